From an optimization exercise on the open Yosys and OpenROAD flow, aimed at small area, a short achievable clock period and few clock cycles per item; shortcuts taken in it are not production practice.
RTL that was checked went through simulation tests only; none was proved equivalent to the original.
Order is by start time. A run may have started before the one above it ended, and the first run may already hold edits.
Not every run is shown, and edits may drop behaviour that the tests do not exercise.
No functional check of the RTL was part of runs 2 to 5, 8 to 12 and 33.
No activity file was given, so power comes from the tool's default toggle rates.

===== flow/run.sh =====
#!/bin/bash
# synth_recipe.tcl (not shown) runs the flow's synth.tcl, then flattens the netlist and writes it again
# the make line also repeats each setting of config.mk as NAME=value (left out here)
make -C /OpenROAD-flow-scripts/flow DESIGN_CONFIG=/design/flow/config.mk WORK_HOME=/design/flow/orfs CLKGATE_MAP_FILE= SYNTH_SCRIPT=/design/flow/synth_recipe.tcl finish

===== flow/config.mk =====
export PLATFORM = sky130hd
export DESIGN_NAME = bqc_block_decoder
export DESIGN_NICKNAME = bqc_block_decoder
export VERILOG_FILES = /design/flow/design.v
export SDC_FILE = /design/flow/constraint.sdc
export NUM_CORES = 4
export LEC_CHECK = 0
export CAP_MARGIN = 20
export CORE_MARGIN = 2
export CORE_UTILIZATION = 35
export SLEW_MARGIN = 20

===== flow/constraint.sdc =====
create_clock -name core_clock -period 20.0 [get_ports {clk}]
set_input_delay 4.0000 -clock core_clock [delete_from_list [all_inputs] [get_ports {clk}]]
set_output_delay 4.0000 -clock core_clock [all_outputs]
set_load 0.01 [all_outputs]

===== flow/design.v =====
module bqc_block_decoder (
    input  wire        clk,
    input  wire        rst,         
    input  wire        in_valid,
    output wire        in_ready,
    input  wire [15:0] in_data,
    output wire        out_valid,
    input  wire        out_ready,
    output wire [63:0] out_row,
    output wire        out_we,      
    output wire        out_last     
);
    localparam [1:0] S_HDR  = 2'd0,
                     S_PAY  = 2'd1,
                     S_CALC = 2'd2,
                     S_EMIT = 2'd3;
    reg  [1:0]  state;
    reg  [7:0]  ctrl, rng;
    reg  [7:0]  pay [0:31];       
    reg  [3:0]  pbeat;            
    reg  [5:0]  pidx;             
    reg  [7:0]  pix [0:63];
    reg  [2:0]  orow;
    wire [1:0]  mode = ctrl[1:0];
    wire [3:0]  pay_last = (mode == 2'd1) ? 4'd1 :
                           (mode == 2'd2) ? 4'd7 : 4'd15;
    wire [2:0]  px = pidx[2:0];
    wire [2:0]  py = pidx[5:3];
    wire [7:0]  b2  = pay[pidx[5:2]];
    wire [1:0]  l2  = b2[2*pidx[1:0] +: 2];
    wire [7:0]  b4  = pay[pidx[5:1]];
    wire [3:0]  l4  = b4[4*pidx[0] +: 4];
    wire [11:0] full2_raw = (l2 * rng) / 3 + ctrl;
    wire [11:0] full4_raw = (l4 * rng) / 15 + ctrl;
    wire [7:0]  full2_v   = (full2_raw > 12'd255) ? 8'd255 : full2_raw[7:0];
    wire [7:0]  full4_v   = (full4_raw > 12'd255) ? 8'd255 : full4_raw[7:0];
    wire [1:0]  i0 = px[2:1];
    wire [1:0]  i1 = (px[0] && i0 != 2'd3) ? i0 + 2'd1 : i0;
    wire [1:0]  j0 = py[2:1];
    wire [1:0]  j1 = (py[0] && j0 != 2'd3) ? j0 + 2'd1 : j0;
    wire [7:0]  base_h = {ctrl[7:2], 2'b10};
    wire [3:0]  gi00 = {j0, i0};
    wire [3:0]  gi01 = {j0, i1};
    wire [3:0]  gi10 = {j1, i0};
    wire [3:0]  gi11 = {j1, i1};
    wire [7:0]  gb00 = pay[gi00[3:2]];
    wire [7:0]  gb01 = pay[gi01[3:2]];
    wire [7:0]  gb10 = pay[gi10[3:2]];
    wire [7:0]  gb11 = pay[gi11[3:2]];
    wire [1:0]  gl00 = gb00[2*gi00[1:0] +: 2];
    wire [1:0]  gl01 = gb01[2*gi01[1:0] +: 2];
    wire [1:0]  gl10 = gb10[2*gi10[1:0] +: 2];
    wire [1:0]  gl11 = gb11[2*gi11[1:0] +: 2];
    wire [11:0] gr00 = (gl00 * rng) / 3 + base_h;
    wire [11:0] gr01 = (gl01 * rng) / 3 + base_h;
    wire [11:0] gr10 = (gl10 * rng) / 3 + base_h;
    wire [11:0] gr11 = (gl11 * rng) / 3 + base_h;
    wire [7:0]  g00  = (gr00 > 12'd255) ? 8'd255 : gr00[7:0];
    wire [7:0]  g01  = (gr01 > 12'd255) ? 8'd255 : gr01[7:0];
    wire [7:0]  g10  = (gr10 > 12'd255) ? 8'd255 : gr10[7:0];
    wire [7:0]  g11  = (gr11 > 12'd255) ? 8'd255 : gr11[7:0];
    wire [8:0]  sum2h = g00 + g01;
    wire [8:0]  sum2v = g00 + g10;
    wire [9:0]  sum4  = g00 + g01 + g10 + g11;
    reg  [7:0]  half_v;
    always @* begin
        case ({py[0], px[0]})
        2'b00:   half_v = g00;
        2'b01:   half_v = sum2h[8:1];
        2'b10:   half_v = sum2v[8:1];
        default: half_v = sum4[9:2];
        endcase
    end
    reg [7:0] pix_v;
    always @* begin
        case (mode)
        2'd0:    pix_v = rng;
        2'd1:    pix_v = half_v;
        2'd2:    pix_v = full2_v;
        default: pix_v = full4_v;
        endcase
    end
    genvar gx;
    generate
        for (gx = 0; gx < 8; gx = gx + 1) begin : g_out
            assign out_row[8*gx +: 8] = pix[{orow, gx[2:0]}];
        end
    endgenerate
    assign in_ready  = (state == S_HDR) || (state == S_PAY);
    assign out_valid = (state == S_EMIT);
    assign out_we    = !(mode == 2'd0 && rng == 8'd0);
    assign out_last  = (orow == 3'd7);
    always @(posedge clk) begin
        if (rst) begin
            state <= S_HDR;
            pbeat <= 4'd0;
            pidx  <= 6'd0;
            orow  <= 3'd0;
        end else begin
            case (state)
            S_HDR: if (in_valid) begin
                ctrl  <= in_data[7:0];
                rng   <= in_data[15:8];
                pbeat <= 4'd0;
                pidx  <= 6'd0;
                state <= (in_data[1:0] == 2'd0) ? S_CALC : S_PAY;
            end
            S_PAY: if (in_valid) begin
                pay[{pbeat, 1'b0}] <= in_data[7:0];
                pay[{pbeat, 1'b1}] <= in_data[15:8];
                pbeat <= pbeat + 4'd1;
                if (pbeat == pay_last)
                    state <= S_CALC;
            end
            S_CALC: begin
                pix[pidx] <= pix_v;
                pidx      <= pidx + 6'd1;
                if (pidx == 6'd63) begin
                    orow  <= 3'd0;
                    state <= S_EMIT;
                end
            end
            S_EMIT: if (out_ready) begin
                orow <= orow + 3'd1;
                if (out_last)
                    state <= S_HDR;
            end
            endcase
        end
    end
endmodule

==> flow_summary.yaml, run 1 <==
status:
  status: "finished clean"
sta:
  report.final.slew_viol_count: 0
  layout_min_cycle_time_ps: 14290
  finalSetupViolCount: 0
  relSlewSlack_pct: 25.3
  rsz0062_at_grt: "no"
  clock_skew_ps: 64.3
  finalHoldViolCount: 0
  period_share_pct: 71.5
  fmax_mhz: 70.0
  timing.setup.tns_ps: 0
  worst_pin_slew_ps: 1110
final_layout:
  final_cell_mix: "784 x edfxtp_1, 273 x mux4_2, 239 x nor2_1"
  antenna_cells: 0
  layout.nets: 3444
  area_delta_synth_final_pct: 12.3
  layout-drive-gt1-share_pct: 17.7
  final.fill_count: 11500
  final_common_cell: "edfxtp_1"
yosys:
  synth_edf_count: 784
  syn_area_mm2: 0.0441
  yosys.area_share.simple_pct: 9.08
  synth-xor-area-share_pct: 2.09
  synth.distinct_cells: 113
  muxShareOfSynthArea_pct: 16.6
  synthCells: 3156
  synth_adder_area_share_pct: 5.92
  async_flop_share_pct: 0
  ys_warn_count: 1
  seq_area_frac_synth_pct: 54.4
  syn_avg_cell_area_um2: 14.0
  synth_top_flop_cell: "edfxtp_1"
  synth_compound_area_share_pct: 9.75
  synth_fp_nets: 3360
  ys_seq_elements: 807
  synth_comb_area_leader: "multiplexers"
setup_path:
  ff2ff_path_depth: 52
  slowest_delay_ps: 770
  cp-start-kind: "flop"
  crit_required_ps: 20310
  setup.worst_path.end_class: "flop"
  crit_path_max_fanout: 64
  slowest_stage: "dfxtp_1"
  crit_type: "flop to flop"
  crit_arrival_ps: 14600
clock_network:
  post_cts_resized: 0
  cts_tree: "done"
  post_cts_buffers: 0
  clkLatencyLatePin_ps: 670
  clock-sinks: 807
  clk_path_buf_depth: 3
  numCtsBuffers: 79
  cts.clk_slew.worst_paths_ps: 60
  htreeDepth: 3
  cts_root_buf: "clkbuf_16"
  postCtsHoldBufs: 0
detailed_routing:
  firstDrtPassIters: 5
  drt-vias-per-instance: 5.57
  drt-wirelength-per-cell_um: 21.7
  ant_nets: 0
  dr.first_iter.drc_count: 2459
  drc: 0
  via_count: 27600
  wl_um: 107000
place:
  portBuffers: 87
  place_congestion: 0.862
  hpwl_um: 72300
global_route:
  grt-ovfl-total: 0
  antenna_found_initial: 2
  met2_usage_pct: 27.0
  met1_usage_pct: 22.9
  grt_max_degree: 66
  grtUsageTotal_pct: 16.3
  gr-usage-met3_pct: 2.27
  grt_pass1_wl_um: 165000
  grt.busiest_layer: "met2"
  grt_pass1_vias: 27100
floorplan:
  coreArea_mm2: 0.125
  dieWidth_um: 359
  initial_utilization_pct: 35.2
  row_count: 130
  die_h_um: 359
  pin_count: 88
  dieArea_mm2: 0.129
flow_run:
  maxCapViolations: 0
hold_path:
  whs_path_depth: 2
  hold_path_class: "flop to flop"
==> worst max-delay path: cells and delay by family, from the launching register on <==
kind,cells,cell delay (ps)
flip-flops,1,770
AND/OR/NAND/NOR,17,3150
AO/OA/AOI/OAI,21,4920
buffers and inverters,3,940
adder cells (fa/ha/maj),9,3400
multiplexers,2,720
==> metal layers <==
metal / routed length [um] / vias to the layer above
li1: - / 12700
met1: 48300 / 14000
met2: 51600 / 775
met3: 5460 / 126
met4: 2040 / 0
met5: 0 / -
==> sequential cells by signal, summed over array words and instances (netlist names), named ones only <==
name and count:
pbeat 4, state 2, ctrl 8, pix 512
pidx 6, orow 3, rng 8, pay 256
==> metrics by stage <==
stage	cell area, um^2	utilization [%]	cells	hold slack, ps	worst slack, ps
5_1_grt	49600	39.5	4949	604	4580
2_1_floorplan	44100	-	3156	508	3900
3_3_place_gp	47100	37.6	4809	547	5850
3_5_place_dp	47100	37.6	4809	545	5770
4_1_cts	49600	39.5	4949	562	5710
6_report	49600	39.5	4949	565	5710
==> cells in the mapped netlist (17+ instances only) <==
library cell | instances | share of area (%)
a211oi_1 | 24 | 0.41
a21o_1 | 47 | 0.80
a21oi_1 | 141 | 1.6
a31oi_1 | 29 | 0.41
and2_1 | 97 | 1.4
buf_1 | 24 | 0.20
clkbuf_1 | 98 | 0.83
dfxtp_1 | 23 | 1.0
edfxtp_1 | 784 | 53
fa_1 | 40 | 1.8
ha_1 | 144 | 4.1
inv_1 | 110 | 0.94
mux2_2 | 77 | 2.0
mux2i_1 | 30 | 0.68
mux4_2 | 273 | 14
nand2_1 | 179 | 1.5
nand2b_1 | 31 | 0.44
nand3_1 | 46 | 0.52
nand4_1 | 21 | 0.30
nor2_1 | 239 | 2.0
nor2b_1 | 25 | 0.35
nor3_1 | 60 | 0.68
o211ai_1 | 35 | 0.60
o21a_1 | 25 | 0.43
o21ai_0 | 98 | 1.1
o21bai_1 | 27 | 0.46
or2_2 | 17 | 0.24
xnor2_1 | 72 | 1.4
xor2_1 | 29 | 0.58
==> cell families after synthesis <==
| kind of cell | count (synthesis) |
|---|---|
| AOI/OAI and AO/OA | 621 |
| xor gates and xnor gates | 103 |
| adders and majority gates | 185 |
| buffers and inverters | 249 |
| DFF | 807 |
| muxes | 381 |
| and+or+nand+nor | 810 |
==> final cells by class <==
| type | count | area (um^2) | share of cell area [%] |
|---|---|---|---|
| sequential | 807 | 24000 | 48.5 |
| multi-input combinational | 2100 | 19300 | 39.0 |
| tap | 1650 | 2060 | 4.16 |
| clock buffer | 99 | 2060 | 4.16 |
| timing repair buffer | 138 | 1250 | 2.53 |
| inverter | 114 | 428 | 0.863 |
| clock inverter | 41 | 404 | 0.815 |
==> path summary, 6_finish.rpt <==
| path | to | start | slack [ps] |
|---|---|---|---|
| worst min-delay path | orow[1] | orow[1] | 560 |
| worst max register to register | pix[36][7] | pidx[1] | 5710 |
| worst max-delay path | pix[36][7] | pidx[1] | 5710 |
| worst min register to register | orow[1] | orow[1] | 560 |
Testbench counts, summed over its fixed seeds: cycles 185,746, records 2,400.
Power of run 1 is left out: the tool's default activity adds up to more than one toggle a clock period on the data nets, which glitch-free logic cannot reach.
==> run 2, diff against run 1 <==
==> flow/design.v (replaced) <==
module bqc_block_decoder (
    input  wire        clk,
    input  wire        rst,         
    input  wire        in_valid,
    output wire        in_ready,
    input  wire [15:0] in_data,
    output wire        out_valid,
    input  wire        out_ready,
    output wire [63:0] out_row,
    output wire        out_we,      
    output wire        out_last     
);
    reg  [15:0] slot [0:15];      
    reg         w_pay;            
    reg  [3:0]  wcnt;             
    reg  [7:0]  nc, nr;           
    reg         nb;               
    reg         n_full;           
    reg         in_rdy;
    reg  [7:0]  cc, cr;
    reg         cb;               
    reg         c_act;            
    reg  [2:0]  ry;               
    reg  [63:0] orow;
    reg         o_v, o_we, o_last;
    wire [1:0]  nm = nc[1:0];
    wire [1:0]  cm = cc[1:0];
    wire [2:0]  pidx = (cm == 2'd3) ? ry :
                       (cm == 2'd2) ? {1'b0, ry[2:1]} : {2'b10, cb};
    wire [31:0] pdat = {slot[{pidx, 1'b1}], slot[{pidx, 1'b0}]};
    wire [15:0] hdat = ry[0] ? pdat[31:16] : pdat[15:0];
    wire [7:0]  base = {cc[7:2], 2'b10};
    wire [16:0] m1x  = cr * 9'd171;
    wire [17:0] m2x  = {cr, 1'b0} * 9'd171;
    wire [7:0]  q1   = m1x[16:9];                    
    wire [7:0]  q2   = m2x[16:9];                    
    wire [9:0]  s1   = base + q1;
    wire [9:0]  s2   = base + q2;
    wire [9:0]  s3   = base + cr;
    wire [7:0]  t0   = base;
    wire [7:0]  t1   = s1[9:8] != 0 ? 8'hFF : s1[7:0];
    wire [7:0]  t2   = s2[9:8] != 0 ? 8'hFF : s2[7:0];
    wire [7:0]  t3   = s3[9:8] != 0 ? 8'hFF : s3[7:0];
    wire [1:0]  j0 = ry[2:1];
    wire [1:0]  j1 = (ry[0] && j0 != 2'd3) ? j0 + 2'd1 : j0;
    wire [7:0]  hb0 = pdat[8*j0 +: 8];
    wire [7:0]  hb1 = pdat[8*j1 +: 8];
    wire [15:0] hlv = {hb1, hb0};
    wire [4:0]  a4 = cr / 8'd15;
    wire [3:0]  b4 = cr - a4 * 8'd15;
    reg  [7:0]  g  [0:7];
    reg  [8:0]  cs [0:3];
    reg  [7:0]  hv [0:7];
    reg  [7:0]  fv [0:7];
    reg  [63:0] rowv;
    integer k;
    reg  [1:0]  lv;
    reg  [3:0]  l4;
    reg  [9:0]  f4;
    reg  [9:0]  hs;
    always @* begin
        for (k = 0; k < 8; k = k + 1) begin
            lv = (cm == 2'd2) ? hdat[2*k +: 2] : hlv[2*k +: 2];
            case (lv)
            2'd0: g[k] = t0;
            2'd1: g[k] = t1;
            2'd2: g[k] = t2;
            default: g[k] = t3;
            endcase
        end
        for (k = 0; k < 4; k = k + 1)
            cs[k] = g[k] + g[k+4];
        for (k = 0; k < 4; k = k + 1) begin
            hv[2*k] = cs[k][8:1];
            hs = cs[k] + cs[(k == 3) ? 3 : k + 1];
            hv[2*k+1] = hs[9:2];
        end
        for (k = 0; k < 8; k = k + 1) begin
            l4 = pdat[4*k +: 4];
            f4 = l4 * a4 + (l4 * b4) / 15 + cc;
            fv[k] = f4[9:8] != 0 ? 8'hFF : f4[7:0];
        end
        for (k = 0; k < 8; k = k + 1)
            case (cm)
            2'd0:    rowv[8*k +: 8] = cr;
            2'd1:    rowv[8*k +: 8] = hv[k];
            2'd2:    rowv[8*k +: 8] = g[k];
            default: rowv[8*k +: 8] = fv[k];
            endcase
    end
    wire xfer  = o_v & out_ready;
    wire load  = c_act & (~o_v | xfer);
    wire cdone = ~c_act | (load & (ry == 3'd7));    
    wire move  = cdone & n_full;
    wire take  = in_valid & in_rdy;
    wire [3:0]  wslot = (nm == 2'd1) ? {2'b10, nb, wcnt[0]} : wcnt;
    wire [3:0]  plast = (nm == 2'd1) ? 4'd1 : (nm == 2'd2) ? 4'd7 : 4'd15;
    reg         w_pay_n, n_full_n, c_act_n, nb_n, cb_n;
    reg  [3:0]  wcnt_n;
    reg  [2:0]  ry_n;
    reg  [1:0]  nm_n, cm_n;
    reg  [3:0]  wslot_n;
    reg         busy_n;
    always @* begin
        w_pay_n  = w_pay;
        wcnt_n   = wcnt;
        n_full_n = n_full;
        nb_n     = nb;
        nm_n     = nm;
        c_act_n  = c_act;
        ry_n     = ry;
        cm_n     = cm;
        cb_n     = cb;
        if (load) begin
            ry_n = ry + 3'd1;
            if (ry == 3'd7) c_act_n = 1'b0;
        end
        if (move) begin
            c_act_n  = 1'b1;
            ry_n     = 3'd0;
            cm_n     = nm;
            cb_n     = nb;
            n_full_n = 1'b0;
        end
        if (take) begin
            if (!w_pay) begin
                nm_n = in_data[1:0];
                wcnt_n = 4'd0;
                if (in_data[1:0] == 2'd0) n_full_n = 1'b1;
                else w_pay_n = 1'b1;
                if (in_data[1:0] == 2'd1) nb_n = ~nb;
            end else begin
                wcnt_n = wcnt + 4'd1;
                if (wcnt == plast) begin
                    w_pay_n = 1'b0;
                    n_full_n = 1'b1;
                end
            end
        end
        wslot_n = (nm_n == 2'd1) ? {2'b10, nb_n, wcnt_n[0]} : wcnt_n;
        busy_n = 1'b0;
        if (c_act_n)
            case (cm_n)
            2'd1: busy_n = (wslot_n[3:1] == {2'b10, cb_n});
            2'd2: busy_n = !wslot_n[3] && (wslot_n[2:0] >= ry_n);
            2'd3: busy_n = (wslot_n[3:1] >= ry_n);
            default: busy_n = 1'b0;
            endcase
    end
    assign in_ready  = in_rdy;
    assign out_valid = o_v;
    assign out_row   = orow;
    assign out_we    = o_we;
    assign out_last  = o_last;
    integer i;
    always @(posedge clk) begin
        if (take && w_pay)
            for (i = 0; i < 16; i = i + 1)
                if (wslot == i) slot[i] <= in_data;
        if (take && !w_pay) begin
            nc <= in_data[7:0];
            nr <= in_data[15:8];
        end
        if (move) begin
            cc <= nc;
            cr <= nr;
        end
        if (load) begin
            orow   <= rowv;
            o_we   <= !(cm == 2'd0 && cr == 8'd0);
            o_last <= (ry == 3'd7);
        end
        if (rst) begin
            w_pay  <= 1'b0;
            wcnt   <= 4'd0;
            n_full <= 1'b0;
            nb     <= 1'b0;
            cb     <= 1'b0;
            c_act  <= 1'b0;
            ry     <= 3'd0;
            o_v    <= 1'b0;
            in_rdy <= 1'b1;
        end else begin
            w_pay  <= w_pay_n;
            wcnt   <= wcnt_n;
            n_full <= n_full_n;
            nb     <= nb_n;
            cb     <= cb_n;
            c_act  <= c_act_n;
            ry     <= ry_n;
            if (load) o_v <= 1'b1;
            else if (xfer) o_v <= 1'b0;
            in_rdy <= w_pay_n ? !busy_n : !n_full_n;
        end
    end
endmodule
==> run 2 against run 1 <==
  * Final cell count grew 9.8%
  * Still clean
  * First-iteration DRC count grew 37%
  * Design area shrank 16%
  * Register-to-register slack lost 3300 ps
  * Hold slack lost 160 ps
  * Highest routed layer is now met5
  * Critical endpoint is now orow[53]
==> flow_summary.yaml, run 2 <==
sta:
  worst_pin_slew_ps: 1150
  clock_skew_ps: 52.8
  fmax_mhz: 56.9
  finalHoldViolCount: 0
  timing.setup.tns_ps: 0
  rsz0062_at_grt: "no"
  relSlewSlack_pct: 23.0
  layout_min_cycle_time_ps: 17560
  report.final.slew_viol_count: 0
  period_share_pct: 87.8
  finalSetupViolCount: 0
detailed_routing:
  via_count: 31400
  wl_um: 125000
  drt-vias-per-instance: 5.78
  dr.first_iter.drc_count: 3363
  firstDrtPassIters: 6
  drt-wirelength-per-cell_um: 23.0
  ant_nets: 0
  drc: 0
clock_network:
  post_cts_buffers: 0
  clock-sinks: 368
  cts_tree: "done"
  clk_path_buf_depth: 3
  htreeDepth: 2
  cts.clk_slew.worst_paths_ps: 90
  postCtsHoldBufs: 0
  clkLatencyLatePin_ps: 640
  numCtsBuffers: 43
  cts_root_buf: "clkbuf_16"
  post_cts_resized: 0
yosys:
  async_flop_share_pct: 0
  yosysMostFrequentCell: "nor2_1"
  synth_top_flop_cell: "edfxtp_1"
  synthCells: 3949
  synth_fp_nets: 4544
  ys_seq_elements: 368
  syn_area_mm2: 0.0373
  synth_top_area_share_pct: 28.5
  ys_warn_count: 6
  synthTopCellsByCount: "494 x nor2_1, 378 x ha_1, 354 x edfxtp_1"
  synth.distinct_cells: 120
  synth_area_leader_cell: "edfxtp_1"
  synth_edf_count: 354
  seq_area_frac_synth_pct: 29.2
  syn_avg_cell_area_um2: 9.45
  ys_top_cells_by_area: "edfxtp_1 28%, ha_1 13%, fa_1 11%"
final_layout:
  finalInstanceArea_mm2: 0.0415
  regMostFlops: "slot"
  layout-drive-gt1-share_pct: 8.14
  final_common_cell: "nor2_1"
  area_delta_synth_final_pct: 11.0
  largest_reg_flops: 256
  layout.nets: 4604
  reg_top3: "slot: 256 flops, orow: 64 flops"
  final_cell_mix: "492 x nor2_1, 378 x ha_1, 354 x edfxtp_1"
floorplan:
  pin_count: 88
  die_h_um: 331
  initial_utilization_pct: 35.4
  dieArea_mm2: 0.109
  coreArea_mm2: 0.106
  row_count: 119
  dieWidth_um: 331
power_and_ir_drop:
  p_sw_share_pct: 50.1
  seq_power_share_pct: 14.1
  p_leak_nw: 16.9
  ir_drop_mv: 0.0904
  power_switching_mw: 3.20
  power_density_mw_per_mm2: 154
  p_int_mw: 3.19
  pwr-share-clk_pct: 13.1
  p_comb_share_pct: 72.8
setup_path:
  critPathMostFrequentCell: "ha_1"
  r2r-start: "cr[2]"
  startpoint: "cr[2]"
  cp-start-kind: "flop"
  setup.worst_path.end_class: "flop"
  r2r_slack_ps: 2440
  ff2ff_path_depth: 63
  r2r-end: "orow[53]"
  crit_arrival_ps: 17870
  crit_required_ps: 20310
  worstSetupEndpoint: "orow[53]"
  slowest_delay_ps: 850
  slowest_stage: "edfxtp_1"
  crit_type: "flop to flop"
  crit_path_max_fanout: 37
global_route:
  antenna_found_initial: 7
  grt_pass1_wl_um: 187000
  grt-ovfl-total: 0
  grtUsageTotal_pct: 22.5
  grt_max_degree: 68
  grt_pass1_vias: 29900
place:
  portBuffers: 87
  hpwl_um: 92800
  placed_cell_area_mm2: 0.0400
  place_congestion: 1.02
status:
  status: "finished clean"
hold_path:
  hold_path_class: "flop to flop"
flow_run:
  maxCapViolations: 0
-- run 2: changes by cell type after synthesis, moves of 58 or more --
cell,before,now
nand2_1,179,289
and2_1,97,26
mux2i_1,30,88
a21oi_1,141,204
fa_1,40,197
edfxtp_1,784,354
mux4_2,273,15
ha_1,144,378
inv_1,110,308
nor2_1,239,494
-- run 2: cells by family (layout without fill, tap and decap cells) --
kind of cell | after synthesis | after routing | share of synthesized area, %
AO/OA/AOI/OAI | 937 | 937 | 17.8
XOR/XNOR | 155 | 155 | 3.66
other | 0 | 1 | 0
AND/OR/NAND/NOR | 1311 | 1311 | 16.9
multiplexers | 129 | 129 | 4.06
flip-flops | 368 | 368 | 29.2
buffers and inverters | 472 | 567 | 5.08
adder cells (fa/ha/maj) | 577 | 577 | 23.3
-- run 2: how the worst min path moves through the flow --
stage                     startpoint  slack [ps]  cells after the start  endpoint
after floorplan                nc[2]         400                      0     cc[2]
after global placement         nr[4]         400                      0     cr[4]
after detailed placement       nr[4]         400                      0     cr[4]
after CTS                      nc[3]         410                      0     cc[3]
after global routing           nr[4]         430                      0     cr[4]
final                          nc[3]         400                      0     cc[3]
-- run 2: power groups by stage --
stage                     Sequential (mW)  Clock (mW)  Combinational (mW)
after global placement              0.917           0                4.50
final                               0.902       0.836                4.65
after floorplan                     0.918           0                3.27
after CTS                           0.901       0.847                4.58
after detailed placement            0.918           0                4.54
after global routing                0.902       0.877                5.12
-- run 2: metal layers --
metal  share of wire, %  vias up  global-route usage (%)
met5              0.022        -                       0
met3                9.1      194                    3.85
met4                2.9        4                    5.68
met1                 44    15300                    32.2
li1                   -    14500                       -
met2                 44     1399                    35.2
-- run 2: final cells by class --
type / instances / area (um^2)
diodes: 1 / 2.50
well taps: 1391 / 1740
repair buffers: 170 / 1490
inverters: 317 / 1190
multi-input cells: 3109 / 24600
fillers: 10400 / 64100
flip-flops and latches: 368 / 10900
clock buffers: 47 / 1090
clock inverters: 33 / 389
-- run 2: worst max-delay path, delay by kind of cell (launching register included) --
| family | cells | cell delay [ps] |
|---|---|---|
| xor+xnor | 4 | 1330 |
| mux | 1 | 180 |
| compound gates | 17 | 3840 |
| flops | 1 | 850 |
| simple gates | 20 | 3640 |
| buf+inv | 6 | 1840 |
| fa+ha+maj | 15 | 5490 |
-- run 2: metrics by stage --
stage	utilization (%)	setup WS, ps	total power [mW]	cells	hold WS (ps)
2_1_floorplan	-	4620	4.19	3949	400
3_3_place_gp	37.9	3140	5.42	5355	401
3_5_place_dp	37.9	2750	5.46	5355	405
4_1_cts	39.3	2670	6.33	5435	406
5_1_grt	39.3	1390	6.90	5435	428
6_report	39.3	2440	6.39	5436	404
==> run 3, diff against run 2 <==
==> flow/design.v (replaced) <==
module bqc_block_decoder (
    input  wire        clk,
    input  wire        rst,         
    input  wire        in_valid,
    output wire        in_ready,
    input  wire [15:0] in_data,
    output wire        out_valid,
    input  wire        out_ready,
    output wire [63:0] out_row,
    output wire        out_we,      
    output wire        out_last     
);
    localparam NU = 4;
    localparam NP = 8 / NU;
    localparam PW = (NP > 1) ? $clog2(NP) : 1;
    reg  [15:0] slot [0:15];      
    reg         w_pay;            
    reg  [3:0]  wcnt;             
    reg  [7:0]  nc, nr;           
    reg         nb;               
    reg         n_full;           
    reg         in_rdy;
    reg  [1:0]  cm;               
    reg         cb;               
    reg         c_more;           
    reg  [2:0]  frow;             
    reg  [PW-1:0] fph;            
    reg  [7:0]  t0, t1, t2, t3;   
    reg         c_we;
    reg         a_v;
    reg  [15:0] lv;
    reg  [PW-1:0] a_ph;
    reg         a_lrow, a_lpart;
    reg  [63:0] orow;
    reg         o_v, o_we, o_last;
    wire [1:0]  nm = nc[1:0];
    wire [1:0]  fm = c_more ? cm   : nm;       
    wire [2:0]  fr = c_more ? frow : 3'd0;
    wire [PW-1:0] fp = c_more ? fph : {PW{1'b0}};
    wire        fb = c_more ? cb   : nb;
    wire        flast = (fm != 2'd3) || (fp == NP - 1);    
    wire [2:0]  pidx = (fm == 2'd3) ? fr :
                       (fm == 2'd2) ? {1'b0, fr[2:1]} : {2'b10, fb};
    wire [31:0] pdat = {slot[{pidx, 1'b1}], slot[{pidx, 1'b0}]};
    wire        hsel = (fm == 2'd3) ? fp[PW-1] : fr[0];
    wire [15:0] hdat = hsel ? pdat[31:16] : pdat[15:0];
    wire [15:0] l23;
    generate
        if (NU == 2) begin : g_q
            assign l23 = (fm == 2'd3) ? {8'd0, fp[0] ? hdat[15:8] : hdat[7:0]} : hdat;
        end else begin : g_h
            assign l23 = hdat;
        end
    endgenerate
    wire [1:0]  j0 = fr[2:1];
    wire [1:0]  j1 = (fr[0] && j0 != 2'd3) ? j0 + 2'd1 : j0;
    wire [15:0] l1 = {pdat[8*j1 +: 8], pdat[8*j0 +: 8]};
    wire [15:0] lv_f = (fm == 2'd1) ? l1 : l23;
    wire [7:0]  base = {nc[7:2], 2'b10};
    wire [16:0] m1x  = nr * 9'd171;
    wire [17:0] m2x  = {nr, 1'b0} * 9'd171;
    wire [18:0] m15  = nr * 8'd137;
    wire [7:0]  q1   = m1x[16:9];                   
    wire [7:0]  q2   = m2x[16:9];                   
    wire [4:0]  a15  = m15[15:11];                  
    wire [3:0]  b15  = nr - {a15, 4'd0} + a15;      
    wire [8:0]  s1   = base + q1;
    wire [8:0]  s2   = base + q2;
    wire [8:0]  s3   = base + nr;
    reg  [7:0]  t0_n, t1_n, t2_n, t3_n;
    always @* begin
        case (nm)
        2'd0: begin
            t0_n = nr; t1_n = nr; t2_n = nr; t3_n = nr;
        end
        2'd3: begin
            t0_n = nc; t1_n = {3'd0, a15}; t2_n = {4'd0, b15}; t3_n = 8'd0;
        end
        default: begin
            t0_n = base;
            t1_n = s1[8] ? 8'hFF : s1[7:0];
            t2_n = s2[8] ? 8'hFF : s2[7:0];
            t3_n = s3[8] ? 8'hFF : s3[7:0];
        end
        endcase
    end
    reg  [7:0]  g  [0:7];
    reg  [8:0]  cs [0:3];
    reg  [7:0]  hv [0:7];
    reg  [7:0]  fv [0:NU-1];
    reg  [63:0] rowv;
    integer k;
    reg  [3:0]  l4;
    reg  [9:0]  f4;
    reg  [9:0]  hs;
    always @* begin
        for (k = 0; k < 8; k = k + 1)
            case (lv[2*k +: 2])
            2'd0: g[k] = t0;
            2'd1: g[k] = t1;
            2'd2: g[k] = t2;
            default: g[k] = t3;
            endcase
        for (k = 0; k < 4; k = k + 1)
            cs[k] = g[k] + g[k+4];
        for (k = 0; k < 4; k = k + 1) begin
            hv[2*k] = cs[k][8:1];
            hs = cs[k] + cs[(k == 3) ? 3 : k + 1];
            hv[2*k+1] = hs[9:2];
        end
        for (k = 0; k < NU; k = k + 1) begin
            l4 = lv[4*k +: 4];
            f4 = l4 * t1[4:0] + (l4 * t2[3:0]) / 15 + t0;
            fv[k] = f4[9:8] != 0 ? 8'hFF : f4[7:0];
        end
        for (k = 0; k < 8; k = k + 1)
            case (cm)
            2'd1:    rowv[8*k +: 8] = hv[k];
            2'd3:    rowv[8*k +: 8] = fv[k % NU];
            default: rowv[8*k +: 8] = g[k];
            endcase
    end
    wire xfer   = o_v & out_ready;
    wire a_take = a_v & (~o_v | xfer);            
    wire fetch  = (c_more | n_full) & (~a_v | a_take);
    wire move   = fetch & ~c_more;                
    wire take   = in_valid & in_rdy;
    function [3:0] wslot_f(input [1:0] m, input b, input [3:0] n);
        wslot_f = (m == 2'd1) ? {2'b10, b, n[0]} : n;
    endfunction
    function busy_f(input [3:0] s);
        busy_f = 1'b0;
        if (c_more)
            case (cm)
            2'd1: busy_f = (s[3:1] == {2'b10, cb});
            2'd2: busy_f = !s[3] && (s[2:0] >= frow);
            2'd3: busy_f = (s[3:1] >= frow);
            default: busy_f = 1'b0;
            endcase
    endfunction
    wire [3:0]  plast = (nm == 2'd1) ? 4'd1 : (nm == 2'd2) ? 4'd7 : 4'd15;
    wire [3:0]  wslot = wslot_f(nm, nb, wcnt);
    wire        busy_cur  = busy_f(wslot);
    wire        busy_nxt  = busy_f(wslot_f(nm, nb, wcnt + 4'd1));
    wire        busy_h1   = busy_f({2'b10, ~nb, 1'b0});    
    wire        busy_h0   = busy_f(4'd0);                  
    reg in_rdy_n;
    always @* begin
        if (!w_pay) begin
            if (n_full)
                in_rdy_n = move;
            else if (take)
                in_rdy_n = (in_data[1:0] == 2'd0) ? 1'b0 :
                           (in_data[1:0] == 2'd1) ? !busy_h1 : !busy_h0;
            else
                in_rdy_n = 1'b1;
        end else begin
            if (take)
                in_rdy_n = (wcnt == plast) ? 1'b0 : !busy_nxt;
            else
                in_rdy_n = !busy_cur;
        end
    end
    assign in_ready  = in_rdy;
    assign out_valid = o_v;
    assign out_row   = orow;
    assign out_we    = o_we;
    assign out_last  = o_last;
    integer i;
    always @(posedge clk) begin
        if (take && w_pay)
            for (i = 0; i < 16; i = i + 1)
                if (wslot == i) slot[i] <= in_data;
        if (take && !w_pay) begin
            nc <= in_data[7:0];
            nr <= in_data[15:8];
        end
        if (move) begin
            cm   <= nm;
            cb   <= nb;
            t0   <= t0_n;
            t1   <= t1_n;
            t2   <= t2_n;
            t3   <= t3_n;
            c_we <= !(nm == 2'd0 && nr == 8'd0);
        end
        if (fetch) begin
            lv      <= lv_f;
            a_ph    <= fp;
            a_lrow  <= (fr == 3'd7);
            a_lpart <= flast;
            if (flast) begin
                frow <= fr + 3'd1;
                fph  <= {PW{1'b0}};
            end else begin
                frow <= fr;
                fph  <= fp + 1'b1;
            end
        end
        for (i = 0; i < NP; i = i + 1)
            if (a_take && (cm != 2'd3 || a_ph == i))
                orow[64/NP*i +: 64/NP] <= rowv[64/NP*i +: 64/NP];
        if (a_take && a_lpart) begin
            o_we   <= c_we;
            o_last <= a_lrow;
        end
        if (rst) begin
            w_pay  <= 1'b0;
            wcnt   <= 4'd0;
            n_full <= 1'b0;
            nb     <= 1'b0;
            cb     <= 1'b0;
            c_more <= 1'b0;
            a_v    <= 1'b0;
            o_v    <= 1'b0;
            in_rdy <= 1'b1;
        end else begin
            in_rdy <= in_rdy_n;
            if (take) begin
                if (!w_pay) begin
                    wcnt <= 4'd0;
                    if (in_data[1:0] == 2'd0) n_full <= 1'b1;
                    else w_pay <= 1'b1;
                    if (in_data[1:0] == 2'd1) nb <= ~nb;
                end else begin
                    wcnt <= wcnt + 4'd1;
                    if (wcnt == plast) begin
                        w_pay  <= 1'b0;
                        n_full <= 1'b1;
                    end
                end
            end
            if (move)
                n_full <= 1'b0;
            if (fetch)
                c_more <= !(fr == 3'd7 && flast);
            if (fetch) a_v <= 1'b1;
            else if (a_take) a_v <= 1'b0;
            if (a_take && a_lpart) o_v <= 1'b1;
            else if (xfer) o_v <= 1'b0;
        end
    end
endmodule
==> run 3 against run 2 <==
  * Via count down 28%
  * Clock power up 1%
  * Clock-buffer cell count up 6
  * Synthesized cell count down 28%
  * Highest routed layer is now met4
  * Area after synthesis down 18%
  * Critical path depth down 28
  * Still clean
  * First-iteration DRC count down 44%
  * Final cell count down 24%
  * Flip-flop and latch count up 40
==> flow_summary.yaml, run 3 <==
status:
  status: "finished clean"
yosys:
  ys_warn_count: 6
  synth_edf_count: 396
  synth_comb_area_leader: "adder cells"
  seq_area_frac_synth_pct: 39.8
  syn_area_mm2: 0.0305
  synth_area_leader_cell: "edfxtp_1"
  synth_fp_nets: 3260
  yosysMostFrequentCell: "edfxtp_1"
  syn_avg_cell_area_um2: 10.7
  async_flop_share_pct: 0
  muxShareOfSynthArea_pct: 7.33
  synth_adder_area_share_pct: 18.9
  synth.distinct_cells: 90
  synthTopCellsByCount: "396 x edfxtp_1, 291 x nand2_1, 286 x ha_1"
  ys_top_cells_by_area: "edfxtp_1 39%, ha_1 12%, fa_1 7.1%"
  yosys.area_share.simple_pct: 11.8
  synth_compound_area_share_pct: 14.3
  synth_top_flop_cell: "edfxtp_1"
  synth_top_area_share_pct: 39.0
  ys_seq_elements: 408
  synth-xor-area-share_pct: 3.28
  synthCells: 2846
detailed_routing:
  via_count: 22500
  drt-vias-per-instance: 5.48
  drt-wirelength-per-cell_um: 20.9
  drc: 0
  ant_nets: 0
  dr.first_iter.drc_count: 1876
  firstDrtPassIters: 8
  wl_um: 86100
setup_path:
  cp-start-kind: "flop"
  crit_required_ps: 20320
  crit_path_max_fanout: 24
  crit_type: "flop to flop"
  slowest_delay_ps: 920
  crit_arrival_ps: 10550
  slowest_stage: "edfxtp_1"
  setup.worst_path.end_class: "flop"
final_layout:
  layout.nets: 3336
  largest_reg_flops: 256
  final_cell_mix: "396 x edfxtp_1, 291 x nand2_1, 286 x ha_1"
  regMostFlops: "slot"
  area_delta_synth_final_pct: 12.9
  antenna_cells: 0
  final_common_cell: "edfxtp_1"
  final_util_pct: 39.8
  finalInstanceArea_mm2: 0.0344
  reg_top3: "slot: 256 flops, orow: 64 flops, lv: 16 flops"
  layout-drive-gt1-share_pct: 8.49
place:
  hpwl_um: 62100
  placed_cell_area_mm2: 0.0329
  place_congestion: 0.891
  portBuffers: 87
sta:
  clock_skew_ps: 53.1
  fmax_mhz: 97.8
  timing.setup.tns_ps: 0
  period_share_pct: 51.1
  report.final.slew_viol_count: 0
  finalSetupViolCount: 0
  fin_hold_ws_ps: 417
  finalHoldViolCount: 0
  layout_min_cycle_time_ps: 10230
  worst_pin_slew_ps: 1110
  rsz0062_at_grt: "no"
  relSlewSlack_pct: 25.7
clock_network:
  cts_tree: "done"
  clk_path_buf_depth: 3
  htreeDepth: 2
  postCtsHoldBufs: 0
  clkLatencyLatePin_ps: 620
  cts_root_buf: "clkbuf_16"
  post_cts_resized: 0
  numCtsBuffers: 44
  clock-sinks: 408
  cts.clk_slew.worst_paths_ps: 60
  post_cts_buffers: 0
floorplan:
  coreArea_mm2: 0.0865
  pin_count: 88
  dieWidth_um: 299
  row_count: 108
  die_h_um: 299
  initial_utilization_pct: 35.2
  dieArea_mm2: 0.0895
power_and_ir_drop:
  p_leak_nw: 13.7
  finalPower_mw: 4.11
  ir_drop_mv: 0.0710
  power_density_mw_per_mm2: 119
global_route:
  antenna_found_initial: 0
  grtUsageTotal_pct: 19.2
  grt_pass1_wl_um: 133000
  grt_pass1_vias: 22200
  grt_max_degree: 63
  grt-ovfl-total: 0
flow_run:
  maxCapViolations: 0
hold_path:
  hold_path_class: "flop to flop"
## run 3: cell types whose count changed after synthesis, sizes merged, moves of 53 or more
cell	change
a21oi	-53
and2	+61
buf	-64
fa	-89
ha	-92
inv	-62
mux4	+57
nand2b	-59
nor2	-325
nor3	-53
## run 3: kinds of logic (layout without fill, tap and decap cells)
group / Yosys count / after routing
flip-flops: 408 / 408
adder cells (fa/ha/maj): 395 / 395
XOR/XNOR: 114 / 114
AND/OR/NAND/NOR: 758 / 758
buffers and inverters: 378 / 488
AO/OA/AOI/OAI: 661 / 661
multiplexers: 132 / 132
## run 3: layout make-up
cell class / count / area [um^2]
multi-input cells: 2060 / 17000
clock inverters: 27 / 350
well taps: 1155 / 1450
fillers: 8426 / 52100
repair buffers: 153 / 1370
clock buffers: 53 / 1160
flip-flops and latches: 408 / 12100
inverters: 255 / 957
## run 3: stage by stage
stage	instances	worst slack, ps
5_1_grt	4111	9150
4_1_cts	4110	9810
3_3_place_gp	4030	9930
2_1_floorplan	2846	10740
6_report	4111	9770
3_5_place_dp	4030	9740
## run 3: critical path, delay by kind of cell, from the launching register on
family          cells  cell delay (ps)
fa+ha+maj          10             3590
buf+inv             3              270
mux                 1              280
flops               1              920
compound gates     11             2670
simple gates       10             2230
## run 3: where the power goes
part | total (mW) | internal [mW] | switching (mW)
registers | 1.04 | 1.00 | 0.0392
clock network | 0.848 | 0.496 | 0.352
logic | 2.22 | 0.903 | 1.32
## run 3: routing by layer
layer	vias up	track usage [%]	wire length, um
met3	150	2.66	5180
met2	731	31.8	40900
li1	10600	-	-
met1	11100	25.8	37200
met5	-	0	0
met4	0	6.57	2820
## run 3: worst paths after layout
path | from | to | slack (ps) | cells past startpoint
worst max-delay path | t2[1] | orow[8] | 9770 | 35
worst min-delay path | a_lrow | o_last | 420 | 0
worst max register to register | t2[1] | orow[8] | 9770 | 35
worst min register to register | a_lrow | o_last | 420 | 0
==> run 4, diff against run 3 <==
--- a/flow/design.v
+++ b/flow/design.v
@@ -12,3 +12,3 @@
 );
-    localparam NU = 4;
+    localparam NU = 2;
     localparam NP = 8 / NU;
==> run 4 against run 3 <==
  * Highest routed layer is now met5
  * Sequential power hardly changed
  * Maximum frequency is 4.3% higher
  * Via count is 15% lower
  * Flip-flop and latch count is 2 higher
  * Die area is 12% lower
  * Design area is 12% lower
  * Clock power is 5.5% lower
  * First-iteration DRC count is 3.6% higher
  * Global-route usage is 0.78 points lower
==> flow_summary.yaml, run 4 <==
place:
  dp_cells: 3338
  place_congestion: 0.895
  hpwl_um: 53300
  portBuffers: 87
  pre_cts_ws_ps: 10260
flow_run:
  maxCapViolations: 0
hold_path:
  whs_path_depth: 0
  min_to: "o_last"
  hp-start: "a_lrow"
  hold_path_class: "flop to flop"
yosys:
  seq_area_frac_synth_pct: 45.3
  synth_edf_count: 398
  synthTopCellsByCount: "398 x edfxtp_1, 229 x ha_1, 181 x nand2_1"
  synthCells: 2281
  synth_area_leader_cell: "edfxtp_1"
  yosysMostFrequentCell: "edfxtp_1"
  ys_warn_count: 6
  synth_top_flop_cell: "edfxtp_1"
  synth_top_area_share_pct: 44.4
  synth_fp_nets: 2594
  synth.distinct_cells: 96
  syn_avg_cell_area_um2: 11.8
  ys_top_cells_by_area: "edfxtp_1 44%, ha_1 11%, mux4_2 5.9%"
  syn_area_mm2: 0.0269
  ys_seq_elements: 410
  async_flop_share_pct: 0
final_layout:
  final_cell_mix: "398 x edfxtp_1, 229 x ha_1, 181 x nand2_1"
  reg_top3: "slot: 256 flops, orow: 64 flops, lv: 16 flops"
  layout-drive-gt1-share_pct: 10.6
  largest_reg_flops: 256
  area_delta_synth_final_pct: 13.2
  fin_cells: 3419
  layout.nets: 2667
  final_common_cell: "edfxtp_1"
  antenna_cells: 0
  regMostFlops: "slot"
sta:
  clock_skew_ps: 45.1
  rsz0062_at_grt: "no"
  worst_pin_slew_ps: 1070
  report.final.slew_viol_count: 0
  timing.setup.tns_ps: 0
  finalSetupViolCount: 0
  finalHoldViolCount: 0
  fmax_mhz: 102
  layout_min_cycle_time_ps: 9810
  setup_slack_ps: 10190
  relSlewSlack_pct: 28.0
  period_share_pct: 49.0
floorplan:
  coreArea_mm2: 0.0759
  initial_utilization_pct: 35.4
  dieArea_mm2: 0.0791
  die_h_um: 281
  dieWidth_um: 281
  pin_count: 88
  row_count: 101
detailed_routing:
  wl_um: 73300
  via_count: 19100
  drt-wirelength-per-cell_um: 21.4
  dr.first_iter.drc_count: 1943
  ant_nets: 0
  drc: 0
  firstDrtPassIters: 6
  drt-vias-per-instance: 5.60
setup_path:
  cp-start-kind: "flop"
  crit_path_max_fanout: 16
  critPathMostFrequentCell: "fa_1"
  slowest_delay_ps: 650
  r2r-end: "orow[3]"
  setup.worst_path.end_class: "flop"
  slowest_stage: "edfxtp_1"
  ff2ff_path_depth: 33
  r2r-start: "t2[3]"
  crit_arrival_ps: 10150
  crit_type: "flop to flop"
  crit_required_ps: 20340
  r2r_slack_ps: 10190
global_route:
  grt-ovfl-total: 0
  grt_max_degree: 52
  grtUsageTotal_pct: 18.4
  antenna_found_initial: 1
  grt_pass1_wl_um: 113000
  grt_pass1_vias: 19000
power_and_ir_drop:
  p_leak_nw: 11.7
  finalPower_mw: 3.16
  power_density_mw_per_mm2: 104
  ir_drop_mv: 0.0620
clock_network:
  clkLatencyLatePin_ps: 600
  numCtsBuffers: 44
  postCtsHoldBufs: 0
  post_cts_buffers: 0
  htreeDepth: 2
  clk_path_buf_depth: 3
  cts_tree: "done"
  cts_root_buf: "clkbuf_16"
  post_cts_resized: 0
  cts.clk_slew.worst_paths_ps: 60
  clock-sinks: 410
status:
  status: "finished clean"
-- run 4: cell types whose count changed after synthesis, moves of 12 or more --
cell / previous run / this run
o21ai_0: 147 / 76
inv_1: 251 / 174
a31oi_1: 33 / 14
mux2i_1: 50 / 36
nor2_1: 173 / 112
clkbuf_1: 115 / 93
and2_1: 85 / 52
ha_1: 286 / 229
a21oi_1: 155 / 138
a211oi_1: 11 / 23
nand2_1: 291 / 181
fa_1: 108 / 64
a22oi_1: 40 / 65
-- run 4: layer usage --
metal | up-vias | routed length, um | global-route usage (%)
met1 | 9611 | 33600 | 26.5
met2 | 686 | 33900 | 29.8
met5 | - | 13 | 0
li1 | 8736 | - | -
met3 | 112 | 4220 | 1.93
met4 | 2 | 1530 | 4.18
-- run 4: worst max-delay path by stage --
stage	endpoint	start	depth (start not counted)	slack, ps
after global placement	orow[2]	t2[3]	33	10480
after global routing	orow[47]	t2[3]	29	9520
after floorplan	orow[3]	lv[1]	36	11130
after detailed placement	orow[3]	t2[3]	34	10260
after CTS	orow[3]	t2[3]	33	10250
final	orow[3]	t2[3]	33	10190
-- run 4: cells by family after synthesis --
| kind of cell | count (synthesis) | share of synthesized area [%] |
|---|---|---|
| AO/OA/AOI/OAI | 558 | 14.3 |
| XOR/XNOR | 100 | 3.38 |
| adder cells (fa/ha/maj) | 293 | 15.4 |
| buffers and inverters | 281 | 4.07 |
| flip-flops | 410 | 45.3 |
| multiplexers | 131 | 8.35 |
| AND/OR/NAND/NOR | 508 | 9.15 |
-- run 4: power breakdown --
group	internal, mW	switching [mW]
Clock	0.449	0.352
Sequential	0.994	0.0312
Combinational	0.551	0.783
Total	1.99	1.17
-- run 4: cell type report --
type                       instances  area [um^2]
tap                             1030         1290
multi-input combinational       1590        13600
fill                            7101        45500
clock inverter                    26          269
timing repair buffer             131         1200
clock buffer                      55         1170
sequential                       410        12200
inverter                         177          677
-- run 4: through the flow --
step                utilization (%)  hold slack (ps)  instance area [um^2]
floorplan                         -              400                 26900
global placement               38.2              435                 29000
detailed placement             38.2              452                 29000
CTS                            40.1              433                 30400
global route                   40.1              450                 30400
finish                         40.1              434                 30400
-- run 4: critical path, delay by kind of cell, from the launching register on --
family | cells | cell delay, ps
DFF | 1 | 650
and+or+nand+nor | 11 | 2210
buffers and inverters | 2 | 170
adders and majority gates | 9 | 3560
muxes | 1 | 280
AOI/OAI and AO/OA | 10 | 2680
==> run 5, diff against run 4 <==
--- a/flow/design.v
+++ b/flow/design.v
@@ -12,3 +12,3 @@
 );
-    localparam NU = 2;
+    localparam NU = 2;         
     localparam NP = 8 / NU;
@@ -46,10 +46,23 @@
     wire [15:0] hdat = hsel ? pdat[31:16] : pdat[15:0];
-    wire [15:0] l23;
+    wire [4*NU-1:0] l4s;
     generate
         if (NU == 2) begin : g_q
-            assign l23 = (fm == 2'd3) ? {8'd0, fp[0] ? hdat[15:8] : hdat[7:0]} : hdat;
+            assign l4s = fp[0] ? hdat[15:8] : hdat[7:0];
         end else begin : g_h
-            assign l23 = hdat;
+            assign l4s = hdat;
         end
     endgenerate
+    reg  [15:0] l3;
+    reg  [7:0]  e;
+    reg  [8:0]  e2;
+    integer u;
+    always @* begin
+        l3 = 16'd0;
+        for (u = 0; u < NU; u = u + 1) begin
+            e  = l4s[4*u +: 4] * t2[3:0];
+            e2 = e + e[7:4] + 1'b1;                
+            l3[(16/NU)*u +: 8/NU*2] = (NU == 2) ? {e2[7:4], l4s[4*u +: 4]} : l4s[4*u +: 4];
+        end
+    end
+    wire [15:0] l23 = (fm == 2'd3) ? l3 : hdat;
     wire [1:0]  j0 = fr[2:1];
@@ -59,9 +72,10 @@
     wire [7:0]  base = {nc[7:2], 2'b10};
-    wire [16:0] m1x  = nr * 9'd171;
-    wire [17:0] m2x  = {nr, 1'b0} * 9'd171;
-    wire [18:0] m15  = nr * 8'd137;
-    wire [7:0]  q1   = m1x[16:9];                   
-    wire [7:0]  q2   = m2x[16:9];                   
-    wire [4:0]  a15  = m15[15:11];                  
-    wire [3:0]  b15  = nr - {a15, 4'd0} + a15;      
+    wire [8:0]  r1   = nr + 1'b1;
+    wire [15:0] m3x  = {r1, 6'd0} + {r1, 4'd0} + {r1, 2'd0} + r1;    
+    wire [12:0] m15  = {r1, 4'd0} + r1;                             
+    wire [7:0]  q1   = m3x[15:8];                   
+    wire [1:0]  rm3  = nr[1:0] - q1[1:0] - {q1[0], 1'b0};    
+    wire [7:0]  q2   = {q1[6:0], 1'b0} + (rm3 == 2'd2);      
+    wire [4:0]  a15  = m15[12:8];                   
+    wire [3:0]  b15  = nr[3:0] + a15[3:0];          
     wire [8:0]  s1   = base + q1;
@@ -111,4 +125,4 @@
         for (k = 0; k < NU; k = k + 1) begin
-            l4 = lv[4*k +: 4];
-            f4 = l4 * t1[4:0] + (l4 * t2[3:0]) / 15 + t0;
+            l4 = lv[(16/NU)*k +: 4];
+            f4 = l4 * t1[4:0] + ((NU == 2) ? lv[8*k+4 +: 4] : 4'd0) + t0;
             fv[k] = f4[9:8] != 0 ? 8'hFF : f4[7:0];
@@ -124,4 +138,5 @@
     wire a_take = a_v & (~o_v | xfer);            
-    wire fetch  = (c_more | n_full) & (~a_v | a_take);
-    wire move   = fetch & ~c_more;                
+    wire free   = ~a_v | a_take;
+    wire move   = free & ~c_more & n_full;        
+    wire fetch  = free & (c_more | (n_full & nm != 2'd3));
     wire take   = in_valid & in_rdy;
@@ -185,2 +200,6 @@
             c_we <= !(nm == 2'd0 && nr == 8'd0);
+        end
+        if (move && !fetch) begin
+            frow <= 3'd0;
+            fph  <= {PW{1'b0}};
         end
@@ -236,2 +255,4 @@
                 c_more <= !(fr == 3'd7 && flast);
+            else if (move)
+                c_more <= 1'b1;                   
             if (fetch) a_v <= 1'b1;
==> run 5 against run 4 <==
  * Flip-flop and latch count did not move
  * Highest routed layer is now met4
  * Area after synthesis fell by 2.6%
  * Still clean on timing, DRC and antenna
  * Largest power group unchanged
  * Routed wire length rose by 8.5%
==> flow_summary.yaml, run 5 <==
hold_path:
  hold_path_class: "flop to flop"
  whs_path_depth: 0
sta:
  fin_hold_ws_ps: 394
  worst_pin_slew_ps: 1170
  report.final.slew_viol_count: 0
  relSlewSlack_pct: 22.0
  clock_skew_ps: 68.2
  finalHoldViolCount: 0
  finalSetupViolCount: 0
  rsz0062_at_grt: "no"
  period_share_pct: 39.3
  layout_min_cycle_time_ps: 7860
  setup_slack_ps: 12140
  fmax_mhz: 127
  timing.setup.tns_ps: 0
clock_network:
  cts.clk_slew.worst_paths_ps: 60
  post_cts_resized: 0
  cts_root_buf: "clkbuf_16"
  htreeDepth: 2
  clock-sinks: 410
  clk_path_buf_depth: 3
  clkLatencyLatePin_ps: 620
  numCtsBuffers: 47
  cts_tree: "done"
  post_cts_buffers: 0
  postCtsHoldBufs: 0
yosys:
  muxShareOfSynthArea_pct: 9.08
  yosys.area_share.simple_pct: 9.74
  synth_adder_area_share_pct: 13.3
  synth_area_leader_cell: "edfxtp_1"
  synth-xor-area-share_pct: 3.34
  ys_seq_elements: 410
  synth_fp_nets: 2493
  synth_top_area_share_pct: 45.6
  synth.distinct_cells: 91
  ys_top_cells_by_area: "edfxtp_1 46%, ha_1 8.9%, mux4_2 5.7%"
  synth_edf_count: 398
  ys_warn_count: 6
  syn_area_mm2: 0.0262
  yosysMostFrequentCell: "edfxtp_1"
  async_flop_share_pct: 0
  synthTopCellsByCount: "398 x edfxtp_1, 186 x ha_1, 180 x nand2_1"
  syn_avg_cell_area_um2: 11.8
  synth_comb_area_leader: "compound AO/OA/AOI/OAI gates"
  synth_top_flop_cell: "edfxtp_1"
  seq_area_frac_synth_pct: 46.5
  synthCells: 2229
  synth_compound_area_share_pct: 14.2
setup_path:
  ff2ff_path_depth: 25
  path_delay_family: "compound AO/OA/AOI/OAI gates"
  cp-start-kind: "flop"
  startpoint: "frow[0]"
  crit_path_max_fanout: 34
  worstSetupEndpoint: "lv[7]"
  slowest_stage: "o211a_2"
  r2r-end: "lv[7]"
  setup.worst_path.end_class: "flop"
  r2r-start: "frow[0]"
  path_depth: 25
  r2r_slack_ps: 12140
  crit_type: "flop to flop"
  crit_buf_inv: 3
  crit_required_ps: 20340
  slowest_delay_ps: 610
  crit_arrival_ps: 8190
power_and_ir_drop:
  p_leak_nw: 11.2
  power_density_mw_per_mm2: 101
  ir_drop_mv: 0.0750
detailed_routing:
  dr.first_iter.drc_count: 1915
  drc: 0
  firstDrtPassIters: 6
  via_count: 19300
  wl_um: 79500
  drt-vias-per-instance: 5.82
  ant_nets: 0
  drt-wirelength-per-cell_um: 24.0
floorplan:
  dieWidth_um: 278
  dieArea_mm2: 0.0771
  die_h_um: 278
  pin_count: 88
  initial_utilization_pct: 35.3
  coreArea_mm2: 0.0743
  row_count: 100
final_layout:
  area_delta_synth_final_pct: 13.5
  regMostFlops: "slot"
  reg_top3: "slot: 256 flops, orow: 64 flops, lv: 16 flops"
  final_cell_mix: "398 x edfxtp_1, 186 x ha_1, 180 x nand2_1"
  layout.nets: 2572
  largest_reg_flops: 256
  antenna_cells: 0
  layout-drive-gt1-share_pct: 9.69
  final_common_cell: "edfxtp_1"
place:
  place_congestion: 0.890
  pre_cts_ws_ps: 12190
  hpwl_um: 56100
  portBuffers: 87
global_route:
  grtUsageTotal_pct: 20.3
  antenna_found_initial: 1
  grt_max_degree: 70
  grt-ovfl-total: 0
  grt_pass1_vias: 19100
  grt_pass1_wl_um: 119000
status:
  status: "finished clean"
flow_run:
  maxCapViolations: 0
==> run 5: cell count changes after synthesis, sizes merged, moves of 25 or more <==
| cell | previous run | this run |
|---|---|---|
| a22oi | 65 | 32 |
| clkbuf | 93 | 68 |
| ha | 229 | 186 |
| inv | 174 | 149 |
| mux2i | 37 | 70 |
| nand3 | 26 | 56 |
==> run 5: kinds of logic (layout without fill, tap and decap cells) <==
logic type | after synthesis | count (layout)
DFF | 410 | 410
AOI/OAI and AO/OA | 543 | 543
adders and majority gates | 244 | 244
xor gates and xnor gates | 100 | 100
muxes | 152 | 152
and+or+nand+nor | 526 | 526
buffers and inverters | 254 | 367
==> run 5: cell type report <==
cell class	count	area [um^2]
clock inverters	28	284
inverters	152	571
fillers	7102	44600
multi-input cells	1565	13100
repair buffers	132	1210
flip-flops and latches	410	12200
well taps	969	1210
clock buffers	55	1210
==> run 5: per-stage QoR <==
stage	std cells	power, mW	util, %	area [um^2]
6_report	3311	3.00	40.0	29700
2_1_floorplan	2229	1.87	-	26200
5_1_grt	3311	3.17	40.0	29700
3_5_place_dp	3228	2.17	38.0	28200
4_1_cts	3311	3.00	40.0	29700
3_3_place_gp	3228	2.15	38.0	28200
==> run 5: per-layer routing <==
layer	wire (um)	GRT usage, %
met1	34200	27.5
met2	37200	33.0
met3	5970	3.53
met4	2170	6.51
met5	0	0
==> run 5: worst min path at each step <==
stage                  end  startpoint  slack (ps)
finish              o_last      a_lrow         390
CTS                 o_last      a_lrow         390
floorplan           o_last      a_lrow         400
detailed placement  o_last      a_lrow         430
global route        o_last      a_lrow         410
global placement    o_last      a_lrow         410
==> run 5: power by group <==
group	total, mW	internal, mW	switching [mW]
sequential	1.03	0.989	0.0385
combinational	1.14	0.486	0.657
clock	0.825	0.464	0.361
==> run 6, diff against run 5 <==
--- a/flow/design.v
+++ b/flow/design.v
@@ -14,3 +14,3 @@
     localparam NP = 8 / NU;
-    localparam PW = (NP > 1) ? $clog2(NP) : 1;
+    localparam PW = 2;          
     reg  [15:0] slot [0:15];      
==> run 6 against run 5 <==
  * Highest routed layer unchanged
  * Sequential share of layout area is the same
  * Critical endpoint unchanged
  * Flip-flop and latch count is the same
  * Maximum frequency is the same
  * Critical path type unchanged
==> flow_summary.yaml, run 6 <==
floorplan:
  die_h_um: 278
  pin_count: 88
  dieArea_mm2: 0.0771
  row_count: 100
  dieWidth_um: 278
  coreArea_mm2: 0.0743
  initial_utilization_pct: 35.3
global_route:
  antenna_found_initial: 1
  grt_pass1_vias: 19100
  grtUsageTotal_pct: 20.3
  grt-ovfl-total: 0
  grt_max_degree: 70
  grt_pass1_wl_um: 119000
final_layout:
  layout-drive-gt1-share_pct: 9.69
  final_util_pct: 40.0
  fin_cells: 3311
  antenna_cells: 0
  largest_reg_flops: 256
  final_cell_mix: "398 x edfxtp_1, 186 x ha_1, 180 x nand2_1"
  layout.nets: 2572
  finalInstanceArea_mm2: 0.0297
  final_common_cell: "edfxtp_1"
  regMostFlops: "slot"
  area_delta_synth_final_pct: 13.5
  reg_top3: "slot: 256 flops, orow: 64 flops, lv: 16 flops"
setup_path:
  crit_path_max_fanout: 34
  crit_required_ps: 20340
  setup.worst_path.end_class: "flop"
  crit_arrival_ps: 8190
  crit_type: "flop to flop"
  cp-start-kind: "flop"
place:
  portBuffers: 87
  dp_cells: 3228
  hpwl_um: 56100
  placed_cell_area_mm2: 0.0282
  place_congestion: 0.890
  pre_cts_ws_ps: 12190
clock_network:
  numCtsBuffers: 47
  cts_root_buf: "clkbuf_16"
  htreeDepth: 2
  cts_tree: "done"
  cts.clk_slew.worst_paths_ps: 60
  post_cts_buffers: 0
  clkLatencyLatePin_ps: 620
  clk_path_buf_depth: 3
  clock-sinks: 410
  post_cts_resized: 0
  postCtsHoldBufs: 0
yosys:
  seq_area_frac_synth_pct: 46.5
  ys_seq_elements: 410
  ys_top_cells_by_area: "edfxtp_1 46%, ha_1 8.9%, mux4_2 5.7%"
  synth_fp_nets: 2493
  async_flop_share_pct: 0
  syn_avg_cell_area_um2: 11.8
  synth_top_area_share_pct: 45.6
  synth_area_leader_cell: "edfxtp_1"
  synth_edf_count: 398
  synthTopCellsByCount: "398 x edfxtp_1, 186 x ha_1, 180 x nand2_1"
  synthCells: 2229
  syn_area_mm2: 0.0262
  synth.distinct_cells: 91
  yosysMostFrequentCell: "edfxtp_1"
  synth_top_flop_cell: "edfxtp_1"
  ys_warn_count: 6
sta:
  fmax_mhz: 127
  timing.setup.tns_ps: 0
  report.final.slew_viol_count: 0
  relSlewSlack_pct: 22.0
  period_share_pct: 39.3
  finalSetupViolCount: 0
  rsz0062_at_grt: "no"
  fin_hold_ws_ps: 394
  finalHoldViolCount: 0
  layout_min_cycle_time_ps: 7860
  clock_skew_ps: 68.2
  setup_slack_ps: 12140
  worst_pin_slew_ps: 1170
status:
  status: "finished clean"
detailed_routing:
  drt-wirelength-per-cell_um: 24.0
  wl_um: 79500
  via_count: 19300
  ant_nets: 0
  drt-vias-per-instance: 5.82
  dr.first_iter.drc_count: 1915
  firstDrtPassIters: 6
  drc: 0
power_and_ir_drop:
  finalPower_mw: 3.00
  power_density_mw_per_mm2: 101
  ir_drop_mv: 0.0750
  p_leak_nw: 11.2
hold_path:
  hold_path_class: "flop to flop"
flow_run:
  maxCapViolations: 0
## run 6: kinds of logic after synthesis
kind of cell	Yosys count	synth area share [%]
buffers and inverters	254	3.84
adder cells (fa/ha/maj)	244	13.3
multiplexers	152	9.08
XOR/XNOR	100	3.34
flip-flops	410	46.5
AND/OR/NAND/NOR	526	9.74
AO/OA/AOI/OAI	543	14.2
## run 6: cell type report
type                            count  area, um^2
Clock buffer                       55        1210
Clock inverter                     28         284
Fill cell                        7102       44600
Inverter                          152         571
Multi-Input combinational cell   1565       13100
Sequential cell                   410       12200
Tap cell                          969        1210
Timing Repair Buffer              132        1210
## run 6: critical path: stages, from the launching register on
cell and delay (ps):
edfxtp_1 370, buf_4 320, mux2i_2 440, o211a_2 610
buf_4 540, nand2_2 440, o21ai_0 240, o22ai_1 200
mux2_2 340, mux2i_1 290, nand2_1 130, fa_1 530
inv_1 60, fa_1 490, ha_1 310, a21o_1 180
a21oi_1 220, o21bai_1 90, a21oi_1 170, xnor2_1 120
ha_1 330, o21ai_0 130, a2111oi_0 550, xor2_1 140
a22o_1 220, o21bai_1 140
## run 6: power breakdown
| group | total (mW) | internal [mW] | leakage, nW | switching (mW) |
|---|---|---|---|---|
| Clock | 0.825 | 0.464 | 0.703 | 0.361 |
| Sequential | 1.03 | 0.989 | 3.70 | 0.0385 |
| Combinational | 1.14 | 0.486 | 6.83 | 0.657 |
| Total | 3.00 | 1.94 | 11.2 | 1.06 |
## run 6: path summary, 6_finish.rpt
path	startpoint	endpoint	slack, ps	cells after the start
max	frow[0]	lv[7]	12140	25
min	a_lrow	o_last	390	0
max reg2reg	frow[0]	lv[7]	12140	25
min reg2reg	a_lrow	o_last	390	0
## run 6: routing by layer
layer	global-route usage, %	vias up	wire length [um]
li1	-	8597	-
met5	0	-	0
met4	6.51	0	2170
met1	27.5	9660	34200
met2	33.0	873	37200
met3	3.53	156	5970
Testbench counts for the RTL of run 6, summed over its fixed seeds: cycles 25,285, records 2,400.
==> run 7, diff against run 6 <==
--- a/flow/config.mk
+++ b/flow/config.mk
@@ -7,2 +7,3 @@
 export LEC_CHECK = 0
+export ABC_CLOCK_PERIOD_IN_PS = 5000
 export CAP_MARGIN = 20
==> run 7 against run 6 <==
  * Register-to-register slack barely moved
  * Routed wire length did not move
  * Final cell count unchanged
  * Critical path depth stayed put
  * Via count unchanged
  * Clock-buffer cell count unchanged
  * Total power stayed put
  * Critical path type unchanged
  * Critical endpoint unchanged
==> flow_summary.yaml, run 7 <==
hold_path:
  hold_path_class: "flop to flop"
  hp-start: "a_lrow"
  min_to: "o_last"
  whs_path_depth: 0
floorplan:
  die_h_um: 278
  pin_count: 88
  dieWidth_um: 278
  row_count: 100
  initial_utilization_pct: 35.3
  coreArea_mm2: 0.0743
  dieArea_mm2: 0.0771
place:
  dp_cells: 3228
  place_congestion: 0.890
  hpwl_um: 56100
  portBuffers: 87
global_route:
  met2_usage_pct: 33.0
  met1_usage_pct: 27.5
  grtUsageTotal_pct: 20.3
  antenna_found_initial: 1
  grt_pass1_vias: 19100
  grt_max_degree: 70
  gr-usage-met3_pct: 3.53
  grt_pass1_wl_um: 119000
  grt-ovfl-total: 0
  grt.busiest_layer: "met2"
final_layout:
  layout.nets: 2572
  largest_reg_flops: 256
  final_common_cell: "edfxtp_1"
  reg_top3: "slot: 256 flops, orow: 64 flops, lv: 16 flops"
  area_delta_synth_final_pct: 13.5
  final_cell_mix: "398 x edfxtp_1, 186 x ha_1, 180 x nand2_1"
  final.fill_count: 7102
  fin_cells: 3311
  regMostFlops: "slot"
  antenna_cells: 0
  layout-drive-gt1-share_pct: 9.69
sta:
  period_share_pct: 39.3
  relSlewSlack_pct: 22.0
  layout_min_cycle_time_ps: 7860
  finalHoldViolCount: 0
  finalSetupViolCount: 0
  worst_pin_slew_ps: 1170
  report.final.slew_viol_count: 0
  fmax_mhz: 127
  clock_skew_ps: 68.2
  rsz0062_at_grt: "no"
  timing.setup.tns_ps: 0
clock_network:
  htreeDepth: 2
  post_cts_resized: 0
  post_cts_buffers: 0
  clock-sinks: 410
  clkLatencyLatePin_ps: 620
  clk_path_buf_depth: 3
  cts_tree: "done"
  cts.clk_slew.worst_paths_ps: 60
  numCtsBuffers: 47
  postCtsHoldBufs: 0
  cts_root_buf: "clkbuf_16"
power_and_ir_drop:
  ir_drop_mv: 0.0750
  seq_power_share_pct: 34.3
  pwr-share-clk_pct: 27.5
  p_int_mw: 1.94
  power_density_mw_per_mm2: 101
  p_leak_nw: 11.2
  p_comb_share_pct: 38.2
  power_switching_mw: 1.06
  p_sw_share_pct: 35.3
yosys:
  async_flop_share_pct: 0
  synthTopCellsByCount: "398 x edfxtp_1, 186 x ha_1, 180 x nand2_1"
  synth.distinct_cells: 91
  synth_edf_count: 398
  ys_warn_count: 6
  synthCells: 2229
  ys_seq_elements: 410
  synth_area_leader_cell: "edfxtp_1"
  syn_area_mm2: 0.0262
  yosysMostFrequentCell: "edfxtp_1"
  ys_top_cells_by_area: "edfxtp_1 46%, ha_1 8.9%, mux4_2 5.7%"
  synth_top_flop_cell: "edfxtp_1"
  synth_top_area_share_pct: 45.6
  synth_fp_nets: 2493
  seq_area_frac_synth_pct: 46.5
  syn_avg_cell_area_um2: 11.8
setup_path:
  startpoint: "frow[0]"
  path_delay_family: "compound AO/OA/AOI/OAI gates"
  r2r-start: "frow[0]"
  slowest_delay_ps: 610
  slowest_stage: "o211a_2"
  crit_buf_inv: 3
  crit_required_ps: 20340
  r2r-end: "lv[7]"
  ff2ff_path_depth: 25
  crit_type: "flop to flop"
  crit_arrival_ps: 8190
  r2r_slack_ps: 12140
  crit_path_max_fanout: 34
  setup.worst_path.end_class: "flop"
  cp-start-kind: "flop"
detailed_routing:
  wl_um: 79500
  drt-vias-per-instance: 5.82
  dr.first_iter.drc_count: 1915
  drc: 0
  ant_nets: 0
  firstDrtPassIters: 6
  drt-wirelength-per-cell_um: 24.0
  via_count: 19300
status:
  status: "finished clean"
flow_run:
  maxCapViolations: 0
-- run 7: worst max-delay path by stage --
stage / depth (start not counted) / to
finish: 25 / lv[7]
global placement: 25 / lv[7]
detailed placement: 25 / lv[7]
floorplan: 26 / lv[7]
CTS: 25 / lv[7]
global route: 25 / lv[7]
-- run 7: power groups by stage --
stage	sequential, mW	clock, mW	combinational (mW)
6_report	1.03	0.825	1.14
5_1_grt	1.03	0.875	1.27
4_1_cts	1.03	0.841	1.13
3_5_place_dp	1.04	0	1.13
3_3_place_gp	1.04	0	1.10
2_1_floorplan	1.02	0	0.848
-- run 7: cells by family (layout without fill, tap and decap cells) --
| logic type | count (synthesis) | in the layout | synth area share, % |
|---|---|---|---|
| AOI/OAI and AO/OA | 543 | 543 | 14.2 |
| and+or+nand+nor | 526 | 526 | 9.74 |
| DFF | 410 | 410 | 46.5 |
| buffers and inverters | 254 | 367 | 3.84 |
| adders and majority gates | 244 | 244 | 13.3 |
| muxes | 152 | 152 | 9.08 |
| xor gates and xnor gates | 100 | 100 | 3.34 |
-- run 7: metal layers --
metal / wire length, um / part of all wire [%]
met2: 37200 / 47
met1: 34200 / 43
met3: 5970 / 7.5
met5: 0 / 0
met4: 2170 / 2.7
-- run 7: layout make-up --
class | count | area (um^2) | share of cell area [%]
clock inverters | 28 | 284 | 0.955
flip-flops and latches | 410 | 12200 | 41.0
inverters | 152 | 571 | 1.92
repair buffers | 132 | 1210 | 4.07
multi-input cells | 1565 | 13100 | 43.9
well taps | 969 | 1210 | 4.08
clock buffers | 55 | 1210 | 4.06
-- run 7: worst register-to-register path: stages (launching register included) --
cell	delay [ps]
edfxtp_1	370
buf_4	320
mux2i_2	450
o211a_2	610
buf_4	550
nand2_2	460
o21ai_0	240
o22ai_1	200
mux2_2	340
mux2i_1	290
nand2_1	130
fa_1	530
inv_1	60
fa_1	490
ha_1	310
a21o_1	180
a21oi_1	220
o21bai_1	90
a21oi_1	170
xnor2_1	120
ha_1	330
o21ai_0	130
a2111oi_0	550
xor2_1	140
a22o_1	220
o21bai_1	140
-- run 7: per-stage QoR --
stage          cell area, um^2  total power, mW  utilization, %  hold WS [ps]  setup WS (ps)
2_1_floorplan            26200             1.87               -           400          13870
3_3_place_gp             28200             2.15            38.0           408          12490
3_5_place_dp             28200             2.17            38.0           433          12190
4_1_cts                  29700             3.00            40.0           386          12210
5_1_grt                  29700             3.17            40.0           411          11730
6_report                 29700             3.00            40.0           394          12140
==> run 8, diff against run 7 <==
--- a/flow/design.v
+++ b/flow/design.v
@@ -14,3 +14,3 @@
     localparam NP = 8 / NU;
-    localparam PW = 2;          
+    localparam PW = (NP == 4) ? 2 : 1;
     reg  [15:0] slot [0:15];      
@@ -46,23 +46,10 @@
     wire [15:0] hdat = hsel ? pdat[31:16] : pdat[15:0];
-    wire [4*NU-1:0] l4s;
+    wire [15:0] l23;
     generate
         if (NU == 2) begin : g_q
-            assign l4s = fp[0] ? hdat[15:8] : hdat[7:0];
+            assign l23 = (fm == 2'd3) ? {8'd0, fp[0] ? hdat[15:8] : hdat[7:0]} : hdat;
         end else begin : g_h
-            assign l4s = hdat;
+            assign l23 = hdat;
         end
     endgenerate
-    reg  [15:0] l3;
-    reg  [7:0]  e;
-    reg  [8:0]  e2;
-    integer u;
-    always @* begin
-        l3 = 16'd0;
-        for (u = 0; u < NU; u = u + 1) begin
-            e  = l4s[4*u +: 4] * t2[3:0];
-            e2 = e + e[7:4] + 1'b1;                
-            l3[(16/NU)*u +: 8/NU*2] = (NU == 2) ? {e2[7:4], l4s[4*u +: 4]} : l4s[4*u +: 4];
-        end
-    end
-    wire [15:0] l23 = (fm == 2'd3) ? l3 : hdat;
     wire [1:0]  j0 = fr[2:1];
@@ -72,5 +59,4 @@
     wire [7:0]  base = {nc[7:2], 2'b10};
-    wire [8:0]  r1   = nr + 1'b1;
-    wire [15:0] m3x  = {r1, 6'd0} + {r1, 4'd0} + {r1, 2'd0} + r1;    
-    wire [12:0] m15  = {r1, 4'd0} + r1;                             
+    wire [15:0] m3x  = nr * 8'd85 + 8'd85;
+    wire [12:0] m15  = nr * 5'd17 + 5'd17;
     wire [7:0]  q1   = m3x[15:8];                   
@@ -80,2 +66,3 @@
     wire [3:0]  b15  = nr[3:0] + a15[3:0];          
+    wire [12:0] rq   = {a15, b15, b15} + (b15 != 4'd0);      
     wire [8:0]  s1   = base + q1;
@@ -90,3 +77,3 @@
         2'd3: begin
-            t0_n = nc; t1_n = {3'd0, a15}; t2_n = {4'd0, b15}; t3_n = 8'd0;
+            t0_n = nc; t1_n = rq[7:0]; t2_n = {3'd0, rq[12:8]}; t3_n = 8'd0;
         end
@@ -108,2 +95,3 @@
     reg  [9:0]  f4;
+    reg  [17:0] fp4;
     reg  [9:0]  hs;
@@ -125,4 +113,5 @@
         for (k = 0; k < NU; k = k + 1) begin
-            l4 = lv[(16/NU)*k +: 4];
-            f4 = l4 * t1[4:0] + ((NU == 2) ? lv[8*k+4 +: 4] : 4'd0) + t0;
+            l4 = lv[4*k +: 4];
+            fp4 = l4 * {t2[4:0], t1} + {t0, 8'd0};
+            f4 = fp4[17:8];
             fv[k] = f4[9:8] != 0 ? 8'hFF : f4[7:0];
@@ -138,5 +127,4 @@
     wire a_take = a_v & (~o_v | xfer);            
-    wire free   = ~a_v | a_take;
-    wire move   = free & ~c_more & n_full;        
-    wire fetch  = free & (c_more | (n_full & nm != 2'd3));
+    wire fetch  = (c_more | n_full) & (~a_v | a_take);
+    wire move   = fetch & ~c_more;                
     wire take   = in_valid & in_rdy;
@@ -201,6 +189,2 @@
         end
-        if (move && !fetch) begin
-            frow <= 3'd0;
-            fph  <= {PW{1'b0}};
-        end
         if (fetch) begin
@@ -255,4 +239,2 @@
                 c_more <= !(fr == 3'd7 && flast);
-            else if (move)
-                c_more <= 1'b1;                   
             if (fetch) a_v <= 1'b1;
--- a/flow/config.mk
+++ b/flow/config.mk
@@ -7,3 +7,2 @@
 export LEC_CHECK = 0
-export ABC_CLOCK_PERIOD_IN_PS = 5000
 export CAP_MARGIN = 20
==> run 8 against run 7 <==
  * Die area rose by 3.6%
  * Worst setup slack improved by 1700 ps
  * Clock power down 1%
  * Highest routed layer is now met5
  * Routed wire length is 3.3% higher
  * Final cell count is 5.6% higher
  * Clock skew fell by 26 ps
==> flow_summary.yaml, run 8 <==
setup_path:
  r2r_slack_ps: 13800
  critPathMostFrequentCell: "ha_1"
  ff2ff_path_depth: 20
  r2r-start: "nr[1]"
  crit_path_max_fanout: 12
  slowest_stage: "edfxtp_1"
  cp-start-kind: "flop"
  path_delay_family: "adder cells"
  cp_cell_sequence: "ha_1 -> inv_1 -> fa_1 -> inv_1 -> fa_1 -> ha_1 -> ha_1 -> a21o_1 -> and2_1 -> o31ai_1 -> nor2b_1 -> nor2b_1 -> nor2_1 -> xnor2_1 -> ha_1 -> and2_1 -> o21ai_0 -> a31oi_1 -> a41o_1 -> or3_1"
  crit_arrival_ps: 6540
  setup.worst_path.end_class: "flop"
  crit_buf_inv: 2
  crit_required_ps: 20340
  crit_type: "flop to flop"
  slowest_delay_ps: 640
  r2r-end: "t1[5]"
status:
  status: "finished clean"
yosys:
  synth_top_area_share_pct: 44.0
  synth_top_flop_cell: "edfxtp_1"
  synthCells: 2365
  synth.distinct_cells: 96
  synth_fp_nets: 2668
  syn_area_mm2: 0.0272
  ys_warn_count: 6
  ys_seq_elements: 410
  yosysMostFrequentCell: "edfxtp_1"
  synth_edf_count: 398
  ys_top_cells_by_area: "edfxtp_1 44%, ha_1 9.5%, fa_1 5.7%"
  seq_area_frac_synth_pct: 44.9
  async_flop_share_pct: 0
  synth_area_leader_cell: "edfxtp_1"
  syn_avg_cell_area_um2: 11.5
  synthTopCellsByCount: "398 x edfxtp_1, 223 x nand2_1, 206 x ha_1"
floorplan:
  coreArea_mm2: 0.0771
  die_h_um: 283
  dieWidth_um: 283
  row_count: 102
  dieArea_mm2: 0.0798
  pin_count: 88
  initial_utilization_pct: 35.2
clock_network:
  clkLatencyLatePin_ps: 620
  cts_tree: "done"
  clk_path_buf_depth: 3
  postCtsHoldBufs: 0
  htreeDepth: 2
  post_cts_resized: 0
  cts_root_buf: "clkbuf_16"
  numCtsBuffers: 45
  post_cts_buffers: 0
  cts.clk_slew.worst_paths_ps: 60
  clock-sinks: 410
hold_path:
  whs_path_depth: 0
  min_to: "o_last"
  hold_path_class: "flop to flop"
  hp-start: "a_lrow"
final_layout:
  largest_reg_flops: 256
  layout-drive-gt1-share_pct: 9.13
  final_common_cell: "edfxtp_1"
  layout.nets: 2724
  reg_top3: "slot: 256 flops, orow: 64 flops, lv: 16 flops"
  finalInstanceArea_mm2: 0.0306
  final_cell_mix: "398 x edfxtp_1, 223 x nand2_1, 206 x ha_1"
  regMostFlops: "slot"
  area_delta_synth_final_pct: 12.6
detailed_routing:
  drt-wirelength-per-cell_um: 23.5
  ant_nets: 0
  drc: 0
  dr.first_iter.drc_count: 1913
  firstDrtPassIters: 5
  via_count: 19700
  wl_um: 82100
  drt-vias-per-instance: 5.64
power_and_ir_drop:
  p_sw_share_pct: 36.3
  seq_power_share_pct: 33.0
  ir_drop_mv: 0.0677
  p_int_mw: 1.99
  pwr-share-clk_pct: 26.2
  p_leak_nw: 11.8
  p_comb_share_pct: 40.8
  power_switching_mw: 1.14
  power_density_mw_per_mm2: 102
sta:
  relSlewSlack_pct: 25.5
  layout_min_cycle_time_ps: 6200
  report.final.slew_viol_count: 0
  timing.setup.tns_ps: 0
  finalSetupViolCount: 0
  clock_skew_ps: 42.4
  period_share_pct: 31.0
  fmax_mhz: 161
  setup_slack_ps: 13800
  finalHoldViolCount: 0
  rsz0062_at_grt: "no"
  worst_pin_slew_ps: 1100
global_route:
  grt-ovfl-total: 0
  antenna_found_initial: 2
  grt_pass1_vias: 19500
  grt_pass1_wl_um: 123000
  grtUsageTotal_pct: 20.4
  grt_max_degree: 53
place:
  pre_cts_ws_ps: 13420
  placed_cell_area_mm2: 0.0291
  hpwl_um: 60800
  place_congestion: 0.904
  portBuffers: 87
flow_run:
  maxCapViolations: 0
-- run 8: cell types whose count changed after synthesis, moves of 11 or more --
cell | before | now
inv_1 | 149 | 181
nor3_1 | 19 | 45
mux2i_1 | 69 | 43
o21bai_1 | 21 | 10
a221o_1 | 31 | 17
ha_1 | 186 | 206
o211ai_1 | 14 | 30
nand3_1 | 56 | 44
nand2_1 | 180 | 223
nor2_1 | 104 | 120
and2_1 | 44 | 63
fa_1 | 58 | 77
a21oi_1 | 142 | 106
-- run 8: stage by stage --
step	total power [mW]	utilization, %	instances	hold WS (ps)
finish	3.12	39.7	3495	451
global route	3.32	39.7	3494	476
CTS	3.13	39.6	3493	454
detailed placement	2.32	37.8	3413	440
global placement	2.30	37.8	3413	441
floorplan	1.98	-	2365	400
-- run 8: cell type report --
type / count / area, um^2
Multi-Input combinational cell: 1660 / 13800
Timing Repair Buffer: 121 / 1130
Clock inverter: 30 / 288
Tap cell: 1040 / 1300
Inverter: 183 / 687
Clock buffer: 50 / 1140
Sequential cell: 410 / 12200
Fill cell: 7416 / 46500
Antenna cell: 1 / 2.50
-- run 8: layer usage --
metal	part of all wire (%)	routed length, um	track usage [%]	up-vias
met2	47	38200	32.9	811
met4	2.4	1970	5.45	2
met5	0.013	11	0	-
li1	-	-	-	8959
met3	7.6	6260	3.61	116
met1	43	35700	28.2	9841
-- run 8: how the worst max path moves through the flow --
stage | startpoint | endpoint | slack [ps] | cells after the start
after floorplan | out_ready | in_rdy | 14040 | 7
after detailed placement | in_valid | slot[0][1] | 13420 | 6
after global placement | in_valid | slot[11][13] | 13530 | 5
after CTS | nr[1] | t1[5] | 13800 | 20
after global routing | nr[1] | t1[5] | 13440 | 20
final | nr[1] | t1[5] | 13800 | 20
-- run 8: kinds of logic after synthesis --
| kind of cell | Yosys count | share of synthesized area (%) |
|---|---|---|
| AOI/OAI and AO/OA | 530 | 13.8 |
| xor gates and xnor gates | 91 | 2.96 |
| adders and majority gates | 283 | 15.2 |
| buffers and inverters | 295 | 4.34 |
| DFF | 410 | 44.9 |
| muxes | 118 | 7.33 |
| and+or+nand+nor | 638 | 11.5 |
-- run 8: power groups by stage --
| stage | Clock, mW | Combinational (mW) | Sequential (mW) |
|---|---|---|---|
| 2_1_floorplan | 0 | 0.947 | 1.03 |
| 3_3_place_gp | 0 | 1.25 | 1.05 |
| 3_5_place_dp | 0 | 1.27 | 1.05 |
| 4_1_cts | 0.827 | 1.28 | 1.03 |
| 5_1_grt | 0.859 | 1.42 | 1.03 |
| 6_report | 0.817 | 1.28 | 1.03 |
==> run 9, diff against run 8 <==
==> flow/flow/run.sh (new file) <==
#!/bin/bash
# Standard layout, with the port buffers made of plain buffers instead of
# the delay buffers the resizer picks by default.
set -e
cp standard.sh standard.sh.txt
export BUFFER_PORTS_ARGS="-buffer_cell sky130_fd_sc_hd__buf_2"
bash standard.sh > standard.log 2>&1
==> flow/standard.sh (new file) <==
#!/bin/bash
# synth_recipe.tcl (not shown) runs the flow's synth.tcl, then flattens the netlist and writes it again
# the make line also repeats each setting of config.mk as NAME=value (left out here)
make -C /OpenROAD-flow-scripts/flow DESIGN_CONFIG=/design/flow/config.mk WORK_HOME=/design/flow/orfs CLKGATE_MAP_FILE= SYNTH_SCRIPT=/design/flow/synth_recipe.tcl "${@:-finish}"
removed: flow/run.sh
==> run 9 against run 8 <==
  * Routed wire length increased by 3.2%
  * Flip-flop and latch count unchanged
  * Core utilization decreased by 0.49 points
  * Largest cell class unchanged
  * Sequential share of layout area increased by 0.49 points
  * Die area unchanged
  * Maximum frequency increased by 1.1%
  * Non-clock buffer count decreased by 3
  * Design area decreased by 1.2%
  * Combinational power about the same
  * Still clean
  * Area after synthesis unchanged
==> flow_summary.yaml, run 9 <==
clock_network:
  clkLatencyLatePin_ps: 630
  post_cts_buffers: 0
  cts_tree: "done"
  numCtsBuffers: 47
  cts.clk_slew.worst_paths_ps: 60
  cts_root_buf: "clkbuf_16"
  htreeDepth: 2
  clk_path_buf_depth: 3
  post_cts_resized: 0
  clock-sinks: 410
  postCtsHoldBufs: 0
detailed_routing:
  drt-wirelength-per-cell_um: 24.2
  drc: 0
  drt-vias-per-instance: 5.75
  dr.first_iter.drc_count: 2173
  via_count: 20100
  firstDrtPassIters: 6
  ant_nets: 0
  wl_um: 84800
sta:
  rsz0062_at_grt: "no"
  report.final.slew_viol_count: 0
  timing.setup.tns_ps: 0
  worst_pin_slew_ps: 1080
  period_share_pct: 30.6
  finalSetupViolCount: 0
  fmax_mhz: 163
  relSlewSlack_pct: 27.8
  clock_skew_ps: 47.0
  finalHoldViolCount: 0
  layout_min_cycle_time_ps: 6130
setup_path:
  crit_type: "flop to flop"
  r2r-end: "t1[5]"
  worstSetupEndpoint: "t1[5]"
  r2r_slack_ps: 13870
  crit_required_ps: 20350
  cp-start-kind: "flop"
  crit_path_max_fanout: 12
  setup.worst_path.end_class: "flop"
  crit_arrival_ps: 6470
  ff2ff_path_depth: 20
  startpoint: "nr[1]"
  r2r-start: "nr[1]"
yosys:
  synth_edf_count: 398
  async_flop_share_pct: 0
  synthTopCellsByCount: "398 x edfxtp_1, 223 x nand2_1, 206 x ha_1"
  seq_area_frac_synth_pct: 44.9
  syn_area_mm2: 0.0272
  synth_top_flop_cell: "edfxtp_1"
  syn_avg_cell_area_um2: 11.5
  ys_seq_elements: 410
  synth.distinct_cells: 96
  synth_fp_nets: 2668
  synthCells: 2365
  ys_top_cells_by_area: "edfxtp_1 44%, ha_1 9.5%, fa_1 5.7%"
  ys_warn_count: 6
  yosysMostFrequentCell: "edfxtp_1"
  synth_top_area_share_pct: 44.0
  synth_area_leader_cell: "edfxtp_1"
final_layout:
  largest_reg_flops: 256
  final_util_pct: 39.2
  antenna_cells: 0
  finalInstanceArea_mm2: 0.0302
  regMostFlops: "slot"
  layout.nets: 2723
  final_common_cell: "edfxtp_1"
  area_delta_synth_final_pct: 11.2
  final_cell_mix: "398 x edfxtp_1, 222 x nand2_1, 206 x ha_1"
  final.fill_count: 7339
  fin_cells: 3496
  layout-drive-gt1-share_pct: 12.6
  reg_top3: "slot: 256 flops, orow: 64 flops, lv: 16 flops"
power_and_ir_drop:
  p_leak_nw: 11.8
  power_density_mw_per_mm2: 104
  ir_drop_mv: 0.0753
floorplan:
  row_count: 102
  initial_utilization_pct: 35.2
  dieWidth_um: 283
  die_h_um: 283
  pin_count: 88
  dieArea_mm2: 0.0798
  coreArea_mm2: 0.0771
place:
  place_congestion: 0.930
  placed_cell_area_mm2: 0.0287
  portBuffers: 87
  hpwl_um: 62600
  dp_cells: 3411
status:
  status: "finished clean"
global_route:
  grt-ovfl-total: 0
  grt_pass1_vias: 19900
  antenna_found_initial: 1
  grt_pass1_wl_um: 127000
  grt_max_degree: 53
  grtUsageTotal_pct: 21.1
hold_path:
  hold_path_class: "flop to flop"
flow_run:
  maxCapViolations: 0
## run 9: cell counts after synthesis
No cell type changed its count.
## run 9: area by class of cell
cell class / instances / area [um^2] / share of cell area [%]
inverters: 183 / 687 / 2.28
flip-flops and latches: 410 / 12200 / 40.4
well taps: 1040 / 1300 / 4.31
multi-input cells: 1660 / 13800 / 45.8
clock inverters: 29 / 297 / 0.982
repair buffers: 118 / 668 / 2.21
clock buffers: 56 / 1210 / 4.01
## run 9: worst min-delay path by stage
| stage | start | to | slack, ps | cells after the start |
|---|---|---|---|---|
| floorplan | a_lrow | o_last | 400 | 0 |
| global placement | a_lrow | o_last | 410 | 0 |
| detailed placement | a_lrow | o_last | 410 | 0 |
| CTS | a_lrow | o_last | 430 | 0 |
| global route | a_lrow | o_last | 440 | 0 |
| finish | a_lrow | o_last | 420 | 0 |
## run 9: cells by family after synthesis
group                    count (synthesis)  synth area share (%)
adder cells (fa/ha/maj)                283                  15.2
buffers and inverters                  295                  4.34
multiplexers                           118                  7.33
flip-flops                             410                  44.9
AO/OA/AOI/OAI                          530                  13.8
XOR/XNOR                                91                  2.96
AND/OR/NAND/NOR                        638                  11.5
## run 9: worst max-delay path, cell delays in order, from the launching register on
cell,delay [ps]
edfxtp_1,640
ha_1,450
inv_1,70
fa_1,480
inv_1,60
fa_1,480
ha_1,310
ha_1,330
a21o_1,230
and2_1,200
o31ai_1,440
nor2b_1,250
nor2b_1,70
nor2_1,110
xnor2_1,180
ha_1,320
and2_1,170
o21ai_0,260
a31oi_1,160
a41o_1,300
or3_1,370
## run 9: metrics by stage
stage	setup WS, ps	power (mW)	hold slack [ps]
final	13870	3.15	422
after global routing	13440	3.34	439
after CTS	13880	3.16	426
after detailed placement	13870	2.31	412
after global placement	13910	2.29	413
after floorplan	14040	1.98	400
## run 9: power by group
group	switching, mW	internal, mW	total, mW
clock network	0.363	0.475	0.839
logic	0.746	0.531	1.28
registers	0.0380	0.995	1.03
total	1.15	2.00	3.15
## run 9: metal layers
layer	vias up	track usage [%]	wire, um
li1	8973	-	-
met1	10000	28.0	35600
met2	950	35.4	40200
met3	164	3.10	6020
met4	0	7.18	2930
met5	-	0	0
==> run 10, diff against run 9 <==
--- a/flow/design.v
+++ b/flow/design.v
@@ -12,5 +12,5 @@
 );
-    localparam NU = 2;         
-    localparam NP = 8 / NU;
-    localparam PW = (NP == 4) ? 2 : 1;
+    localparam NU = 2;
+    localparam NP = 4;
+    localparam PW = 2;
     reg  [15:0] slot [0:15];      
@@ -22,2 +22,3 @@
     reg         in_rdy;
+    reg  [15:0] wsel;             
     reg  [1:0]  cm;               
@@ -59,12 +60,8 @@
     wire [7:0]  base = {nc[7:2], 2'b10};
-    wire [15:0] m3x  = nr * 8'd85 + 8'd85;
-    wire [12:0] m15  = nr * 5'd17 + 5'd17;
-    wire [7:0]  q1   = m3x[15:8];                   
-    wire [1:0]  rm3  = nr[1:0] - q1[1:0] - {q1[0], 1'b0};    
-    wire [7:0]  q2   = {q1[6:0], 1'b0} + (rm3 == 2'd2);      
-    wire [4:0]  a15  = m15[12:8];                   
-    wire [3:0]  b15  = nr[3:0] + a15[3:0];          
-    wire [12:0] rq   = {a15, b15, b15} + (b15 != 4'd0);      
-    wire [8:0]  s1   = base + q1;
-    wire [8:0]  s2   = base + q2;
+    wire [16:0] x1   = {base, 8'd0} + nr * 8'd85 + 8'd85;
+    wire [16:0] x2   = {base, 8'd0} + nr * 8'd171;
+    wire [20:0] xq   = nr * 13'd4369 + 8'd255;
+    wire [12:0] rq   = xq[20:8];
+    wire [8:0]  s1   = x1[16:8];
+    wire [8:0]  s2   = x2[16:8];
     wire [8:0]  s3   = base + nr;
@@ -149,2 +146,6 @@
     wire        busy_h0   = busy_f(4'd0);                  
+    wire [3:0]  wslot_n = !w_pay ? wslot_f(in_data[1:0], (in_data[1:0] == 2'd1) ? ~nb : nb, 4'd0) :
+                          take   ? wslot_f(nm, nb, wcnt + 4'd1) : wslot;
+    wire        wpay_n  = !w_pay ? (take && in_data[1:0] != 2'd0) :
+                          !(take && wcnt == plast);
     reg in_rdy_n;
@@ -173,5 +174,4 @@
     always @(posedge clk) begin
-        if (take && w_pay)
-            for (i = 0; i < 16; i = i + 1)
-                if (wslot == i) slot[i] <= in_data;
+        for (i = 0; i < 16; i = i + 1)
+            if (in_valid && wsel[i]) slot[i] <= in_data;
         if (take && !w_pay) begin
@@ -219,4 +219,7 @@
             in_rdy <= 1'b1;
+            wsel   <= 16'd0;
         end else begin
             in_rdy <= in_rdy_n;
+            for (i = 0; i < 16; i = i + 1)
+                wsel[i] <= in_rdy_n && wpay_n && (wslot_n == i);
             if (take) begin
==> flow/run.sh (new file) <==
#!/bin/bash
# synth_recipe.tcl (not shown) runs the flow's synth.tcl, then flattens the netlist and writes it again
# the make line also repeats each setting of config.mk as NAME=value (left out here)
make -C /OpenROAD-flow-scripts/flow DESIGN_CONFIG=/design/flow/config.mk WORK_HOME=/design/flow/orfs CLKGATE_MAP_FILE= SYNTH_SCRIPT=/design/flow/synth_recipe.tcl finish
removed: flow/flow/run.sh
removed: flow/standard.sh
==> run 10 against run 9 <==
  * Still clean
  * Hold slack got worse by 4.8 ps
  * Routed wire length shrank 6.0%
  * Global-route usage down 2.0 points
  * Register-to-register slack gained 80 ps
  * Core utilization rose by 0.66 points
  * Worst setup slack got worse by 370 ps
  * Die area is 3.4% higher
  * Critical path depth down 12
  * Critical path type is now input port to flop
==> flow_summary.yaml, run 10 <==
final_layout:
  finalInstanceArea_mm2: 0.0316
  final.fill_count: 7446
  antenna_cells: 0
  final_cell_mix: "398 x edfxtp_1, 244 x ha_1, 217 x inv_1"
  final_common_cell: "edfxtp_1"
  multi_input_area_mm2: 0.0143
  reg_top3: "slot: 256 flops, orow: 64 flops"
  layout.nets: 2781
  area_delta_synth_final_pct: 12.4
  layout-drive-gt1-share_pct: 8.45
  largest_reg_flops: 256
  fin_cells: 3501
  seq_area_mm2: 0.0125
  regMostFlops: "slot"
detailed_routing:
  firstDrtPassIters: 6
  via_count: 19800
  wl_um: 79700
  drt-wirelength-per-cell_um: 22.8
  dr.first_iter.drc_count: 2019
  ant_nets: 0
  drt-vias-per-instance: 5.66
  drc: 0
setup_path:
  crit_buf_inv: 1
  cp_cell_sequence: "clkdlybuf4s50_1 -> and2_1 -> nand2_1 -> a2111oi_0 -> a311oi_2 -> nor4b_1 -> o211ai_1 -> nor2_1"
  crit_type: "input port to flop"
  slowest_stage: "clkdlybuf4s50_1"
  slowest_delay_ps: 830
  cp-start-kind: "input port"
  path_delay_family: "simple AND/OR/NAND/NOR gates"
  crit_required_ps: 20510
  setup.worst_path.end_class: "flop"
  crit_path_max_fanout: 18
  crit_arrival_ps: 7010
yosys:
  seq_area_frac_synth_pct: 44.5
  syn_area_mm2: 0.0281
  muxShareOfSynthArea_pct: 6.39
  synth.distinct_cells: 89
  synth_adder_area_share_pct: 18.1
  synth_top_flop_cell: "edfxtp_1"
  synth_comb_area_leader: "adder cells"
  synth_area_leader_cell: "edfxtp_1"
  synthCells: 2370
  ys_seq_elements: 426
  syn_avg_cell_area_um2: 11.9
  ys_top_cells_by_area: "edfxtp_1 43%, ha_1 11%, fa_1 7.3%"
  synth_compound_area_share_pct: 14.1
  synth_edf_count: 398
  async_flop_share_pct: 0
  yosys.area_share.simple_pct: 9.42
  synth_fp_nets: 2736
  synth-xor-area-share_pct: 2.71
  synth_top_area_share_pct: 42.5
  synthTopCellsByCount: "398 x edfxtp_1, 244 x ha_1, 218 x inv_1"
  yosysMostFrequentCell: "edfxtp_1"
  ys_warn_count: 6
sta:
  clock_skew_ps: 36.8
  fmax_mhz: 154
  layout_min_cycle_time_ps: 6500
  rsz0062_at_grt: "no"
  relSlewSlack_pct: 22.7
  finalHoldViolCount: 0
  report.final.slew_viol_count: 0
  worst_pin_slew_ps: 1160
  timing.setup.tns_ps: 0
  fin_hold_ws_ps: 418
  period_share_pct: 32.5
  finalSetupViolCount: 0
floorplan:
  dieWidth_um: 287
  initial_utilization_pct: 35.4
  coreArea_mm2: 0.0793
  row_count: 103
  dieArea_mm2: 0.0825
  pin_count: 88
  die_h_um: 287
clock_network:
  clkLatencyLatePin_ps: 620
  postCtsHoldBufs: 0
  post_cts_buffers: 0
  post_cts_resized: 0
  clk_path_buf_depth: 3
  clock-sinks: 426
  cts_root_buf: "clkbuf_16"
  htreeDepth: 2
  cts_tree: "done"
  numCtsBuffers: 44
  cts.clk_slew.worst_paths_ps: 60
global_route:
  grt-ovfl-total: 0
  grt_pass1_vias: 20200
  grt_pass1_wl_um: 121000
  antenna_found_initial: 2
  grtUsageTotal_pct: 19.2
  grt_max_degree: 67
power_and_ir_drop:
  finalPower_mw: 3.05
  seq_power_share_pct: 34.8
  power_switching_mw: 1.06
  p_int_mw: 1.98
  p_sw_share_pct: 34.9
  p_comb_share_pct: 37.3
  p_leak_nw: 12.3
  power_density_mw_per_mm2: 96.5
  ir_drop_mv: 0.0702
  pwr-share-clk_pct: 27.9
status:
  status: "finished clean"
place:
  placed_cell_area_mm2: 0.0300
  portBuffers: 87
  dp_cells: 3419
  hpwl_um: 57600
  place_congestion: 0.873
hold_path:
  hold_path_class: "flop to flop"
flow_run:
  maxCapViolations: 0
-- run 10: cell families (layout without fill, tap and decap cells) --
logic type      Yosys count  count (layout)
xor+xnor                 87              87
buf+inv                 336             417
fa+ha+maj               346             346
simple gates            526             526
flops                   426             426
mux                      98              98
compound gates          551             551
-- run 10: per-layer routing --
layer / global-route usage (%) / up-vias / wire length (um)
li1: - / 8925 / -
met3: 2.94 / 115 / 5740
met2: 31.1 / 775 / 37300
met1: 26.7 / 10000 / 35000
met4: 5.03 / 2 / 1640
met5: 0 / - / 13
-- run 10: cell type report --
type	count	area share (%)
Inverter	220	2.62
Tap cell	1050	4.16
Clock inverter	30	0.983
Timing Repair Buffer	115	3.42
Sequential cell	426	39.6
Clock buffer	52	3.84
Multi-Input combinational cell	1608	45.3
-- run 10: worst paths after layout --
| check | slack [ps] | start | cells past startpoint | end |
|---|---|---|---|---|
| max reg2reg | 13950 | nr[0] | 17 | t2[2] |
| max | 13500 | in_valid | 8 | wsel[10] |
| min reg2reg | 420 | a_lrow | 0 | o_last |
| min | 420 | a_lrow | 0 | o_last |
-- run 10: power by group through the flow --
| stage | sequential, mW | clock [mW] | combinational (mW) |
|---|---|---|---|
| CTS | 1.06 | 0.864 | 1.13 |
| finish | 1.06 | 0.851 | 1.14 |
| global placement | 1.08 | 0 | 1.09 |
| global route | 1.06 | 0.898 | 1.26 |
| floorplan | 1.06 | 0 | 0.829 |
| detailed placement | 1.08 | 0 | 1.12 |
-- run 10: through the flow --
stage,worst slack (ps),utilization [%]
after detailed placement,12950,37.9
final,13500,39.8
after global placement,13140,37.9
after CTS,13630,39.8
after global routing,13260,39.8
after floorplan,13270,-
==> run 11, diff against run 10 <==
==> flow/flow/run.sh (new file) <==
#!/bin/bash
set -e
cp standard.sh standard.sh.txt
export BUFFER_PORTS_ARGS="-buffer_cell sky130_fd_sc_hd__buf_2"
export SETUP_SLACK_MARGIN=15
bash standard.sh > standard.log 2>&1
==> flow/standard.sh (new file) <==
#!/bin/bash
# synth_recipe.tcl (not shown) runs the flow's synth.tcl, then flattens the netlist and writes it again
# the make line also repeats each setting of config.mk as NAME=value (left out here)
make -C /OpenROAD-flow-scripts/flow DESIGN_CONFIG=/design/flow/config.mk WORK_HOME=/design/flow/orfs CLKGATE_MAP_FILE= SYNTH_SCRIPT=/design/flow/synth_recipe.tcl "${@:-finish}"
removed: flow/run.sh
==> run 11 against run 10 <==
  * Design area up 0.47%
  * Maximum frequency rose by 23%
  * Synthesized cell count is the same
  * Clock-buffer cell count increased by 2
  * Sequential share of layout area down 0.16 points
  * Sequential power about the same
  * First-iteration DRC count shrank 0.15%
  * Global-route usage is 0.31 points higher
  * Register-to-register slack improved by 1100 ps
  * Non-clock buffer count rose by 45
  * Critical path type is now flop to output port
==> flow_summary.yaml, run 11 <==
status:
  status: "finished clean"
setup_path:
  crit_arrival_ps: 1290
  r2r-end: "t2[2]"
  r2r_slack_ps: 15010
  path_delay_family: "flip-flops"
  crit_type: "flop to output port"
  r2r-start: "nr[0]"
  crit_required_ps: 16000
  setup.worst_path.end_class: "output port"
  cp-start-kind: "flop"
  ff2ff_path_depth: 17
  cp_cell_sequence: "buf_2"
  crit_buf_inv: 1
  crit_path_max_fanout: 1
  slowest_stage: "edfxtp_1"
  slowest_delay_ps: 500
sta:
  timing.setup.tns_ps: 0
  finalSetupViolCount: 0
  setup_slack_ps: 14710
  period_share_pct: 26.5
  relSlewSlack_pct: 30.5
  layout_min_cycle_time_ps: 5290
  rsz0062_at_grt: "yes"
  clock_skew_ps: 25.1
  fmax_mhz: 189
  worst_pin_slew_ps: 1040
  finalHoldViolCount: 0
  report.final.slew_viol_count: 0
yosys:
  ys_warn_count: 6
  syn_avg_cell_area_um2: 11.9
  syn_area_mm2: 0.0281
  ys_top_cells_by_area: "edfxtp_1 43%, ha_1 11%, fa_1 7.3%"
  synth_top_area_share_pct: 42.5
  synth_edf_count: 398
  synth_top_flop_cell: "edfxtp_1"
  ys_seq_elements: 426
  synth_fp_nets: 2736
  yosysMostFrequentCell: "edfxtp_1"
  synthTopCellsByCount: "398 x edfxtp_1, 244 x ha_1, 218 x inv_1"
  seq_area_frac_synth_pct: 44.5
  synth_area_leader_cell: "edfxtp_1"
  synthCells: 2370
  async_flop_share_pct: 0
  synth.distinct_cells: 89
global_route:
  antenna_found_initial: 2
  grtUsageTotal_pct: 19.5
  grt_max_degree: 67
  grt_pass1_wl_um: 123000
  grt_pass1_vias: 20100
  grt-ovfl-total: 0
floorplan:
  dieArea_mm2: 0.0825
  pin_count: 88
  coreArea_mm2: 0.0793
  die_h_um: 287
  dieWidth_um: 287
  initial_utilization_pct: 35.4
  row_count: 103
hold_path:
  hold_path_class: "flop to flop"
  min_to: "o_we"
  whs_path_depth: 0
  hp-start: "c_we"
detailed_routing:
  drt-wirelength-per-cell_um: 22.8
  via_count: 20000
  drc: 0
  wl_um: 80700
  dr.first_iter.drc_count: 2016
  drt-vias-per-instance: 5.65
  firstDrtPassIters: 5
  ant_nets: 0
final_layout:
  final_cell_mix: "398 x edfxtp_1, 243 x ha_1, 216 x inv_1"
  final_util_pct: 40.0
  layout.nets: 2826
  largest_reg_flops: 256
  regMostFlops: "slot"
  reg_top3: "slot: 256 flops, orow: 64 flops"
  layout-drive-gt1-share_pct: 14.6
  final_common_cell: "edfxtp_1"
  area_delta_synth_final_pct: 12.9
clock_network:
  htreeDepth: 2
  postCtsHoldBufs: 0
  clkLatencyLatePin_ps: 610
  clock-sinks: 426
  numCtsBuffers: 44
  cts_root_buf: "clkbuf_16"
  cts.clk_slew.worst_paths_ps: 60
  cts_tree: "done"
  clk_path_buf_depth: 3
place:
  pre_cts_ws_ps: 14110
  place_congestion: 0.898
  hpwl_um: 57400
  portBuffers: 87
power_and_ir_drop:
  ir_drop_mv: 0.0612
  finalPower_mw: 3.06
  p_leak_nw: 12.5
  power_density_mw_per_mm2: 96.3
flow_run:
  maxCapViolations: 0
run 11: cell count changes in the layout (fill, tap and decap cells not counted), moves of 5 or more:
cell	previous run	this run
buf_6	0	12
and2_2	0	11
buf_4	28	65
clkdlybuf4s50_1	87	0
clkbuf_8	6	1
and2_1	108	96
clkbuf_1	1	8
buf_2	0	79
run 11: per-layer routing:
| metal | track usage (%) | routed length (um) |
|---|---|---|
| met1 | 27.9 | 36400 |
| met2 | 31.0 | 37000 |
| met3 | 2.91 | 5690 |
| met4 | 4.62 | 1630 |
| met5 | 0 | 0 |
run 11: cell type report:
type | count | area [um^2]
sequential | 426 | 12500
tap | 1050 | 1310
clock inverter | 25 | 270
inverter | 220 | 826
clock buffer | 54 | 1170
multi-input combinational | 1608 | 14500
timing repair buffer | 160 | 1100
antenna | 2 | 5.00
fill | 7446 | 47500
run 11: worst max path at each step:
stage / slack (ps) / start / endpoint / cells after the start
2_1_floorplan: 14360 / out_ready / wsel[10] / 7
6_report: 14710 / o_we / out_we / 1
5_1_grt: 14690 / o_we / out_we / 1
4_1_cts: 14690 / o_we / out_we / 1
3_3_place_gp: 14180 / in_valid / wsel[2] / 8
3_5_place_dp: 14110 / in_valid / wsel[5] / 7
run 11: timing repair:
action | 4_1_cts | 5_1_grt
pin swaps | 4 | 11
endpoints found under the setup margin | 127 | 135
resized for setup | 22 | 24
setup buffers | 26 | 25
run 11: stage by stage:
| stage | instance area [um^2] | hold slack, ps | cells |
|---|---|---|---|
| floorplan | 28200 | 400 | 2370 |
| global placement | 29700 | 406 | 3413 |
| detailed placement | 29700 | 421 | 3413 |
| CTS | 31400 | 422 | 3518 |
| global route | 31700 | 438 | 3543 |
| finish | 31700 | 421 | 3545 |
run 11: cells by family after synthesis:
family          Yosys count  share of synthesized area, %
flops                   426                          44.5
simple gates            526                          9.42
compound gates          551                          14.1
fa+ha+maj               346                          18.1
mux                      98                          6.39
xor+xnor                 87                          2.71
buf+inv                 336                          4.74
run 11: power breakdown:
part	total, mW	internal, mW	switching [mW]
Combinational	1.18	0.493	0.687
Sequential	1.05	1.02	0.0279
Clock	0.825	0.462	0.363
==> run 12, diff against run 11 <==
--- a/flow/design.v
+++ b/flow/design.v
@@ -60,8 +60,12 @@
     wire [7:0]  base = {nc[7:2], 2'b10};
-    wire [16:0] x1   = {base, 8'd0} + nr * 8'd85 + 8'd85;
-    wire [16:0] x2   = {base, 8'd0} + nr * 8'd171;
-    wire [20:0] xq   = nr * 13'd4369 + 8'd255;
-    wire [12:0] rq   = xq[20:8];
-    wire [8:0]  s1   = x1[16:8];
-    wire [8:0]  s2   = x2[16:8];
+    wire [15:0] m3x  = nr * 8'd85 + 8'd85;
+    wire [12:0] m15  = nr * 5'd17 + 5'd17;
+    wire [7:0]  q1   = m3x[15:8];                   
+    wire [1:0]  rm3  = nr[1:0] - q1[1:0] - {q1[0], 1'b0};    
+    wire [7:0]  q2   = {q1[6:0], 1'b0} + (rm3 == 2'd2);      
+    wire [4:0]  a15  = m15[12:8];                   
+    wire [3:0]  b15  = nr[3:0] + a15[3:0];          
+    wire [12:0] rq   = {a15, b15, b15} + (b15 != 4'd0);      
+    wire [8:0]  s1   = base + q1;
+    wire [8:0]  s2   = base + q2;
     wire [8:0]  s3   = base + nr;
@@ -146,6 +150,2 @@
     wire        busy_h0   = busy_f(4'd0);                  
-    wire [3:0]  wslot_n = !w_pay ? wslot_f(in_data[1:0], (in_data[1:0] == 2'd1) ? ~nb : nb, 4'd0) :
-                          take   ? wslot_f(nm, nb, wcnt + 4'd1) : wslot;
-    wire        wpay_n  = !w_pay ? (take && in_data[1:0] != 2'd0) :
-                          !(take && wcnt == plast);
     reg in_rdy_n;
@@ -175,3 +175,6 @@
         for (i = 0; i < 16; i = i + 1)
-            if (in_valid && wsel[i]) slot[i] <= in_data;
+            if (in_valid && in_rdy && w_pay && wsel[i]) slot[i] <= in_data;
+        if (take)
+            wsel <= w_pay ? {wsel[14:0], 1'b0} :
+                    (in_data[1:0] == 2'd1) ? (nb ? 16'h0100 : 16'h0400) : 16'h0001;
         if (take && !w_pay) begin
@@ -219,7 +222,4 @@
             in_rdy <= 1'b1;
-            wsel   <= 16'd0;
         end else begin
             in_rdy <= in_rdy_n;
-            for (i = 0; i < 16; i = i + 1)
-                wsel[i] <= in_rdy_n && wpay_n && (wslot_n == i);
             if (take) begin
==> run 12 against run 11 <==
  * Design area increased by 0.66%
  * Non-clock buffer count grew 32
  * Clock skew increased by 14 ps
  * Flip-flop and latch count is the same
  * Sequential power is 5% higher
  * Clock power up 8.0%
  * Die area shrank 2.9%
  * Largest power group unchanged
  * Sequential share of layout area up 0.23 points
  * Critical path depth stayed put
  * Still clean on timing, DRC and antenna
  * Total power rose by 23%
==> flow_summary.yaml, run 12 <==
status:
  status: "finished clean"
sta:
  clock_skew_ps: 39.0
  fmax_mhz: 192
  period_share_pct: 26.0
  finalHoldViolCount: 0
  layout_min_cycle_time_ps: 5200
  setup_slack_ps: 14800
  rsz0062_at_grt: "yes"
  worst_pin_slew_ps: 1120
  report.final.slew_viol_count: 0
  finalSetupViolCount: 0
  timing.setup.tns_ps: 0
  relSlewSlack_pct: 24.9
detailed_routing:
  firstDrtPassIters: 6
  drc: 0
  ant_nets: 0
  drt-wirelength-per-cell_um: 22.8
  via_count: 19800
  dr.first_iter.drc_count: 1698
  wl_um: 81000
  drt-vias-per-instance: 5.59
setup_path:
  cp_cell_sequence: "buf_2"
  crit_required_ps: 16000
  slowest_delay_ps: 420
  crit_arrival_ps: 1200
  crit_type: "flop to output port"
  setup.worst_path.end_class: "output port"
  r2r-end: "t2[0]"
  path_delay_family: "flip-flops"
  slowest_stage: "edfxtp_1"
  r2r-start: "nr[1]"
  cp-start-kind: "flop"
  ff2ff_path_depth: 22
  crit_path_max_fanout: 1
  r2r_slack_ps: 14810
  crit_buf_inv: 1
clock_network:
  clock-sinks: 426
  cts_root_buf: "clkbuf_16"
  clk_path_buf_depth: 3
  numCtsBuffers: 46
  postCtsHoldBufs: 0
  cts_tree: "done"
  htreeDepth: 2
  cts.clk_slew.worst_paths_ps: 80
  clkLatencyLatePin_ps: 610
floorplan:
  pin_count: 88
  dieWidth_um: 283
  initial_utilization_pct: 35.3
  row_count: 102
  die_h_um: 283
  dieArea_mm2: 0.0802
  coreArea_mm2: 0.0773
global_route:
  grt_pass1_vias: 19800
  grt-ovfl-total: 0
  grtUsageTotal_pct: 19.7
  grt_max_degree: 61
  antenna_found_initial: 1
  grt_pass1_wl_um: 122000
yosys:
  syn_area_mm2: 0.0273
  synth_top_area_share_pct: 45.6
  synth_top_flop_cell: "edfxtp_1"
  seq_area_frac_synth_pct: 46.5
  synth_edf_count: 414
  synth_fp_nets: 2643
  ys_top_cells_by_area: "edfxtp_1 46%, ha_1 9.5%, fa_1 5.7%"
  synthTopCellsByCount: "414 x edfxtp_1, 212 x nand2_1, 206 x ha_1"
  yosysMostFrequentCell: "edfxtp_1"
  synthCells: 2340
  ys_seq_elements: 426
  ys_warn_count: 6
  async_flop_share_pct: 0
  synth.distinct_cells: 85
  synth_area_leader_cell: "edfxtp_1"
  syn_avg_cell_area_um2: 11.7
final_layout:
  reg_top3: "slot: 256 flops, orow: 64 flops"
  final_cell_mix: "414 x edfxtp_1, 208 x nand2_1, 189 x ha_1"
  final_common_cell: "edfxtp_1"
  regMostFlops: "slot"
  layout.nets: 2771
  antenna_cells: 0
  final_util_pct: 41.3
  largest_reg_flops: 256
  layout-drive-gt1-share_pct: 20.0
  area_delta_synth_final_pct: 17.1
  final.fill_count: 7282
power_and_ir_drop:
  p_leak_nw: 12.3
  power_switching_mw: 1.42
  ir_drop_mv: 0.0690
  p_sw_share_pct: 37.7
  finalPower_mw: 3.77
  pwr-share-clk_pct: 23.6
  p_comb_share_pct: 47.2
  p_int_mw: 2.35
  power_density_mw_per_mm2: 118
  seq_power_share_pct: 29.2
hold_path:
  whs_path_depth: 0
  hold_path_class: "flop to flop"
  hp-start: "a_lrow"
  min_to: "o_last"
place:
  hpwl_um: 57000
  pre_cts_ws_ps: 13950
  portBuffers: 87
  place_congestion: 0.892
flow_run:
  maxCapViolations: 0
## run 12: through the flow
step	area (um^2)	hold slack, ps	instances
detailed placement	28900	444	3371
CTS	31500	464	3517
global route	31900	472	3546
finish	31900	461	3546
global placement	28900	441	3371
floorplan	27500	400	2340
## run 12: cell type report
class	instances	area (um^2)	share of cell area, %
clock inverter	34	409	1.28
clock buffer	52	1170	3.68
inverter	175	662	2.07
multi-input combinational	1627	14400	45.0
tap	1040	1300	4.08
timing repair buffer	192	1330	4.17
sequential	426	12700	39.7
## run 12: cell families (layout without fill, tap and decap cells)
family	Yosys count	in the layout	share of synthesized area (%)
buf+inv	289	453	4.17
flops	426	426	46.5
fa+ha+maj	283	283	15.1
simple gates	626	627	11.0
compound gates	504	505	12.8
mux	125	125	7.68
xor+xnor	87	87	2.84
## run 12: power by group through the flow
stage | registers [mW] | logic, mW | clock network [mW]
after floorplan | 1.10 | 1.16 | 0
after global placement | 1.13 | 1.49 | 0
after global routing | 1.10 | 1.96 | 0.938
after CTS | 1.10 | 1.69 | 0.904
after detailed placement | 1.14 | 1.52 | 0
final | 1.10 | 1.78 | 0.891
## run 12: worst max path at each step
stage	startpoint	to	slack, ps	cells after the start
2_1_floorplan	out_ready	cb	14400	5
3_3_place_gp	out_ready	cb	13950	6
3_5_place_dp	out_ready	cb	13950	6
4_1_cts	o_we	out_we	14780	1
5_1_grt	nr[1]	t2[2]	14700	21
6_report	o_we	out_we	14800	1
## run 12: timing repair
item / CTS / global route
pin swaps: 52 / 37
gates cloned: 2 / 0
setup buffers: 58 / 29
setup endpoints to repair: 418 / 157
gates resized for setup: 91 / 50
## run 12: per-layer routing
layer,GRT usage (%),share of wire [%]
met5,0,0.0099
met3,2.52,6.0
met2,33.1,48
met4,5.81,3.1
met1,26.7,43
==> run 13, diff against run 12 <==
--- a/flow/design.v
+++ b/flow/design.v
@@ -16,11 +16,12 @@
     reg  [15:0] slot [0:15];      
+    reg  [4:0]  wp, rp;           
+    reg  [1:0]  qn;               
+    reg  [7:0]  e0c, e0r, e1c, e1r;
+    reg  [2:0]  e0b, e1b;         
     reg         w_pay;            
     reg  [3:0]  wcnt;             
-    reg  [7:0]  nc, nr;           
-    reg         nb;               
-    reg         n_full;           
+    reg  [1:0]  wm;               
     reg         in_rdy;
-    reg  [15:0] wsel;             
     reg  [1:0]  cm;               
-    reg         cb;               
+    reg  [2:0]  cbp;              
     reg         c_more;           
@@ -36,3 +37,5 @@
     reg         o_v, o_we, o_last;
+    wire [7:0]  nc = e0c, nr = e0r;
     wire [1:0]  nm = nc[1:0];
+    wire        e0_done = qn[1] | (qn[0] & ~w_pay);
     wire [1:0]  fm = c_more ? cm   : nm;       
@@ -40,17 +43,10 @@
     wire [PW-1:0] fp = c_more ? fph : {PW{1'b0}};
-    wire        fb = c_more ? cb   : nb;
+    wire [2:0]  fbp = c_more ? cbp : e0b;
     wire        flast = (fm != 2'd3) || (fp == NP - 1);    
-    wire [2:0]  pidx = (fm == 2'd3) ? fr :
-                       (fm == 2'd2) ? {1'b0, fr[2:1]} : {2'b10, fb};
+    wire [2:0]  poff = (fm == 2'd3) ? fr : (fm == 2'd2) ? {1'b0, fr[2:1]} : 3'd0;
+    wire [2:0]  pidx = fbp + poff;
     wire [31:0] pdat = {slot[{pidx, 1'b1}], slot[{pidx, 1'b0}]};
-    wire        hsel = (fm == 2'd3) ? fp[PW-1] : fr[0];
+    wire        hsel = (fm == 2'd3) ? fp[1] : fr[0];
     wire [15:0] hdat = hsel ? pdat[31:16] : pdat[15:0];
-    wire [15:0] l23;
-    generate
-        if (NU == 2) begin : g_q
-            assign l23 = (fm == 2'd3) ? {8'd0, fp[0] ? hdat[15:8] : hdat[7:0]} : hdat;
-        end else begin : g_h
-            assign l23 = hdat;
-        end
-    endgenerate
+    wire [15:0] l23 = (fm == 2'd3) ? {8'd0, fp[0] ? hdat[15:8] : hdat[7:0]} : hdat;
     wire [1:0]  j0 = fr[2:1];
@@ -128,40 +124,23 @@
     wire a_take = a_v & (~o_v | xfer);            
-    wire fetch  = (c_more | n_full) & (~a_v | a_take);
+    wire free   = ~a_v | a_take;
+    wire fetch  = free & (c_more | e0_done);
     wire move   = fetch & ~c_more;                
     wire take   = in_valid & in_rdy;
-    function [3:0] wslot_f(input [1:0] m, input b, input [3:0] n);
-        wslot_f = (m == 2'd1) ? {2'b10, b, n[0]} : n;
-    endfunction
-    function busy_f(input [3:0] s);
-        busy_f = 1'b0;
-        if (c_more)
-            case (cm)
-            2'd1: busy_f = (s[3:1] == {2'b10, cb});
-            2'd2: busy_f = !s[3] && (s[2:0] >= frow);
-            2'd3: busy_f = (s[3:1] >= frow);
-            default: busy_f = 1'b0;
-            endcase
-    endfunction
-    wire [3:0]  plast = (nm == 2'd1) ? 4'd1 : (nm == 2'd2) ? 4'd7 : 4'd15;
-    wire [3:0]  wslot = wslot_f(nm, nb, wcnt);
-    wire        busy_cur  = busy_f(wslot);
-    wire        busy_nxt  = busy_f(wslot_f(nm, nb, wcnt + 4'd1));
-    wire        busy_h1   = busy_f({2'b10, ~nb, 1'b0});    
-    wire        busy_h0   = busy_f(4'd0);                  
+    wire hdr    = take & ~w_pay;                  
+    wire pay    = take & w_pay;                   
+    wire [3:0]  plast = (wm == 2'd1) ? 4'd1 : (wm == 2'd2) ? 4'd7 : 4'd15;
+    wire        plst  = (wcnt == plast);
+    wire [1:0]  rel = !(fetch && flast) ? 2'd0 :
+                      (fm == 2'd3) ? 2'd2 :
+                      (fm == 2'd2) ? 2'd1 :
+                      (fm == 2'd1 && fr == 3'd7) ? 2'd2 : 2'd0;
+    wire [4:0]  occ = wp - rp;                    
+    wire [1:0]  qn_n   = qn - move + hdr;
+    wire        wpay_n = w_pay ? !(pay && plst) : (hdr && in_data[1:0] != 2'd0);
     reg in_rdy_n;
     always @* begin
-        if (!w_pay) begin
-            if (n_full)
-                in_rdy_n = move;
-            else if (take)
-                in_rdy_n = (in_data[1:0] == 2'd0) ? 1'b0 :
-                           (in_data[1:0] == 2'd1) ? !busy_h1 : !busy_h0;
-            else
-                in_rdy_n = 1'b1;
-        end else begin
-            if (take)
-                in_rdy_n = (wcnt == plast) ? 1'b0 : !busy_nxt;
-            else
-                in_rdy_n = !busy_cur;
-        end
+        if (!wpay_n)
+            in_rdy_n = (qn_n != 2'd2);
+        else
+            in_rdy_n = pay ? (occ < 5'd15) : (occ < 5'd16);
     end
@@ -175,9 +154,19 @@
         for (i = 0; i < 16; i = i + 1)
-            if (in_valid && in_rdy && w_pay && wsel[i]) slot[i] <= in_data;
-        if (take)
-            wsel <= w_pay ? {wsel[14:0], 1'b0} :
-                    (in_data[1:0] == 2'd1) ? (nb ? 16'h0100 : 16'h0400) : 16'h0001;
-        if (take && !w_pay) begin
-            nc <= in_data[7:0];
-            nr <= in_data[15:8];
+            if (in_valid && in_rdy && w_pay && wp[3:0] == i) slot[i] <= in_data;
+        if (move) begin
+            e0c <= e1c;
+            e0r <= e1r;
+            e0b <= e1b;
+        end
+        if (hdr) begin
+            if (qn - move == 2'd0) begin
+                e0c <= in_data[7:0];
+                e0r <= in_data[15:8];
+                e0b <= wp[3:1];
+            end else begin
+                e1c <= in_data[7:0];
+                e1r <= in_data[15:8];
+                e1b <= wp[3:1];
+            end
+            wm <= in_data[1:0];
         end
@@ -185,3 +174,3 @@
             cm   <= nm;
-            cb   <= nb;
+            cbp  <= e0b;
             t0   <= t0_n;
@@ -213,7 +202,7 @@
         if (rst) begin
+            wp     <= 5'd0;
+            rp     <= 5'd0;
+            qn     <= 2'd0;
             w_pay  <= 1'b0;
             wcnt   <= 4'd0;
-            n_full <= 1'b0;
-            nb     <= 1'b0;
-            cb     <= 1'b0;
             c_more <= 1'b0;
@@ -224,18 +213,8 @@
             in_rdy <= in_rdy_n;
-            if (take) begin
-                if (!w_pay) begin
-                    wcnt <= 4'd0;
-                    if (in_data[1:0] == 2'd0) n_full <= 1'b1;
-                    else w_pay <= 1'b1;
-                    if (in_data[1:0] == 2'd1) nb <= ~nb;
-                end else begin
-                    wcnt <= wcnt + 4'd1;
-                    if (wcnt == plast) begin
-                        w_pay  <= 1'b0;
-                        n_full <= 1'b1;
-                    end
-                end
-            end
-            if (move)
-                n_full <= 1'b0;
+            qn     <= qn_n;
+            w_pay  <= wpay_n;
+            if (hdr) wcnt <= 4'd0;
+            else if (pay) wcnt <= wcnt + 4'd1;
+            if (pay) wp <= wp + 5'd1;
+            rp <= rp + rel;
             if (fetch)
==> run 13 against run 12 <==
  * Clock skew increased by 12 ps
  * First-iteration DRC count decreased by 0.24%
  * Synthesized cell count increased by 1.9%
  * Global-route usage increased by 0.47 points
  * Sequential share of layout area decreased by 1.6 points
  * Register-to-register slack got worse by 190 ps
  * Still clean
==> flow_summary.yaml, run 13 <==
status:
  status: "finished clean"
clock_network:
  clock-sinks: 446
  clk_path_buf_depth: 3
  cts_root_buf: "clkbuf_16"
  postCtsHoldBufs: 0
  cts.clk_slew.worst_paths_ps: 70
  numCtsBuffers: 46
  clkLatencyLatePin_ps: 630
  cts_tree: "done"
  htreeDepth: 2
sta:
  report.final.slew_viol_count: 0
  relSlewSlack_pct: 29.0
  rsz0062_at_grt: "yes"
  finalHoldViolCount: 0
  finalSetupViolCount: 0
  fmax_mhz: 184
  timing.setup.tns_ps: 0
  clock_skew_ps: 50.7
  setup_slack_ps: 14550
  fin_hold_ws_ps: 438
  worst_pin_slew_ps: 1060
  period_share_pct: 27.2
  layout_min_cycle_time_ps: 5450
global_route:
  grt-ovfl-total: 0
  grt_pass1_vias: 20700
  grt_pass1_wl_um: 127000
  antenna_found_initial: 2
  grtUsageTotal_pct: 20.2
  grt_max_degree: 64
setup_path:
  cp-start-kind: "input port"
  r2r_slack_ps: 14620
  r2r-start: "e0r[2]"
  r2r-end: "t1[0]"
  crit_required_ps: 20300
  ff2ff_path_depth: 24
  crit_type: "input port to flop"
  slowest_stage: "a211oi_4"
  crit_arrival_ps: 5750
  setup.worst_path.end_class: "flop"
  crit_path_max_fanout: 5
  path_delay_family: "buffers and inverters"
  slowest_delay_ps: 260
  critPathMostFrequentCell: "clkinvlp_4"
  crit_buf_inv: 5
  cp_cell_sequence: "buf_8 -> nor2b_4 -> nand2_2 -> nand2b_4 -> clkinvlp_4 -> nand2_8 -> clkinvlp_4 -> ha_4 -> xnor2_4 -> a211oi_4 -> buf_6 -> buf_12"
final_layout:
  largest_reg_flops: 256
  area_delta_synth_final_pct: 20.6
  final.fill_count: 7413
  final_cell_mix: "406 x edfxtp_1, 189 x ha_1, 187 x nand2_1"
  layout.nets: 2866
  regMostFlops: "slot"
  antenna_cells: 0
  layout-drive-gt1-share_pct: 25.3
  final_util_pct: 42.5
  final_common_cell: "edfxtp_1"
  reg_top3: "slot: 256 flops, orow: 64 flops, lv: 16 flops"
detailed_routing:
  drt-wirelength-per-cell_um: 23.2
  maxUsedRoutingLayer: "met5"
  drc: 0
  firstDrtPassIters: 6
  wl_um: 85000
  ant_nets: 0
  drt-met1-wl_um: 35200
  via_count: 20500
  wl_met3_um: 5140
  met2RoutedLength_um: 40700
  drt-vias-per-instance: 5.60
  dr.first_iter.drc_count: 1694
yosys:
  synth_comb_area_leader: "adder cells"
  synth.distinct_cells: 79
  synth_compound_area_share_pct: 11.1
  ys_warn_count: 6
  synthCells: 2384
  async_flop_share_pct: 0
  synth_top_area_share_pct: 43.0
  synth-xor-area-share_pct: 3.27
  synth_adder_area_share_pct: 14.7
  synth_edf_count: 406
  ys_seq_elements: 446
  synth_fp_nets: 2690
  synthTopCellsByCount: "406 x edfxtp_1, 214 x nand2_1, 206 x ha_1"
  synth_area_leader_cell: "edfxtp_1"
  syn_area_mm2: 0.0284
  synth_top_flop_cell: "edfxtp_1"
  ys_top_cells_by_area: "edfxtp_1 43%, ha_1 9.1%, mux4_2 7.5%"
  seq_area_frac_synth_pct: 45.8
  muxShareOfSynthArea_pct: 10.9
  yosysMostFrequentCell: "edfxtp_1"
  syn_avg_cell_area_um2: 11.9
  yosys.area_share.simple_pct: 9.92
floorplan:
  die_h_um: 289
  coreArea_mm2: 0.0804
  dieWidth_um: 289
  initial_utilization_pct: 35.3
  dieArea_mm2: 0.0833
  pin_count: 88
  row_count: 104
hold_path:
  whs_path_depth: 0
  hold_path_class: "flop to flop"
  hp-start: "a_lrow"
  min_to: "o_last"
flow_run:
  maxCapViolations: 0
place:
  pre_cts_ws_ps: 11170
  hpwl_um: 58000
  place_congestion: 0.966
  portBuffers: 87
==> run 13: cell count changes in the layout (fill, tap and decap cells not counted), moves of 20 or more <==
| cell | change |
|---|---|
| mux2i_1 | +20 |
| nand2_1 | -21 |
| dfxtp_1 | +21 |
| buf_12 | +27 |
| mux4_2 | +28 |
| and2_1 | -23 |
==> run 13: how the worst max path moves through the flow <==
stage / start / cells after the start / to / slack, ps
finish: out_ready / 12 / e1c[0] / 14550
global route: e0r[2] / 23 / t1[7] / 14440
floorplan: out_ready / 10 / e1b[0] / 12840
global placement: out_ready / 11 / e0c[7] / 11340
CTS: e0r[2] / 23 / t1[5] / 14580
detailed placement: out_ready / 11 / e0c[7] / 11170
==> run 13: through the flow <==
| step | cells | cell area (um^2) |
|---|---|---|
| global route | 3658 | 34200 |
| global placement | 3436 | 30200 |
| CTS | 3619 | 33400 |
| floorplan | 2384 | 28900 |
| finish | 3658 | 34200 |
| detailed placement | 3436 | 30200 |
==> run 13: worst reg2reg max path, delay by kind of cell, from the launching register on <==
family	cells	cell delay (ps)
buffers and inverters	3	250
adders and majority gates	6	1830
AOI/OAI and AO/OA	8	1620
DFF	1	370
and+or+nand+nor	7	1040
==> run 13: layout make-up <==
| class | instances | area [um^2] | share of cell area, % |
|---|---|---|---|
| multi-input cells | 1643 | 15500 | 45.2 |
| flip-flops and latches | 446 | 13000 | 38.1 |
| repair buffers | 236 | 2100 | 6.15 |
| well taps | 1060 | 1330 | 3.88 |
| clock buffers | 50 | 1170 | 3.41 |
| inverters | 184 | 707 | 2.07 |
| clock inverters | 36 | 395 | 1.16 |
| repair inverters | 3 | 22.5 | 0.0658 |
==> run 13: routing by layer <==
layer	track usage (%)	up-vias
met1	26.3	10300
met3	2.72	190
met2	33.8	761
met4	8.90	4
met5	0	-
li1	-	9202
==> run 13: what timing repair did <==
action                     CTS  global route
gates cloned                14             0
pin swaps                   63            48
gates resized for setup    174            89
setup buffers               83            39
setup endpoints to repair  537           275
==> run 13: logic make-up after synthesis <==
| logic type | after synthesis |
|---|---|
| simple gates | 601 |
| compound gates | 462 |
| flops | 446 |
| buf+inv | 303 |
| fa+ha+maj | 286 |
| mux | 187 |
| xor+xnor | 99 |
Testbench counts for the RTL of run 13, summed over its fixed seeds: cycles 22,667, records 2,400.
Power of run 13 is left out: the tool's default activity adds up to more than one toggle a clock period on the data nets, which glitch-free logic cannot reach.
==> run 14, diff against run 13 <==
==> flow/flow/run.sh (replaced) <==
#!/bin/bash
set -e
cp standard.sh standard.sh.txt
export BUFFER_PORTS_ARGS="-buffer_cell sky130_fd_sc_hd__buf_2"
export SETUP_SLACK_MARGIN=14.7
bash standard.sh > standard.log 2>&1
==> run 14 against run 13 <==
  * Via count decreased by 0.75%
  * Maximum frequency decreased by 0.35%
  * Design area shrank 1.4%
  * Hold slack worse by 13 ps
  * First-iteration DRC count is 0.24% higher
  * Register-to-register slack got worse by 20 ps
  * Area after synthesis did not move
  * Core utilization is 0.59 points lower
  * Clock skew decreased by 13 ps
  * Die area unchanged
  * Critical endpoint is now e1b[0]
  * Largest cell class unchanged
==> flow_summary.yaml, run 14 <==
detailed_routing:
  met2RoutedLength_um: 40400
  firstDrtPassIters: 7
  drt-wirelength-per-cell_um: 23.1
  maxUsedRoutingLayer: "met5"
  dr.first_iter.drc_count: 1698
  drt-met1-wl_um: 35500
  drc: 0
  drt-vias-per-instance: 5.59
  wl_met3_um: 4840
  wl_um: 84300
  via_count: 20300
  ant_nets: 0
floorplan:
  coreArea_mm2: 0.0804
  initial_utilization_pct: 35.3
  dieArea_mm2: 0.0833
  dieWidth_um: 289
  die_h_um: 289
  row_count: 104
  pin_count: 88
final_layout:
  fin_cells: 3642
  layout.nets: 2851
  regMostFlops: "slot"
  area_delta_synth_final_pct: 18.9
  layout-drive-gt1-share_pct: 23.4
  largest_reg_flops: 256
  final_cell_mix: "406 x edfxtp_1, 203 x nand2_1, 184 x ha_1"
  final_common_cell: "edfxtp_1"
  reg_top3: "slot: 256 flops, orow: 64 flops, lv: 16 flops"
  antenna_cells: 0
hold_path:
  min_to: "o_last"
  hp-start: "a_lrow"
  hold_path_class: "flop to flop"
  whs_path_depth: 0
clock_network:
  cts.clk_slew.worst_paths_ps: 60
  clock-sinks: 446
  clkLatencyLatePin_ps: 630
  numCtsBuffers: 46
  cts_root_buf: "clkbuf_16"
  clk_path_buf_depth: 3
  htreeDepth: 2
  postCtsHoldBufs: 0
  cts_tree: "done"
place:
  portBuffers: 87
  dp_cells: 3438
  place_congestion: 0.920
  hpwl_um: 58000
sta:
  finalHoldViolCount: 0
  relSlewSlack_pct: 35.0
  layout_min_cycle_time_ps: 5470
  fmax_mhz: 183
  period_share_pct: 27.3
  finalSetupViolCount: 0
  report.final.slew_viol_count: 0
  fin_hold_ws_ps: 425
  clock_skew_ps: 37.9
  worst_pin_slew_ps: 971
  timing.setup.tns_ps: 0
  rsz0062_at_grt: "yes"
setup_path:
  crit_required_ps: 20320
  r2r_slack_ps: 14600
  cp-start-kind: "input port"
  crit_arrival_ps: 5790
  setup.worst_path.end_class: "flop"
  crit_type: "input port to flop"
  r2r-end: "t1[4]"
  ff2ff_path_depth: 25
  crit_path_max_fanout: 5
  r2r-start: "e0r[2]"
yosys:
  synthTopCellsByCount: "406 x edfxtp_1, 214 x nand2_1, 206 x ha_1"
  ys_seq_elements: 446
  synth_top_area_share_pct: 43.0
  syn_area_mm2: 0.0284
  ys_warn_count: 6
  seq_area_frac_synth_pct: 45.8
  syn_avg_cell_area_um2: 11.9
  yosysMostFrequentCell: "edfxtp_1"
  synth_top_flop_cell: "edfxtp_1"
  synth_edf_count: 406
  synth_area_leader_cell: "edfxtp_1"
  synth.distinct_cells: 79
  ys_top_cells_by_area: "edfxtp_1 43%, ha_1 9.1%, mux4_2 7.5%"
  async_flop_share_pct: 0
  synthCells: 2384
  synth_fp_nets: 2690
global_route:
  grt_max_degree: 44
  grt_pass1_wl_um: 126000
  grt_pass1_vias: 20400
  grt-ovfl-total: 0
  antenna_found_initial: 4
  grtUsageTotal_pct: 20.0
flow_run:
  maxCapViolations: 0
status:
  status: "finished clean"
[run 14: metrics by stage]
stage / instance area, um^2 / utilization (%) / setup WS [ps]
after floorplan: 28700 / - / 12840
after global placement: 30100 / 37.4 / 11380
after detailed placement: 30100 / 37.4 / 11210
after CTS: 32900 / 41.0 / 14440
after global routing: 33700 / 41.9 / 14430
final: 33700 / 41.9 / 14530
[run 14: cell families after synthesis]
kind of cell	synth area share, %
xor+xnor	3.27
simple gates	9.92
mux	10.9
flops	45.8
buf+inv	4.27
fa+ha+maj	14.7
compound gates	11.1
[run 14: worst max-delay path, stage by stage]
cell,delay (ps)
buf_8,110
nor2b_4,110
nand2_2,80
nand2b_4,90
clkinvlp_4,140
nand2_8,90
clkinvlp_4,160
ha_4,220
xnor2_4,140
a211oi_4,260
buf_6,160
buf_12,100
buf_16,100
[run 14: area by class of cell]
cell class / instances / area [um^2]
fill: 7470 / 46700
multi-input combinational: 1642 / 15200
sequential: 446 / 13000
timing repair buffer: 222 / 1820
tap: 1060 / 1330
clock buffer: 55 / 1260
inverter: 184 / 702
clock inverter: 30 / 368
timing repair inverter: 3 / 17.5
[run 14: how the worst max path moves through the flow]
stage | start | endpoint | slack [ps] | cells past startpoint
floorplan | out_ready | e1b[0] | 12840 | 10
global placement | out_ready | e0c[7] | 11380 | 11
detailed placement | out_ready | e0r[4] | 11210 | 11
CTS | e0r[2] | t1[6] | 14440 | 23
global route | e0r[2] | t1[0] | 14430 | 25
finish | out_ready | e1b[0] | 14530 | 13
[run 14: what timing repair did]
item,in CTS,in global routing
resized for setup,100,90
cloned,10,3
pin swaps,56,61
endpoints found under the setup margin,264,140
setup buffers,64,41
[run 14: metal layers]
metal  vias up  GRT usage (%)
met4         6           7.32
met3       178           2.58
met2       782           33.8
met1     10200           26.5
met5         -              0
li1       9167              -
Power of run 14 is left out for the same reason.
==> run 15, diff against run 14 <==
--- a/flow/design.v
+++ b/flow/design.v
@@ -18,4 +18,6 @@
     reg  [1:0]  qn;               
-    reg  [7:0]  e0c, e0r, e1c, e1r;
-    reg  [2:0]  e0b, e1b;         
+    reg         qr;               
+    reg  [7:0]  ec [0:1];         
+    reg  [7:0]  er [0:1];         
+    reg  [2:0]  eb [0:1];         
     reg         w_pay;            
@@ -25,3 +27,3 @@
     reg  [1:0]  cm;               
-    reg  [2:0]  cbp;              
+    reg  [2:0]  cpi;              
     reg         c_more;           
@@ -37,3 +39,4 @@
     reg         o_v, o_we, o_last;
-    wire [7:0]  nc = e0c, nr = e0r;
+    wire [7:0]  nc = ec[qr], nr = er[qr];
+    wire [2:0]  e0b = eb[qr];
     wire [1:0]  nm = nc[1:0];
@@ -43,6 +46,4 @@
     wire [PW-1:0] fp = c_more ? fph : {PW{1'b0}};
-    wire [2:0]  fbp = c_more ? cbp : e0b;
     wire        flast = (fm != 2'd3) || (fp == NP - 1);    
-    wire [2:0]  poff = (fm == 2'd3) ? fr : (fm == 2'd2) ? {1'b0, fr[2:1]} : 3'd0;
-    wire [2:0]  pidx = fbp + poff;
+    wire [2:0]  pidx = c_more ? cpi : e0b;
     wire [31:0] pdat = {slot[{pidx, 1'b1}], slot[{pidx, 1'b0}]};
@@ -58,5 +59,5 @@
     wire [12:0] m15  = nr * 5'd17 + 5'd17;
-    wire [7:0]  q1   = m3x[15:8];                   
+    wire [6:0]  q1   = m3x[14:8];                   
     wire [1:0]  rm3  = nr[1:0] - q1[1:0] - {q1[0], 1'b0};    
-    wire [7:0]  q2   = {q1[6:0], 1'b0} + (rm3 == 2'd2);      
+    wire [7:0]  q2   = {q1, 1'b0} + (rm3 == 2'd2);  
     wire [4:0]  a15  = m15[12:8];                   
@@ -64,4 +65,7 @@
     wire [12:0] rq   = {a15, b15, b15} + (b15 != 4'd0);      
-    wire [8:0]  s1   = base + q1;
-    wire [8:0]  s2   = base + q2;
+    reg  [14:0] tq;               
+    always @(posedge clk)
+        tq <= (nm == 2'd3) ? {2'd0, rq} : {q2, q1};
+    wire [8:0]  s1   = base + tq[6:0];
+    wire [8:0]  s2   = base + tq[14:7];
     wire [8:0]  s3   = base + nr;
@@ -74,3 +78,3 @@
         2'd3: begin
-            t0_n = nc; t1_n = rq[7:0]; t2_n = {3'd0, rq[12:8]}; t3_n = 8'd0;
+            t0_n = nc; t1_n = tq[7:0]; t2_n = {3'd0, tq[12:8]}; t3_n = 8'd0;
         end
@@ -132,3 +136,3 @@
     wire        plst  = (wcnt == plast);
-    wire [1:0]  rel = !(fetch && flast) ? 2'd0 :
+    wire [1:0]  rel = !flast ? 2'd0 :
                       (fm == 2'd3) ? 2'd2 :
@@ -138,2 +142,4 @@
     wire [1:0]  qn_n   = qn - move + hdr;
+    wire        qw     = qr ^ (qn != 2'd0);       
+    wire        tld    = ~c_more & free;
     wire        wpay_n = w_pay ? !(pay && plst) : (hdr && in_data[1:0] != 2'd0);
@@ -155,22 +161,11 @@
             if (in_valid && in_rdy && w_pay && wp[3:0] == i) slot[i] <= in_data;
-        if (move) begin
-            e0c <= e1c;
-            e0r <= e1r;
-            e0b <= e1b;
-        end
-        if (hdr) begin
-            if (qn - move == 2'd0) begin
-                e0c <= in_data[7:0];
-                e0r <= in_data[15:8];
-                e0b <= wp[3:1];
-            end else begin
-                e1c <= in_data[7:0];
-                e1r <= in_data[15:8];
-                e1b <= wp[3:1];
+        for (i = 0; i < 2; i = i + 1)
+            if (hdr && qw == i) begin
+                ec[i] <= in_data[7:0];
+                er[i] <= in_data[15:8];
+                eb[i] <= wp[3:1];
             end
+        if (hdr)
             wm <= in_data[1:0];
-        end
-        if (move) begin
-            cm   <= nm;
-            cbp  <= e0b;
+        if (tld) begin
             t0   <= t0_n;
@@ -179,2 +174,5 @@
             t3   <= t3_n;
+        end
+        if (move) begin
+            cm   <= nm;
             c_we <= !(nm == 2'd0 && nr == 8'd0);
@@ -182,2 +180,3 @@
         if (fetch) begin
+            cpi <= pidx + ((fm == 2'd3 && flast) || (fm == 2'd2 && fr[0]));
             lv      <= lv_f;
@@ -205,2 +204,3 @@
             qn     <= 2'd0;
+            qr     <= 1'b0;
             w_pay  <= 1'b0;
@@ -214,2 +214,3 @@
             qn     <= qn_n;
+            if (move) qr <= ~qr;
             w_pay  <= wpay_n;
@@ -218,3 +219,3 @@
             if (pay) wp <= wp + 5'd1;
-            rp <= rp + rel;
+            if (fetch) rp <= rp + rel;
             if (fetch)
==> run 15 against run 14 <==
  * Still clean on timing, DRC and antenna
  * Via count decreased by 2.8%
  * Maximum frequency increased by 2.6%
  * Register-to-register slack improved by 270 ps
  * Area after synthesis about the same
  * Clock skew increased by 8.5 ps
  * Sequential share of layout area increased by 3.5 points
  * Worst setup slack improved by 140 ps
  * Final cell count decreased by 2.0%
  * Synthesized cell count about the same
  * Critical path type unchanged
  * Critical endpoint is now orow[5]
  * Highest routed layer is now met4
==> flow_summary.yaml, run 15 <==
global_route:
  grt_pass1_wl_um: 121000
  grt_max_degree: 68
  grt_pass1_vias: 19500
  grt-ovfl-total: 0
  antenna_found_initial: 1
  grtUsageTotal_pct: 19.2
setup_path:
  crit_type: "input port to flop"
  r2r_slack_ps: 14870
  ff2ff_path_depth: 15
  cp-start-kind: "input port"
  crit_arrival_ps: 5530
  crit_required_ps: 20200
  r2r-end: "orow[46]"
  setup.worst_path.end_class: "flop"
  r2r-start: "lv[12]"
  crit_path_max_fanout: 16
yosys:
  async_flop_share_pct: 0
  synthTopCellsByCount: "425 x edfxtp_1, 206 x nand2_1, 200 x ha_1"
  synthCells: 2386
  ys_seq_elements: 462
  synth_fp_nets: 2685
  syn_area_mm2: 0.0284
  synth_top_area_share_pct: 45.0
  synth_top_flop_cell: "edfxtp_1"
  yosysMostFrequentCell: "edfxtp_1"
  syn_avg_cell_area_um2: 11.9
  ys_warn_count: 9
  synth_edf_count: 425
  ys_top_cells_by_area: "edfxtp_1 45%, ha_1 8.8%, fa_1 5.6%"
  synth_area_leader_cell: "edfxtp_1"
  synth.distinct_cells: 87
  seq_area_frac_synth_pct: 47.6
clock_network:
  cts_tree: "done"
  numCtsBuffers: 48
  clkLatencyLatePin_ps: 630
  clk_path_buf_depth: 3
  htreeDepth: 2
  cts.clk_slew.worst_paths_ps: 60
  postCtsHoldBufs: 0
  clock-sinks: 462
  cts_root_buf: "clkbuf_16"
place:
  place_congestion: 0.906
  placed_cell_area_mm2: 0.0301
  portBuffers: 87
  hpwl_um: 57800
final_layout:
  layout-drive-gt1-share_pct: 15.4
  reg_top3: "slot: 256 flops, orow: 64 flops"
  regMostFlops: "slot"
  largest_reg_flops: 256
  area_delta_synth_final_pct: 13.1
  final_common_cell: "edfxtp_1"
  final_cell_mix: "425 x edfxtp_1, 202 x nand2_1, 199 x ha_1"
  final.fill_count: 7630
  finalInstanceArea_mm2: 0.0321
  layout.nets: 2769
sta:
  worst_pin_slew_ps: 1090
  relSlewSlack_pct: 27.0
  finalHoldViolCount: 0
  finalSetupViolCount: 0
  clock_skew_ps: 46.4
  rsz0062_at_grt: "yes"
  report.final.slew_viol_count: 0
  timing.setup.tns_ps: 0
  layout_min_cycle_time_ps: 5330
  fmax_mhz: 188
  period_share_pct: 26.6
floorplan:
  pin_count: 88
  row_count: 104
  initial_utilization_pct: 35.3
  coreArea_mm2: 0.0804
  dieWidth_um: 289
  dieArea_mm2: 0.0834
  die_h_um: 289
detailed_routing:
  drc: 0
  ant_nets: 0
  dr.first_iter.drc_count: 1907
  wl_um: 80600
  via_count: 19800
  firstDrtPassIters: 6
  drt-vias-per-instance: 5.54
  drt-wirelength-per-cell_um: 22.6
hold_path:
  min_to: "wcnt[1]"
  whs_path_depth: 2
  hold_path_class: "flop to flop"
  hp-start: "wcnt[1]"
status:
  status: "finished clean"
flow_run:
  maxCapViolations: 0
[run 15: through the flow]
step	worst slack [ps]	hold WS [ps]	utilization (%)	std cells
after floorplan	14490	400	-	2386
after global placement	13690	496	37.4	3444
after detailed placement	13670	490	37.4	3444
after CTS	14700	522	39.5	3538
after global routing	14620	534	39.9	3567
final	14670	523	39.9	3568
[run 15: logic make-up after synthesis]
logic type / share of synthesized area (%)
DFF: 47.6
and+or+nand+nor: 9.85
buffers and inverters: 4.32
AOI/OAI and AO/OA: 11.8
xor gates and xnor gates: 3.38
adders and majority gates: 14.4
muxes: 8.63
[run 15: how the worst max path moves through the flow]
stage              start    endpoint
3_5_place_dp    in_valid       wp[4]
3_3_place_gp    in_valid       wp[4]
2_1_floorplan   in_valid  slot[7][0]
6_report       out_ready     orow[5]
4_1_cts        out_ready     orow[5]
5_1_grt        out_ready     orow[5]
[run 15: worst max-delay path, cell delays in order]
cell and delay, ps:
buf_2 70, nand2b_4 150, nand2_1 340, nor2_2 940
[run 15: layout make-up]
type / count / area, um^2 / area share (%)
multi-input cells: 1626 / 14000 / 43.7
flip-flops and latches: 462 / 13500 / 42.1
well taps: 1060 / 1330 / 4.13
clock buffers: 61 / 1250 / 3.90
repair buffers: 147 / 1010 / 3.14
inverters: 185 / 698 / 2.18
clock inverters: 26 / 260 / 0.811
diodes: 1 / 2.50 / 0.00780
[run 15: what timing repair did]
action	4_1_cts	5_1_grt
setup buffers	7	28
pin swaps	5	2
resized for setup	15	12
setup endpoints to repair	139	64
[run 15: routing by layer]
| metal | wire length, um | part of all wire [%] | vias up | global-route usage (%) |
|---|---|---|---|---|
| li1 | - | - | 8988 | - |
| met1 | 33700 | 42 | 9839 | 25.7 |
| met2 | 39100 | 48 | 810 | 32.3 |
| met3 | 5840 | 7.2 | 127 | 3.09 |
| met4 | 1940 | 2.4 | 0 | 5.08 |
| met5 | 0 | 0 | - | 0 |
Testbench counts for the RTL of run 15, summed over its fixed seeds: cycles 22,667, records 2,400.
Power of run 15 is left out for the same reason.
==> run 16, diff against run 15 <==
--- a/flow/config.mk
+++ b/flow/config.mk
@@ -10,2 +10,4 @@
 export CORE_UTILIZATION = 35
+export CTS_BUF_LIST = sky130_fd_sc_hd__clkbuf_8
+export CTS_CLUSTER_SIZE = 24
 export SLEW_MARGIN = 20
==> run 16 against run 15 <==
  * Register-to-register slack about the same
  * Worst setup slack better by 56 ps
  * Design area up 0.80%
  * Clock-buffer cell count rose by 18
  * Global-route usage up 0.071 points
  * Critical path depth fell by 3
  * Area after synthesis stayed put
  * Core utilization up 0.32 points
  * Hold slack got worse by 1.1 ps
  * Flip-flop and latch count did not move
==> flow_summary.yaml, run 16 <==
final_layout:
  reg_top3: "slot: 256 flops, orow: 64 flops"
  largest_reg_flops: 256
  final_cell_mix: "425 x edfxtp_1, 202 x nand2_1, 199 x ha_1"
  layout.nets: 2801
  regMostFlops: "slot"
  antenna_cells: 0
  final.fill_count: 7645
  layout-drive-gt1-share_pct: 17.0
  area_delta_synth_final_pct: 14.0
  final_common_cell: "edfxtp_1"
place:
  hpwl_um: 57800
  portBuffers: 87
  place_congestion: 0.906
yosys:
  ys_warn_count: 9
  synth_top_area_share_pct: 45.0
  async_flop_share_pct: 0
  synthTopCellsByCount: "425 x edfxtp_1, 206 x nand2_1, 200 x ha_1"
  syn_avg_cell_area_um2: 11.9
  synth_edf_count: 425
  ys_seq_elements: 462
  synth_top_flop_cell: "edfxtp_1"
  synth_fp_nets: 2685
  synthCells: 2386
  ys_top_cells_by_area: "edfxtp_1 45%, ha_1 8.8%, fa_1 5.6%"
  seq_area_frac_synth_pct: 47.6
  syn_area_mm2: 0.0284
  yosysMostFrequentCell: "edfxtp_1"
  synth.distinct_cells: 87
  synth_area_leader_cell: "edfxtp_1"
floorplan:
  dieWidth_um: 289
  die_h_um: 289
  pin_count: 88
  dieArea_mm2: 0.0834
  initial_utilization_pct: 35.3
  row_count: 104
  coreArea_mm2: 0.0804
global_route:
  grtUsageTotal_pct: 19.3
  grt-ovfl-total: 0
  antenna_found_initial: 2
  grt_pass1_vias: 19700
  grt_pass1_wl_um: 121000
  grt_max_degree: 68
clock_network:
  clk_path_buf_depth: 3
  cts_root_buf: "clkbuf_8"
  clkLatencyLatePin_ps: 710
  cts.clk_slew.worst_paths_ps: 60
  htreeDepth: 3
  clock-sinks: 462
  cts_tree: "done"
  postCtsHoldBufs: 0
  numCtsBuffers: 76
setup_path:
  slowest_stage: "edfxtp_1"
  cp-start-kind: "flop"
  slowest_delay_ps: 430
  crit_path_max_fanout: 1
  cp_cell_sequence: "buf_6"
  crit_required_ps: 16000
  r2r_slack_ps: 14870
  path_delay_family: "flip-flops"
  crit_arrival_ps: 1270
  crit_type: "flop to output port"
  setup.worst_path.end_class: "output port"
  crit_buf_inv: 1
status:
  status: "finished clean"
sta:
  period_share_pct: 26.4
  clock_skew_ps: 49.0
  relSlewSlack_pct: 24.8
  fmax_mhz: 190
  rsz0062_at_grt: "yes"
  timing.setup.tns_ps: 0
  report.final.slew_viol_count: 0
  worst_pin_slew_ps: 1120
  layout_min_cycle_time_ps: 5270
  finalHoldViolCount: 0
  finalSetupViolCount: 0
detailed_routing:
  firstDrtPassIters: 6
  via_count: 20000
  ant_nets: 0
  dr.first_iter.drc_count: 1796
  drc: 0
  drt-vias-per-instance: 5.52
  drt-wirelength-per-cell_um: 22.2
  wl_um: 80600
flow_run:
  maxCapViolations: 0
hold_path:
  hold_path_class: "flop to flop"
## run 16: what timing repair did
action | in CTS | in global routing
endpoints found under the setup margin | 104 | 87
gates resized for setup | 22 | 14
setup buffers | 5 | 34
cloned | 0 | 0
pin swaps | 4 | 3
## run 16: layout make-up
| cell class | count | area [um^2] | share of cell area (%) |
|---|---|---|---|
| clock buffer | 79 | 1090 | 3.36 |
| tap | 1060 | 1330 | 4.10 |
| sequential | 462 | 13500 | 41.8 |
| clock inverter | 62 | 601 | 1.86 |
| timing repair buffer | 151 | 1090 | 3.36 |
| multi-input combinational | 1626 | 14000 | 43.4 |
| inverter | 185 | 698 | 2.16 |
## run 16: metrics by stage
stage / cells / hold WS, ps / area (um^2) / util [%] / setup WS, ps
finish: 3625 / 522 / 32300 / 40.2 / 14730
global placement: 3444 / 496 / 30100 / 37.4 / 13690
CTS: 3590 / 521 / 31900 / 39.7 / 14640
floorplan: 2386 / 400 / 28600 / - / 14490
global route: 3625 / 531 / 32300 / 40.2 / 14670
detailed placement: 3444 / 490 / 30100 / 37.4 / 13670
## run 16: cells by family (layout without fill, tap and decap cells)
family,count (synthesis),in the layout,share of synthesized area [%]
multiplexers,157,157,8.63
buffers and inverters,298,477,4.32
flip-flops,462,462,47.6
XOR/XNOR,108,108,3.38
AND/OR/NAND/NOR,596,596,9.85
adder cells (fa/ha/maj),279,279,14.4
AO/OA/AOI/OAI,486,486,11.8
## run 16: path summary, 6_finish.rpt
| path | startpoint | endpoint | cells after the start |
|---|---|---|---|
| setup / recovery | orow[1] | out_row[1] | 1 |
| hold / removal | c_we | o_we | 0 |
| setup reg to reg | t2[3] | orow[13] | 14 |
| hold reg to reg | c_we | o_we | 0 |
## run 16: routing by layer
layer  vias to the layer above  part of all wire, %  global-route usage [%]  routed length (um)
met2                       832                   48                    32.4               39000
met1                      9981                   42                    25.5               33900
met3                       135                  7.1                    3.44                5680
met5                         -                    0                       0                   0
li1                       9065                    -                       -                   -
met4                         0                  2.5                    5.41                2020
Power of run 16 is left out for the same reason.
==> run 17, diff against run 16 <==
--- a/flow/design.v
+++ b/flow/design.v
@@ -68,5 +68,17 @@
         tq <= (nm == 2'd3) ? {2'd0, rq} : {q2, q1};
-    wire [8:0]  s1   = base + tq[6:0];
-    wire [8:0]  s2   = base + tq[14:7];
-    wire [8:0]  s3   = base + nr;
+    function [8:0] radd8(input [7:0] x, input [7:0] y);
+        integer b;
+        reg cy;
+        begin
+            cy = 1'b0;
+            for (b = 0; b < 8; b = b + 1) begin
+                radd8[b] = x[b] ^ y[b] ^ cy;
+                cy = (x[b] & y[b]) | (cy & (x[b] ^ y[b]));
+            end
+            radd8[8] = cy;
+        end
+    endfunction
+    wire [8:0]  s1   = radd8(base, {1'b0, tq[6:0]});
+    wire [8:0]  s2   = radd8(base, tq[14:7]);
+    wire [8:0]  s3   = radd8(base, nr);
     reg  [7:0]  t0_n, t1_n, t2_n, t3_n;
==> run 17 against run 16 <==
  * Clock skew up 18 ps
  * Design area down 0.98%
  * First-iteration DRC count up 4.0%
  * Final cell count down 2.2%
  * Area after synthesis down 0.41%
  * Hold slack worse by 100 ps
  * Worst setup slack worse by 26 ps
  * Critical path type unchanged
  * Sequential share of layout area up 0.42 points
  * Critical path depth unchanged
==> flow_summary.yaml, run 17 <==
sta:
  finalSetupViolCount: 0
  rsz0062_at_grt: "yes"
  worst_pin_slew_ps: 1140
  clock_skew_ps: 66.9
  period_share_pct: 26.5
  report.final.slew_viol_count: 0
  finalHoldViolCount: 0
  timing.setup.tns_ps: 0
  relSlewSlack_pct: 24.2
  layout_min_cycle_time_ps: 5300
  fmax_mhz: 189
clock_network:
  cts_tree: "done"
  clk_path_buf_depth: 3
  cts.clk_slew.worst_paths_ps: 60
  clock-sinks: 462
  cts_root_buf: "clkbuf_8"
  numCtsBuffers: 79
  htreeDepth: 3
  clkLatencyLatePin_ps: 720
setup_path:
  crit_arrival_ps: 1300
  crit_type: "flop to output port"
  crit_path_max_fanout: 1
  slowest_delay_ps: 440
  path_delay_family: "flip-flops"
  r2r_slack_ps: 14890
  slowest_stage: "edfxtp_1"
  crit_buf_inv: 1
  cp-start-kind: "flop"
  setup.worst_path.end_class: "output port"
  cp_cell_sequence: "buf_2"
  crit_required_ps: 16000
place:
  place_congestion: 0.890
  hpwl_um: 55700
  portBuffers: 87
yosys:
  synth_edf_count: 425
  synthTopCellsByCount: "425 x edfxtp_1, 184 x ha_1, 179 x nand2_1"
  ys_top_cells_by_area: "edfxtp_1 45%, ha_1 8.1%, fa_1 6.6%"
  synth_area_leader_cell: "edfxtp_1"
  ys_seq_elements: 462
  synth_fp_nets: 2606
  seq_area_frac_synth_pct: 47.8
  synthCells: 2309
  synth_top_area_share_pct: 45.2
  async_flop_share_pct: 0
  syn_area_mm2: 0.0283
  synth_top_flop_cell: "edfxtp_1"
  ys_warn_count: 9
  synth.distinct_cells: 89
  yosysMostFrequentCell: "edfxtp_1"
  syn_avg_cell_area_um2: 12.2
floorplan:
  die_h_um: 288
  row_count: 104
  pin_count: 88
  dieArea_mm2: 0.0830
  initial_utilization_pct: 35.2
  coreArea_mm2: 0.0803
  dieWidth_um: 288
detailed_routing:
  drt-wirelength-per-cell_um: 22.1
  firstDrtPassIters: 6
  wl_um: 78500
  ant_nets: 0
  drc: 0
  via_count: 19500
  drt-vias-per-instance: 5.49
  dr.first_iter.drc_count: 1867
final_layout:
  regMostFlops: "slot"
  final_cell_mix: "425 x edfxtp_1, 189 x inv_1, 182 x ha_1"
  area_delta_synth_final_pct: 13.3
  layout.nets: 2722
  final_common_cell: "edfxtp_1"
  reg_top3: "slot: 256 flops, orow: 64 flops"
  layout-drive-gt1-share_pct: 17.0
  largest_reg_flops: 256
flow_run:
  maxCapViolations: 0
global_route:
  grt_pass1_vias: 19800
  grt_pass1_wl_um: 119000
  grt_max_degree: 75
  grtUsageTotal_pct: 18.9
  antenna_found_initial: 2
  grt-ovfl-total: 0
status:
  status: "finished clean"
hold_path:
  hold_path_class: "flop to flop"
run 17: worst paths after layout:
kind,startpoint,end,depth (start not counted)
setup / recovery,o_we,out_we,1
setup reg to reg,t1[6],orow[12],15
hold reg to reg,c_we,o_we,0
hold / removal,c_we,o_we,0
run 17: kinds of logic (layout without fill, tap and decap cells):
family,after synthesis,after routing,share of synthesized area [%]
AOI/OAI and AO/OA,441,441,11.0
xor gates and xnor gates,81,81,2.61
adders and majority gates,277,277,14.7
buffers and inverters,275,451,4.15
DFF,462,462,47.8
muxes,155,155,9.26
other,0,2,0
and+or+nand+nor,618,618,10.5
run 17: layer usage:
layer	share of wire [%]	GRT usage, %	up-vias	wire length [um]
met4	3.7	7.53	0	2910
met1	43	24.7	9752	33400
met2	48	31.2	727	37300
li1	-	-	8842	-
met5	0	0	-	0
met3	6.2	3.47	167	4880
run 17: final cells by class:
cell class	count	area, um^2
fillers	7614	48300
multi-input cells	1572	13900
flip-flops and latches	462	13500
well taps	1060	1330
clock buffers	88	1210
repair buffers	142	950
inverters	168	642
clock inverters	53	443
diodes	2	5.00
run 17: repair_timing:
item                       4_1_cts  5_1_grt
setup endpoints to repair       90       71
setup buffers                    5       24
pin swaps                        3        3
cloned                           0        1
hold buffers                     0        0
resized for setup               11       20
run 17: through the flow:
step	area [um^2]	util (%)	cells	hold slack, ps	setup WS, ps
final	32000	39.9	3547	420	14700
after global routing	32000	39.9	3547	425	14660
after CTS	31700	39.5	3519	421	14630
after detailed placement	29900	37.2	3373	408	13740
after global placement	29900	37.2	3373	406	13780
after floorplan	28500	-	2309	400	14490
Testbench counts for the RTL of run 17, summed over its fixed seeds: cycles 22,667, records 2,400.
Power of run 17 is left out for the same reason.
==> run 18, diff against run 17 <==
--- a/flow/config.mk
+++ b/flow/config.mk
@@ -9,3 +9,3 @@
 export CORE_MARGIN = 2
-export CORE_UTILIZATION = 35
+export CORE_UTILIZATION = 50
 export CTS_BUF_LIST = sky130_fd_sc_hd__clkbuf_8
==> run 18 against run 17 <==
  * Core utilization up 16 points
  * Largest cell class unchanged
  * First-iteration DRC count down 9.0%
  * Critical endpoint unchanged
  * Area after synthesis unchanged
  * Via count up 0.64%
  * Clock skew down 17 ps
  * Still clean on timing, DRC and antenna
  * Hold slack better by 16 ps
==> flow_summary.yaml, run 18 <==
status:
  status: "finished clean"
detailed_routing:
  ant_nets: 0
  via_count: 19600
  dr.first_iter.drc_count: 1699
  firstDrtPassIters: 6
  drt-vias-per-instance: 6.04
  drc: 0
  drt-wirelength-per-cell_um: 24.7
  wl_um: 80100
yosys:
  synth_edf_count: 425
  synthCells: 2309
  ys_warn_count: 9
  yosysMostFrequentCell: "edfxtp_1"
  synth_top_area_share_pct: 45.2
  syn_avg_cell_area_um2: 12.2
  seq_area_frac_synth_pct: 47.8
  synth_area_leader_cell: "edfxtp_1"
  ys_seq_elements: 462
  async_flop_share_pct: 0
  synth_fp_nets: 2606
  synth_top_flop_cell: "edfxtp_1"
  ys_top_cells_by_area: "edfxtp_1 45%, ha_1 8.1%, fa_1 6.6%"
  synthTopCellsByCount: "425 x edfxtp_1, 184 x ha_1, 179 x nand2_1"
  synth.distinct_cells: 89
  syn_area_mm2: 0.0283
sta:
  relSlewSlack_pct: 29.8
  timing.setup.tns_ps: 0
  rsz0062_at_grt: "yes"
  clock_skew_ps: 50.2
  worst_pin_slew_ps: 1050
  fmax_mhz: 190
  finalSetupViolCount: 0
  layout_min_cycle_time_ps: 5250
  report.final.slew_viol_count: 0
  finalHoldViolCount: 0
  period_share_pct: 26.3
hold_path:
  hold_path_class: "flop to flop"
  whs_path_depth: 0
global_route:
  grt_max_degree: 64
  antenna_found_initial: 2
  grt_pass1_vias: 19800
  grt-ovfl-total: 0
  grt_pass1_wl_um: 122000
  grtUsageTotal_pct: 27.6
clock_network:
  clkLatencyLatePin_ps: 690
  postCtsHoldBufs: 0
  htreeDepth: 3
  cts_root_buf: "clkbuf_8"
  clk_path_buf_depth: 3
  cts_tree: "done"
  clock-sinks: 462
  cts.clk_slew.worst_paths_ps: 60
  numCtsBuffers: 78
setup_path:
  ff2ff_path_depth: 14
  setup.worst_path.end_class: "output port"
  slowest_stage: "edfxtp_1"
  crit_path_max_fanout: 1
  path_depth: 1
  cp-start-kind: "flop"
  crit_arrival_ps: 1250
  crit_required_ps: 16000
  crit_buf_inv: 1
  slowest_delay_ps: 440
  path_delay_family: "flip-flops"
  crit_type: "flop to output port"
  cp_cell_sequence: "buf_2"
final_layout:
  final_cell_mix: "425 x edfxtp_1, 196 x inv_1, 183 x ha_1"
  largest_reg_flops: 256
  regMostFlops: "slot"
  area_delta_synth_final_pct: 11.3
  layout.nets: 2725
  reg_top3: "slot: 256 flops, orow: 64 flops"
  layout-drive-gt1-share_pct: 16.5
  final_common_cell: "edfxtp_1"
floorplan:
  dieWidth_um: 242
  initial_utilization_pct: 50.3
  die_h_um: 242
  pin_count: 88
  dieArea_mm2: 0.0584
  row_count: 87
  coreArea_mm2: 0.0562
place:
  portBuffers: 87
  place_congestion: 0.914
  hpwl_um: 57300
flow_run:
  maxCapViolations: 0
-- run 18: cell counts after synthesis --
Identical to the previous run, type by type.
-- run 18: metal layers --
metal | GRT usage (%) | up-vias | wire [um]
met5 | 0 | - | 0
li1 | - | 8838 | -
met3 | 4.55 | 161 | 5110
met2 | 47.7 | 730 | 40100
met4 | 8.57 | 0 | 2330
met1 | 35.6 | 9883 | 32500
-- run 18: path summary, 6_finish.rpt --
| check | from | endpoint | slack (ps) |
|---|---|---|---|
| worst max-delay path | o_we | out_we | 14750 |
| worst max register to register | lv[6] | orow[60] | 14930 |
| worst min-delay path | a_lrow | o_last | 440 |
| worst min register to register | a_lrow | o_last | 440 |
-- run 18: cell families after synthesis --
group,synth area share [%]
compound gates,11.0
flops,47.8
mux,9.26
simple gates,10.5
fa+ha+maj,14.7
xor+xnor,2.61
buf+inv,4.15
-- run 18: through the flow --
step | worst slack [ps] | utilization (%) | instance area (um^2) | hold WS [ps] | cells
after global routing | 14570 | 56.0 | 31400 | 452 | 3247
final | 14750 | 56.0 | 31400 | 436 | 3247
after CTS | 14670 | 55.4 | 31100 | 438 | 3222
after detailed placement | 13650 | 52.7 | 29600 | 406 | 3075
after floorplan | 14490 | - | 28500 | 400 | 2309
after global placement | 13700 | 52.7 | 29600 | 414 | 3075
-- run 18: layout make-up --
class                      count  area [um^2]
timing repair buffer         146          990
sequential                   462        13500
multi-input combinational   1572        13900
clock buffer                  81         1110
fill                        4780        24700
clock inverter                61          322
tap                          756          946
antenna                        1         2.50
inverter                     168          638
-- run 18: timing repair --
action / in CTS / in global routing
gates resized for setup: 11 / 10
setup buffers: 5 / 23
setup endpoints to repair: 102 / 112
pin swaps: 5 / 7
endpoints found under the hold margin: 0 / 0
Power of run 18 is left out for the same reason.
==> run 19, diff against run 18 <==
--- a/flow/config.mk
+++ b/flow/config.mk
@@ -10,4 +10,4 @@
 export CORE_UTILIZATION = 50
-export CTS_BUF_LIST = sky130_fd_sc_hd__clkbuf_8
-export CTS_CLUSTER_SIZE = 24
+export CTS_CLUSTER_DIAMETER = 100
+export CTS_CLUSTER_SIZE = 26
 export SLEW_MARGIN = 20
==> run 19 against run 18 <==
  * Critical path depth rose by 10
  * Global-route usage fell by 0.71 points
  * Non-clock buffer count fell by 4
  * Design area is 2.2% lower
  * Hold slack lost 5.7 ps
  * Via count is 2.4% lower
  * Synthesized cell count did not move
  * Core utilization is 1.2 points lower
  * Clock-buffer cell count shrank 44
  * First-iteration DRC count is 5.8% lower
  * Clock skew shrank 12 ps
  * Largest cell class unchanged
==> flow_summary.yaml, run 19 <==
status:
  status: "finished clean"
sta:
  period_share_pct: 26.1
  finalSetupViolCount: 0
  layout_min_cycle_time_ps: 5220
  finalHoldViolCount: 0
  relSlewSlack_pct: 31.7
  timing.setup.tns_ps: 0
  clock_skew_ps: 37.9
  rsz0062_at_grt: "yes"
  fmax_mhz: 192
  report.final.slew_viol_count: 0
  worst_pin_slew_ps: 1020
yosys:
  synthCells: 2309
  seq_area_frac_synth_pct: 47.8
  synth_area_leader_cell: "edfxtp_1"
  ys_seq_elements: 462
  syn_area_mm2: 0.0283
  yosysMostFrequentCell: "edfxtp_1"
  synth.distinct_cells: 89
  async_flop_share_pct: 0
  syn_avg_cell_area_um2: 12.2
  synth_top_flop_cell: "edfxtp_1"
  ys_warn_count: 9
  synth_edf_count: 425
  ys_top_cells_by_area: "edfxtp_1 45%, ha_1 8.1%, fa_1 6.6%"
  synth_fp_nets: 2606
  synthTopCellsByCount: "425 x edfxtp_1, 184 x ha_1, 179 x nand2_1"
  synth_top_area_share_pct: 45.2
global_route:
  grt-ovfl-total: 0
  grt_max_degree: 64
  grtUsageTotal_pct: 26.9
  grt_pass1_vias: 19200
  antenna_found_initial: 1
  grt_pass1_wl_um: 120000
floorplan:
  pin_count: 88
  coreArea_mm2: 0.0562
  die_h_um: 242
  row_count: 87
  dieArea_mm2: 0.0584
  dieWidth_um: 242
  initial_utilization_pct: 50.3
final_layout:
  final_common_cell: "edfxtp_1"
  finalInstanceArea_mm2: 0.0308
  regMostFlops: "slot"
  final_cell_mix: "425 x edfxtp_1, 183 x ha_1, 175 x nand2_1"
  layout-drive-gt1-share_pct: 14.4
  reg_top3: "slot: 256 flops, orow: 64 flops"
  final_util_pct: 54.8
  area_delta_synth_final_pct: 8.83
  largest_reg_flops: 256
  layout.nets: 2667
setup_path:
  cp-start-kind: "input port"
  r2r_slack_ps: 14930
  crit_type: "input port to flop"
  crit_path_max_fanout: 5
  slowest_delay_ps: 290
  slowest_stage: "nor3_4"
  setup.worst_path.end_class: "flop"
  r2r-start: "qr"
  crit_arrival_ps: 5680
  ff2ff_path_depth: 18
  crit_required_ps: 20470
  r2r-end: "tq[5]"
  cp_cell_sequence: "buf_2 -> nand2b_4 -> nor2_4 -> nor3_4 -> ha_1 -> inv_1 -> ha_2 -> xor2_2 -> xnor2_2 -> nor3_2 -> o32ai_1"
  path_delay_family: "simple AND/OR/NAND/NOR gates"
  crit_buf_inv: 2
detailed_routing:
  drt-wirelength-per-cell_um: 24.9
  wl_um: 78400
  firstDrtPassIters: 6
  drc: 0
  drt-vias-per-instance: 6.09
  via_count: 19200
  dr.first_iter.drc_count: 1600
  ant_nets: 0
clock_network:
  cts_root_buf: "clkbuf_16"
  numCtsBuffers: 24
  cts.clk_slew.worst_paths_ps: 100
  cts_tree: "done"
  clk_path_buf_depth: 3
  clkLatencyLatePin_ps: 600
  clock-sinks: 462
  htreeDepth: 1
place:
  hpwl_um: 57300
  portBuffers: 87
  placed_cell_area_mm2: 0.0296
  place_congestion: 0.914
hold_path:
  hp-start: "c_we"
  whs_path_depth: 0
  min_to: "o_we"
  hold_path_class: "flop to flop"
flow_run:
  maxCapViolations: 0
-- run 19: cell count changes in the layout (fill, tap and decap cells not counted), moves of 8 or more --
cell and change:
clkinv_1 -11, clkbuf_16 +25, clkbuf_1 +12, clkinv_2 -8, inv_1 -32, clkbuf_8 -81
-- run 19: worst max-delay path by stage --
stage | startpoint | to | slack [ps] | cells past startpoint
final | out_ready | in_rdy | 14780 | 11
after global routing | qr | tq[9] | 14590 | 21
after CTS | qr | tq[9] | 14660 | 20
after detailed placement | in_valid | wp[4] | 13650 | 7
after global placement | in_valid | wp[4] | 13700 | 7
after floorplan | in_valid | slot[7][0] | 14490 | 4
-- run 19: layout make-up --
class	instances	area, um^2
fill	4807	25400
multi-input combinational	1572	13900
sequential	462	13500
tap	756	946
timing repair buffer	142	927
clock buffer	37	671
inverter	168	638
clock inverter	7	120
antenna	1	2.50
-- run 19: worst reg2reg max path, stage by stage (launching register included) --
cell and delay [ps]:
dfxtp_1 380, buf_12 220, mux2i_4 400, clkinvlp_4 230
ha_1 320, inv_1 110, fa_1 470, fa_1 460
fa_1 520, inv_1 40, ha_1 350, nand3_1 110
nand2_1 50, a41o_1 250, o41a_1 380, a21oi_1 190
xor2_1 160, nor2_1 100, o21bai_1 200
-- run 19: logic make-up after synthesis --
group / Yosys count / synth area share (%)
flip-flops: 462 / 47.8
adder cells (fa/ha/maj): 277 / 14.7
XOR/XNOR: 81 / 2.61
AND/OR/NAND/NOR: 618 / 10.5
buffers and inverters: 275 / 4.15
AO/OA/AOI/OAI: 441 / 11.0
multiplexers: 155 / 9.26
-- run 19: per-layer routing --
metal  up-vias  GRT usage (%)  part of all wire [%]
met4         0           6.28                   2.3
met1      9731           35.8                    42
li1       8677              -                     -
met3       112           3.02                   5.4
met5         -              0                     0
met2       630           47.2                    50
-- run 19: stage by stage --
| stage | cells | hold WS, ps | setup slack [ps] |
|---|---|---|---|
| global placement | 3075 | 414 | 13700 |
| floorplan | 2309 | 400 | 14490 |
| global route | 3144 | 448 | 14590 |
| detailed placement | 3075 | 406 | 13650 |
| CTS | 3127 | 430 | 14660 |
| finish | 3145 | 430 | 14780 |
-- run 19: timing repair --
item                                   in CTS  in global routing
setup buffers                               8                 17
hold buffers                                0                  0
pin swaps                                   3                  7
resized for setup                           9                 15
setup endpoints to repair                 113                 45
endpoints found under the hold margin       0                  0
Power of run 19 is left out for the same reason.
==> run 20, diff against run 19 <==
--- a/flow/config.mk
+++ b/flow/config.mk
@@ -9,5 +9,5 @@
 export CORE_MARGIN = 2
-export CORE_UTILIZATION = 50
+export CORE_UTILIZATION = 35
 export CTS_CLUSTER_DIAMETER = 100
-export CTS_CLUSTER_SIZE = 26
+export CTS_CLUSTER_SIZE = 30
 export SLEW_MARGIN = 20
==> run 20 against run 19 <==
  * Sequential share of layout area decreased by 0.49 points
  * Non-clock buffer count is 1 lower
  * Hold slack improved by 3.9 ps
  * Core utilization decreased by 16 points
==> flow_summary.yaml, run 20 <==
setup_path:
  crit_buf_inv: 1
  slowest_stage: "edfxtp_1"
  cp-start-kind: "flop"
  r2r_slack_ps: 14840
  crit_type: "flop to output port"
  cp_cell_sequence: "buf_2"
  path_delay_family: "flip-flops"
  crit_required_ps: 16000
  crit_arrival_ps: 1240
  setup.worst_path.end_class: "output port"
  slowest_delay_ps: 460
  crit_path_max_fanout: 1
sta:
  report.final.slew_viol_count: 0
  finalSetupViolCount: 0
  layout_min_cycle_time_ps: 5240
  period_share_pct: 26.2
  worst_pin_slew_ps: 1110
  rsz0062_at_grt: "yes"
  finalHoldViolCount: 0
  clock_skew_ps: 42.1
  relSlewSlack_pct: 26.1
  fmax_mhz: 191
  timing.setup.tns_ps: 0
clock_network:
  postCtsHoldBufs: 0
  cts_root_buf: "clkbuf_16"
  numCtsBuffers: 23
  clkLatencyLatePin_ps: 610
  cts_tree: "done"
  clock-sinks: 462
  cts.clk_slew.worst_paths_ps: 110
  htreeDepth: 1
  clk_path_buf_depth: 3
floorplan:
  initial_utilization_pct: 35.2
  dieArea_mm2: 0.0830
  coreArea_mm2: 0.0803
  row_count: 104
  pin_count: 88
  dieWidth_um: 288
  die_h_um: 288
place:
  hpwl_um: 55700
  place_congestion: 0.890
  portBuffers: 87
detailed_routing:
  wl_um: 76800
  drt-wirelength-per-cell_um: 22.3
  dr.first_iter.drc_count: 1783
  drt-vias-per-instance: 5.53
  via_count: 19100
  ant_nets: 0
  drc: 0
  firstDrtPassIters: 5
global_route:
  grt_pass1_vias: 19200
  grt_pass1_wl_um: 117000
  antenna_found_initial: 1
  grt_max_degree: 75
  grt-ovfl-total: 0
  grtUsageTotal_pct: 18.4
yosys:
  syn_area_mm2: 0.0283
  synth.distinct_cells: 89
  synthCells: 2309
  ys_warn_count: 9
  synth_fp_nets: 2606
  synthTopCellsByCount: "425 x edfxtp_1, 184 x ha_1, 179 x nand2_1"
  ys_seq_elements: 462
  async_flop_share_pct: 0
  yosysMostFrequentCell: "edfxtp_1"
  synth_area_leader_cell: "edfxtp_1"
  seq_area_frac_synth_pct: 47.8
  synth_edf_count: 425
  synth_top_flop_cell: "edfxtp_1"
  ys_top_cells_by_area: "edfxtp_1 45%, ha_1 8.1%, fa_1 6.6%"
  syn_avg_cell_area_um2: 12.2
  synth_top_area_share_pct: 45.2
final_layout:
  largest_reg_flops: 256
  area_delta_synth_final_pct: 10.1
  antenna_cells: 0
  final.fill_count: 7635
  final_cell_mix: "425 x edfxtp_1, 182 x ha_1, 175 x nand2_1"
  layout-drive-gt1-share_pct: 14.5
  layout.nets: 2665
  reg_top3: "slot: 256 flops, orow: 64 flops"
  regMostFlops: "slot"
  final_common_cell: "edfxtp_1"
status:
  status: "finished clean"
flow_run:
  maxCapViolations: 0
hold_path:
  hold_path_class: "flop to flop"
## run 20: cell counts after synthesis
Identical to the previous run, type by type.
## run 20: cells by family after synthesis
| group | Yosys count | share of synthesized area, % |
|---|---|---|
| buffers and inverters | 275 | 4.15 |
| DFF | 462 | 47.8 |
| AOI/OAI and AO/OA | 441 | 11.0 |
| xor gates and xnor gates | 81 | 2.61 |
| adders and majority gates | 277 | 14.7 |
| muxes | 155 | 9.26 |
| and+or+nand+nor | 618 | 10.5 |
## run 20: metrics by stage
step,worst slack [ps],instance area (um^2),hold WS [ps],util [%],cells
after floorplan,14490,28500,400,-,2309
after global placement,13780,29900,406,37.2,3373
after detailed placement,13740,29900,408,37.2,3373
after CTS,14650,30900,436,38.4,3425
after global routing,14660,31100,443,38.7,3445
final,14760,31100,434,38.7,3445
## run 20: routing by layer
layer	wire length (um)	global-route usage (%)	vias up
met5	0	0	-
met4	2470	5.95	0
met3	4310	2.09	111
met2	37100	31.2	657
met1	32900	24.8	9622
li1	-	-	8674
## run 20: path summary, 6_finish.rpt
check                           startpoint        to  cells past startpoint
worst min-delay path                  c_we      o_we                      0
worst max register to register       lv[6]  orow[12]                     15
worst min register to register        c_we      o_we                      0
worst max-delay path                  o_we    out_we                      1
## run 20: area by class of cell
cell class,count,area [um^2],share of cell area (%)
Clock buffer,32,609,1.96
Clock inverter,10,185,0.595
Inverter,168,642,2.06
Multi-Input combinational cell,1572,13900,44.8
Sequential cell,462,13500,43.4
Tap cell,1060,1330,4.26
Timing Repair Buffer,141,915,2.94
## run 20: timing repair
action                                 in CTS  in global routing
gates resized for setup                    10                 19
setup endpoints to repair                 113                 44
setup buffers                              10                 18
pin swaps                                   2                  2
cloned                                      0                  1
endpoints found under the hold margin       0                  0
Power of run 20 is left out for the same reason.
==> run 21, diff against run 20 <==
--- a/flow/config.mk
+++ b/flow/config.mk
@@ -11,3 +11,3 @@
 export CTS_CLUSTER_DIAMETER = 100
-export CTS_CLUSTER_SIZE = 30
+export CTS_CLUSTER_SIZE = 26
 export SLEW_MARGIN = 20
==> run 21 against run 20 <==
  * Clock-buffer cell count is 4 higher
  * Area after synthesis stayed put
  * Sequential share of layout area hardly changed
  * Flip-flop and latch count stayed put
  * Critical endpoint unchanged
  * Largest cell class unchanged
==> flow_summary.yaml, run 21 <==
status:
  status: "finished clean"
sta:
  period_share_pct: 26.2
  finalSetupViolCount: 0
  clock_skew_ps: 33.3
  setup_slack_ps: 14760
  fin_hold_ws_ps: 435
  finalHoldViolCount: 0
  worst_pin_slew_ps: 1130
  rsz0062_at_grt: "no"
  report.final.slew_viol_count: 0
  layout_min_cycle_time_ps: 5240
  timing.setup.tns_ps: 0
  fmax_mhz: 191
  relSlewSlack_pct: 24.8
yosys:
  async_flop_share_pct: 0
  synthTopCellsByCount: "425 x edfxtp_1, 184 x ha_1, 179 x nand2_1"
  ys_top_cells_by_area: "edfxtp_1 45%, ha_1 8.1%, fa_1 6.6%"
  yosys.area_share.simple_pct: 10.5
  synth_comb_area_leader: "adder cells"
  synth-xor-area-share_pct: 2.61
  synth_area_leader_cell: "edfxtp_1"
  synth.distinct_cells: 89
  seq_area_frac_synth_pct: 47.8
  muxShareOfSynthArea_pct: 9.26
  synth_edf_count: 425
  synthCells: 2309
  syn_avg_cell_area_um2: 12.2
  ys_warn_count: 9
  ys_seq_elements: 462
  syn_area_mm2: 0.0283
  synth_top_flop_cell: "edfxtp_1"
  synth_adder_area_share_pct: 14.7
  synth_fp_nets: 2606
  synth_compound_area_share_pct: 11.0
  synth_top_area_share_pct: 45.2
  yosysMostFrequentCell: "edfxtp_1"
clock_network:
  clk_path_buf_depth: 3
  cts.clk_slew.worst_paths_ps: 100
  numCtsBuffers: 24
  clkLatencyLatePin_ps: 620
  htreeDepth: 1
  postCtsHoldBufs: 0
  cts_tree: "done"
  cts_root_buf: "clkbuf_16"
  clock-sinks: 462
floorplan:
  row_count: 104
  dieArea_mm2: 0.0830
  pin_count: 88
  dieWidth_um: 288
  die_h_um: 288
  initial_utilization_pct: 35.2
  coreArea_mm2: 0.0803
final_layout:
  final_cell_mix: "425 x edfxtp_1, 181 x ha_1, 175 x nand2_1"
  area_delta_synth_final_pct: 10.1
  layout.nets: 2669
  antenna_cells: 0
  largest_reg_flops: 256
  final_common_cell: "edfxtp_1"
  final_util_pct: 38.8
  reg_top3: "slot: 256 flops, orow: 64 flops"
  regMostFlops: "slot"
  layout-drive-gt1-share_pct: 14.6
setup_path:
  setup.worst_path.end_class: "output port"
  cp_cell_sequence: "buf_2"
  slowest_delay_ps: 460
  crit_path_max_fanout: 1
  crit_arrival_ps: 1240
  crit_type: "flop to output port"
  cp-start-kind: "flop"
  path_delay_family: "flip-flops"
  slowest_stage: "edfxtp_1"
  crit_required_ps: 16000
  crit_buf_inv: 1
  r2r_slack_ps: 14860
global_route:
  grtUsageTotal_pct: 18.5
  grt_max_degree: 75
  antenna_found_initial: 0
  grt_pass1_wl_um: 117000
  grt_pass1_vias: 19300
  grt-ovfl-total: 0
detailed_routing:
  drc: 0
  dr.first_iter.drc_count: 1729
  wl_um: 77000
  via_count: 19200
  firstDrtPassIters: 6
  drt-wirelength-per-cell_um: 22.3
  ant_nets: 0
  drt-vias-per-instance: 5.55
place:
  portBuffers: 87
  pre_cts_ws_ps: 13740
  place_congestion: 0.890
  hpwl_um: 55700
hold_path:
  hold_path_class: "flop to flop"
flow_run:
  maxCapViolations: 0
-- run 21: cell counts after synthesis --
No cell type changed its count.
-- run 21: final timing paths --
kind	endpoint	start	depth (start not counted)
worst min register to register	o_last	a_lrow	0
worst max-delay path	out_we	o_we	1
worst min-delay path	o_last	a_lrow	0
worst max register to register	orow[12]	lv[6]	15
-- run 21: metrics by stage --
stage	instances	cell area, um^2
detailed placement	3373	29900
floorplan	2309	28500
global route	3450	31100
global placement	3373	29900
CTS	3427	30800
finish	3450	31100
-- run 21: final cells by class --
type                       instances  area (um^2)
fill                            7644        49200
multi-input combinational       1572        13900
clock inverter                     8          135
sequential                       462        13500
inverter                         168          642
tap                             1060         1330
timing repair buffer             144          937
clock buffer                      36          646
-- run 21: per-layer routing --
metal | part of all wire [%] | GRT usage, %
met1 | 43 | 24.9
met2 | 48 | 31.0
met3 | 5.6 | 2.19
met4 | 3.6 | 6.22
met5 | 0 | 0
-- run 21: cells by family (layout without fill, tap and decap cells) --
kind of cell,count (synthesis),count (layout)
multiplexers,155,155
AO/OA/AOI/OAI,441,441
AND/OR/NAND/NOR,618,618
flip-flops,462,462
XOR/XNOR,81,81
adder cells (fa/ha/maj),277,277
buffers and inverters,275,356
-- run 21: repair_timing --
action,CTS,global route
setup buffers,10,21
cloned,0,1
pin swaps,2,4
endpoints found under the setup margin,115,43
gates resized for setup,10,21
Power of run 21 is left out for the same reason.
==> run 22, diff against run 21 <==
==> flow/run.sh (new file) <==
#!/bin/bash
# synth_recipe.tcl (not shown) runs the flow's synth.tcl, then flattens the netlist and writes it again
# the make line also repeats each setting of config.mk as NAME=value (left out here)
make -C /OpenROAD-flow-scripts/flow DESIGN_CONFIG=/design/flow/config.mk WORK_HOME=/design/flow/orfs CLKGATE_MAP_FILE= SYNTH_SCRIPT=/design/flow/synth_recipe.tcl finish
removed: flow/flow/run.sh
removed: flow/standard.sh
==> run 22 against run 21 <==
  * Critical path depth is 11 higher
  * Via count fell by 0.47%
  * Highest routed layer unchanged
  * Routed wire length down 0.49%
  * Synthesized cell count did not move
  * Non-clock buffer count decreased by 11
  * Worst setup slack worse by 810 ps
==> flow_summary.yaml, run 22 <==
final_layout:
  largest_reg_flops: 256
  area_delta_synth_final_pct: 10.1
  final_common_cell: "edfxtp_1"
  final.fill_count: 7522
  reg_top3: "slot: 256 flops, orow: 64 flops"
  final_util_pct: 38.8
  regMostFlops: "slot"
  layout-drive-gt1-share_pct: 8.95
  antenna_cells: 0
  layout.nets: 2659
  final_cell_mix: "425 x edfxtp_1, 184 x ha_1, 179 x nand2_1"
yosys:
  seq_area_frac_synth_pct: 47.8
  synth_top_area_share_pct: 45.2
  synthTopCellsByCount: "425 x edfxtp_1, 184 x ha_1, 179 x nand2_1"
  synth_top_flop_cell: "edfxtp_1"
  muxShareOfSynthArea_pct: 9.26
  synth_compound_area_share_pct: 11.0
  synthCells: 2309
  syn_area_mm2: 0.0283
  synth_area_leader_cell: "edfxtp_1"
  ys_top_cells_by_area: "edfxtp_1 45%, ha_1 8.1%, fa_1 6.6%"
  synth_edf_count: 425
  yosysMostFrequentCell: "edfxtp_1"
  ys_seq_elements: 462
  ys_warn_count: 9
  yosys.area_share.simple_pct: 10.5
  synth-xor-area-share_pct: 2.61
  synth_comb_area_leader: "adder cells"
  syn_avg_cell_area_um2: 12.2
  synth_adder_area_share_pct: 14.7
  synth_fp_nets: 2606
  synth.distinct_cells: 89
  async_flop_share_pct: 0
clock_network:
  cts.clk_slew.worst_paths_ps: 100
  postCtsHoldBufs: 0
  clkLatencyLatePin_ps: 620
  numCtsBuffers: 25
  clk_path_buf_depth: 3
  cts_tree: "done"
  htreeDepth: 1
  clock-sinks: 462
  post_cts_buffers: 0
  post_cts_resized: 0
  cts_root_buf: "clkbuf_16"
setup_path:
  crit_required_ps: 20500
  cp-start-kind: "input port"
  crit_type: "input port to flop"
  crit_arrival_ps: 6550
  setup.worst_path.end_class: "flop"
  crit_path_max_fanout: 6
floorplan:
  dieArea_mm2: 0.0830
  dieWidth_um: 288
  die_h_um: 288
  pin_count: 88
  row_count: 104
  coreArea_mm2: 0.0803
  initial_utilization_pct: 35.2
sta:
  period_share_pct: 30.3
  worst_pin_slew_ps: 1090
  clock_skew_ps: 31.8
  rsz0062_at_grt: "no"
  fmax_mhz: 165
  timing.setup.tns_ps: 0
  layout_min_cycle_time_ps: 6050
  finalSetupViolCount: 0
  finalHoldViolCount: 0
  relSlewSlack_pct: 26.4
  report.final.slew_viol_count: 0
global_route:
  grt_max_degree: 51
  grt_pass1_vias: 19300
  grt_pass1_wl_um: 117000
  antenna_found_initial: 0
  grt-ovfl-total: 0
  grtUsageTotal_pct: 18.4
detailed_routing:
  ant_nets: 0
  drt-vias-per-instance: 5.54
  wl_um: 76700
  drt-wirelength-per-cell_um: 22.3
  via_count: 19100
  drc: 0
  firstDrtPassIters: 6
  dr.first_iter.drc_count: 1864
place:
  hpwl_um: 55900
  portBuffers: 87
  place_congestion: 0.882
hold_path:
  hold_path_class: "flop to flop"
status:
  status: "finished clean"
flow_run:
  maxCapViolations: 0
==> run 22: path summary, 6_finish.rpt <==
kind / start / end / slack, ps / cells after the start
worst max-delay path: out_ready / in_rdy / 13950 / 12
worst max register to register: lv[2] / orow[21] / 14290 / 14
worst min register to register: a_lrow / o_last / 450 / 0
worst min-delay path: a_lrow / o_last / 450 / 0
==> run 22: routing by layer <==
metal / global-route usage, % / wire (um) / up-vias
li1: - / - / 8673
met1: 24.3 / 32600 / 9659
met2: 31.8 / 37800 / 632
met3: 2.27 / 4270 / 100
met4: 5.13 / 1990 / 0
met5: 0 / 0 / -
==> run 22: cell families after synthesis <==
family                   Yosys count
XOR/XNOR                          81
multiplexers                     155
flip-flops                       462
AND/OR/NAND/NOR                  618
AO/OA/AOI/OAI                    441
buffers and inverters            275
adder cells (fa/ha/maj)          277
==> run 22: area by class of cell <==
type	count	area (um^2)	share of cell area, %
Clock buffer	36	667	2.14
Clock inverter	10	151	0.486
Inverter	168	631	2.03
Multi-Input combinational cell	1572	13600	43.8
Sequential cell	462	13500	43.4
Tap cell	1060	1330	4.26
Timing Repair Buffer	133	1220	3.91
==> run 22: worst max-delay path, cell delays in order <==
cell	delay, ps
clkdlybuf4s50_1	510
nand2b_1	240
nor2_1	430
nor3_1	100
buf_4	200
ha_1	270
inv_1	40
ha_1	180
xor2_1	150
xnor2_1	140
nor3_1	170
o32ai_1	120
==> run 22: metrics by stage <==
stage | hold WS, ps | instance area [um^2] | setup slack, ps | cells
floorplan | 400 | 28300 | 13720 | 2309
global placement | 411 | 30300 | 13280 | 3395
detailed placement | 436 | 30300 | 13330 | 3395
CTS | 461 | 31100 | 13990 | 3441
global route | 459 | 31100 | 13780 | 3441
finish | 454 | 31100 | 13950 | 3441
Power of run 22 is left out for the same reason.
==> run 23, diff against run 22 <==
==> flow/flow/run.sh (new file) <==
#!/bin/bash
set -e
cp standard.sh standard.sh.txt
export BUFFER_PORTS_ARGS="-buffer_cell sky130_fd_sc_hd__buf_2"
export SETUP_SLACK_MARGIN=14.7
bash standard.sh > standard.log 2>&1
==> flow/standard.sh (new file) <==
#!/bin/bash
# synth_recipe.tcl (not shown) runs the flow's synth.tcl, then flattens the netlist and writes it again
# the make line also repeats each setting of config.mk as NAME=value (left out here)
make -C /OpenROAD-flow-scripts/flow DESIGN_CONFIG=/design/flow/config.mk WORK_HOME=/design/flow/orfs CLKGATE_MAP_FILE= SYNTH_SCRIPT=/design/flow/synth_recipe.tcl "${@:-finish}"
--- a/flow/config.mk
+++ b/flow/config.mk
@@ -7,3 +7,3 @@
 export LEC_CHECK = 0
-export CAP_MARGIN = 20
+export CAP_MARGIN = 8
 export CORE_MARGIN = 2
@@ -12,2 +12,2 @@
 export CTS_CLUSTER_SIZE = 26
-export SLEW_MARGIN = 20
+export SLEW_MARGIN = 8
removed: flow/run.sh
==> run 23 against run 22 <==
  * First-iteration DRC count down 7.6%
  * Final cell count up 0.23%
  * Flip-flop and latch count stayed put
  * Maximum frequency rose by 16%
  * Synthesized cell count unchanged
  * Still clean on timing, DRC and antenna
==> flow_summary.yaml, run 23 <==
floorplan:
  coreArea_mm2: 0.0803
  dieWidth_um: 288
  dieArea_mm2: 0.0830
  initial_utilization_pct: 35.2
  pin_count: 88
  row_count: 104
  die_h_um: 288
global_route:
  grt_pass1_vias: 19300
  antenna_found_initial: 0
  grtUsageTotal_pct: 18.5
  grt_pass1_wl_um: 117000
  grt-ovfl-total: 0
  grt_max_degree: 75
final_layout:
  antenna_cells: 0
  multi_input_area_mm2: 0.0139
  largest_reg_flops: 256
  area_delta_synth_final_pct: 10.0
  seq_area_mm2: 0.0135
  final_cell_mix: "425 x edfxtp_1, 182 x ha_1, 175 x nand2_1"
  layout.nets: 2668
  layout-drive-gt1-share_pct: 14.6
  regMostFlops: "slot"
  reg_top3: "slot: 256 flops, orow: 64 flops"
  final.fill_count: 7647
  final_common_cell: "edfxtp_1"
yosys:
  synth_fp_nets: 2606
  seq_area_frac_synth_pct: 47.8
  synth.distinct_cells: 89
  syn_avg_cell_area_um2: 12.2
  ys_top_cells_by_area: "edfxtp_1 45%, ha_1 8.1%, fa_1 6.6%"
  synth_top_flop_cell: "edfxtp_1"
  synthTopCellsByCount: "425 x edfxtp_1, 184 x ha_1, 179 x nand2_1"
  ys_warn_count: 9
  async_flop_share_pct: 0
  ys_seq_elements: 462
  syn_area_mm2: 0.0283
  yosysMostFrequentCell: "edfxtp_1"
  synth_edf_count: 425
  synth_area_leader_cell: "edfxtp_1"
  synthCells: 2309
  synth_top_area_share_pct: 45.2
status:
  status: "finished clean"
sta:
  setup_slack_ps: 14760
  timing.setup.tns_ps: 0
  worst_pin_slew_ps: 1100
  layout_min_cycle_time_ps: 5240
  relSlewSlack_pct: 26.6
  rsz0062_at_grt: "no"
  finalSetupViolCount: 0
  period_share_pct: 26.2
  fmax_mhz: 191
  finalHoldViolCount: 0
  report.final.slew_viol_count: 0
  clock_skew_ps: 35.4
setup_path:
  slowest_stage: "edfxtp_1"
  slowest_delay_ps: 460
  crit_path_max_fanout: 1
  crit_type: "flop to output port"
  crit_required_ps: 16000
  path_delay_family: "flip-flops"
  crit_buf_inv: 1
  cp-start-kind: "flop"
  crit_arrival_ps: 1240
  cp_cell_sequence: "buf_2"
  setup.worst_path.end_class: "output port"
detailed_routing:
  via_count: 19100
  wl_um: 77000
  dr.first_iter.drc_count: 1723
  firstDrtPassIters: 5
  drt-wirelength-per-cell_um: 22.3
  drt-vias-per-instance: 5.54
  ant_nets: 0
  drc: 0
clock_network:
  clkLatencyLatePin_ps: 620
  numCtsBuffers: 24
  clk_path_buf_depth: 3
  cts_tree: "done"
  htreeDepth: 1
  cts_root_buf: "clkbuf_16"
  clock-sinks: 462
  postCtsHoldBufs: 0
  cts.clk_slew.worst_paths_ps: 100
flow_run:
  maxCapViolations: 0
place:
  hpwl_um: 55700
  pre_cts_ws_ps: 13740
  place_congestion: 0.890
  portBuffers: 87
hold_path:
  hold_path_class: "flop to flop"
[run 23: cell counts after synthesis]
Identical to the previous run, type by type.
[run 23: repair_timing]
item	CTS	global route
setup buffers	10	21
pin swaps	2	4
endpoints found under the hold margin	0	0
gates resized for setup	11	21
setup endpoints to repair	119	43
gates cloned	0	1
[run 23: stage by stage]
stage	utilization, %	std cells	cell area (um^2)	hold slack (ps)
after floorplan	-	2309	28500	400
after global placement	37.2	3373	29900	406
after detailed placement	37.2	3373	29900	408
after CTS	38.4	3427	30800	435
after global routing	38.7	3449	31100	451
final	38.7	3449	31100	434
[run 23: logic make-up (layout without fill, tap and decap cells)]
| logic type | Yosys count | count (layout) | synth area share, % |
|---|---|---|---|
| mux | 155 | 155 | 9.26 |
| compound gates | 441 | 441 | 11.0 |
| xor+xnor | 81 | 81 | 2.61 |
| simple gates | 618 | 618 | 10.5 |
| flops | 462 | 462 | 47.8 |
| buf+inv | 275 | 355 | 4.15 |
| fa+ha+maj | 277 | 277 | 14.7 |
[run 23: cell type report]
type,instances,area share [%]
Clock buffer,36,2.08
Clock inverter,8,0.435
Inverter,168,2.06
Multi-Input combinational cell,1572,44.7
Sequential cell,462,43.5
Tap cell,1060,4.27
Timing Repair Buffer,143,2.98
[run 23: layer usage]
layer | GRT usage [%] | part of all wire [%]
met5 | 0 | 0
met4 | 6.22 | 3.6
met1 | 24.9 | 43
met2 | 31.0 | 48
met3 | 2.19 | 5.9
[run 23: path summary, 6_finish.rpt]
kind,startpoint,endpoint,slack [ps],cells past startpoint
worst max register to register,lv[6],orow[12],14880,15
worst min register to register,a_lrow,o_last,430,0
worst min-delay path,a_lrow,o_last,430,0
worst max-delay path,o_we,out_we,14760,1
Power of run 23 is left out for the same reason.
==> run 24, diff against run 23 <==
--- a/flow/config.mk
+++ b/flow/config.mk
@@ -7,3 +7,3 @@
 export LEC_CHECK = 0
-export CAP_MARGIN = 8
+export CAP_MARGIN = 20
 export CORE_MARGIN = 2
@@ -12,2 +12,3 @@
 export CTS_CLUSTER_SIZE = 26
-export SLEW_MARGIN = 8
+export SLEW_MARGIN = 20
+export TNS_END_PERCENT = 20
==> run 24 against run 23 <==
  * Final cell count fell by 0.41%
  * First-iteration DRC count up 0.17%
  * Global-route usage is 0.15 points higher
  * Design area is 0.56% lower
  * Highest routed layer unchanged
  * Die area unchanged
  * Sequential share of layout area grew 0.23 points
  * Critical endpoint is now in_ready
  * Hold slack worse by 2.5 ps
  * Clock skew is 6.1 ps higher
  * Clock-buffer cell count stayed put
  * Routed wire length increased by 0.24%
  * Area after synthesis stayed put
==> flow_summary.yaml, run 24 <==
setup_path:
  slowest_stage: "dfxtp_1"
  path_depth: 1
  crit_type: "flop to output port"
  cp-start-kind: "flop"
  setup.worst_path.end_class: "output port"
  worstSetupEndpoint: "in_ready"
  crit_buf_inv: 1
  ff2ff_path_depth: 14
  crit_required_ps: 16000
  startpoint: "in_rdy"
  path_delay_family: "flip-flops"
  r2r-end: "orow[1]"
  cp_cell_sequence: "buf_2"
  slowest_delay_ps: 480
  r2r_slack_ps: 14770
  r2r-start: "t2[2]"
  crit_path_max_fanout: 4
  crit_arrival_ps: 1290
floorplan:
  die_h_um: 288
  coreArea_mm2: 0.0803
  row_count: 104
  dieArea_mm2: 0.0830
  dieWidth_um: 288
  pin_count: 88
  initial_utilization_pct: 35.2
global_route:
  antenna_found_initial: 0
  grt_max_degree: 59
  grt_pass1_wl_um: 118000
  grt-ovfl-total: 0
  grtUsageTotal_pct: 18.6
  grt_pass1_vias: 19100
yosys:
  synthCells: 2309
  yosysMostFrequentCell: "edfxtp_1"
  syn_avg_cell_area_um2: 12.2
  ys_top_cells_by_area: "edfxtp_1 45%, ha_1 8.1%, fa_1 6.6%"
  async_flop_share_pct: 0
  synth.distinct_cells: 89
  synth_top_area_share_pct: 45.2
  synth_area_leader_cell: "edfxtp_1"
  synthTopCellsByCount: "425 x edfxtp_1, 184 x ha_1, 179 x nand2_1"
  synth_top_flop_cell: "edfxtp_1"
  ys_warn_count: 9
  syn_area_mm2: 0.0283
  seq_area_frac_synth_pct: 47.8
  ys_seq_elements: 462
  synth_fp_nets: 2606
  synth_edf_count: 425
final_layout:
  area_delta_synth_final_pct: 9.41
  final_common_cell: "edfxtp_1"
  layout.nets: 2654
  largest_reg_flops: 256
  reg_top3: "slot: 256 flops, orow: 64 flops"
  layout-drive-gt1-share_pct: 13.6
  final_util_pct: 38.5
  antenna_cells: 0
  final_cell_mix: "425 x edfxtp_1, 184 x ha_1, 175 x nand2_1"
  regMostFlops: "slot"
clock_network:
  cts_tree: "done"
  htreeDepth: 1
  clk_path_buf_depth: 3
  cts_root_buf: "clkbuf_16"
  clkLatencyLatePin_ps: 620
  cts.clk_slew.worst_paths_ps: 100
  numCtsBuffers: 24
  postCtsHoldBufs: 0
  clock-sinks: 462
detailed_routing:
  wl_um: 77200
  drt-wirelength-per-cell_um: 22.5
  ant_nets: 0
  dr.first_iter.drc_count: 1726
  firstDrtPassIters: 5
  drc: 0
  via_count: 19000
  drt-vias-per-instance: 5.52
place:
  portBuffers: 87
  hpwl_um: 56200
  place_congestion: 0.893
  pre_cts_ws_ps: 13730
sta:
  fmax_mhz: 189
  layout_min_cycle_time_ps: 5290
  worst_pin_slew_ps: 1100
  report.final.slew_viol_count: 0
  clock_skew_ps: 41.5
  fin_hold_ws_ps: 432
  relSlewSlack_pct: 25.6
  rsz0062_at_grt: "yes"
  period_share_pct: 26.5
  finalSetupViolCount: 0
  finalHoldViolCount: 0
  timing.setup.tns_ps: 0
  setup_slack_ps: 14710
status:
  status: "finished clean"
hold_path:
  hold_path_class: "flop to flop"
flow_run:
  maxCapViolations: 0
## run 24: cell counts after synthesis
Identical to the previous run, type by type.
## run 24: final cells by class
class | count | area (um^2)
Timing Repair Buffer | 129 | 800
Clock buffer | 36 | 646
Fill cell | 7613 | 49400
Inverter | 168 | 634
Tap cell | 1060 | 1330
Multi-Input combinational cell | 1572 | 13900
Clock inverter | 8 | 133
Sequential cell | 462 | 13500
## run 24: cells by family after synthesis
kind of cell             Yosys count  synth area share [%]
XOR/XNOR                          81                  2.61
AND/OR/NAND/NOR                  618                  10.5
buffers and inverters            275                  4.15
multiplexers                     155                  9.26
flip-flops                       462                  47.8
adder cells (fa/ha/maj)          277                  14.7
AO/OA/AOI/OAI                    441                  11.0
## run 24: through the flow
step / instance area, um^2 / std cells
6_report: 30900 / 3435
4_1_cts: 30800 / 3427
5_1_grt: 30900 / 3435
2_1_floorplan: 28500 / 2309
3_5_place_dp: 29900 / 3377
3_3_place_gp: 29900 / 3377
## run 24: worst reg2reg max path, delay by kind of cell, from the launching register on
kind | cells | cell delay, ps
compound gates | 5 | 1680
fa+ha+maj | 4 | 1640
buf+inv | 2 | 90
simple gates | 3 | 900
flops | 1 | 650
## run 24: what timing repair did
action / CTS / global route
endpoints found under the setup margin: 169 / 43
setup buffers: 6 / 8
gates resized for setup: 9 / 12
pin swaps: 1 / 5
cloned: 0 / 0
## run 24: how the worst min path moves through the flow
stage / endpoint / from / cells past startpoint
final: o_last / a_lrow / 0
after CTS: o_last / a_lrow / 0
after global routing: o_last / a_lrow / 0
after floorplan: o_last / a_lrow / 0
after global placement: o_last / a_lrow / 0
after detailed placement: o_last / a_lrow / 0
## run 24: per-layer routing
metal	global-route usage, %	wire (um)
met1	25.6	33800
met2	31.9	37800
met3	1.86	4030
met4	4.08	1630
met5	0	0
Power of run 24 is left out for the same reason.
==> run 25, diff against run 24 <==
==> flow/flow/run.sh (replaced) <==
#!/bin/bash
set -e
cp standard.sh standard.sh.txt
export BUFFER_PORTS_ARGS="-buffer_cell sky130_fd_sc_hd__buf_2"
export SETUP_SLACK_MARGIN=14.85
bash standard.sh > standard.log 2>&1
--- a/flow/config.mk
+++ b/flow/config.mk
@@ -13,2 +13 @@
 export SLEW_MARGIN = 20
-export TNS_END_PERCENT = 20
==> run 25 against run 24 <==
  * Still clean
  * Clock-buffer cell count up 1
  * Synthesized cell count unchanged
  * Die area unchanged
  * Register-to-register slack better by 290 ps
  * Core utilization up 0.65 points
  * Area after synthesis unchanged
  * Non-clock buffer count up 33
  * Flip-flop and latch count unchanged
  * Sequential share of layout area down 0.70 points
  * First-iteration DRC count down 7.8%
  * Via count up 0.86%
  * Design area up 1.7%
==> flow_summary.yaml, run 25 <==
final_layout:
  area_delta_synth_final_pct: 11.3
  antenna_cells: 0
  regMostFlops: "slot"
  largest_reg_flops: 256
  layout-drive-gt1-share_pct: 15.7
  finalInstanceArea_mm2: 0.0314
  final_cell_mix: "425 x edfxtp_1, 183 x ha_1, 174 x nand2_1"
  final_util_pct: 39.2
  final_common_cell: "edfxtp_1"
  layout.nets: 2688
  reg_top3: "slot: 256 flops, orow: 64 flops"
detailed_routing:
  dr.first_iter.drc_count: 1591
  via_count: 19100
  wl_um: 78100
  drt-vias-per-instance: 5.51
  firstDrtPassIters: 6
  drc: 0
  drt-wirelength-per-cell_um: 22.5
  ant_nets: 0
floorplan:
  pin_count: 88
  dieArea_mm2: 0.0830
  row_count: 104
  die_h_um: 288
  dieWidth_um: 288
  initial_utilization_pct: 35.2
  coreArea_mm2: 0.0803
yosys:
  syn_avg_cell_area_um2: 12.2
  ys_top_cells_by_area: "edfxtp_1 45%, ha_1 8.1%, fa_1 6.6%"
  synth_edf_count: 425
  synth_top_area_share_pct: 45.2
  yosysMostFrequentCell: "edfxtp_1"
  syn_area_mm2: 0.0283
  seq_area_frac_synth_pct: 47.8
  async_flop_share_pct: 0
  synth_fp_nets: 2606
  ys_seq_elements: 462
  synthTopCellsByCount: "425 x edfxtp_1, 184 x ha_1, 179 x nand2_1"
  synth_top_flop_cell: "edfxtp_1"
  synthCells: 2309
  synth.distinct_cells: 89
  ys_warn_count: 9
  synth_area_leader_cell: "edfxtp_1"
setup_path:
  cp-start-kind: "flop"
  crit_required_ps: 16000
  crit_arrival_ps: 1230
  crit_type: "flop to output port"
  path_delay_family: "flip-flops"
  cp_cell_sequence: "buf_2"
  slowest_delay_ps: 450
  slowest_stage: "edfxtp_1"
  path_depth: 1
  crit_path_max_fanout: 1
  setup.worst_path.end_class: "output port"
  r2r_slack_ps: 15060
  crit_buf_inv: 1
  ff2ff_path_depth: 20
clock_network:
  clock-sinks: 462
  cts.clk_slew.worst_paths_ps: 100
  cts_tree: "done"
  numCtsBuffers: 25
  clk_path_buf_depth: 3
  htreeDepth: 1
  cts_root_buf: "clkbuf_16"
  clkLatencyLatePin_ps: 610
sta:
  period_share_pct: 26.1
  fmax_mhz: 191
  report.final.slew_viol_count: 0
  clock_skew_ps: 25.0
  finalSetupViolCount: 0
  finalHoldViolCount: 0
  rsz0062_at_grt: "yes"
  relSlewSlack_pct: 30.5
  layout_min_cycle_time_ps: 5230
  worst_pin_slew_ps: 1040
  timing.setup.tns_ps: 0
hold_path:
  hold_path_class: "flop to flop"
  whs_path_depth: 0
flow_run:
  maxCapViolations: 0
place:
  placed_cell_area_mm2: 0.0299
  place_congestion: 0.925
  hpwl_um: 56100
  portBuffers: 87
global_route:
  grt_pass1_vias: 19000
  grt_max_degree: 75
  grt_pass1_wl_um: 117000
  grt-ovfl-total: 0
  antenna_found_initial: 0
  grtUsageTotal_pct: 18.6
status:
  status: "finished clean"
run 25: final timing paths:
check                           startpoint     end
worst min register to register        c_we    o_we
worst max register to register          qr  tq[10]
worst min-delay path                  c_we    o_we
worst max-delay path                  o_we  out_we
run 25: metal layers:
layer / GRT usage (%) / wire [um]
met2: 31.7 / 37900
met3: 1.96 / 4060
met4: 5.01 / 2300
met1: 25.3 / 33800
met5: 0 / 0
run 25: kinds of logic (layout without fill, tap and decap cells):
group | after synthesis | after routing | synth area share (%)
xor gates and xnor gates | 81 | 81 | 2.61
adders and majority gates | 277 | 277 | 14.7
DFF | 462 | 462 | 47.8
AOI/OAI and AO/OA | 441 | 441 | 11.0
muxes | 155 | 155 | 9.26
and+or+nand+nor | 618 | 618 | 10.5
buffers and inverters | 275 | 376 | 4.15
run 25: area by class of cell:
type / instances / area (um^2)
tap: 1060 / 1330
fill: 7562 / 48800
multi-input combinational: 1572 / 14000
sequential: 462 / 13500
clock buffer: 37 / 671
clock inverter: 9 / 148
timing repair buffer: 162 / 1160
inverter: 168 / 641
run 25: metrics by stage:
stage                     hold WS (ps)  setup slack, ps  cells
final                              438            14770   3470
after global routing               447            14730   3470
after CTS                          432            14730   3433
after detailed placement           406            13790   3372
after global placement             407            13900   3372
after floorplan                    400            14470   2309
run 25: repair_timing:
action,in CTS,in global routing
pin swaps,6,7
gates cloned,0,1
setup buffers,15,36
gates resized for setup,20,27
hold buffers,0,0
endpoints found under the setup margin,257,178
Power of run 25 is left out for the same reason.
==> run 26, diff against run 25 <==
==> flow/flow/run.sh (replaced) <==
#!/bin/bash
set -e
cp standard.sh standard.sh.txt
export BUFFER_PORTS_ARGS="-buffer_cell sky130_fd_sc_hd__buf_2"
export SETUP_SLACK_MARGIN=14.7
bash standard.sh > standard.log 2>&1
--- a/flow/config.mk
+++ b/flow/config.mk
@@ -12,2 +12,3 @@
 export CTS_CLUSTER_SIZE = 26
+export PLACE_DENSITY = 0.75
 export SLEW_MARGIN = 20
==> run 26 against run 25 <==
  * Clock skew increased by 8.4 ps
  * Clock-buffer cell count increased by 1
  * Global-route usage decreased by 1.7 points
  * Critical path depth unchanged
  * Area after synthesis unchanged
==> flow_summary.yaml, run 26 <==
place:
  place_congestion: 0.923
  hpwl_um: 50900
  pre_cts_ws_ps: 13690
  portBuffers: 87
hold_path:
  hp-start: "c_we"
  whs_path_depth: 0
  min_to: "o_we"
  hold_path_class: "flop to flop"
setup_path:
  crit_buf_inv: 1
  r2r-end: "orow[6]"
  slowest_stage: "edfxtp_1"
  slowest_delay_ps: 530
  path_delay_family: "flip-flops"
  cp_cell_sequence: "buf_2"
  ff2ff_path_depth: 14
  crit_type: "flop to output port"
  r2r-start: "t2[2]"
  crit_path_max_fanout: 1
  r2r_slack_ps: 14810
  setup.worst_path.end_class: "output port"
  cp-start-kind: "flop"
  crit_required_ps: 16000
  crit_arrival_ps: 1340
yosys:
  ys_seq_elements: 462
  synthTopCellsByCount: "425 x edfxtp_1, 184 x ha_1, 179 x nand2_1"
  seq_area_frac_synth_pct: 47.8
  synthCells: 2309
  ys_warn_count: 9
  synth_area_leader_cell: "edfxtp_1"
  syn_area_mm2: 0.0283
  async_flop_share_pct: 0
  synth_fp_nets: 2606
  syn_avg_cell_area_um2: 12.2
  yosysMostFrequentCell: "edfxtp_1"
  synth.distinct_cells: 89
  synth_edf_count: 425
  synth_top_area_share_pct: 45.2
  synth_top_flop_cell: "edfxtp_1"
  ys_top_cells_by_area: "edfxtp_1 45%, ha_1 8.1%, fa_1 6.6%"
sta:
  relSlewSlack_pct: 28.0
  setup_slack_ps: 14660
  fmax_mhz: 187
  finalHoldViolCount: 0
  fin_hold_ws_ps: 442
  layout_min_cycle_time_ps: 5340
  rsz0062_at_grt: "yes"
  clock_skew_ps: 33.4
  period_share_pct: 26.7
  worst_pin_slew_ps: 1080
  timing.setup.tns_ps: 0
  report.final.slew_viol_count: 0
  finalSetupViolCount: 0
floorplan:
  dieArea_mm2: 0.0830
  coreArea_mm2: 0.0803
  dieWidth_um: 288
  initial_utilization_pct: 35.2
  pin_count: 88
  row_count: 104
  die_h_um: 288
detailed_routing:
  ant_nets: 0
  firstDrtPassIters: 5
  dr.first_iter.drc_count: 2070
  drt-vias-per-instance: 5.59
  drt-wirelength-per-cell_um: 20.8
  wl_um: 71800
  via_count: 19200
  drc: 0
final_layout:
  seq_area_mm2: 0.0135
  regMostFlops: "slot"
  multi_input_area_mm2: 0.0139
  largest_reg_flops: 256
  final.fill_count: 7506
  antenna_cells: 0
  final_cell_mix: "425 x edfxtp_1, 183 x ha_1, 175 x nand2_1"
  layout.nets: 2660
  layout-drive-gt1-share_pct: 13.9
  final_common_cell: "edfxtp_1"
  area_delta_synth_final_pct: 9.91
  reg_top3: "slot: 256 flops, orow: 64 flops"
global_route:
  grtUsageTotal_pct: 16.9
  grt_pass1_wl_um: 109000
  grt_pass1_vias: 18300
  antenna_found_initial: 0
  grt_max_degree: 51
  grt-ovfl-total: 0
clock_network:
  cts.clk_slew.worst_paths_ps: 100
  cts_root_buf: "clkbuf_16"
  numCtsBuffers: 25
  htreeDepth: 1
  clkLatencyLatePin_ps: 630
  clock-sinks: 462
  postCtsHoldBufs: 0
  cts_tree: "done"
  clk_path_buf_depth: 3
flow_run:
  maxCapViolations: 0
status:
  status: "finished clean"
run 26: cell type report:
class	count	share of cell area [%]
Clock buffer	38	2.17
Clock inverter	8	0.443
Inverter	168	2.04
Multi-Input combinational cell	1572	44.7
Sequential cell	462	43.5
Tap cell	1060	4.27
Timing Repair Buffer	134	2.87
run 26: cells by family after synthesis:
family,after synthesis,share of synthesized area [%]
AOI/OAI and AO/OA,441,11.0
muxes,155,9.26
DFF,462,47.8
buffers and inverters,275,4.15
adders and majority gates,277,14.7
and+or+nand+nor,618,10.5
xor gates and xnor gates,81,2.61
run 26: stage by stage:
stage | area, um^2 | util (%) | cells
after floorplan | 28500 | - | 2309
after global placement | 29900 | 37.2 | 3373
after detailed placement | 29900 | 37.2 | 3373
after CTS | 30800 | 38.4 | 3424
after global routing | 31100 | 38.7 | 3442
final | 31100 | 38.7 | 3442
run 26: per-layer routing:
| layer | track usage, % | share of wire [%] | wire (um) | up-vias |
|---|---|---|---|---|
| met4 | 4.53 | 2.7 | 1960 | 0 |
| li1 | - | - | - | 8667 |
| met2 | 27.7 | 47 | 33700 | 922 |
| met5 | 0 | 0 | 0 | - |
| met1 | 23.5 | 42 | 29800 | 9520 |
| met3 | 2.60 | 8.8 | 6340 | 123 |
run 26: how the worst max path moves through the flow:
stage          cells after the start    endpoint  slack (ps)  startpoint
2_1_floorplan                      4  slot[7][0]       14490    in_valid
3_3_place_gp                       7       wp[4]       13760    in_valid
3_5_place_dp                       7       wp[4]       13690    in_valid
4_1_cts                            1    out_last       14660      o_last
5_1_grt                           21       tq[9]       14640          qr
6_report                           1    out_last       14660      o_last
run 26: timing repair:
action                                  in CTS  in global routing
gates cloned                                 0                  1
gates resized for setup                     14                  6
pin swaps                                    4                  4
endpoints found under the setup margin      80                119
setup buffers                                5                 17
Power of run 26 is left out for the same reason.
==> run 27, diff against run 26 <==
--- a/flow/config.mk
+++ b/flow/config.mk
@@ -12,3 +12,3 @@
 export CTS_CLUSTER_SIZE = 26
-export PLACE_DENSITY = 0.75
+export GPL_TIMING_DRIVEN = 0
 export SLEW_MARGIN = 20
==> run 27 against run 26 <==
  * Still clean on timing, DRC and antenna
  * Die area unchanged
  * Sequential share of layout area decreased by 0.63 points
  * Register-to-register slack improved by 30 ps
  * Final cell count increased by 2.3%
  * Core utilization increased by 0.55 points
  * Design area increased by 1.4%
  * Clock skew decreased by 9.1 ps
  * Critical path depth unchanged
==> flow_summary.yaml, run 27 <==
sta:
  finalSetupViolCount: 0
  finalHoldViolCount: 0
  setup_slack_ps: 14670
  period_share_pct: 26.6
  rsz0062_at_grt: "yes"
  worst_pin_slew_ps: 998
  layout_min_cycle_time_ps: 5330
  clock_skew_ps: 24.3
  relSlewSlack_pct: 33.4
  report.final.slew_viol_count: 0
  timing.setup.tns_ps: 0
  fmax_mhz: 188
  fin_hold_ws_ps: 429
hold_path:
  min_to: "o_we"
  hp-start: "c_we"
  whs_path_depth: 0
  hold_path_class: "flop to flop"
detailed_routing:
  drt-vias-per-instance: 5.50
  drc: 0
  ant_nets: 0
  firstDrtPassIters: 6
  via_count: 19400
  drt-wirelength-per-cell_um: 23.0
  wl_um: 81000
  dr.first_iter.drc_count: 1788
setup_path:
  cp_cell_sequence: "buf_6"
  slowest_stage: "edfxtp_1"
  r2r-end: "orow[22]"
  crit_required_ps: 16000
  r2r-start: "lv[1]"
  r2r_slack_ps: 14840
  setup.worst_path.end_class: "output port"
  crit_path_max_fanout: 1
  cp-start-kind: "flop"
  slowest_delay_ps: 540
  crit_type: "flop to output port"
  ff2ff_path_depth: 16
  path_delay_family: "flip-flops"
  crit_arrival_ps: 1330
  crit_buf_inv: 1
clock_network:
  clkLatencyLatePin_ps: 610
  cts_root_buf: "clkbuf_16"
  cts.clk_slew.worst_paths_ps: 110
  cts_tree: "done"
  clock-sinks: 462
  clk_path_buf_depth: 3
  numCtsBuffers: 23
  postCtsHoldBufs: 0
  htreeDepth: 1
yosys:
  synth_top_flop_cell: "edfxtp_1"
  synthTopCellsByCount: "425 x edfxtp_1, 184 x ha_1, 179 x nand2_1"
  synth_area_leader_cell: "edfxtp_1"
  async_flop_share_pct: 0
  synth.distinct_cells: 89
  synthCells: 2309
  synth_top_area_share_pct: 45.2
  synth_edf_count: 425
  seq_area_frac_synth_pct: 47.8
  synth_fp_nets: 2606
  syn_area_mm2: 0.0283
  ys_seq_elements: 462
  yosysMostFrequentCell: "edfxtp_1"
  syn_avg_cell_area_um2: 12.2
  ys_top_cells_by_area: "edfxtp_1 45%, ha_1 8.1%, fa_1 6.6%"
  ys_warn_count: 9
floorplan:
  pin_count: 88
  dieWidth_um: 288
  dieArea_mm2: 0.0830
  initial_utilization_pct: 35.2
  row_count: 104
  die_h_um: 288
  coreArea_mm2: 0.0803
final_layout:
  final_util_pct: 39.2
  largest_reg_flops: 256
  regMostFlops: "slot"
  antenna_cells: 0
  layout-drive-gt1-share_pct: 15.0
  layout.nets: 2742
  final_cell_mix: "425 x edfxtp_1, 183 x ha_1, 175 x nand2_1"
  final_common_cell: "edfxtp_1"
  area_delta_synth_final_pct: 11.5
  reg_top3: "slot: 256 flops, orow: 64 flops"
global_route:
  grt_pass1_vias: 19500
  grt_max_degree: 33
  grt_pass1_wl_um: 122000
  grt-ovfl-total: 0
  grtUsageTotal_pct: 19.4
  antenna_found_initial: 0
status:
  status: "finished clean"
flow_run:
  maxCapViolations: 0
place:
  portBuffers: 87
  pre_cts_ws_ps: 13760
  hpwl_um: 62500
  place_congestion: 0.936
## run 27: cell counts after synthesis
No cell type changed its count.
## run 27: kinds of logic after synthesis
| logic type | after synthesis | synth area share [%] |
|---|---|---|
| AO/OA/AOI/OAI | 441 | 11.0 |
| XOR/XNOR | 81 | 2.61 |
| adder cells (fa/ha/maj) | 277 | 14.7 |
| buffers and inverters | 275 | 4.15 |
| flip-flops | 462 | 47.8 |
| multiplexers | 155 | 9.26 |
| AND/OR/NAND/NOR | 618 | 10.5 |
## run 27: layout make-up
type	instances	area, um^2
sequential	462	13500
multi-input combinational	1572	14000
fill	7564	48800
buffer	107	607
inverter	168	637
tap	1060	1330
clock inverter	8	97.6
timing repair buffer	111	703
clock buffer	34	617
## run 27: per-layer routing
layer / up-vias / part of all wire (%) / wire [um] / global-route usage (%)
met5: - / 0 / 0 / 0
met4: 0 / 3.6 / 2940 / 6.44
met3: 139 / 5.4 / 4330 / 2.24
met2: 643 / 49 / 39900 / 34.0
met1: 9762 / 42 / 33800 / 25.0
li1: 8841 / - / - / -
## run 27: worst max-delay path by stage
| stage | depth (start not counted) | endpoint | start |
|---|---|---|---|
| 2_1_floorplan | 4 | slot[7][0] | in_valid |
| 3_5_place_dp | 16 | orow[5] | lv[1] |
| 5_1_grt | 1 | out_last | o_last |
| 3_3_place_gp | 5 | slot[7][14] | in_valid |
| 4_1_cts | 1 | out_last | o_last |
| 6_report | 1 | out_last | o_last |
## run 27: timing repair
item	in CTS	in global routing
setup buffers	5	15
endpoints found under the hold margin	0	0
cloned	0	0
endpoints found under the setup margin	144	71
resized for setup	44	31
pin swaps	6	5
## run 27: per-stage QoR
stage | cells | cell area [um^2]
final | 3522 | 31500
after global routing | 3522 | 31500
after CTS | 3506 | 31300
after detailed placement | 3459 | 30300
after global placement | 3456 | 30300
after floorplan | 2309 | 28500
Power of run 27 is left out for the same reason.
==> run 28, diff against run 27 <==
--- a/flow/design.v
+++ b/flow/design.v
@@ -21,3 +21,2 @@
     reg  [7:0]  er [0:1];         
-    reg  [2:0]  eb [0:1];         
     reg         w_pay;            
@@ -27,3 +26,2 @@
     reg  [1:0]  cm;               
-    reg  [2:0]  cpi;              
     reg         c_more;           
@@ -40,3 +38,2 @@
     wire [7:0]  nc = ec[qr], nr = er[qr];
-    wire [2:0]  e0b = eb[qr];
     wire [1:0]  nm = nc[1:0];
@@ -47,3 +44,3 @@
     wire        flast = (fm != 2'd3) || (fp == NP - 1);    
-    wire [2:0]  pidx = c_more ? cpi : e0b;
+    wire [2:0]  pidx = rp[3:1];
     wire [31:0] pdat = {slot[{pidx, 1'b1}], slot[{pidx, 1'b0}]};
@@ -177,3 +174,2 @@
                 er[i] <= in_data[15:8];
-                eb[i] <= wp[3:1];
             end
@@ -192,3 +188,2 @@
         if (fetch) begin
-            cpi <= pidx + ((fm == 2'd3 && flast) || (fm == 2'd2 && fr[0]));
             lv      <= lv_f;
--- a/flow/config.mk
+++ b/flow/config.mk
@@ -12,3 +12,2 @@
 export CTS_CLUSTER_SIZE = 26
-export GPL_TIMING_DRIVEN = 0
 export SLEW_MARGIN = 20
==> run 28 against run 27 <==
  * Final cell count shrank 4.7%
  * Maximum frequency up 1.2%
  * Synthesized cell count shrank 2.6%
  * Clock-buffer cell count fell by 2
  * First-iteration DRC count increased by 1.2%
  * Clock skew is 11 ps higher
  * Core utilization is 0.60 points lower
  * Register-to-register slack worse by 40 ps
  * Via count is 3.3% lower
  * Worst setup slack improved by 62 ps
  * Still clean
  * Flip-flop and latch count shrank 9
==> flow_summary.yaml, run 28 <==
final_layout:
  antenna_cells: 0
  layout-drive-gt1-share_pct: 15.0
  reg_top3: "slot: 256 flops, orow: 64 flops"
  area_delta_synth_final_pct: 9.57
  final.fill_count: 7477
  largest_reg_flops: 256
  layout.nets: 2588
  final_common_cell: "edfxtp_1"
  final_cell_mix: "416 x edfxtp_1, 181 x ha_1, 160 x inv_1"
  regMostFlops: "slot"
setup_path:
  cp_cell_sequence: "buf_2"
  path_delay_family: "flip-flops"
  crit_arrival_ps: 1270
  slowest_delay_ps: 500
  r2r-end: "orow[6]"
  slowest_stage: "edfxtp_1"
  crit_buf_inv: 1
  crit_type: "flop to output port"
  setup.worst_path.end_class: "output port"
  crit_required_ps: 16000
  r2r_slack_ps: 14800
  crit_path_max_fanout: 1
  r2r-start: "t1[7]"
  ff2ff_path_depth: 14
  cp-start-kind: "flop"
  startpoint: "o_we"
  path_depth: 1
  worstSetupEndpoint: "out_we"
floorplan:
  pin_count: 88
  die_h_um: 286
  dieWidth_um: 286
  initial_utilization_pct: 35.3
  row_count: 103
  coreArea_mm2: 0.0789
  dieArea_mm2: 0.0817
yosys:
  synthTopCellsByCount: "416 x edfxtp_1, 182 x ha_1, 163 x inv_1"
  synth_fp_nets: 2544
  ys_seq_elements: 453
  synth.distinct_cells: 80
  ys_warn_count: 8
  async_flop_share_pct: 0
  ys_top_cells_by_area: "edfxtp_1 45%, ha_1 8.2%, mux4_2 7.4%"
  synth_edf_count: 416
  synth_area_leader_cell: "edfxtp_1"
  synthCells: 2249
  synth_top_flop_cell: "edfxtp_1"
  synth_top_area_share_pct: 44.9
  syn_avg_cell_area_um2: 12.4
  syn_area_mm2: 0.0278
  seq_area_frac_synth_pct: 47.6
  yosysMostFrequentCell: "edfxtp_1"
sta:
  clock_skew_ps: 35.1
  rsz0062_at_grt: "yes"
  period_share_pct: 26.3
  layout_min_cycle_time_ps: 5270
  timing.setup.tns_ps: 0
  fmax_mhz: 190
  finalHoldViolCount: 0
  report.final.slew_viol_count: 0
  finalSetupViolCount: 0
  worst_pin_slew_ps: 1070
  relSlewSlack_pct: 27.9
clock_network:
  postCtsHoldBufs: 0
  numCtsBuffers: 22
  cts_tree: "done"
  clkLatencyLatePin_ps: 610
  clk_path_buf_depth: 3
  clock-sinks: 453
  cts_root_buf: "clkbuf_16"
  cts.clk_slew.worst_paths_ps: 90
  htreeDepth: 1
flow_run:
  maxCapViolations: 0
hold_path:
  hold_path_class: "flop to flop"
detailed_routing:
  via_count: 18700
  drc: 0
  drt-wirelength-per-cell_um: 22.8
  ant_nets: 0
  firstDrtPassIters: 6
  drt-vias-per-instance: 5.58
  dr.first_iter.drc_count: 1809
  wl_um: 76500
global_route:
  grt_pass1_wl_um: 115000
  grt-ovfl-total: 0
  grtUsageTotal_pct: 18.5
  grt_max_degree: 69
  grt_pass1_vias: 18800
  antenna_found_initial: 3
place:
  portBuffers: 87
  hpwl_um: 56100
  place_congestion: 0.880
status:
  status: "finished clean"
## run 28: cell types whose count changed after synthesis, sizes merged, moves of 10 or more
cell	change
nand2	-41
a221o	-10
xnor2	-10
nand3	-32
mux2	+15
xor2	+16
o211ai	-10
mux4	+11
## run 28: logic make-up (layout without fill, tap and decap cells)
group / after synthesis / count (layout) / synth area share [%]
compound gates: 446 / 446 / 11.0
mux: 181 / 181 / 10.8
simple gates: 529 / 529 / 9.11
xor+xnor: 85 / 85 / 2.68
fa+ha+maj: 275 / 275 / 14.9
flops: 453 / 453 / 47.6
buf+inv: 280 / 339 / 3.99
## run 28: worst min-delay path by stage
stage / from / end / slack (ps) / cells past startpoint
floorplan: a_lrow / o_last / 400 / 0
detailed placement: a_lrow / o_last / 410 / 0
finish: a_lrow / o_last / 440 / 0
CTS: a_lrow / o_last / 440 / 0
global route: a_lrow / o_last / 440 / 0
global placement: a_lrow / o_last / 410 / 0
## run 28: final cells by class
class	count	area (um^2)	area share [%]
Multi-Input combinational cell	1516	13800	45.2
Sequential cell	453	13200	43.4
Tap cell	1050	1310	4.31
Timing Repair Buffer	130	785	2.57
Inverter	170	638	2.09
Clock buffer	32	588	1.93
Clock inverter	7	120	0.394
## run 28: repair_timing
| item | in CTS | in global routing |
|---|---|---|
| endpoints found under the setup margin | 128 | 31 |
| setup buffers | 7 | 12 |
| pin swaps | 3 | 1 |
| resized for setup | 7 | 9 |
## run 28: through the flow
stage	utilization, %	instance area (um^2)	worst slack [ps]	hold WS, ps	cells
after floorplan	-	28100	14500	400	2249
after global placement	37.4	29500	13790	407	3300
after detailed placement	37.4	29500	13720	414	3300
after CTS	38.5	30300	14710	437	3346
after global routing	38.6	30500	14640	441	3358
final	38.6	30500	14730	435	3358
## run 28: routing by layer
layer	part of all wire [%]	track usage (%)	routed length [um]	up-vias
met3	8.0	3.53	6160	96
met2	47	30.2	36000	733
met4	2.1	4.49	1620	2
li1	-	-	-	8450
met5	0.017	0	13	-
met1	43	25.4	32700	9461
Testbench counts for the RTL of run 28, summed over its fixed seeds: cycles 22,667, records 2,400.
Power of run 28 is left out for the same reason.
==> run 29, diff against run 28 <==
==> flow/flow/run.sh (replaced) <==
#!/bin/bash
set -e
cp standard.sh standard.sh.txt
export BUFFER_PORTS_ARGS="-buffer_cell sky130_fd_sc_hd__buf_2"
export SETUP_SLACK_MARGIN=14.8
bash standard.sh > standard.log 2>&1
==> run 29 against run 28 <==
  * Die area did not move
  * Clock-buffer cell count rose by 4
  * Non-clock buffer count is 4 higher
  * Hold slack got worse by 8.2 ps
  * Still clean
  * Core utilization increased by 0.38 points
  * Sequential share of layout area down 0.42 points
  * Critical endpoint is now out_last
  * Global-route usage grew 0.38 points
  * Largest cell class unchanged
==> flow_summary.yaml, run 29 <==
yosys:
  seq_area_frac_synth_pct: 47.6
  async_flop_share_pct: 0
  synth_edf_count: 416
  synth_fp_nets: 2544
  ys_warn_count: 8
  syn_area_mm2: 0.0278
  ys_top_cells_by_area: "edfxtp_1 45%, ha_1 8.2%, mux4_2 7.4%"
  synthTopCellsByCount: "416 x edfxtp_1, 182 x ha_1, 163 x inv_1"
  ys_seq_elements: 453
  synth.distinct_cells: 80
  synth_top_area_share_pct: 44.9
  synthCells: 2249
  syn_avg_cell_area_um2: 12.4
  synth_area_leader_cell: "edfxtp_1"
  yosysMostFrequentCell: "edfxtp_1"
  synth_top_flop_cell: "edfxtp_1"
hold_path:
  whs_path_depth: 0
  hold_path_class: "flop to flop"
detailed_routing:
  maxUsedRoutingLayer: "met5"
  wl_met3_um: 5800
  dr.first_iter.drc_count: 1942
  ant_nets: 0
  drc: 0
  met2RoutedLength_um: 37000
  via_count: 18800
  drt-wirelength-per-cell_um: 23.2
  drt-vias-per-instance: 5.60
  firstDrtPassIters: 5
  wl_um: 78100
  drt-met1-wl_um: 33800
final_layout:
  finalInstanceArea_mm2: 0.0308
  final_common_cell: "edfxtp_1"
  fin_cells: 3367
  multi_input_area_mm2: 0.0139
  final_cell_mix: "416 x edfxtp_1, 180 x ha_1, 157 x inv_1"
  area_delta_synth_final_pct: 10.7
  layout.nets: 2594
  regMostFlops: "slot"
  final.fill_count: 7468
  layout-drive-gt1-share_pct: 16.2
  reg_top3: "slot: 256 flops, orow: 64 flops"
  final_util_pct: 39.0
  largest_reg_flops: 256
  seq_area_mm2: 0.0132
  antenna_cells: 0
floorplan:
  pin_count: 88
  initial_utilization_pct: 35.3
  dieArea_mm2: 0.0817
  row_count: 103
  coreArea_mm2: 0.0789
  dieWidth_um: 286
  die_h_um: 286
place:
  portBuffers: 87
  place_congestion: 0.854
  dp_cells: 3300
  placed_cell_area_mm2: 0.0295
  hpwl_um: 57100
setup_path:
  ff2ff_path_depth: 13
  crit_required_ps: 16000
  setup.worst_path.end_class: "output port"
  crit_type: "flop to output port"
  crit_arrival_ps: 1250
  path_delay_family: "flip-flops"
  slowest_delay_ps: 480
  cp_cell_sequence: "buf_2"
  cp-start-kind: "flop"
  slowest_stage: "edfxtp_1"
  path_depth: 1
  crit_path_max_fanout: 1
  crit_buf_inv: 1
clock_network:
  clock-sinks: 453
  clkLatencyLatePin_ps: 610
  cts_root_buf: "clkbuf_16"
  cts_tree: "done"
  postCtsHoldBufs: 0
  numCtsBuffers: 24
  cts.clk_slew.worst_paths_ps: 90
  htreeDepth: 1
  clk_path_buf_depth: 3
sta:
  fmax_mhz: 190
  worst_pin_slew_ps: 1120
  report.final.slew_viol_count: 0
  relSlewSlack_pct: 25.7
  rsz0062_at_grt: "yes"
  timing.setup.tns_ps: 0
  period_share_pct: 26.3
  layout_min_cycle_time_ps: 5250
  clock_skew_ps: 42.9
  finalSetupViolCount: 0
  finalHoldViolCount: 0
global_route:
  grtUsageTotal_pct: 18.8
  grt-ovfl-total: 0
  antenna_found_initial: 2
  grt_pass1_wl_um: 118000
  grt_max_degree: 58
  grt_pass1_vias: 18800
flow_run:
  maxCapViolations: 0
status:
  status: "finished clean"
==> run 29: kinds of logic after synthesis <==
logic type	count (synthesis)	synth area share (%)
AND/OR/NAND/NOR	529	9.11
flip-flops	453	47.6
AO/OA/AOI/OAI	446	11.0
buffers and inverters	280	3.99
adder cells (fa/ha/maj)	275	14.9
multiplexers	181	10.8
XOR/XNOR	85	2.68
==> run 29: stage by stage <==
stage	hold slack [ps]	setup slack (ps)
detailed placement	406	13880
global route	443	14710
CTS	428	14740
finish	427	14750
global placement	407	13890
floorplan	400	14500
==> run 29: worst register-to-register path, stage by stage, from the launching register on <==
cell	delay, ps
edfxtp_1	700
and2_1	320
fa_1	550
fa_1	430
fa_1	460
ha_1	360
nand3_1	100
or3_1	450
nand2_1	140
a21oi_1	140
o211ai_1	530
buf_4	220
o21a_1	280
a221o_1	200
==> run 29: routing by layer <==
metal	vias to the layer above	track usage, %
li1	8448	-
met1	9580	26.1
met2	716	31.2
met3	96	3.23
met4	4	3.68
met5	-	0
==> run 29: cell type report <==
type / instances / area share [%]
Clock buffer: 36 / 2.10
Tap cell: 1050 / 4.27
Timing Repair Buffer: 134 / 2.74
Inverter: 170 / 2.09
Multi-Input combinational cell: 1516 / 45.3
Clock inverter: 8 / 0.500
Sequential cell: 453 / 43.0
==> run 29: final timing paths <==
| check | start | end | slack, ps |
|---|---|---|---|
| max reg2reg | t1[7] | orow[13] | 14990 |
| min | a_lrow | o_last | 430 |
| min reg2reg | a_lrow | o_last | 430 |
| max | o_last | out_last | 14750 |
==> run 29: timing repair <==
item / in CTS / in global routing
gates resized for setup: 22 / 31
setup buffers: 5 / 18
cloned: 0 / 0
pin swaps: 4 / 7
setup endpoints to repair: 118 / 93
endpoints found under the hold margin: 0 / 0
Power of run 29 is left out for the same reason.
==> run 30, diff against run 29 <==
==> flow/run.sh (new file) <==
#!/bin/bash
# synth_recipe.tcl (not shown) runs the flow's synth.tcl, then flattens the netlist and writes it again
# the make line also repeats each setting of config.mk as NAME=value (left out here)
make -C /OpenROAD-flow-scripts/flow DESIGN_CONFIG=/design/flow/config.mk WORK_HOME=/design/flow/orfs CLKGATE_MAP_FILE= SYNTH_SCRIPT=/design/flow/synth_recipe.tcl finish
removed: flow/flow/run.sh
removed: flow/standard.sh
==> run 30 against run 29 <==
  * Die area unchanged
  * Hold slack better by 69 ps
  * Global-route usage down 0.41 points
==> flow_summary.yaml, run 30 <==
status:
  status: "finished clean"
setup_path:
  crit_path_max_fanout: 6
  cp-start-kind: "input port"
  crit_arrival_ps: 6590
  setup.worst_path.end_class: "flop"
  cp_cell_sequence: "clkdlybuf4s50_1 -> nand2b_1 -> nor2_1 -> nor3_1 -> buf_4 -> ha_1 -> inv_1 -> ha_1 -> xor2_1 -> xnor2_1 -> nor3_1 -> o32ai_1"
  slowest_stage: "clkdlybuf4s50_1"
  crit_required_ps: 20500
  slowest_delay_ps: 530
  path_delay_family: "simple AND/OR/NAND/NOR gates"
  crit_type: "input port to flop"
  crit_buf_inv: 3
sta:
  report.final.slew_viol_count: 0
  relSlewSlack_pct: 27.4
  worst_pin_slew_ps: 1090
  period_share_pct: 30.4
  finalHoldViolCount: 0
  clock_skew_ps: 47.0
  layout_min_cycle_time_ps: 6080
  timing.setup.tns_ps: 0
  fmax_mhz: 164
  rsz0062_at_grt: "no"
  finalSetupViolCount: 0
global_route:
  antenna_found_initial: 0
  grt_max_degree: 50
  grt_pass1_wl_um: 116000
  grt_pass1_vias: 18900
  grtUsageTotal_pct: 18.4
  grt-ovfl-total: 0
final_layout:
  regMostFlops: "slot"
  antenna_cells: 0
  area_delta_synth_final_pct: 10.8
  layout.nets: 2592
  final_common_cell: "edfxtp_1"
  final_cell_mix: "416 x edfxtp_1, 182 x ha_1, 163 x inv_1"
  reg_top3: "slot: 256 flops, orow: 64 flops"
  fin_cells: 3366
  layout-drive-gt1-share_pct: 10.1
  largest_reg_flops: 256
detailed_routing:
  wl_um: 76100
  drt-wirelength-per-cell_um: 22.6
  ant_nets: 0
  via_count: 18700
  firstDrtPassIters: 6
  drt-vias-per-instance: 5.55
  dr.first_iter.drc_count: 1921
  drc: 0
place:
  place_congestion: 0.902
  portBuffers: 87
  hpwl_um: 56000
  dp_cells: 3319
yosys:
  synth_area_leader_cell: "edfxtp_1"
  yosysMostFrequentCell: "edfxtp_1"
  async_flop_share_pct: 0
  ys_seq_elements: 453
  synth_top_flop_cell: "edfxtp_1"
  synth_fp_nets: 2544
  syn_avg_cell_area_um2: 12.4
  synth_edf_count: 416
  ys_warn_count: 8
  syn_area_mm2: 0.0278
  ys_top_cells_by_area: "edfxtp_1 45%, ha_1 8.2%, mux4_2 7.4%"
  synthTopCellsByCount: "416 x edfxtp_1, 182 x ha_1, 163 x inv_1"
  seq_area_frac_synth_pct: 47.6
  synth.distinct_cells: 80
  synth_top_area_share_pct: 44.9
  synthCells: 2249
floorplan:
  dieArea_mm2: 0.0817
  coreArea_mm2: 0.0789
  pin_count: 88
  row_count: 103
  initial_utilization_pct: 35.3
  die_h_um: 286
  dieWidth_um: 286
clock_network:
  cts_root_buf: "clkbuf_16"
  cts_tree: "done"
  htreeDepth: 1
  clk_path_buf_depth: 3
  postCtsHoldBufs: 0
  clock-sinks: 453
  post_cts_resized: 0
  numCtsBuffers: 26
  cts.clk_slew.worst_paths_ps: 100
  clkLatencyLatePin_ps: 620
  post_cts_buffers: 0
flow_run:
  maxCapViolations: 0
hold_path:
  hold_path_class: "flop to flop"
==> run 30: cell types whose count changed in the layout (fill, tap and decap cells not counted), sizes merged <==
| cell | delta |
|---|---|
| clkinv | +3 |
| clkdlybuf4s50 | +87 |
| inv | +2 |
| bufinv | -1 |
| buf | -91 |
| clkinvlp | -1 |
==> run 30: area by class of cell <==
class / instances / area (um^2)
Sequential cell: 453 / 13200
Inverter: 170 / 638
Tap cell: 1050 / 1310
Fill cell: 7455 / 48100
Timing Repair Buffer: 130 / 1190
Multi-Input combinational cell: 1516 / 13500
Clock buffer: 36 / 688
Clock inverter: 11 / 210
==> run 30: metal layers <==
metal | part of all wire [%] | vias up | GRT usage (%)
li1 | - | 8437 | -
met1 | 43 | 9388 | 25.7
met2 | 48 | 741 | 30.7
met3 | 6.4 | 121 | 2.11
met4 | 2.5 | 0 | 4.58
met5 | 0 | - | 0
==> run 30: path summary, 6_finish.rpt <==
check | from | end | slack, ps | cells past startpoint
max | out_ready | in_rdy | 13920 | 12
min | c_we | o_we | 500 | 0
max reg2reg | qr | tq[4] | 14190 | 19
min reg2reg | c_we | o_we | 500 | 0
==> run 30: through the flow <==
stage	cell area (um^2)	util, %	hold slack [ps]	worst slack [ps]
final	30800	39.1	496	13920
after global routing	30800	39.1	510	13720
after CTS	30800	39.0	489	13960
after detailed placement	29900	37.9	427	13310
after global placement	29900	37.9	425	13240
after floorplan	27800	-	400	13720
==> run 30: cells by family (layout without fill, tap and decap cells) <==
| kind of cell | count (synthesis) | in the layout | synth area share [%] |
|---|---|---|---|
| buf+inv | 280 | 347 | 3.99 |
| xor+xnor | 85 | 85 | 2.68 |
| mux | 181 | 181 | 10.8 |
| simple gates | 529 | 529 | 9.11 |
| fa+ha+maj | 275 | 275 | 14.9 |
| compound gates | 446 | 446 | 11.0 |
| flops | 453 | 453 | 47.6 |
Power of run 30 is left out for the same reason.
==> run 31, diff against run 30 <==
==> flow/flow/run.sh (new file) <==
#!/bin/bash
set -e
cp standard.sh standard.sh.txt
export BUFFER_PORTS_ARGS="-buffer_cell sky130_fd_sc_hd__buf_2"
export SETUP_SLACK_MARGIN=14.7
bash standard.sh > standard.log 2>&1
==> flow/standard.sh (new file) <==
#!/bin/bash
# synth_recipe.tcl (not shown) runs the flow's synth.tcl, then flattens the netlist and writes it again
# the make line also repeats each setting of config.mk as NAME=value (left out here)
make -C /OpenROAD-flow-scripts/flow DESIGN_CONFIG=/design/flow/config.mk WORK_HOME=/design/flow/orfs CLKGATE_MAP_FILE= SYNTH_SCRIPT=/design/flow/synth_recipe.tcl "${@:-finish}"
--- a/flow/config.mk
+++ b/flow/config.mk
@@ -9,3 +9,3 @@
 export CORE_MARGIN = 2
-export CORE_UTILIZATION = 35
+export CORE_UTILIZATION = 60
 export CTS_CLUSTER_DIAMETER = 100
removed: flow/run.sh
==> run 31 against run 30 <==
  * Routed wire length down 2.0%
  * Core utilization up 27 points
  * Clock-buffer cell count down 1
  * Clock skew down 22 ps
  * Flip-flop and latch count unchanged
  * Largest cell class unchanged
  * Design area down 2.7%
==> flow_summary.yaml, run 31 <==
status:
  status: "finished clean"
clock_network:
  cts_root_buf: "clkbuf_16"
  clk_path_buf_depth: 3
  htreeDepth: 1
  cts_tree: "done"
  clkLatencyLatePin_ps: 590
  clock-sinks: 453
  cts.clk_slew.worst_paths_ps: 100
  numCtsBuffers: 22
sta:
  setup_slack_ps: 14810
  rsz0062_at_grt: "no"
  finalSetupViolCount: 0
  report.final.slew_viol_count: 0
  clock_skew_ps: 25.3
  period_share_pct: 25.9
  finalHoldViolCount: 0
  timing.setup.tns_ps: 0
  relSlewSlack_pct: 28.6
  layout_min_cycle_time_ps: 5190
  fmax_mhz: 193
  worst_pin_slew_ps: 1070
detailed_routing:
  via_count: 19000
  drc: 0
  drt-vias-per-instance: 6.54
  drt-wirelength-per-cell_um: 25.6
  dr.first_iter.drc_count: 2064
  wl_um: 74600
  firstDrtPassIters: 6
  ant_nets: 0
hold_path:
  min_to: "wcnt[1]"
  hp-start: "wcnt[1]"
  hold_path_class: "flop to flop"
  whs_path_depth: 2
setup_path:
  r2r-end: "orow[13]"
  crit_arrival_ps: 5660
  setup.worst_path.end_class: "flop"
  ff2ff_path_depth: 14
  cp-start-kind: "input port"
  crit_type: "input port to flop"
  r2r_slack_ps: 14890
  crit_required_ps: 20480
  crit_path_max_fanout: 6
  r2r-start: "lv[2]"
yosys:
  async_flop_share_pct: 0
  seq_area_frac_synth_pct: 47.6
  synthTopCellsByCount: "416 x edfxtp_1, 182 x ha_1, 163 x inv_1"
  synth_edf_count: 416
  synthCells: 2249
  syn_avg_cell_area_um2: 12.4
  ys_warn_count: 8
  synth_area_leader_cell: "edfxtp_1"
  syn_area_mm2: 0.0278
  synth_top_flop_cell: "edfxtp_1"
  ys_seq_elements: 453
  yosysMostFrequentCell: "edfxtp_1"
  synth_top_area_share_pct: 44.9
  synth_fp_nets: 2544
  synth.distinct_cells: 80
  ys_top_cells_by_area: "edfxtp_1 45%, ha_1 8.2%, mux4_2 7.4%"
final_layout:
  reg_top3: "slot: 256 flops, orow: 64 flops"
  largest_reg_flops: 256
  layout-drive-gt1-share_pct: 15.3
  regMostFlops: "slot"
  antenna_cells: 0
  final.fill_count: 3441
  final_cell_mix: "416 x edfxtp_1, 181 x ha_1, 159 x inv_1"
  final_common_cell: "edfxtp_1"
  area_delta_synth_final_pct: 7.83
  layout.nets: 2587
floorplan:
  dieWidth_um: 219
  coreArea_mm2: 0.0456
  die_h_um: 219
  dieArea_mm2: 0.0481
  pin_count: 88
  initial_utilization_pct: 61.0
  row_count: 78
place:
  pre_cts_ws_ps: 13710
  portBuffers: 87
  hpwl_um: 54600
  place_congestion: 0.975
global_route:
  grt_max_degree: 50
  grt-ovfl-total: 0
  grtUsageTotal_pct: 31.7
  grt_pass1_wl_um: 113000
  antenna_found_initial: 0
  grt_pass1_vias: 18900
flow_run:
  maxCapViolations: 0
[run 31: stage by stage]
| stage | hold slack [ps] | util (%) | cells | area [um^2] |
|---|---|---|---|---|
| finish | 527 | 65.8 | 2908 | 30000 |
| global route | 544 | 65.8 | 2908 | 30000 |
| CTS | 522 | 65.3 | 2896 | 29800 |
| detailed placement | 508 | 63.5 | 2847 | 28900 |
| global placement | 496 | 63.5 | 2847 | 28900 |
| floorplan | 400 | - | 2249 | 28100 |
[run 31: how the worst max path moves through the flow]
stage | startpoint | endpoint | slack (ps) | depth (start not counted)
global route | qr | tq[12] | 14690 | 19
global placement | in_valid | slot[3][12] | 13800 | 5
finish | out_ready | in_rdy | 14810 | 11
detailed placement | in_valid | slot[3][10] | 13710 | 5
floorplan | out_ready | in_rdy | 14500 | 10
CTS | qr | tq[4] | 14690 | 19
[run 31: area by class of cell]
class	count	area [um^2]	area share [%]
inverter	170	642	2.14
clock inverter	5	86.3	0.288
tap	600	751	2.50
timing repair buffer	129	817	2.72
multi-input combinational	1516	13900	46.2
clock buffer	35	599	2.00
sequential	453	13200	44.2
[run 31: cell families (layout without fill, tap and decap cells)]
family | count (synthesis) | count (layout) | synth area share, %
AND/OR/NAND/NOR | 529 | 529 | 9.11
flip-flops | 453 | 453 | 47.6
adder cells (fa/ha/maj) | 275 | 275 | 14.9
XOR/XNOR | 85 | 85 | 2.68
buffers and inverters | 280 | 339 | 3.99
multiplexers | 181 | 181 | 10.8
AO/OA/AOI/OAI | 446 | 446 | 11.0
[run 31: critical path, cell delays in order]
cell,delay [ps]
buf_2,100
nand2b_4,170
nor2_4,200
nor3_4,90
ha_1,310
inv_1,60
ha_2,160
xor2_1,200
xnor2_1,110
nor3_1,160
o32ai_1,100
[run 31: what timing repair did]
action | CTS | global route
pin swaps | 4 | 2
gates cloned | 0 | 1
setup endpoints to repair | 132 | 21
hold buffers | 0 | 0
resized for setup | 12 | 20
setup buffers | 9 | 11
[run 31: layer usage]
| metal | global-route usage (%) | part of all wire, % | up-vias |
|---|---|---|---|
| met3 | 4.46 | 7.6 | 170 |
| met5 | 0 | 0 | - |
| met4 | 13.2 | 5.0 | 0 |
| li1 | - | - | 8439 |
| met1 | 42.1 | 40 | 9429 |
| met2 | 52.5 | 48 | 975 |
Power of run 31 is left out for the same reason.
==> run 32, diff against run 31 <==
--- a/flow/config.mk
+++ b/flow/config.mk
@@ -9,3 +9,3 @@
 export CORE_MARGIN = 2
-export CORE_UTILIZATION = 60
+export CORE_UTILIZATION = 70
 export CTS_CLUSTER_DIAMETER = 100
==> run 32 against run 31 <==
  * Final cell count shrank 2.8%
  * First-iteration DRC count grew 15%
  * Clock skew grew 8.2 ps
  * Critical path type unchanged
  * Clock-buffer cell count grew 2
  * Routed wire length shrank 2.9%
  * Hold slack lost 22 ps
  * Critical endpoint unchanged
  * Flip-flop and latch count is the same
  * Core utilization grew 9.8 points
  * Highest routed layer unchanged
  * Maximum frequency shrank 0.75%
==> flow_summary.yaml, run 32 <==
setup_path:
  setup.worst_path.end_class: "flop"
  crit_path_max_fanout: 4
  crit_type: "input port to flop"
  r2r-start: "t1[6]"
  crit_arrival_ps: 5690
  startpoint: "out_ready"
  crit_required_ps: 20460
  cp-start-kind: "input port"
hold_path:
  hp-start: "c_we"
  hold_path_class: "flop to flop"
detailed_routing:
  drt-vias-per-instance: 6.81
  ant_nets: 0
  dr.first_iter.drc_count: 2381
  wl_um: 72400
  drt-wirelength-per-cell_um: 25.6
  via_count: 19200
  drc: 0
  firstDrtPassIters: 8
yosys:
  ys_seq_elements: 453
  syn_avg_cell_area_um2: 12.4
  seq_area_frac_synth_pct: 47.6
  yosysMostFrequentCell: "edfxtp_1"
  synth_fp_nets: 2544
  synth_top_area_share_pct: 44.9
  ys_warn_count: 8
  synthTopCellsByCount: "416 x edfxtp_1, 182 x ha_1, 163 x inv_1"
  ys_top_cells_by_area: "edfxtp_1 45%, ha_1 8.2%, mux4_2 7.4%"
  synthCells: 2249
  async_flop_share_pct: 0
  synth.distinct_cells: 80
  synth_area_leader_cell: "edfxtp_1"
  syn_area_mm2: 0.0278
  synth_edf_count: 416
  synth_top_flop_cell: "edfxtp_1"
floorplan:
  initial_utilization_pct: 70.5
  dieWidth_um: 203
  die_h_um: 203
  coreArea_mm2: 0.0395
  dieArea_mm2: 0.0413
  row_count: 73
  pin_count: 88
final_layout:
  regMostFlops: "slot"
  final.fill_count: 2564
  layout-drive-gt1-share_pct: 15.0
  area_delta_synth_final_pct: 7.31
  largest_reg_flops: 256
  final_cell_mix: "416 x edfxtp_1, 181 x ha_1, 159 x inv_1"
  reg_top3: "slot: 256 flops, orow: 64 flops"
  antenna_cells: 0
  final_common_cell: "edfxtp_1"
  layout.nets: 2579
place:
  place_congestion: 1.04
  portBuffers: 87
  hpwl_um: 51800
sta:
  finalSetupViolCount: 0
  rsz0062_at_grt: "no"
  relSlewSlack_pct: 27.4
  clock_skew_ps: 33.5
  fmax_mhz: 191
  worst_pin_slew_ps: 1090
  layout_min_cycle_time_ps: 5230
  report.final.slew_viol_count: 0
  period_share_pct: 26.1
  finalHoldViolCount: 0
  timing.setup.tns_ps: 0
status:
  status: "finished clean"
clock_network:
  numCtsBuffers: 23
  htreeDepth: 1
  cts_tree: "done"
  clk_path_buf_depth: 3
  cts_root_buf: "clkbuf_16"
  clock-sinks: 453
  cts.clk_slew.worst_paths_ps: 100
  postCtsHoldBufs: 0
  clkLatencyLatePin_ps: 600
global_route:
  antenna_found_initial: 0
  grt-ovfl-total: 0
  grt_max_degree: 58
  grt_pass1_wl_um: 109000
  grt_pass1_vias: 18700
  grtUsageTotal_pct: 35.0
flow_run:
  maxCapViolations: 0
==> run 32: cells by family after synthesis <==
kind of cell / synth area share (%)
flip-flops: 47.6
XOR/XNOR: 2.68
buffers and inverters: 3.99
adder cells (fa/ha/maj): 14.9
multiplexers: 10.8
AND/OR/NAND/NOR: 9.11
AO/OA/AOI/OAI: 11.0
==> run 32: layout make-up <==
class	count	area (um^2)	share of cell area (%)
clock buffers	37	638	2.14
clock inverters	5	92.6	0.310
inverters	170	638	2.14
multi-input cells	1516	13800	46.4
flip-flops and latches	453	13200	44.4
well taps	525	657	2.20
repair buffers	120	741	2.48
==> run 32: metal layers <==
layer  share of wire (%)  routed length (um)  global-route usage, %
met5                   0                   0                      0
met4                 5.9                4280                   17.2
met3                 8.5                6120                   4.47
met2                  47               34200                   56.7
met1                  38               27700                   47.6
==> run 32: timing repair <==
action / CTS / global route
endpoints found under the setup margin: 124 / 31
setup buffers: 4 / 9
pin swaps: 3 / 4
gates resized for setup: 10 / 18
==> run 32: stage by stage <==
step | setup slack, ps | area (um^2) | std cells | util (%) | hold slack (ps)
6_report | 14770 | 29800 | 2826 | 75.6 | 505
5_1_grt | 14660 | 29800 | 2826 | 75.6 | 504
4_1_cts | 14720 | 29700 | 2817 | 75.2 | 499
3_5_place_dp | 13710 | 28800 | 2771 | 73.1 | 480
3_3_place_gp | 13770 | 28800 | 2771 | 73.1 | 491
2_1_floorplan | 14500 | 28100 | 2249 | - | 400
==> run 32: worst max-delay path, cell delays in order <==
cell and delay, ps:
buf_2 80, nand2b_4 160, nor2_4 60, nor3_4 290, ha_1 290, inv_1 70, ha_2 180, xor2_2 160
xnor2_1 100, nor3_1 190, o32ai_1 100
==> run 32: path summary, 6_finish.rpt <==
check | end | slack, ps | cells after the start
setup reg to reg | orow[54] | 14870 | 14
hold / removal | o_we | 500 | 0
hold reg to reg | o_we | 500 | 0
setup / recovery | in_rdy | 14770 | 11
Power of run 32 is left out for the same reason.
==> run 33, diff against run 32 <==
--- a/flow/design.v
+++ b/flow/design.v
@@ -201,3 +201,3 @@
         for (i = 0; i < NP; i = i + 1)
-            if (a_take && (cm != 2'd3 || a_ph == i))
+            if ((~o_v | xfer) && (cm != 2'd3 || a_ph == i))
                 orow[64/NP*i +: 64/NP] <= rowv[64/NP*i +: 64/NP];
--- a/flow/config.mk
+++ b/flow/config.mk
@@ -9,3 +9,3 @@
 export CORE_MARGIN = 2
-export CORE_UTILIZATION = 70
+export CORE_UTILIZATION = 60
 export CTS_CLUSTER_DIAMETER = 100
==> run 33 against run 32 <==
  * Via count is 3.1% higher
  * Clock-buffer cell count shrank 3
  * Sequential share of layout area decreased by 1.7 points
  * Synthesized cell count increased by 6.2%
  * Routed wire length increased by 6.6%
  * Critical endpoint is now in_ready
  * Global-route usage down 3.9 points
  * Clock skew shrank 14 ps
  * Highest routed layer unchanged
  * Design area is 3.9% higher
==> flow_summary.yaml, run 33 <==
status:
  status: "finished clean"
yosys:
  synth_top_flop_cell: "edfxtp_1"
  synthTopCellsByCount: "416 x edfxtp_1, 182 x ha_1, 162 x nor2_1"
  ys_warn_count: 8
  ys_seq_elements: 453
  seq_area_frac_synth_pct: 46.1
  syn_area_mm2: 0.0287
  synth_fp_nets: 2683
  ys_top_cells_by_area: "edfxtp_1 43%, ha_1 7.9%, mux4_2 7.5%"
  synth_top_area_share_pct: 43.5
  yosysMostFrequentCell: "edfxtp_1"
  synthCells: 2388
  synth.distinct_cells: 90
  synth_edf_count: 416
  synth_area_leader_cell: "edfxtp_1"
  syn_avg_cell_area_um2: 12.0
  async_flop_share_pct: 0
sta:
  rsz0062_at_grt: "no"
  relSlewSlack_pct: 24.2
  fmax_mhz: 192
  period_share_pct: 26.0
  report.final.slew_viol_count: 0
  worst_pin_slew_ps: 1130
  finalSetupViolCount: 0
  finalHoldViolCount: 0
  timing.setup.tns_ps: 0
  clock_skew_ps: 19.7
  layout_min_cycle_time_ps: 5200
setup_path:
  path_delay_family: "flip-flops"
  slowest_stage: "dfxtp_1"
  crit_type: "flop to output port"
  crit_required_ps: 16000
  crit_buf_inv: 1
  r2r-start: "t1[7]"
  crit_path_max_fanout: 4
  startpoint: "in_rdy"
  crit_arrival_ps: 1200
  setup.worst_path.end_class: "output port"
  cp_cell_sequence: "buf_2"
  cp-start-kind: "flop"
  slowest_delay_ps: 440
clock_network:
  numCtsBuffers: 22
  cts_root_buf: "clkbuf_16"
  clk_path_buf_depth: 3
  htreeDepth: 1
  clock-sinks: 453
  postCtsHoldBufs: 0
  clkLatencyLatePin_ps: 590
  cts.clk_slew.worst_paths_ps: 100
  cts_tree: "done"
global_route:
  grt_max_degree: 59
  antenna_found_initial: 0
  grt-ovfl-total: 0
  grtUsageTotal_pct: 31.2
  grt_pass1_vias: 19700
  grt_pass1_wl_um: 117000
final_layout:
  antenna_cells: 0
  reg_top3: "slot: 256 flops, orow: 64 flops"
  layout.nets: 2728
  final.fill_count: 3622
  area_delta_synth_final_pct: 7.98
  largest_reg_flops: 256
  final_common_cell: "edfxtp_1"
  regMostFlops: "slot"
  final_cell_mix: "416 x edfxtp_1, 180 x ha_1, 157 x nand2_1"
  layout-drive-gt1-share_pct: 15.3
detailed_routing:
  wl_um: 77100
  dr.first_iter.drc_count: 1950
  drt-vias-per-instance: 6.47
  firstDrtPassIters: 5
  ant_nets: 0
  via_count: 19800
  drc: 0
  drt-wirelength-per-cell_um: 25.2
hold_path:
  hp-start: "c_we"
  hold_path_class: "flop to flop"
floorplan:
  pin_count: 88
  coreArea_mm2: 0.0474
  dieArea_mm2: 0.0496
  row_count: 80
  die_h_um: 223
  initial_utilization_pct: 60.5
  dieWidth_um: 223
place:
  portBuffers: 87
  place_congestion: 0.972
  hpwl_um: 56100
flow_run:
  maxCapViolations: 0
==> run 33: cell count changes after synthesis, moves of 6 or more <==
cell	before	now
nand3_1	26	49
nand4_1	13	31
o2bb2ai_1	7	15
nand2_1	138	161
nor2_1	154	162
o31ai_1	4	19
a221o_1	21	4
mux2_1	13	6
nor3_1	26	40
a22o_1	7	13
nand3b_1	2	9
buf_2	16	26
and2_1	96	102
xor2_1	37	19
==> run 33: through the flow <==
step / hold WS (ps) / cell area, um^2 / util, % / std cells / setup WS, ps
after floorplan: 400 / 28900 / - / 2388 / 13860
after global placement: 422 / 29800 / 62.7 / 2990 / 13330
after detailed placement: 426 / 29800 / 62.8 / 2990 / 13270
after CTS: 457 / 30700 / 64.7 / 3045 / 14440
after global routing: 460 / 31000 / 65.4 / 3064 / 14710
final: 450 / 31000 / 65.4 / 3064 / 14800
==> run 33: final timing paths <==
check | endpoint | slack [ps] | depth (start not counted)
max | in_ready | 14800 | 1
min | o_we | 450 | 0
max reg2reg | orow[63] | 14880 | 13
min reg2reg | o_we | 450 | 0
==> run 33: what timing repair did <==
item,4_1_cts,5_1_grt
pin swaps,5,11
setup buffers,14,19
gates resized for setup,19,20
endpoints found under the hold margin,0,0
cloned,1,0
endpoints found under the setup margin,174,113
==> run 33: logic make-up after synthesis <==
logic type	share of synthesized area, %
simple gates	11.3
compound gates	11.3
flops	46.1
buf+inv	3.92
fa+ha+maj	14.4
mux	10.8
xor+xnor	2.16
==> run 33: area by class of cell <==
class	instances	area (um^2)	area share (%)
inverter	166	636	2.05
sequential	453	13200	42.7
multi-input combinational	1651	14700	47.5
clock inverter	6	81.3	0.262
tap	615	769	2.48
timing repair buffer	139	958	3.09
clock buffer	34	596	1.92
==> run 33: routing by layer <==
metal / wire length [um] / up-vias / GRT usage (%)
met3: 4750 / 130 / 3.33
met5: 0 / - / 0
met2: 37300 / 797 / 52.2
met4: 3370 / 0 / 12.2
li1: - / 9041 / -
met1: 31700 / 9871 / 42.2
Power of run 33 is left out for the same reason.

==> static timing again, ports no longer ideal <==
Ports are ideal in the flow. The routed layouts listed here were re-timed in OpenROAD. Step 1 assumes that a clkbuf_16 drives the clock port and a buf_2 every other input. Step 2 adds t to the input delays and takes it off the output delays; t is the mean of the earliest and latest rising clock arrival at the registers after step 1. Input paths then give back, and output paths get back, about the clock's delay inside the block. Slacks: ideal / step 1 / step 2; pairs: ideal / step 1.
| run | t, ns | setup slack, ns | latest minus earliest clock arrival (ns) |
|---|---|---|---|
| run 1 | 0.706 | 5.706 / 5.706 / 5.706 | 0.064 / 0.064 |
| run 2 | 0.665 | 2.436 / 2.436 / 2.436 | 0.066 / 0.065 |
| run 3 | 0.659 | 9.772 / 9.772 / 9.772 | 0.055 / 0.055 |
| run 4 | 0.643 | 10.190 / 10.190 / 10.190 | 0.046 / 0.046 |
| run 5 | 0.651 | 12.145 / 12.145 / 12.145 | 0.071 / 0.071 |
| run 6 | 0.651 | 12.145 / 12.145 / 12.145 | 0.071 / 0.071 |
| run 7 | 0.651 | 12.145 / 12.145 / 12.145 | 0.071 / 0.071 |
| run 8 | 0.659 | 13.805 / 13.805 / 13.380 | 0.047 / 0.047 |
| run 9 | 0.665 | 13.874 / 13.874 / 13.823 | 0.048 / 0.048 |
| run 10 | 0.665 | 13.501 / 13.515 / 12.850 | 0.041 / 0.041 |
| run 11 | 0.657 | 14.706 / 14.643 / 14.418 | 0.025 / 0.025 |
| run 12 | 0.661 | 14.796 / 14.730 / 14.478 | 0.040 / 0.040 |
| run 13 | 0.672 | 14.551 / 14.576 / 13.904 | 0.051 / 0.050 |
| run 14 | 0.666 | 14.532 / 14.555 / 13.888 | 0.053 / 0.053 |
| run 15 | 0.672 | 14.672 / 14.718 / 14.046 | 0.055 / 0.055 |
| run 16 | 0.734 | 14.728 / 14.670 / 14.078 | 0.060 / 0.059 |
| run 17 | 0.745 | 14.703 / 14.642 / 14.011 | 0.068 / 0.068 |
| run 18 | 0.725 | 14.745 / 14.686 / 14.139 | 0.050 / 0.050 |
| run 19 | 0.648 | 14.782 / 14.748 / 14.178 | 0.041 / 0.040 |
| run 20 | 0.658 | 14.758 / 14.688 / 14.211 | 0.046 / 0.046 |
| run 21 | 0.671 | 14.762 / 14.693 / 14.207 | 0.033 / 0.033 |
| run 22 | 0.673 | 13.949 / 13.993 / 13.319 | 0.034 / 0.033 |
| run 23 | 0.669 | 14.763 / 14.695 / 14.182 | 0.035 / 0.035 |
| run 24 | 0.664 | 14.709 / 14.642 / 14.211 | 0.042 / 0.042 |
| run 25 | 0.665 | 14.774 / 14.707 / 14.213 | 0.026 / 0.026 |
| run 26 | 0.675 | 14.660 / 14.595 / 14.213 | 0.033 / 0.033 |
| run 27 | 0.655 | 14.672 / 14.609 / 14.209 | 0.026 / 0.026 |
| run 28 | 0.657 | 14.734 / 14.664 / 14.201 | 0.039 / 0.039 |
| run 29 | 0.661 | 14.750 / 14.679 / 14.127 | 0.052 / 0.052 |
| run 30 | 0.664 | 13.916 / 13.960 / 13.295 | 0.050 / 0.049 |
| run 31 | 0.640 | 14.812 / 14.754 / 14.212 | 0.031 / 0.030 |
| run 32 | 0.642 | 14.773 / 14.780 / 14.168 | 0.036 / 0.036 |
| run 33 | 0.637 | 14.801 / 14.744 / 14.198 | 0.026 / 0.025 |
After both steps setup and hold are still met in every run listed. The setup slack of run 17, which loses most, moves by -0.061 ns with the drivers and by -0.692 ns with both steps.
